Source: an optimization exercise on an open RTL-to-GDS flow (aim: small area, a short achievable clock period and few clock cycles per item). Production flows keep margins and buffers that such runs may drop. Only simulation tests tie the RTL to the original design; equivalence was not proved. The runs stand in the order in which they began. Some may have run side by side, so a run need not build on the results above it, and the first need not be the original design. The series may have gaps, and a smaller design here may also do less where the tests do not look. Power is estimated from default activity; no workload was simulated.

<file path="design/flow/config.mk">
export PLATFORM = sky130hd
export DESIGN_NAME = mod_inv_unit
export DESIGN_NICKNAME = mod_inv_unit
export VERILOG_FILES = /design/flow/design.v
export SDC_FILE = /design/flow/constraint.sdc
export NUM_CORES = 4
export LEC_CHECK = 0
export CAP_MARGIN = 20
export CORE_MARGIN = 2
export CORE_UTILIZATION = 40
export SLEW_MARGIN = 20
</file>
<file path="design/flow/constraint.sdc">
create_clock -name core_clock -period 10.0 [get_ports {clk}]
set_input_delay 2.0000 -clock core_clock [delete_from_list [all_inputs] [get_ports {clk}]]
set_output_delay 2.0000 -clock core_clock [all_outputs]
set_load 0.01 [all_outputs]
</file>
<file path="design/flow/design.v">
module mod_inv_unit (
    input  wire        clk,
    input  wire        rst,
    input  wire        in_valid,
    output wire        in_ready,
    input  wire [63:0] in_a,
    input  wire [63:0] in_q,
    output reg         out_valid,
    output reg  [63:0] out_r,
    output reg         out_err
);
    reg        busy;
    reg [63:0] q_r;
    reg [63:0] u;
    reg [63:0] v;
    reg [63:0] x1;
    reg [63:0] x2;
    assign in_ready = !busy;
    wire accept = in_valid && in_ready;
    wire [63:0] a_canon = in_a[63] ? in_a + in_q : in_a;
    wire [63:0] x1_sum  = x1 + q_r;
    wire [63:0] x1_half = x1[0] ? {1'b0, x1_sum[63:1]} : {1'b0, x1[63:1]};
    wire [63:0] x12 = (x1 >= x2) ? x1 - x2 : x1 + q_r - x2;
    wire [63:0] x21 = (x2 >= x1) ? x2 - x1 : x2 + q_r - x1;
    always @(posedge clk) begin
        if (rst) begin
            busy      <= 1'b0;
            out_valid <= 1'b0;
        end else begin
            out_valid <= 1'b0;
            if (accept) begin
                busy <= 1'b1;
                q_r  <= in_q;
                u    <= a_canon;
                v    <= in_q;
                x1   <= 64'd1;
                x2   <= 64'd0;
            end else if (busy) begin
                if (u == 64'd0) begin
                    busy      <= 1'b0;
                    out_valid <= 1'b1;
                    out_r     <= x2;
                    out_err   <= (v != 64'd1);
                end else if (!u[0]) begin
                    u  <= {1'b0, u[63:1]};
                    x1 <= x1_half;
                end else if (u >= v) begin
                    u  <= u - v;
                    x1 <= x12;
                end else begin
                    u  <= v - u;
                    v  <= u;
                    x1 <= x21;
                    x2 <= x1;
                end
            end
        end
    end
endmodule
</file>
<file path="design/flow/run.sh">
#!/bin/bash
# synth_recipe.tcl (not shown) runs the flow's synth.tcl, then flattens the netlist and writes it again
# the make line also repeats each setting of config.mk as NAME=value (left out here)
make -C /OpenROAD-flow-scripts/flow DESIGN_CONFIG=/design/flow/config.mk WORK_HOME=/design/flow/orfs CLKGATE_MAP_FILE= SYNTH_SCRIPT=/design/flow/synth_recipe.tcl finish
</file>
==> results of run 1 <==
## worst max-delay path: cells and delay by family (launching register included)
family	cells	cell delay [ns]
AOI/OAI and AO/OA	10	3.56
xor gates and xnor gates	2	0.36
adders and majority gates	2	0.93
buffers and inverters	1	0.20
DFF	1	0.50
and+or+nand+nor	8	1.49
## synthesized netlist by cell type, types with 146 or more instances
| cell type | count |
|---|---|
| a21o_1 | 209 |
| a21oi_1 | 703 |
| clkbuf_1 | 238 |
| edfxtp_1 | 385 |
| ha_1 | 569 |
| inv_1 | 594 |
| nand2_1 | 527 |
| nor2_1 | 516 |
| o21ai_0 | 473 |
| o21bai_1 | 146 |
| xnor2_1 | 248 |
| xor2_1 | 146 |
## stage by stage
step / cells / instance area, sq um / hold WS [ns] / util / worst slack (ns)
final: 7979 / 54800 / 0.452 / 0.444 / 2.77
after global routing: 7975 / 54800 / 0.484 / 0.444 / 2.34
after CTS: 7975 / 54800 / 0.454 / 0.443 / 2.84
after detailed placement: 7877 / 53100 / 0.478 / 0.429 / 2.80
after global placement: 7877 / 53000 / 0.478 / 0.429 / 2.85
after floorplan: 6313 / 49800 / 0.454 / - / 0.337
## worst min path at each step
stage / startpoint / to / slack [ns] / cells after the start
after floorplan: x2[10] / out_r[10] / 0.45 / 0
after global placement: x2[36] / out_r[36] / 0.48 / 0
after detailed placement: x2[60] / out_r[60] / 0.48 / 0
after CTS: x2[62] / out_r[62] / 0.45 / 0
after global routing: x2[62] / out_r[62] / 0.48 / 0
final: x2[62] / out_r[62] / 0.45 / 0
## layout make-up
class | count | area share
diodes | 4 | 0.000183
flip-flops and latches | 387 | 0.212
clock inverters | 43 | 0.00801
multi-input cells | 5013 | 0.635
repair buffers | 245 | 0.0432
inverters | 595 | 0.0407
clock buffers | 55 | 0.0243
well taps | 1637 | 0.0373
## cells by family (layout without fill, tap and decap cells)
family / Yosys count / after routing / share of synthesized area
buf+inv: 913 / 938 / 0.0705
mux: 95 / 95 / 0.0193
other cells: 0 / 4 / 0
flops: 387 / 387 / 0.233
xor+xnor: 394 / 394 / 0.0693
fa+ha+maj: 639 / 639 / 0.171
simple gates: 1674 / 1674 / 0.155
compound gates: 2211 / 2211 / 0.281
## power groups by stage
stage	clock (uW)	sequential [uW]	combinational [uW]
floorplan	0	2120	4260
global placement	0	2180	6260
detailed placement	0	2190	6220
CTS	2030	2150	6260
global route	2080	2170	6900
finish	2000	2160	6450
## state kept, by name (all words and copies together) (netlist names)
name and flops:
busy 1, out_err 1, out_r 64, out_valid 1, q_r 64, u 64, v 64, x1 64
x2 64
## layer usage
layer / routed length (um) / GRT usage
met5: 66 / 0
met4: 11000 / 0.149
met3: 18500 / 0.0477
met2: 97700 / 0.529
met1: 97400 / 0.475
==> run summary, run 1 <==
Clock network:
- Hold repair after CTS inserted 0 buffers.
- The number of gates resized after CTS was 0.
- CTS built an H-tree with a depth of 2.
- The longest clock path from root to sink contains 3 buffers.
- The total clock buffers created by CTS is 53.
- Clock tree synthesis found a total of 387 sinks.
- TritonCTS built the clock tree.
- The clock reaches the later pin of the worst-skew pair after 0.70 ns.
- The CTS root buffer is clkbuf_16.
- Post-CTS timing repair inserted 0 buffers for setup.
- Clock-pin slew was measured on the worst setup and hold paths at 0.06 ns.

STA:
- The final hold violation count is 0.
- Setup violations remaining at the end of the flow were counted as 0.
- The maximum clock frequency is 138 MHz.
- The minimum period implied by the final worst setup slack is 7.23 ns.
- The worst-case clock skew is 0.0414 ns.
- For the pin with the worst max-slew slack, the measured transition is 1.23 ns.
- For the final routed database, the setup TNS stands at 0 ns.
- The number of pins with negative max-slew slack in the final report came to 0.
- Setup repair after global routing left no endpoint under its margin.
- The final worst-path cycle share is 0.723.
- Measured against its own limit, the worst slew margin works out to 0.170.

Cells and area:
- In the layout the commonest cells are 701 x a21oi_1, 593 x inv_1, 569 x ha_1.
- The filler cells instantiated in the layout total 12700.
- The footprint of the multi-input gates is 34800 sq um.
- The area growth from synthesis to layout is 10.1%.
- The flip-flop and latch area is 11600 sq um.
- The leading cell type in the layout, fill and taps excluded is a21oi_1.
- The total number of nets in the final design is 7065.
- The fraction of layout cells with a size suffix above 1 is 0.0366.

GRT:
- The global-route usage over all layers is 0.342.
- The via count of the first global-routing pass is 47600.
- The total global routing overflow is 0.
- The maximum number of pins on one net before global-route repair is 84.
- The initial antenna violation count was 14.
- The first global-routing pass estimated 324000 um of wire.

Power and ir drop:
- The power share of the sequential group is 0.204.
- Power comes to 10600 uW.
- Cell internal power was estimated by the tool at 5310 uW.
- Dividing total power by cell area gives a power density of 194 nW/um^2.
- The largest vdd supply drop is 0.000157 V.
- Summed over all cells, the static leakage comes to 0.0229 uW.
- The switching fraction of total power is 0.500.
- The part of the power in combinational logic is 0.608.
- For this design the total switching power over the nets is 5310 uW.
- Of the total power, the clock network draws 0.189.

Synthesis:
- The number of synthesized register bits is 387.
- Synthesis handed over a netlist of 6313 instances.
- In the post-synthesis netlist, the biggest area contributors are edfxtp_1 23%, ha_1 14%, a21oi_1 7.1%.
- The cell area that synthesis handed to floorplanning was 49800 sq um.
- Of the synthesized area, sequential elements account for 0.233.
- Counting flops with an async set or reset pin after synthesis yields a share of 0.
- The mean post-synth cell area is 7.89 sq um.
- The number of synthesized flops with an enable pin is 385.
- Synthesis instantiated 87 different standard cells from the library.
- Summed over all instances, the cell type with the most area after synthesis is edfxtp_1.
- The prevailing post-synth register cell is edfxtp_1.
- The post-synthesis net count is 7083.
- The number of warnings issued by yosys is 1.
- The share of synthesized area in the top cell type comes to 0.232.

Floorplan:
- The floorplan die height is 357 um.
- The die is 357 um wide.
- The effective utilization at floorplan is 0.403.
- The core region is 124000 sq um.
- The I/O pin count is 198.
- The floorplan die area is 127000 sq um.
- The floorplan has 129 rows.

Worst setup path:
- Tracing the worst setup path back leads to its startpoint at x1[1].
- Walking the worst path, the cells encountered are inv_1 > fa_1 > nor2_1 > o311ai_0 > a221oi_1 > o21ai_0 > and3_1 > o21ai_0 > a211oi_1 > xnor2_1 > ha_1 > nand4_1 > nor4_1 > nand2_1 > o311ai_0 > o31a_1 > nand2_1 > nand2_1 > a21boi_0 > o21ai_0 > xor2_1 > nor2_1 > o32ai_1.
- The startpoint type of the worst setup path is a register.
- The kind of critical path is register to register.
- The depth of the most critical reg-to-reg path is 23.
- The launching point of the worst reg2reg path is x1[1].
- Of all nets on the critical path, the largest fanout is 8.
- The arrival time reported for the critical path endpoint is 7.74 ns.
- For flop-to-flop paths, the worst setup slack is 2.77 ns.
- The critical path capture point is x1[60].
- The worst setup path is captured at a register.
- The delay of the slowest critical-path stage is 0.95 ns.
- The cell type of the slowest stage on the worst timing path is o311ai_0.
- The destination of the worst register-to-register timing path is x1[60].
- The required time reported for the critical path endpoint is 10.52 ns.

Routing:
- The via count is 49900.
- After detailed routing, the number of remaining DRC violations is 0.
- The first detailed-routing pass ran for 6 iterations.
- Using the TritonRoute via totals, the vias-per-cell ratio works out to 6.26.
- After detailed routing, the average wire length per cell comes to 28.2 um.
- For this block, the initial DRC count from the detailed router was 5781.
- The number of nets with antenna violations after routing is 0.
- The final wirelength is 225000 um.

Placement:
- Summed over all nets, the half-perimeter wirelength after detailed placement is 181000 um.
- Input and output buffers added on the ports amount to 197.
- The global placement routability congestion is 1.03.

Worst hold path:
- The type of the tightest min-delay check is register to register.

Flow run:
- Max-cap violations in this run came to 0.

Run status:
- The flow ran to the end and the layout has no timing, DRC or antenna violations.
Testbench counts, summed over its fixed seeds: cycles 174,308, items 1,600.
==> inputs of run 2 (changes only) <==
==> design/flow/design.v (replaced) <==
module mod_inv_unit (
    input  wire        clk,
    input  wire        rst,
    input  wire        in_valid,
    output wire        in_ready,
    input  wire [63:0] in_a,
    input  wire [63:0] in_q,
    output reg         out_valid,
    output wire [63:0] out_r,
    output reg         out_err
);
    reg        busy;
    reg        init;       
    reg [62:0] q_r;
    reg [63:0] u;
    reg [63:0] v;
    reg [63:0] x1;
    reg [63:0] x2;
    reg        uz;         
    reg        vz;         
    assign out_r = x1;
    wire u_zero = uz;
    wire done   = busy && (uz || vz);
    wire step   = busy && !done;
    assign in_ready = !busy || done;
    wire accept = in_valid && in_ready;
    wire sh    = !u[0] || !v[0];       
    wire sel_v = u[0];                 
    wire same  = (u[63] == v[63]);     
    wire [64:0] ua  = (sh && sel_v) ? {v[63], v} : {u[63], u};
    wire [64:0] ub  = sh ? 65'd0 : ({v[63], v} ^ {65{same}});
    wire [64:0] e   = ua + ub + {64'd0, !sh && same};
    wire [1:0]  j   = e[1] ? 2'd1 : (e[2] ? 2'd2 : 2'd3);
    wire [63:0] r   = (j == 2'd1) ? e[64:1] :
                      (j == 2'd2) ? {e[64], e[64:2]} : {{2{e[64]}}, e[64:3]};
    wire dneg = e[64] ^ u[63];
    wire ez   = (e[64:1] == 64'd0);
    wire wu   = step && (sh ? !sel_v : !dneg);
    wire wv   = step && (sh ?  sel_v :  dneg);
    wire [63:0] x1e = init ? 64'd1 : x1;
    wire [63:0] x2e = init ? 64'd0 : x2;
    wire        pfx2 = done ? u_zero : (sh && sel_v);
    wire [63:0] w    = u | v;                        
    wire        pinv = done && w[63];
    wire [63:0] pm   = pfx2 ? x2e : x1e;
    wire [63:0] p    = pm ^ {64{pinv}};
    wire        qinv = !sh && same && !done;
    wire [63:0] qq   = ((!sh && !done) ? x2e : 64'd0) ^ {64{qinv}};
    wire [2:0]  tl  = p[2:0] + qq[2:0] + {2'd0, pinv} + {2'd0, qinv};
    wire [2:0]  mk  = 3'd0 - tl * q_r[2:0];
    reg  [2:0]  kmag;
    reg         kneg;
    always @(*) begin
        kmag = 3'd0;
        kneg = 1'b0;
        if (done) begin
            kmag = {2'd0, pm[63] ^ pinv};
        end else if (j == 2'd1) begin
            kmag = {2'd0, mk[0]};
            kneg = !p[63];
        end else if (j == 2'd2) begin
            case (mk[1:0])
                2'd0: kmag = 3'd0;
                2'd1: kmag = 3'd1;
                2'd2: kmag = 3'd2;
                default: begin kmag = 3'd1; kneg = 1'b1; end
            endcase
        end else begin
            case (mk)
                3'd0: kmag = 3'd0;
                3'd1: kmag = 3'd1;
                3'd2: kmag = 3'd2;
                3'd3: kmag = 3'd3;
                3'd4: kmag = 3'd4;
                3'd5: begin kmag = 3'd3; kneg = 1'b1; end
                3'd6: begin kmag = 3'd2; kneg = 1'b1; end
                default: begin kmag = 3'd1; kneg = 1'b1; end
            endcase
        end
    end
    wire [1:0]  jx  = done ? 2'd0 : j;
    wire        k1n = kmag[0] && kneg;
    wire        k2n = (kmag[1] || kmag[2]) && kneg;
    wire [66:0] k1  = (kmag[0] ? {4'd0, q_r} : 67'd0) ^ {67{k1n}};
    wire [66:0] k2  = (kmag[2] ? {2'd0, q_r, 2'd0} :
                       kmag[1] ? {3'd0, q_r, 1'd0} : 67'd0) ^ {67{k2n}};
    wire [66:0] p67 = {{3{p[63]}}, p};
    wire [66:0] q67 = {{3{qq[63]}}, qq};
    wire [66:0] s1 = p67 ^ q67 ^ k1;
    wire [66:0] c1 = {(p67[65:0] & q67[65:0]) | (p67[65:0] & k1[65:0]) |
                      (q67[65:0] & k1[65:0]), pinv | qinv};
    wire [66:0] s2 = s1 ^ c1 ^ k2;
    wire [66:0] c2 = {(s1[65:0] & c1[65:0]) | (s1[65:0] & k2[65:0]) |
                      (c1[65:0] & k2[65:0]), k1n};
    wire [66:0] t  = s2 + c2 + {66'd0, k2n};
    wire [63:0] y  = (jx == 2'd0) ? t[63:0] :
                     (jx == 2'd1) ? t[64:1] :
                     (jx == 2'd2) ? t[65:2] : t[66:3];
    always @(posedge clk) begin
        if (rst) begin
            busy      <= 1'b0;
            out_valid <= 1'b0;
        end else begin
            out_valid <= done;
            if (done) begin
                busy    <= 1'b0;
                out_err <= !((w == 64'd1) || (w == {64{1'b1}}));
            end
            if (accept) begin
                busy <= 1'b1;
                init <= 1'b1;
                q_r  <= in_q[62:0];
                u    <= in_a;
                v    <= in_q;
                uz   <= (in_a == 64'd0);
                vz   <= (in_q == 64'd0);
            end else begin
                if (step) init <= 1'b0;
                if (wu) begin u <= r; uz <= ez; end
                if (wv) begin v <= r; vz <= ez; end
            end
            if (done || wu)         x1 <= y;
            else if (step && init)  x1 <= 64'd1;
            if (wv)                 x2 <= y;
            else if (step && init)  x2 <= 64'd0;
        end
    end
endmodule
==> run 2 against run 1 <==
- still clean
- critical path depth up 13
- sequential share of layout area up 4.2 points
- non-clock buffer count up 56
- sequential cell count down 62
- core utilization up 1.7 points
- global-route usage down 2.9 points
- combinational power up 51%
- synthesized area down 32%
- critical path type unchanged
- highest routed layer unchanged
==> run summary, run 2 <==
Run status:
- The run finished with no timing, DRC or antenna violations.

GRT:
- The initial antenna violation count is 4.
- The global-route wire length before repair is 203000 um.
- The via count of the first global-routing pass is 31100.
- The global-route usage over all layers is 0.313.
- The total overflow left after global routing is 0.
- Entering global routing, the biggest net connects 81 pins.

Synthesis:
- The synthesized design contains 323 enable-type register cells.
- The total standard cell area after synthesis is 33800 sq um.
- Of the post-synthesis cell area, the dominant cell type holds 0.287.
- Counting flops with an async set or reset pin after synthesis yields a share of 0.
- A synthesized cell averages 8.14 sq um.
- Synthesis produced a netlist whose cell count is 4149.
- Of the synthesized area, sequential elements account for 0.289.
- The post-synthesis net count is 4553.
- The prevailing post-synth register cell is edfxtp_1.
- The number of synthesized register bits is 325.
- The post-synthesis cell type with the largest combined area is edfxtp_1.
- The number of different library cells used by synthesis comes to 95.
- In the post-synthesis netlist, the biggest area contributors are edfxtp_1 29%, fa_1 7.8%, nand2_1 7.4%.
- Counting instances in the post-synthesis netlist gives the leading cell types as 668 x nand2_1, 543 x nor2_1, 323 x edfxtp_1.
- The number of warnings issued by yosys is 1.
- The dominant cell by count in the synthesized netlist is nand2_1.

Routing:
- The wire length the detailed router placed on met1 is 57700 um.
- The violation count after the first detailed-route iteration is 2993.
- The number of nets with antenna violations after routing is 0.
- The number of iterations in the first detailed-routing pass is 6.
- The number of remaining DRC errors is 0.
- The per-cell routed wire length is 25.9 um.
- The routed design has 138000 um of wire.
- The top metal layer carrying routed signals is met5.
- The routed length on met3 is 10700 um.
- The routed layout has 32200 vias.
- Detailed routing placed a total of 63800 um of wire on met2.
- The per-cell via count in the routed design is 6.03.

STA:
- The final hold violation count is 0.
- The worst-case clock skew is 0.0385 ns.
- The number of pins with negative max-slew slack in the final report is 0.
- Counting I/O delays and the setup requirement, the final critical path takes 9.53 ns.
- In the final timing run, aggregate negative setup slack is 0 ns.
- Setup repair after global routing left no endpoint under its margin.
- The tightest hold margin is 0.840 ns.
- The relative max-transition margin is 0.237.
- For the pin with the worst max-slew slack, the measured transition is 1.14 ns.
- In the finished design, the share of the clock period the worst path needs comes to 0.953.
- Setup violations remaining at the end of the flow were counted as 0.
- The maximum clock frequency is 105 MHz.
- Setup slack on the critical path of the routed design comes to 0.466 ns.

Worst setup path:
- STA classifies the critical path endpoint as a register.
- In this run the critical register-to-register path is captured at x2[58].
- The worst register-to-register path has a setup slack of 0.47 ns.
- The depth of the most critical reg-to-reg path is 36.
- STA puts the critical path data required time at 10.29 ns.
- In this run the worst path has a maximum fanout of 20.
- The most numerous cell type found on the critical path is ha_1.
- The startpoint identified for the worst register-to-register timing path is u[0].
- The arrival time reported for the critical path endpoint is 9.82 ns.
- The number of buffer and inverter stages on the critical path is 6.
- The critical path in this run is classified as register to register.
- In this design, the largest share of critical-path delay is due to adder cells.
- The delay of the slowest critical-path stage is 0.49 ns.
- The startpoint type of the worst setup path is a register.
- Among all stages on the critical path, the largest delay is contributed by edfxtp_1.

Clock network:
- The clock latency reported for the late side of the worst-skew pair is 0.61 ns.
- The total clock buffers created by CTS is 43.
- For this design, the sink count on the clock tree is 325.
- CTS built an H-tree with a depth of 2.
- The number of buffers on the longest clock path is 3.
- TritonCTS built the clock tree.
- The clock transition time at the flip-flop clock pins of the worst setup and hold paths is 0.07 ns.
- CTS placed an instance of clkbuf_16 at the clock tree root.
- The number of buffers added to fix hold violations after cts is 0.

Cells and area:
- The leading cell type in the layout, fill and taps excluded is nand2_1.
- Summing all multi-input logic gate instances after layout gives 22900 sq um.
- 0 antenna diodes ended up in the layout.
- The flip-flop and latch area is 9740 sq um.
- For this run, the post-layout net count is 4628.
- Leaving out fill and tap cells, the most frequent cells in the layout are 664 x nand2_1, 538 x nor2_1, 323 x edfxtp_1.
- The layout has 8285 filler cells.
- In the final layout, the share of cells above drive strength 1 is 0.0588.
- With fillers left out, the area of the finished cells amounts to 38400 sq um.
- The area added between synthesis and finish is 13.9%.
- The post-route non-filler standard cell count is 5334.

Floorplan:
- In this run the core area contains 106 standard-cell rows.
- The horizontal die dimension is 294 um.
- The I/O pin count is 198.
- The floorplan core area is 83600 sq um.
- The die covers 86700 sq um.
- The effective utilization at floorplan is 0.404.
- The floorplan die height is 294 um.

Placement:
- The total cell area at the placement stage is 37000 sq um.
- The count of input and output buffers is 197.
- The placed wire-length estimate is 105000 um.
- The total placed cells including tap cells is 5254.
- Before CTS, the worst setup slack after placement is 0.297 ns.
- The global placement routability congestion is 1.01.

Worst hold path:
- The hold-critical path endpoint is out_err.
- In this run the most critical hold path is launched from u[23].
- The worst hold path passes through 4 cells.
- The type of the tightest min-delay check is register to register.

Flow run:
- The count of maximum capacitance violations is 0.

Power and ir drop:
- In this run the power density over the cells is 341 nW/um^2.
- The static leakage power is 0.0156 uW.
- The largest vdd supply drop is 0.000146 V.
run 2: layout make-up:
type / count / area share
Clock buffer: 52 / 0.0294
Sequential cell: 325 / 0.253
Timing Repair Buffer: 301 / 0.0725
Inverter: 86 / 0.00846
Clock inverter: 23 / 0.00602
Multi-Input combinational cell: 3467 / 0.595
Tap cell: 1080 / 0.0351
run 2: kinds of logic (layout without fill, tap and decap cells):
group,Yosys count,in the layout,synth area share
xor gates and xnor gates,385,385,0.101
DFF,325,325,0.289
adders and majority gates,273,273,0.131
and+or+nand+nor,1742,1742,0.232
AOI/OAI and AO/OA,1042,1042,0.200
buffers and inverters,357,462,0.0400
muxes,25,25,0.00790
run 2: worst register-to-register path: cells and delay by family, from the launching register on:
kind                       cells  cell delay (ns)
AOI/OAI and AO/OA              9             2.23
xor gates and xnor gates       6             1.61
adders and majority gates      7             2.54
buffers and inverters          6             0.94
DFF                            1             0.49
and+or+nand+nor                8             1.41
run 2: routing by layer:
layer,vias to the layer above,GRT usage
met5,-,0
met4,4,0.123
met3,272,0.0546
met2,1360,0.515
met1,15700,0.409
li1,14900,-
run 2: how the worst max path moves through the flow:
stage | from | to | cells past startpoint
after global routing | u[0] | x2[57] | 38
after detailed placement | busy | x2[52] | 35
after global placement | u[0] | x2[57] | 35
after CTS | u[0] | x2[52] | 35
after floorplan | v[0] | x2[45] | 39
final | u[0] | x2[58] | 36
run 2: report_power, final:
group	switching [uW]	internal [uW]
Combinational	6290	3430
Sequential	101	1750
Clock	648	905
run 2: repair_timing:
item                       CTS  global route
resized for setup            0            14
setup endpoints to repair    0            49
setup buffers                0             3
run 2: metrics by stage:
stage           util  total power, uW
5_1_grt        0.460            14100
3_5_place_dp   0.443            11300
2_1_floorplan      -             8500
4_1_cts        0.459            12900
6_report       0.460            13100
3_3_place_gp   0.443            11300
Testbench counts for the RTL of run 2, summed over its fixed seeds: cycles 68,253, items 1,600.
==> inputs of run 3 (changes only) <==
==> design/flow/design.v (replaced) <==
module mod_inv_unit (
    input  wire        clk,
    input  wire        rst,
    input  wire        in_valid,
    output wire        in_ready,
    input  wire [63:0] in_a,
    input  wire [63:0] in_q,
    output reg         out_valid,
    output wire [63:0] out_r,
    output reg         out_err
);
    reg        busy;
    reg        init;       
    reg [62:0] q_r;
    reg [63:0] u;
    reg [63:0] v;
    reg [63:0] x1;
    reg [63:0] x2;
    reg        uz;         
    reg        vz;         
    reg [1:0]  mk_1;
    reg [1:0]  mk_2;
    reg [1:0]  mk_s;
    reg [1:0]  mk_a;
    assign out_r = x1;
    wire done   = busy && (uz || vz);
    wire step   = busy && !done;
    assign in_ready = !busy || done;
    wire accept = in_valid && in_ready;
    wire sh    = !u[0] || !v[0];       
    wire sel_v = u[0];                 
    wire same  = (u[63] == v[63]);     
    wire [64:0] vb   = {v[63], v} ^ {65{same}};
    wire [64:0] es   = {u[63], u} + vb + {64'd0, same};
    wire [64:0] ea   = sel_v ? {v[63], v} : {u[63], u};
    wire [64:0] e    = sh ? ea : es;
    wire e1s = !(u[1] ^ vb[1]);
    wire e2s = u[2] ^ vb[2] ^ (u[1] | vb[1]);
    wire e1  = sh ? ea[1] : e1s;
    wire e2  = sh ? ea[2] : e2s;
    wire j1  = e1;
    wire j2  = !e1 && e2;
    wire j3  = !e1 && !e2;
    wire [63:0] r   = j1 ? e[64:1] : j2 ? {e[64], e[64:2]} : {{2{e[64]}}, e[64:3]};
    wire dneg = es[64] ^ u[63];
    wire ez   = (e[64:1] == 64'd0);
    wire wu   = step && (sh ? !sel_v : !dneg);
    wire wv   = step && (sh ?  sel_v :  dneg);
    wire [63:0] w    = u | v;                        
    wire sp1  = step && !init && !(sh && sel_v);
    wire sp2  = step && !init && sh && sel_v;
    wire sp1i = step && init && !(sh && sel_v);      
    wire sq1  = done && !uz && !init;
    wire sq2  = (done ? uz : (step && !sh)) && !init;
    wire qinv = done ? w[63] : (step && !sh && same);
    wire [63:0] p  = (x1 & {64{sp1}}) | (x2 & {64{sp2}}) | {63'd0, sp1i};
    wire [63:0] qq = ((x1 & {64{sq1}}) | (x2 & {64{sq2}})) ^ {64{qinv}};
    wire [1:0] mk = sh ? (sel_v ? mk_2 : mk_1) : (same ? mk_s : mk_a);
    wire x1l0 = init ? 1'b1 : x1[0];
    wire x2l0 = init ? 1'b0 : x2[0];
    wire t0   = sh ? (sel_v ? x2l0 : x1l0) : (x1l0 ^ x2l0);
    wire psgn = init ? 1'b0 : ((sh && sel_v) ? x2[63] : x1[63]);
    wire k1on = done ? ((uz ? x2[63] : x1[63]) ^ w[63]) : t0;
    wire neg2 = !done && ((j1 && t0 && !psgn) || (j2 && mk[0]) ||
                          (j3 && mk[1] && mk[0]));
    wire pos2 = !done && j3 && !mk[1] && mk[0];
    wire neg4 = !done && j3 && mk[1] && !mk[0];
    wire k2n  = neg2 || neg4;
    wire [1:0] jx = done ? 2'd0 : (j1 ? 2'd1 : j2 ? 2'd2 : 2'd3);
    wire [66:0] k1  = k1on ? {4'd0, q_r} : 67'd0;
    wire [66:0] k2  = (((pos2 || neg2) ? {3'd0, q_r, 1'd0} : 67'd0) |
                       (neg4 ? {2'd0, q_r, 2'd0} : 67'd0)) ^ {67{k2n}};
    wire [66:0] p67 = {{3{p[63]}}, p};
    wire [66:0] q67 = {{3{qq[63]}}, qq};
    wire [66:0] s1 = p67 ^ q67 ^ k1;
    wire [66:0] c1 = {(p67[65:0] & q67[65:0]) | (p67[65:0] & k1[65:0]) |
                      (q67[65:0] & k1[65:0]), qinv};
    wire [66:0] s2 = s1 ^ c1 ^ k2;
    wire [66:0] c2 = {(s1[65:0] & c1[65:0]) | (s1[65:0] & k2[65:0]) |
                      (c1[65:0] & k2[65:0]), k2n};
    wire [66:0] t  = s2 + c2;
    wire [63:0] y  = (jx == 2'd0) ? t[63:0] :
                     (jx == 2'd1) ? t[64:1] :
                     (jx == 2'd2) ? t[65:2] : t[66:3];
    wire [2:0] nx1 = accept ? 3'd1 : wu ? y[2:0] : init ? 3'd1 : x1[2:0];
    wire [2:0] nx2 = accept ? 3'd0 : wv ? y[2:0] : init ? 3'd0 : x2[2:0];
    wire [2:1] nq  = accept ? in_q[2:1] : q_r[2:1];
    function [1:0] mkf(input [2:0] tt, input [2:1] qv);
        reg qa, qb;
        begin
            qa = !qv[1];
            qb = !qv[2];
            mkf[0] = tt[1] ^ (qa & tt[0]);
            mkf[1] = tt[2] ^ (qa & tt[1]) ^ (qb & tt[0]) ^ (qa & tt[1] & tt[0]);
        end
    endfunction
    wire [2:0] nts = nx1 - nx2;
    wire [2:0] nta = nx1 + nx2;
    always @(posedge clk) begin
        if (rst) begin
            busy      <= 1'b0;
            out_valid <= 1'b0;
        end else begin
            out_valid <= done;
            if (done) begin
                busy    <= 1'b0;
                out_err <= !((w == 64'd1) || (w == {64{1'b1}}));
            end
            if (accept) begin
                busy <= 1'b1;
                init <= 1'b1;
                q_r  <= in_q[62:0];
                u    <= in_a;
                v    <= in_q;
                uz   <= (in_a == 64'd0);
                vz   <= (in_q == 64'd0);
            end else begin
                if (step) init <= 1'b0;
                if (wu) begin u <= r; uz <= ez; end
                if (wv) begin v <= r; vz <= ez; end
            end
            if (done || wu)         x1 <= y;
            else if (step && init)  x1 <= 64'd1;
            if (wv)                 x2 <= y;
            else if (step && init)  x2 <= 64'd0;
        end
        mk_1 <= mkf(nx1, nq);
        mk_2 <= mkf(nx2, nq);
        mk_s <= mkf(nts, nq);
        mk_a <= mkf(nta, nq);
    end
endmodule
==> run 3 against run 2 <==
- count of clock-buffer cells in the layout unchanged
- critical path depth is 10 lower
- sequential share of layout area up 1.2 points
- sequential cell count up 8
- largest cell class unchanged
- clock skew decreased by 0.018 ns
- clock power is 3% higher
- via count decreased by 0.39%
- core utilization fell by 0.39 points
- setup slack improved by 0.64 ns
==> run summary, run 3 <==
Worst setup path:
- In this run the worst path has a maximum fanout of 50.
- STA puts the critical path data arrival time at 9.21 ns.
- The worst setup path is captured at a register.
- Data on the critical path is required at its endpoint by 10.32 ns.
- The startpoint type of the worst setup path is a register.
- The kind of critical path is register to register.

Floorplan:
- The horizontal die dimension is 291 um.
- The effective utilization at floorplan is 0.402.
- Measured along the y axis, the die boundary spans 291 um.
- After floorplanning, the core was divided into 105 placement rows.
- For this design the top-level I/O count stands at 198.
- The core region is 81800 sq um.
- The die covers 84700 sq um.

Routing:
- The count of nets left with antenna violations once routing finished came out at 0.
- The per-cell routed wire length is 27.6 um.
- The highest layer touched by signal routing is met4.
- The number of remaining DRC errors is 0.
- Using the TritonRoute via totals, the vias-per-cell ratio works out to 6.45.
- The final layout contains routed wiring with a total length of 137000 um.
- For this run, the detailed router's first-pass iteration total came to 6.
- The routed length on met3 is 11900 um.
- Detailed routing inserted a total of 32100 vias.
- Wire segments on met2 add up to 62400 um in the final route.
- In this run, the number of DRC markers left after iteration 0 of detailed routing was 3478.
- In the final routing, the length of wire on met1 measures 56000 um.

Synthesis:
- The total standard cell area after synthesis is 32900 sq um.
- Of all cell types, the one taking the most synthesized area is edfxtp_1.
- Synthesis instantiated 87 different standard cells from the library.
- Sorting the synthesized cells by how often they occur yields 460 x nor2_1, 362 x nand2_1, 323 x edfxtp_1.
- The top-area cell type share of the netlist area is 0.294.
- The post-synthesis instance total is 3821.
- The mean post-synth cell area is 8.62 sq um.
- Synthesis produced a netlist with a net count of 4217.
- The number of synthesized register bits is 333.
- The proportion of register bits with asynchronous set or reset after synthesis is 0.
- Sorting the synthesized cells by area gives the leading types as edfxtp_1 29%, fa_1 7.9%, xnor2_1 6.1%.
- For this run, the number of Yosys warnings is 1.
- For this run, the leading register cell type out of synthesis is edfxtp_1.
- The dominant cell by count in the synthesized netlist is nor2_1.
- The register area share after synthesis is 0.301.
- Yosys mapped a number of flops with a built-in enable equal to 323.

Placement:
- The HPWL after detailed placement is 103000 um.
- The total cell area at the placement stage is 35900 sq um.
- Routability-driven placement finished with a final weighted congestion of 1.00.
- The count of input and output buffers is 197.
- OpenSTA, run right after detailed placement, puts the worst setup slack at 1.22 ns.

STA:
- The number of pins with negative max-slew slack in the final report is 0.
- The transition time at the pin with the least slew margin is 1.10 ns.
- The maximum clock frequency is 112 MHz.
- Adding up every negative setup slack in the final design gives 0 ns.
- The relative max-transition margin is 0.258.
- The final hold violation count came to 0.
- Setup repair after global routing left no endpoint under its margin.
- The final worst-path cycle share is 0.889.
- The minimum period implied by the final worst setup slack is 8.89 ns.
- The slack of the critical path is 1.11 ns.
- Setup violations remaining at the end of the flow were counted as 0.
- The worst-case clock skew is 0.0204 ns.

Clock network:
- The number of buffers on the longest clock path is 3.
- Post-CTS repair changed the size of 0 cells.
- The number of H-tree branching levels is 2.
- The number of clock sinks seen by CTS is 333.
- Clock tree synthesis selected as its root buffer the cell clkbuf_16.
- The total clock buffers created by CTS is 42.
- After clock tree synthesis, the clock-pin slew on the worst setup and hold paths is 0.06 ns.
- TritonCTS built the clock tree.
- The clock latency reported for the late side of the worst-skew pair is 0.60 ns.
- Once the clock tree was built, the setup fixing pass inserted 0 buffers.
- Buffers inserted to repair hold after CTS numbered 0.

Cells and area:
- The flip-flop and latch area is 9900 sq um.
- Relative to the synthesized area, the layout overhead comes to 13.4%.
- The net count of the finished layout is 4255.
- The post-route cell area is 37300 sq um.
- Leaving out fill and tap cells, the most frequent cells in the layout are 457 x nor2_1, 361 x nand2_1, 323 x edfxtp_1.
- The post-route core utilization is 0.456.
- The footprint of the multi-input gates is 21900 sq um.
- Of the cells placed in the final design, the portion with a size suffix greater than 1 is 0.0552.
- The leading cell type in the layout, fill and taps excluded is nor2_1.
- Counting the fill cells in the layout gives 8060.

GRT:
- The initial antenna violation count is 3.
- For this run, the total global-route usage over all layers was measured as 0.316.
- Entering global routing, the biggest net connects 76 pins.
- The via count of the first global-routing pass is 30800.
- The first global-routing pass estimated 203000 um of wire.
- For this run the aggregate overflow at the end of global routing stands at 0.

Worst hold path:
- The worst hold path belongs to the class register to register.

Power and ir drop:
- Across the VDD grid, the largest voltage drop is 0.000156 V.
- Summed over all cells, the static leakage comes to 0.0140 uW.
- In this run the power density over the cells is 281 nW/um^2.

Run status:
- The run finished with no timing, DRC or antenna violations.

Flow run:
- Max-cap violations in this run came to 0.
[run 3: cell types whose count changed after synthesis, sizes merged, moves of 54 or more]
cell	before	now
a22oi	12	112
nor2b	21	86
or3	70	16
xor2	184	45
nor2	544	461
nand2	668	362
nand2b	76	20
[run 3: per-layer routing]
metal / vias up / track usage
met5: - / 0
met4: 0 / 0.142
met3: 311 / 0.0593
met2: 1673 / 0.509
met1: 15800 / 0.414
li1: 14300 / -
[run 3: power by group]
group | total (uW) | switching [uW] | leakage, uW | internal (uW)
Sequential | 1840 | 120 | 0.00310 | 1720
Combinational | 7050 | 4550 | 0.0102 | 2500
Clock | 1600 | 672 | 0.000684 | 926
[run 3: worst max-delay path, stage by stage (launching register included)]
cell and delay (ns):
edfxtp_1 0.40, inv_1 0.11, ha_4 0.71, xnor2_1 0.27, inv_1 0.08, ha_1 0.30
nand2_1 0.15, a31o_4 0.46, a211oi_1 0.15, a211oi_4 0.73, buf_4 0.57, nand2_1 0.13
xnor2_1 0.17, fa_1 0.55, fa_1 0.45, nor2b_1 0.18, o21ai_0 0.16, a21oi_1 0.21
o211ai_1 0.16, o21ai_1 0.50, a31oi_1 0.27, o31ai_1 0.77, a21oi_1 0.19, xnor2_1 0.36
mux2i_1 0.13, a221oi_1 0.35, nor2_1 0.06
[run 3: path summary, 6_finish.rpt]
path | from | end | slack (ns) | cells past startpoint
min reg2reg | x2[2] | mk_2[1] | 0.69 | 2
min | x2[2] | mk_2[1] | 0.69 | 2
max reg2reg | u[63] | x2[47] | 1.11 | 26
max | u[63] | x2[47] | 1.11 | 26
[run 3: kinds of logic (layout without fill, tap and decap cells)]
| logic type | Yosys count | in the layout | synth area share |
|---|---|---|---|
| compound gates | 1231 | 1231 | 0.256 |
| xor+xnor | 274 | 274 | 0.0729 |
| fa+ha+maj | 265 | 265 | 0.130 |
| buf+inv | 357 | 429 | 0.0413 |
| flops | 333 | 333 | 0.301 |
| mux | 44 | 44 | 0.0136 |
| other cells | 0 | 6 | 0 |
| simple gates | 1317 | 1317 | 0.185 |
[run 3: stage by stage]
step	hold WS (ns)	instances	total power (uW)
2_1_floorplan	0.626	3821	6830
3_3_place_gp	0.664	4884	8740
3_5_place_dp	0.682	4885	8740
4_1_cts	0.689	4963	10400
5_1_grt	0.737	4963	11200
6_report	0.688	4969	10500
[run 3: layout make-up]
| cell class | count | share of cell area |
|---|---|---|
| clock buffer | 52 | 0.0309 |
| sequential | 333 | 0.265 |
| antenna | 6 | 0.000402 |
| inverter | 95 | 0.00962 |
| tap | 1070 | 0.0359 |
| clock inverter | 26 | 0.00680 |
| timing repair buffer | 256 | 0.0649 |
| multi-input combinational | 3131 | 0.586 |
Testbench counts for the RTL of run 3, summed over its fixed seeds: cycles 68,253, items 1,600.
==> inputs of run 4 (changes only) <==
--- a/design/flow/design.v
+++ b/design/flow/design.v
@@ -24,2 +24,7 @@
     reg [1:0]  mk_a;
+    reg        sh;         
+    reg        sel_v;      
+    reg        same;       
+    reg        e1;         
+    reg        e2;
     assign out_r = x1;
@@ -29,13 +34,6 @@
     wire accept = in_valid && in_ready;
-    wire sh    = !u[0] || !v[0];       
-    wire sel_v = u[0];                 
-    wire same  = (u[63] == v[63]);     
-    wire [64:0] vb   = {v[63], v} ^ {65{same}};
-    wire [64:0] es   = {u[63], u} + vb + {64'd0, same};
-    wire [64:0] ea   = sel_v ? {v[63], v} : {u[63], u};
-    wire [64:0] e    = sh ? ea : es;
-    wire e1s = !(u[1] ^ vb[1]);
-    wire e2s = u[2] ^ vb[2] ^ (u[1] | vb[1]);
-    wire e1  = sh ? ea[1] : e1s;
-    wire e2  = sh ? ea[2] : e2s;
+    wire load   = !busy || done;
+    wire [64:0] ua   = (sh && sel_v) ? {v[63], v} : {u[63], u};
+    wire [64:0] ub   = sh ? 65'd0 : ({v[63], v} ^ {65{same}});
+    wire [64:0] e    = ua + ub + {64'd0, !sh && same};
     wire j1  = e1;
@@ -44,3 +42,3 @@
     wire [63:0] r   = j1 ? e[64:1] : j2 ? {e[64], e[64:2]} : {{2{e[64]}}, e[64:3]};
-    wire dneg = es[64] ^ u[63];
+    wire dneg = e[64] ^ u[63];
     wire ez   = (e[64:1] == 64'd0);
@@ -84,5 +82,5 @@
                      (jx == 2'd2) ? t[65:2] : t[66:3];
-    wire [2:0] nx1 = accept ? 3'd1 : wu ? y[2:0] : init ? 3'd1 : x1[2:0];
-    wire [2:0] nx2 = accept ? 3'd0 : wv ? y[2:0] : init ? 3'd0 : x2[2:0];
-    wire [2:1] nq  = accept ? in_q[2:1] : q_r[2:1];
+    wire [2:0] nx1 = load ? 3'd1 : wu ? y[2:0] : init ? 3'd1 : x1[2:0];
+    wire [2:0] nx2 = load ? 3'd0 : wv ? y[2:0] : init ? 3'd0 : x2[2:0];
+    wire [2:1] nq  = load ? in_q[2:1] : q_r[2:1];
     function [1:0] mkf(input [2:0] tt, input [2:1] qv);
@@ -96,2 +94,10 @@
     endfunction
+    wire [2:0] nu = load ? in_a[2:0] : wu ? r[2:0] : u[2:0];
+    wire [2:0] nv = load ? in_q[2:0] : wv ? r[2:0] : v[2:0];
+    wire nsame = load ? (in_a[63] == in_q[63]) : ((wv && !sh) ? 1'b0 : same);
+    wire nsh   = !nu[0] || !nv[0];
+    wire nselv = nu[0];
+    wire [2:1] nvb = nv[2:1] ^ {2{nsame}};
+    wire ne1 = nsh ? (nselv ? nv[1] : nu[1]) : !(nu[1] ^ nvb[1]);
+    wire ne2 = nsh ? (nselv ? nv[2] : nu[2]) : (nu[2] ^ nvb[2] ^ (nu[1] | nvb[1]));
     wire [2:0] nts = nx1 - nx2;
@@ -104,24 +110,27 @@
             out_valid <= done;
-            if (done) begin
-                busy    <= 1'b0;
-                out_err <= !((w == 64'd1) || (w == {64{1'b1}}));
-            end
-            if (accept) begin
-                busy <= 1'b1;
-                init <= 1'b1;
-                q_r  <= in_q[62:0];
-                u    <= in_a;
-                v    <= in_q;
-                uz   <= (in_a == 64'd0);
-                vz   <= (in_q == 64'd0);
-            end else begin
-                if (step) init <= 1'b0;
-                if (wu) begin u <= r; uz <= ez; end
-                if (wv) begin v <= r; vz <= ez; end
-            end
-            if (done || wu)         x1 <= y;
-            else if (step && init)  x1 <= 64'd1;
-            if (wv)                 x2 <= y;
-            else if (step && init)  x2 <= 64'd0;
+            if (accept)    busy <= 1'b1;
+            else if (done) busy <= 1'b0;
         end
+        if (done) out_err <= !((w == 64'd1) || (w == {64{1'b1}}));
+        if (load) begin
+            init <= 1'b1;
+            q_r  <= in_q[62:0];
+            u    <= in_a;
+            v    <= in_q;
+            uz   <= (in_a == 64'd0);
+            vz   <= (in_q == 64'd0);
+        end else begin
+            if (step) init <= 1'b0;
+            if (wu) begin u <= r; uz <= ez; end
+            if (wv) begin v <= r; vz <= ez; end
+        end
+        if (done || wu)         x1 <= y;
+        else if (step && init)  x1 <= 64'd1;
+        if (wv)                 x2 <= y;
+        else if (step && init)  x2 <= 64'd0;
+        sh    <= nsh;
+        sel_v <= nselv;
+        same  <= nsame;
+        e1    <= ne1;
+        e2    <= ne2;
         mk_1 <= mkf(nx1, nq);
--- a/design/flow/config.mk
+++ b/design/flow/config.mk
@@ -9,3 +9,5 @@
 export CORE_MARGIN = 2
-export CORE_UTILIZATION = 40
+export CORE_UTILIZATION = 65
+export PLACE_DENSITY = 0.75
+export SETUP_SLACK_MARGIN = 4
 export SLEW_MARGIN = 20
==> run 4 against run 3 <==
- the run now fails in global routing
- synthesized area up 0.39%
- synthesized cell count shrank 0.58%
==> run summary, run 4 <==
Run status:
- The flow did not finish.
- The stage at which the flow ended is global routing.
- The tool reported: "[ERROR GRT-0232] Routing congestion too high. Check the congestion heatmap in the GUI".

Placement:
- The count of buffers added on input and output ports is 197.
- The placed wire-length estimate is 93200 um.
- The congestion estimate from routability-driven global placement came to 1.08.

Synthesis:
- The prevailing post-synth register cell is edfxtp_1.
- The commonest cells after synthesis are 437 x nand2_1, 421 x nor2_1, 322 x edfxtp_1.
- The register area share after synthesis is 0.302.
- For this run, the number of Yosys warnings is 1.
- The number of nets in the synthesized netlist is 4194.
- The mean post-synth cell area is 8.70 sq um.
- The share of synthesized area in the top cell type comes to 0.292.
- In this run, synthesis produced a sequential element count of 338.
- The total standard cell area after synthesis is 33100 sq um.
- In the post-synthesis netlist, the biggest area contributors are edfxtp_1 29%, fa_1 7.9%, xnor2_1 6.2%.
- The number of synthesized flops with an enable pin is 322.
- The proportion of register bits with asynchronous set or reset after synthesis is 0.
- The post-synthesis cell type with the largest combined area is edfxtp_1.
- The number of unique standard cell types used by synthesis is 93.
- Synthesis handed over a netlist of 3799 instances.
- The dominant cell by count in the synthesized netlist is nand2_1.

Floorplan:
- The initial utilization of the core area, before any placement, comes to 0.659.
- The I/O pin count is 198.
- In this run the vertical extent of the chip is 230 um.
- The die is 230 um wide.
- The number of core rows is 82.

Clock network:
- For this design, the CTS-stage hold fixing added 0 buffers.
- The total clock buffers created by CTS is 38.
- CTS placed an instance of clkbuf_16 at the clock tree root.
- The number of buffers on the longest clock path is 3.
- The number of clock sinks seen by CTS is 338.
- The number of H-tree branching levels is 2.

GRT:
- The maximum number of pins on one net before global-route repair is 91.
- The global-route usage over all layers is 0.881.
- The total overflow left after global routing is 315.

STA:
- After the last repair the worst path ends at a register input.
- After global-route timing repair, the worst endpoint was x1[62]$_SDFFCE_PN0P_/D.
[run 4: routing by layer]
metal | GRT usage | GRT overflow
met1 | 0.870 | 36
met2 | 0.969 | 122
met3 | 0.822 | 48
met4 | 0.863 | 105
met5 | 0.675 | 4
[run 4: through the flow]
stage          setup WS [ns]  std cells  hold slack, ns   util  instance area [sq um]
2_1_floorplan           3.28       3799           0.579      -                  33300
3_3_place_gp            2.57       4454           0.624  0.706                  35400
3_5_place_dp            2.31       4454           0.656  0.706                  35400
4_1_cts                 3.96       4618           0.699  0.770                  38600
[run 4: worst max-delay path by stage]
stage	depth (start not counted)	to
CTS	24	mk_s[1]
detailed placement	20	x1[41]
global placement	20	x2[41]
floorplan	19	x2[0]
[run 4: kinds of logic after synthesis]
group | share of synthesized area
buffers and inverters | 0.0394
XOR/XNOR | 0.0826
adder cells (fa/ha/maj) | 0.129
AND/OR/NAND/NOR | 0.190
AO/OA/AOI/OAI | 0.220
multiplexers | 0.0362
flip-flops | 0.302
[run 4: repair_timing]
| action | CTS |
|---|---|
| endpoints found under the setup margin | 373 |
| resized for setup | 192 |
| pin swaps | 56 |
| setup buffers | 73 |
| cloned | 21 |
Testbench counts for the RTL of run 4, summed over its fixed seeds: cycles 68,253, items 1,600.
==> inputs of run 5 (changes only) <==
--- a/design/flow/config.mk
+++ b/design/flow/config.mk
@@ -9,5 +9,5 @@
 export CORE_MARGIN = 2
-export CORE_UTILIZATION = 65
-export PLACE_DENSITY = 0.75
-export SETUP_SLACK_MARGIN = 4
+export CORE_UTILIZATION = 70
+export PLACE_DENSITY = 0.8
+export SETUP_SLACK_MARGIN = 5
 export SLEW_MARGIN = 20
==> run 5 against run 4 <==
- synthesized cell count stayed put
- synthesized area did not move
- the run again fails in global routing
==> run summary, run 5 <==
Floorplan:
- The effective utilization at floorplan is 0.710.
- Pin placement for this block handled 198 I/O pins.
- The horizontal die dimension is 221 um.
- After floorplanning, the core was divided into 79 placement rows.
- The floorplan die height is 221 um.

Synthesis:
- Counting every net in the synthesized netlist gives 4194.
- Counting flops with an async set or reset pin after synthesis yields a share of 0.
- The synthesized netlist occupies a cell area of 33100 sq um.
- The main combinational cell family by area after synthesis is compound AO/OA/AOI/OAI gates.
- The share of the synthesized area in compound gates (AO/OA/AOI/OAI) is 0.220.
- The dominant cell by count in the synthesized netlist is nand2_1.
- Of the post-synthesis cell area, the dominant cell type holds 0.292.
- Of the synthesized area, sequential elements account for 0.302.
- The prevailing post-synth register cell is edfxtp_1.
- Sorting the synthesized cells by how often they occur yields 437 x nand2_1, 421 x nor2_1, 322 x edfxtp_1.
- By area the synthesized netlist is led by edfxtp_1 29%, fa_1 7.9%, xnor2_1 6.2%.
- The synthesized design contains 338 register bits.
- The portion of synthesized area spent on multiplexers is 0.0362.
- Of the total synthesized cell area, the portion taken by XOR and XNOR cells is 0.0826.
- The number of unique standard cell types used by synthesis is 93.
- The post-synthesis cell type with the largest combined area is edfxtp_1.
- Of the total synthesized cell area, the portion taken by AND, OR, NAND and NOR gates is 0.190.
- The number of warnings issued by yosys is 1.
- The post-synthesis instance total is 3799.
- A synthesized cell averages 8.70 sq um.
- The adder and majority cell fraction of the synthesized area is 0.129.
- The number of synthesized flops with an enable pin is 322.

Clock network:
- The tree is rooted in a clkbuf_16.
- In this run, CTS created clock tree buffers numbering 37.
- Buffers inserted to repair hold after CTS numbered 0.
- The H-tree was split into 2 levels.
- The number of clock sinks seen by CTS is 338.
- The number of buffers on the longest clock path is 3.

Run status:
- The flow did not finish.
- The first error in the log reads "[ERROR GRT-0116] Global routing finished with congestion. Check the congestion regions in the DRC Viewer".
- The flow halted during global routing.

Placement:
- Once detailed placement completed, the half-perimeter wirelength came to 90600 um.
- At the end of routability-driven placement, the weighted congestion stood at 1.16.
- The count of input and output buffers is 197.
- Timing analysis after detailed placement gives a worst setup slack of 2.15 ns.
- Summing all placed instances gives a cell area of 35300 sq um.

GRT:
- For this run, the total global-route usage over all layers was measured as 0.950.
- The first global-routing pass estimated 349000 um of wire.
- The maximum number of pins on one net before global-route repair is 92.
- The via count of the first global-routing pass is 48800.
- The total global routing overflow is 1185.
## run 5: cell counts after synthesis
No cell type changed its count.
## run 5: worst max-delay path by stage
stage,from,depth (start not counted),to
after CTS,uz,25,x1[63]
after detailed placement,sh,22,x2[48]
after global placement,sh,22,x1[47]
after floorplan,sh,19,x2[0]
## run 5: logic make-up after synthesis
family          Yosys count
compound gates         1084
buf+inv                 341
flops                   338
mux                     110
fa+ha+maj               264
simple gates           1350
xor+xnor                312
## run 5: metrics by stage
| stage | utilization | instances | hold WS [ns] |
|---|---|---|---|
| floorplan | - | 3799 | 0.579 |
| global placement | 0.758 | 4387 | 0.615 |
| detailed placement | 0.758 | 4387 | 0.635 |
| CTS | 0.916 | 4764 | 0.650 |
## run 5: what timing repair did
| action | 4_1_cts |
|---|---|
| pin swaps | 252 |
| hold endpoints to repair | 0 |
| endpoints found under the setup margin | 487 |
| setup buffers | 274 |
| gates cloned | 35 |
| resized for setup | 689 |
## run 5: per-layer routing
| layer | track usage | GRT overflow |
|---|---|---|
| met2 | 1.04 | 607 |
| met4 | 0.970 | 352 |
| met1 | 0.923 | 114 |
| met5 | 0.784 | 22 |
| met3 | 0.882 | 90 |
==> inputs of run 6 (changes only) <==
--- a/design/flow/design.v
+++ b/design/flow/design.v
@@ -29,2 +29,6 @@
     reg        e2;
+    reg        sp1, sp2, sp1i, sq1, sq2, qinv;
+    reg        dn;         
+    reg        t0;         
+    reg        jx0, jx1, jx2, jx3;
     assign out_r = x1;
@@ -47,8 +51,2 @@
     wire [63:0] w    = u | v;                        
-    wire sp1  = step && !init && !(sh && sel_v);
-    wire sp2  = step && !init && sh && sel_v;
-    wire sp1i = step && init && !(sh && sel_v);      
-    wire sq1  = done && !uz && !init;
-    wire sq2  = (done ? uz : (step && !sh)) && !init;
-    wire qinv = done ? w[63] : (step && !sh && same);
     wire [63:0] p  = (x1 & {64{sp1}}) | (x2 & {64{sp2}}) | {63'd0, sp1i};
@@ -56,13 +54,9 @@
     wire [1:0] mk = sh ? (sel_v ? mk_2 : mk_1) : (same ? mk_s : mk_a);
-    wire x1l0 = init ? 1'b1 : x1[0];
-    wire x2l0 = init ? 1'b0 : x2[0];
-    wire t0   = sh ? (sel_v ? x2l0 : x1l0) : (x1l0 ^ x2l0);
-    wire psgn = init ? 1'b0 : ((sh && sel_v) ? x2[63] : x1[63]);
-    wire k1on = done ? ((uz ? x2[63] : x1[63]) ^ w[63]) : t0;
-    wire neg2 = !done && ((j1 && t0 && !psgn) || (j2 && mk[0]) ||
-                          (j3 && mk[1] && mk[0]));
-    wire pos2 = !done && j3 && !mk[1] && mk[0];
-    wire neg4 = !done && j3 && mk[1] && !mk[0];
+    wire psgn = (x1[63] && sp1) || (x2[63] && sp2);
+    wire k1on = dn ? (((x1[63] && sq1) || (x2[63] && sq2)) ^ qinv) : t0;
+    wire neg2 = !dn && ((j1 && t0 && !psgn) || (j2 && mk[0]) ||
+                        (j3 && mk[1] && mk[0]));
+    wire pos2 = !dn && j3 && !mk[1] && mk[0];
+    wire neg4 = !dn && j3 && mk[1] && !mk[0];
     wire k2n  = neg2 || neg4;
-    wire [1:0] jx = done ? 2'd0 : (j1 ? 2'd1 : j2 ? 2'd2 : 2'd3);
     wire [66:0] k1  = k1on ? {4'd0, q_r} : 67'd0;
@@ -79,5 +73,4 @@
     wire [66:0] t  = s2 + c2;
-    wire [63:0] y  = (jx == 2'd0) ? t[63:0] :
-                     (jx == 2'd1) ? t[64:1] :
-                     (jx == 2'd2) ? t[65:2] : t[66:3];
+    wire [63:0] y  = ({64{jx0}} & t[63:0]) | ({64{jx1}} & t[64:1]) |
+                     ({64{jx2}} & t[65:2]) | ({64{jx3}} & t[66:3]);
     wire [2:0] nx1 = load ? 3'd1 : wu ? y[2:0] : init ? 3'd1 : x1[2:0];
@@ -103,2 +96,10 @@
     wire [2:0] nts = nx1 - nx2;
+    wire nbusy = !rst && (accept || (busy && !done));
+    wire ninit = load || (init && !step);
+    wire nuz   = load ? (in_a == 64'd0) : wu ? ez : uz;
+    wire nvz   = load ? (in_q == 64'd0) : wv ? ez : vz;
+    wire ndone = nbusy && (nuz || nvz);
+    wire nstep = nbusy && !(nuz || nvz);
+    wire nw63  = (load ? in_a[63] : wu ? r[63] : u[63]) |
+                 (load ? in_q[63] : wv ? r[63] : v[63]);
     wire [2:0] nta = nx1 + nx2;
@@ -130,2 +131,14 @@
         else if (step && init)  x2 <= 64'd0;
+        sp1   <= nstep && !ninit && !(nsh && nselv);
+        sp2   <= nstep && !ninit && nsh && nselv;
+        sp1i  <= nstep && ninit && !(nsh && nselv);
+        sq1   <= ndone && !nuz && !ninit;
+        sq2   <= (ndone ? nuz : (nstep && !nsh)) && !ninit;
+        qinv  <= ndone ? nw63 : (nstep && !nsh && nsame);
+        dn    <= ndone;
+        t0    <= nsh ? (nselv ? nx2[0] : nx1[0]) : (nx1[0] ^ nx2[0]);
+        jx0   <= ndone;
+        jx1   <= !ndone && ne1;
+        jx2   <= !ndone && !ne1 && ne2;
+        jx3   <= !ndone && !ne1 && !ne2;
         sh    <= nsh;
--- a/design/flow/config.mk
+++ b/design/flow/config.mk
@@ -9,5 +9,5 @@
 export CORE_MARGIN = 2
-export CORE_UTILIZATION = 70
-export PLACE_DENSITY = 0.8
-export SETUP_SLACK_MARGIN = 5
+export CORE_UTILIZATION = 50
+export PLACE_DENSITY = 0.65
+export SETUP_SLACK_MARGIN = 4
 export SLEW_MARGIN = 20
==> run 6 against run 5 <==
- the run now finishes clean
- synthesized area increased by 0.82%
- synthesized cell count decreased by 2.4%
==> run summary, run 6 <==
Run status:
- The flow ran to the end and the layout has no timing, DRC or antenna violations.

Clock network:
- TritonCTS built the clock tree.
- The clock transition time at the flip-flop clock pins of the worst setup and hold paths is 0.06 ns.
- At the later pin of the worst-skew pair, clock insertion delay measures 0.61 ns.
- The number of H-tree branching levels is 2.
- The total clock buffers created by CTS is 42.
- The number of clock sinks seen by CTS is 349.
- The CTS root buffer is clkbuf_16.
- In this run the deepest clock path goes through 3 buffers.

Worst setup path:
- The largest delay contributor family on the critical path is simple AND/OR/NAND/NOR gates.
- The number of cells on the worst reg-to-reg path is 16.
- The critical path crosses 16 cells after its start point.
- The delay of the slowest critical-path stage is 0.62 ns.
- The launching point of the worst reg2reg path is sel_v.
- The critical path starts at sel_v.
- In this run the critical register-to-register path is captured at sq2.
- Traced cell by cell, the critical path runs through buf_12 > nand2_8 > mux2_2 > ha_1 > nand2_1 > nor3_1 > o311ai_2 > a2111oi_2 > nor3_1 > xnor2_1 > nor4b_1 > and4_1 > and4_1 > nand2_1 > mux2_2 > nor3_1.
- Of all nets on the critical path, the largest fanout is 32.
- The number of buffers and inverters on the critical path is 1.
- On the critical path, the stage with the largest delay is an instance of a2111oi_2.
- The arrival time reported for the critical path endpoint is 6.46 ns.
- The library cell appearing most often on the critical path is nor3_1.
- The endpoint class of the critical path is a register.
- The kind of critical path is register to register.
- The critical path ends at sq2.
- The required time reported for the critical path endpoint is 10.48 ns.
- The startpoint type of the worst setup path is a register.
- Setup slack on the worst reg-to-reg path comes out at 4.02 ns.

Synthesis:
- After synthesis, the cell types taking the most area are edfxtp_1 29%, fa_1 7.8%, xnor2_1 6.8%.
- In the synthesized netlist, the cells that appear most often are 407 x nor2_1, 320 x edfxtp_1, 310 x nand2_1.
- The post-synthesis instance total is 3707.
- Of the post-synthesis cell area, the dominant cell type holds 0.288.
- For this run, the number of Yosys warnings is 1.
- The number of synthesized flops with an enable pin is 320.
- Synthesis inferred 349 register bits.
- A synthesized cell averages 8.99 sq um.
- The post-synthesis net count is 4103.
- nor2_1 is the most common cell in the netlist.
- The biggest area contributor in the post-synthesis netlist is edfxtp_1.
- The register area share after synthesis is 0.306.
- The proportion of register bits with asynchronous set or reset after synthesis is 0.
- The prevailing post-synth register cell is edfxtp_1.
- The number of unique standard cell types used by synthesis is 96.
- The cell area that synthesis handed to floorplanning was 33300 sq um.

Cells and area:
- The fraction of layout cells with a size suffix above 1 is 0.102.
- The finished layout holds 4684 standard cells, fillers aside.
- The post-route core utilization is 0.584.
- The leading cell type in the layout, fill and taps excluded is nor2_1.
- After the last flow step, the layout net total stands at 4183.
- The area added between synthesis and finish is 15.4%.
- Leaving out fill and tap cells, the most frequent cells in the layout are 402 x nor2_1, 320 x edfxtp_1, 308 x nand2_1.

Routing:
- Before antenna repair, the detailed router went through 7 iterations.
- The final wirelength is 136000 um.
- The via count is 31700.
- Dividing the detail-routed wire length by the instance count gives 29.0 um.
- After detailed routing, the number of vias per cell comes to 6.77.
- The number of nets with antenna violations after routing is 0.
- The number of remaining DRC errors is 0.
- The first routing iteration left 3747 violations.

STA:
- The transition time at the pin with the least slew margin is 1.17 ns.
- Setup repair after global routing could not meet its margin everywhere.
- The count of endpoints failing setup in the final report is 0.
- The worst-case clock skew is 0.0312 ns.
- The minimum period implied by the final worst setup slack is 5.98 ns.
- Adding up every negative setup slack in the final design gives 0 ns.
- Measured against its own limit, the worst slew margin works out to 0.211.
- The number of pins with negative max-slew slack in the final report is 0.
- The final hold violation count was 0.
- For this run, the top clock speed supported by timing is 167 MHz.
- The tightest hold margin is 0.616 ns.
- In the finished design, the share of the clock period the worst path needs comes to 0.598.

Placement:
- At the end of routability-driven placement, the weighted congestion stood at 1.04.
- The count of input and output buffers is 197.
- The total placed cells including tap cells is 4554.
- The wire-length estimate of the detail-placed layout is 99200 um.

Worst hold path:
- The depth of the worst hold-timing path is 2.
- The tightest min-delay check is of the register to register type.

GRT:
- The global-route wire length before repair is 198000 um.
- The via count of the first global-routing pass came to 30600.
- The initial antenna violation count is 1.
- After global routing the overflow that remains totals 0.
- The global-route usage over all layers is 0.379.
- Entering global routing, the biggest net connects 107 pins.

Floorplan:
- The number of core rows is 94.
- The floorplan step set the die height to 262 um.
- Pin placement for this block handled 198 I/O pins.
- The effective utilization at floorplan is 0.506.
- The core region is 65900 sq um.
- The die covers 68800 sq um.
- The horizontal die dimension is 262 um.

Flow run:
- The count of maximum capacitance violations is 0.
[run 6: metal layers]
metal | share of wire | wire [um] | track usage
met5 | 0.000059 | 8 | 0
met4 | 0.077 | 10500 | 0.239
met2 | 0.47 | 63400 | 0.629
met3 | 0.086 | 11700 | 0.0571
met1 | 0.37 | 50200 | 0.462
[run 6: worst min-delay path, stage by stage, from the launching register on]
cell     delay (ns)
dfxtp_1        0.30
o21ai_0        0.19
nor2_1         0.07
[run 6: cell type report]
cell class / instances / area (sq um)
Clock buffer: 50 / 1130
Antenna cell: 1 / 2.50
Fill cell: 5955 / 27400
Timing Repair Buffer: 279 / 2770
Clock inverter: 26 / 268
Sequential cell: 349 / 10200
Tap cell: 864 / 1080
Multi-Input combinational cell: 3026 / 22600
Inverter: 89 / 349
[run 6: timing repair]
item	4_1_cts	5_1_grt
setup buffers	27	20
pin swaps	11	19
hold buffers	0	0
cloned	5	1
endpoints found under the setup margin	366	154
resized for setup	58	122
[run 6: worst min-delay path by stage]
stage | from | endpoint
final | busy | out_valid
after global routing | busy | out_valid
after CTS | busy | out_valid
after detailed placement | busy | out_valid
after global placement | busy | out_valid
after floorplan | busy | out_valid
[run 6: kinds of logic after synthesis]
family	share of synthesized area
compound gates	0.243
xor+xnor	0.0791
fa+ha+maj	0.129
buf+inv	0.0391
flops	0.306
mux	0.0302
simple gates	0.175
[run 6: per-stage QoR]
step	setup WS (ns)	area, sq um
2_1_floorplan	3.21	33500
3_3_place_gp	2.76	35800
5_1_grt	3.98	38500
4_1_cts	4.01	37800
3_5_place_dp	2.68	35800
6_report	4.02	38500
Testbench counts for the RTL of run 6, summed over its fixed seeds: cycles 68,253, items 1,600.
Power of run 6 is not shown: default switching activity piles up to over one toggle a cycle in this logic, so the estimate is an artifact.
==> inputs of run 7 (changes only) <==
--- a/design/flow/config.mk
+++ b/design/flow/config.mk
@@ -9,5 +9,4 @@
 export CORE_MARGIN = 2
-export CORE_UTILIZATION = 50
-export PLACE_DENSITY = 0.65
-export SETUP_SLACK_MARGIN = 4
+export CORE_UTILIZATION = 45
+export SETUP_SLACK_MARGIN = 5
 export SLEW_MARGIN = 20
==> run 7 against run 6 <==
- clock skew decreased by 0.010 ns
- highest routed layer unchanged
- wire length up 11%
- synthesized area did not move
- still clean on timing, DRC and antenna
- die area rose by 11%
==> run summary, run 7 <==
Routing:
- The number of remaining DRC errors is 0.
- The final wirelength is 151000 um.
- The violation count after the first detailed-route iteration is 3957.
- The per-cell routed wire length is 30.5 um.
- The number of nets with antenna violations after routing is 0.
- The number of iterations in the first detailed-routing pass is 10.
- Dividing the detail-routed via count by the number of cells gives 6.69.
- The final route contains 33100 vias.

Synthesis:
- The dominant cell by count in the synthesized netlist is nor2_1.
- The share of the synthesized area in compound gates (AO/OA/AOI/OAI) came to 0.243.
- The synthesized netlist contains 96 unique library cells.
- The post-synthesis xor/xnor area fraction is 0.0791.
- The adder and majority cell fraction of the synthesized area is 0.129.
- After synthesis, the share of flip-flops with an asynchronous set or reset is 0.
- Of the total synthesized cell area, the portion taken by AND, OR, NAND and NOR gates is 0.175.
- The post-synthesis net count is 4103.
- The mean post-synth cell area is 8.99 sq um.
- The prevailing post-synth register cell is edfxtp_1.
- The total standard cell area after synthesis is 33300 sq um.
- Of the post-synthesis cell area, the part taken by muxes is 0.0302.
- After synthesis, the cell types taking the most area are edfxtp_1 29%, fa_1 7.8%, xnor2_1 6.8%.
- The post-synthesis instance total is 3707.
- The number of synthesized register bits is 349.
- The register area share after synthesis is 0.306.
- The top-area cell type share of the netlist area is 0.288.
- By area, the combinational part of the netlist is dominated by compound AO/OA/AOI/OAI gates.
- The synthesized design contains 320 enable-type register cells.
- The number of warnings issued by yosys is 1.
- The post-synthesis cell type with the largest combined area is edfxtp_1.
- By count the netlist is led by 407 x nor2_1, 320 x edfxtp_1, 310 x nand2_1.

GRT:
- The met3 layer usage reported by global route is 0.0587.
- For this run, the total global-route usage over all layers was measured as 0.376.
- Entering global routing, the biggest net connects 77 pins.
- The global-route wire length before repair is 215000 um.
- The via count of the first global-routing pass is 31800.
- The initial antenna violation count is 4.
- Summed over all layers, the global routing overflow is 0.
- In this run the most used layer during global routing was met2.
- The met2 routing resource usage after global routing is 0.614.
- For met1 alone, demand over resource in global routing was 0.463.

Floorplan:
- The effective utilization at floorplan is 0.455.
- The die covers 76300 sq um.
- The I/O pin count is 198.
- From left edge to right edge, the die measures 276 um.
- The number of core rows is 99.
- The floorplan die height is 276 um.
- The floorplan core area is 73200 sq um.

Placement:
- Port buffering added 197 buffers.
- The global placement routability congestion is 1.01.
- The placed wire-length estimate is 101000 um.

Worst setup path:
- The critical path contains buffers and inverters numbering 8 combined.
- In this design, the largest share of critical-path delay is due to compound AO/OA/AOI/OAI gates.
- The kind of critical path is register to register.
- The arrival time reported for the critical path endpoint is 6.02 ns.
- STA classifies the critical path startpoint as a register.
- The required time reported for the critical path endpoint is 10.31 ns.
- The cell type of the slowest stage on the worst timing path is fa_1.
- The setup check on the worst reg-to-reg path leaves a slack of 4.30 ns.
- Counting stages on the worst path, the most repeated cell is buf_6.
- The worst setup path is captured at a register.
- The delay of the slowest critical-path stage is 0.50 ns.
- The maximum net fanout on the critical path is 8.

STA:
- Headroom to the max-slew limit came out at 0.250.
- The final hold violation count is 0.
- The number of pins with negative max-slew slack in the final report is 0.
- The setup TNS is 0 ns.
- The maximum clock frequency is 175 MHz.
- Setup repair after global routing could not meet its margin everywhere.
- The final worst-path cycle share is 0.570.
- The minimum period implied by the final worst setup slack is 5.70 ns.
- Setup violations remaining at the end of the flow were counted as 0.
- The worst-case clock skew is 0.0210 ns.
- The transition time at the pin with the least slew margin is 1.12 ns.

Clock network:
- The clock passes through at most 3 buffers.
- The clock latency reported for the late side of the worst-skew pair is 0.60 ns.
- The CTS root buffer is clkbuf_16.
- The total clock buffers created by CTS is 42.
- The number of clock sinks seen by CTS is 349.
- The CTS tree is done.
- The H-tree was split into 2 levels.
- In this run, post-CTS hold repair placed 0 buffers.
- The clock transition time at the flip-flop clock pins of the worst setup and hold paths is 0.06 ns.

Run status:
- The flow ran to the end and the layout has no timing, DRC or antenna violations.

Cells and area:
- After filler insertion, the fill cell instance count of the layout stands at 6307.
- The flip-flop and latch area is 10200 sq um.
- In the layout the commonest cells are 391 x nor2_1, 320 x edfxtp_1, 298 x nand2_1.
- Compared with the post-synthesis result, the final layout area differs by 30.1%.
- The library cell used most frequently in the layout, excluding fill and tap cells, is nor2_1.
- The total number of nets in the final design is 4357.
- The fraction of layout cells with a size suffix above 1 is 0.228.
- Summing all multi-input logic gate instances after layout gives 25300 sq um.

Flow run:
- Max-cap violations in this run came to 0.

Worst hold path:
- The type of the tightest min-delay check is register to register.
[run 7: cell counts after synthesis]
Identical to the previous run, type by type.
[run 7: per-stage QoR]
stage	utilization	area, sq um	hold slack (ns)	setup slack, ns	cells
after floorplan	-	34100	0.452	3.21	3707
after global placement	0.498	36500	0.638	2.89	4650
after detailed placement	0.498	36500	0.636	2.81	4650
after CTS	0.570	41700	0.646	4.41	4887
after global routing	0.593	43400	0.677	4.07	4953
final	0.593	43400	0.648	4.30	4955
[run 7: path summary, 6_finish.rpt]
| path | start | to | depth (start not counted) |
|---|---|---|---|
| setup / recovery | sq1 | x2[43] | 27 |
| hold / removal | busy | out_valid | 2 |
| setup reg to reg | sq1 | x2[43] | 27 |
| hold reg to reg | busy | out_valid | 2 |
[run 7: kinds of logic after synthesis]
| family | after synthesis |
|---|---|
| AND/OR/NAND/NOR | 1223 |
| AO/OA/AOI/OAI | 1141 |
| flip-flops | 349 |
| buffers and inverters | 337 |
| XOR/XNOR | 301 |
| adder cells (fa/ha/maj) | 265 |
| multiplexers | 91 |
[run 7: worst reg2reg max path: cells and delay by family, from the launching register on]
kind                     cells  cell delay, ns
adder cells (fa/ha/maj)      3            1.43
XOR/XNOR                     2            0.26
buffers and inverters        8            1.04
AO/OA/AOI/OAI                8            1.57
multiplexers                 1            0.19
flip-flops                   1            0.36
AND/OR/NAND/NOR              5            0.59
[run 7: metal layers]
| layer | up-vias | wire length, um |
|---|---|---|
| li1 | 14400 | - |
| met1 | 16300 | 56400 |
| met2 | 1841 | 69100 |
| met3 | 533 | 12600 |
| met4 | 2 | 12800 |
| met5 | - | 11 |
[run 7: area by class of cell]
| type | count | share of cell area |
|---|---|---|
| Timing Repair Buffer | 452 | 0.114 |
| Clock buffer | 55 | 0.0261 |
| Antenna cell | 2 | 0.000115 |
| Tap cell | 959 | 0.0277 |
| Sequential cell | 349 | 0.236 |
| Inverter | 89 | 0.00805 |
| Multi-Input combinational cell | 3027 | 0.583 |
| Clock inverter | 22 | 0.00548 |
[run 7: what timing repair did]
action                                  in CTS  in global routing
gates resized for setup                    414                238
gates cloned                                26                  3
pin swaps                                   97                 76
setup buffers                              134                 63
endpoints found under the setup margin     487                276
Power of run 7 is left out for the same reason.
==> inputs of run 8 (changes only) <==
--- a/design/flow/design.v
+++ b/design/flow/design.v
@@ -12,3 +12,4 @@
     reg        busy;
-    reg        init;       
+    reg        x1c;        
+    reg        x2c;        
     reg [62:0] q_r;
@@ -29,5 +30,6 @@
     reg        e2;
-    reg        sp1, sp2, sp1i, sq1, sq2, qinv;
+    reg        sp1, sp2, sp1i, sq1, sq1i, sq2, qinv;
     reg        dn;         
     reg        t0;         
+    reg        k1on;       
     reg        jx0, jx1, jx2, jx3;
@@ -52,6 +54,5 @@
     wire [63:0] p  = (x1 & {64{sp1}}) | (x2 & {64{sp2}}) | {63'd0, sp1i};
-    wire [63:0] qq = ((x1 & {64{sq1}}) | (x2 & {64{sq2}})) ^ {64{qinv}};
+    wire [63:0] qq = ((x1 & {64{sq1}}) | (x2 & {64{sq2}}) | {63'd0, sq1i}) ^ {64{qinv}};
     wire [1:0] mk = sh ? (sel_v ? mk_2 : mk_1) : (same ? mk_s : mk_a);
     wire psgn = (x1[63] && sp1) || (x2[63] && sp2);
-    wire k1on = dn ? (((x1[63] && sq1) || (x2[63] && sq2)) ^ qinv) : t0;
     wire neg2 = !dn && ((j1 && t0 && !psgn) || (j2 && mk[0]) ||
@@ -75,4 +76,4 @@
                      ({64{jx2}} & t[65:2]) | ({64{jx3}} & t[66:3]);
-    wire [2:0] nx1 = load ? 3'd1 : wu ? y[2:0] : init ? 3'd1 : x1[2:0];
-    wire [2:0] nx2 = load ? 3'd0 : wv ? y[2:0] : init ? 3'd0 : x2[2:0];
+    wire [2:0] nx1 = load ? 3'd1 : wu ? y[2:0] : x1c ? 3'd1 : x1[2:0];
+    wire [2:0] nx2 = load ? 3'd0 : wv ? y[2:0] : x2c ? 3'd0 : x2[2:0];
     wire [2:1] nq  = load ? in_q[2:1] : q_r[2:1];
@@ -97,7 +98,14 @@
     wire nbusy = !rst && (accept || (busy && !done));
-    wire ninit = load || (init && !step);
-    wire nuz   = load ? (in_a == 64'd0) : wu ? ez : uz;
-    wire nvz   = load ? (in_q == 64'd0) : wv ? ez : vz;
+    wire nx1c  = load || (x1c && !wu);
+    wire nx2c  = load || (x2c && !wv);
+    wire nuz   = load ? 1'b0 : wu ? ez : uz;
+    wire nvz   = load ? 1'b0 : wv ? ez : vz;
     wire ndone = nbusy && (nuz || nvz);
     wire nstep = nbusy && !(nuz || nvz);
+    wire nt0   = nsh ? (nselv ? nx2[0] : nx1[0]) : (nx1[0] ^ nx2[0]);
+    wire nx1s  = !(load || x1c) && x1[63];
+    wire nx2s  = !(load || x2c) && x2[63];
+    wire nus   = load ? in_a[63] : u[63];
+    wire nvs   = load ? in_q[63] : v[63];
+    wire nkd   = nuz ? (nx2s ^ nvs) : (nx1s ^ nus);
     wire nw63  = (load ? in_a[63] : wu ? r[63] : u[63]) |
@@ -116,3 +124,2 @@
         if (load) begin
-            init <= 1'b1;
             q_r  <= in_q[62:0];
@@ -120,6 +127,5 @@
             v    <= in_q;
-            uz   <= (in_a == 64'd0);
-            vz   <= (in_q == 64'd0);
+            uz   <= 1'b0;
+            vz   <= 1'b0;
         end else begin
-            if (step) init <= 1'b0;
             if (wu) begin u <= r; uz <= ez; end
@@ -127,14 +133,16 @@
         end
-        if (done || wu)         x1 <= y;
-        else if (step && init)  x1 <= 64'd1;
-        if (wv)                 x2 <= y;
-        else if (step && init)  x2 <= 64'd0;
-        sp1   <= nstep && !ninit && !(nsh && nselv);
-        sp2   <= nstep && !ninit && nsh && nselv;
-        sp1i  <= nstep && ninit && !(nsh && nselv);
-        sq1   <= ndone && !nuz && !ninit;
-        sq2   <= (ndone ? nuz : (nstep && !nsh)) && !ninit;
+        if (done || wu) x1 <= y;
+        if (wv)         x2 <= y;
+        x1c <= nx1c;
+        x2c <= nx2c;
+        sp1   <= nstep && !nx1c && !(nsh && nselv);
+        sp2   <= nstep && !nx2c && nsh && nselv;
+        sp1i  <= nstep && nx1c && !(nsh && nselv);
+        sq1   <= ndone && !nuz && !nx1c;
+        sq1i  <= ndone && !nuz && nx1c;
+        sq2   <= (ndone ? nuz : (nstep && !nsh)) && !nx2c;
         qinv  <= ndone ? nw63 : (nstep && !nsh && nsame);
         dn    <= ndone;
-        t0    <= nsh ? (nselv ? nx2[0] : nx1[0]) : (nx1[0] ^ nx2[0]);
+        t0    <= nt0;
+        k1on  <= ndone ? nkd : nt0;
         jx0   <= ndone;
--- a/design/flow/config.mk
+++ b/design/flow/config.mk
@@ -9,4 +9,5 @@
 export CORE_MARGIN = 2
-export CORE_UTILIZATION = 45
-export SETUP_SLACK_MARGIN = 5
+export CORE_UTILIZATION = 50
+export PLACE_DENSITY = 0.65
+export SETUP_SLACK_MARGIN = 4
 export SLEW_MARGIN = 20
==> run 8 against run 7 <==
- still clean on timing, DRC and antenna
- via count decreased by 9.0%
- sequential share of layout area increased by 3.9 points
- die area decreased by 14%
- cell count decreased by 9.6%
- count of clock-buffer cells in the layout decreased by 4
- non-clock buffer count decreased by 159
- global-route usage decreased by 0.89 points
- maximum frequency decreased by 2.4%
- synthesized cell count decreased by 5.4%
- clock skew increased by 0.018 ns
- critical endpoint is now x1[35]
- largest cell class unchanged
==> run summary, run 8 <==
Run status:
- The run finished with no timing, DRC or antenna violations.

Synthesis:
- Ranked by instance count, the synthesized netlist is headed by 401 x nand2_1, 320 x edfxtp_1, 273 x nor2_1.
- For this run, the number of Yosys warnings is 1.
- The most common cell in the synthesized netlist is nand2_1.
- The top-area cell type share of the netlist area is 0.301.
- For this run, the register share of the synthesized area comes to 0.321.
- The mean post-synth cell area is 9.12 sq um.
- In the synthesized netlist, the number of instances is 3507.
- Synthesis inferred 352 register bits.
- Ranked by total cell area, the synthesized netlist is headed by edfxtp_1 30%, fa_1 8.1%, xnor2_1 5.6%.
- The number of unique standard cell types used by synthesis is 101.
- The prevailing post-synth register cell is edfxtp_1.
- When the netlist entered floorplanning its net count stood at 3903.
- The total standard cell area after synthesis is 32000 sq um.
- The post-synthesis cell type with the largest combined area is edfxtp_1.
- The number of synthesized flops with an enable pin is 320.
- The proportion of register bits with asynchronous set or reset after synthesis is 0.

GRT:
- The via count of the first global-routing pass is 28800.
- The global-route wire length before repair is 184000 um.
- The initial antenna violation count is 1.
- Entering global routing, the biggest net connects 92 pins.
- Global routing finished with a remaining overflow of 0.
- For this run, the total global-route usage over all layers was measured as 0.367.

Worst setup path:
- In this design, the stage delay of the slowest critical-path cell is 0.53 ns.
- The kind of critical path is register to register.
- The arrival time reported for the critical path endpoint is 6.17 ns.
- The required time reported for the critical path endpoint is 10.32 ns.
- The cell type of the slowest stage on the worst timing path is o41a_1.
- The signal on the critical path passes through buf_12 > inv_6 > mux2_4 > o41a_4 > clkbuf_16 > o21ai_0 > a21oi_1 > a31oi_1 > fa_1 > ha_1 > nand4_1 > or3_4 > nor2_2 > o21ai_2 > and2_2 > o41a_1 > o21ai_2 > a21oi_2 > o31ai_2 > xor2_1 > a221o_1.
- The most numerous cell type found on the critical path is o21ai_2.
- The largest delay contributor family on the critical path is compound AO/OA/AOI/OAI gates.
- The number of buffer and inverter stages on the critical path is 3.
- The maximum net fanout on the critical path is 6.
- The instance count on the critical path is 21.
- STA classifies the critical path endpoint as a register.
- STA classifies the critical path startpoint as a register.
- The depth of the most critical reg-to-reg path is 21.

Routing:
- The first TritonRoute pass finished after 10 iterations.
- The final wirelength is 127000 um.
- The via count is 30200.
- The number of remaining DRC errors is 0.
- The violation count after the first detailed-route iteration is 3973.
- The per-cell via count in the routed design is 6.73.
- The per-cell routed wire length is 28.3 um.
- The number of nets with antenna violations after routing is 0.

Cells and area:
- The area added between synthesis and finish is 17.1%.
- The leading cell type in the layout, fill and taps excluded is nand2_1.
- For this run, the post-layout net count is 3995.
- The library cells used most frequently in the layout, excluding fill and tap cells, are 396 x nand2_1, 320 x edfxtp_1, 270 x nor2_1.
- The filler cell count is 5418.
- In the final layout, the share of cells above drive strength 1 is 0.115.

STA:
- For this run, the top clock speed supported by timing is 171 MHz.
- The transition time at the pin with the least slew margin is 1.03 ns.
- Clock skew on the completed layout was measured at 0.0393 ns.
- The relative max-transition margin is 0.312.
- Counting I/O delays and the setup requirement, the final critical path takes 5.85 ns.
- The final hold violation count is 0.
- For the final routed database, the setup TNS stands at 0 ns.
- The final worst-path cycle share is 0.585.
- Setup repair after global routing could not meet its margin everywhere.
- The number of pins with negative max-slew slack in the final report is 0.
- The count of endpoints failing setup in the final report is 0.

Clock network:
- The clock latency reported for the late side of the worst-skew pair is 0.60 ns.
- The number of buffers on the longest clock path is 3.
- Clock-pin slew was measured on the worst setup and hold paths at 0.06 ns.
- TritonCTS built the clock tree.
- The total clock buffers created by CTS is 39.
- The tree built by TritonCTS fans out to 352 sinks.
- The CTS root buffer is clkbuf_16.
- The number of H-tree branching levels is 2.

Floorplan:
- The floorplan has 92 rows.
- The floorplan core area is 63200 sq um.
- The die covers 66000 sq um.
- The initial utilization of the core area, before any placement, comes to 0.506.
- The horizontal die dimension is 257 um.
- Measured along the y axis, the die boundary spans 257 um.
- The I/O pin count is 198.

Placement:
- The count of input and output buffers is 197.
- The global placement routability congestion is 1.03.
- Detailed placement finished with a half-perimeter wire length of 93800 um.

Flow run:
- The count of maximum capacitance violations is 0.

Worst hold path:
- The depth of the worst hold-timing path is 2.
- The type of the tightest min-delay check is register to register.
run 8: changes by cell type after synthesis, moves of 45 or more:
| cell | change |
|---|---|
| nor2b_1 | -71 |
| nor2_1 | -134 |
| o22ai_1 | -47 |
| and2_1 | +52 |
| a31oi_1 | +45 |
| nand2_1 | +91 |
| o21ai_0 | +94 |
| xnor2_1 | -52 |
run 8: cells by family after synthesis:
group | after synthesis | share of synthesized area
simple gates | 1057 | 0.155
flops | 352 | 0.321
buf+inv | 319 | 0.0393
fa+ha+maj | 265 | 0.134
compound gates | 1153 | 0.245
mux | 92 | 0.0316
xor+xnor | 269 | 0.0739
run 8: through the flow:
| stage | std cells | setup slack, ns | hold WS, ns | utilization | area [sq um] |
|---|---|---|---|---|---|
| global placement | 4342 | 2.71 | 0.542 | 0.545 | 34400 |
| detailed placement | 4342 | 2.67 | 0.550 | 0.545 | 34400 |
| finish | 4478 | 4.15 | 0.579 | 0.593 | 37400 |
| floorplan | 3507 | 2.07 | 0.470 | - | 32100 |
| CTS | 4437 | 3.96 | 0.558 | 0.577 | 36500 |
| global route | 4476 | 3.96 | 0.603 | 0.592 | 37400 |
run 8: path summary, 6_finish.rpt:
path	startpoint	endpoint	slack (ns)
worst min-delay path	x2c	x2c	0.58
worst max register to register	sh	x1[35]	4.15
worst max-delay path	sh	x1[35]	4.15
worst min register to register	x2c	x2c	0.58
run 8: per-layer routing:
| metal | track usage | up-vias | part of all wire |
|---|---|---|---|
| met5 | 0 | - | 0 |
| met4 | 0.175 | 0 | 0.058 |
| met3 | 0.0433 | 311 | 0.089 |
| met2 | 0.595 | 1814 | 0.46 |
| met1 | 0.491 | 14700 | 0.39 |
| li1 | - | 13300 | - |
run 8: timing repair:
| action | CTS | global route |
|---|---|---|
| resized for setup | 89 | 116 |
| hold buffers | 0 | 0 |
| setup endpoints to repair | 235 | 193 |
| setup buffers | 20 | 35 |
| cloned | 3 | 4 |
| pin swaps | 24 | 40 |
run 8: area by class of cell:
type / count / area (sq um) / area share
inverter: 76 / 302 / 0.00805
antenna: 2 / 5.00 / 0.000134
clock buffer: 51 / 1100 / 0.0295
multi-input combinational: 2837 / 21400 / 0.572
timing repair buffer: 293 / 3020 / 0.0806
sequential: 352 / 10300 / 0.275
tap: 846 / 1060 / 0.0283
clock inverter: 21 / 272 / 0.00725
run 8: worst register-to-register path, stage by stage, from the launching register on:
cell and delay (ns):
dfxtp_4 0.37, buf_12 0.14, inv_6 0.07, mux2_4 0.31, o41a_4 0.46, clkbuf_16 0.20, o21ai_0 0.08, a21oi_1 0.05
a31oi_1 0.21, fa_1 0.43, ha_1 0.39, nand4_1 0.17, or3_4 0.39, nor2_2 0.19, o21ai_2 0.11, and2_2 0.24
o41a_1 0.53, o21ai_2 0.26, a21oi_2 0.12, o31ai_2 0.22, xor2_1 0.20, a221o_1 0.41
Testbench counts for the RTL of run 8, summed over its fixed seeds: cycles 68,253, items 1,600.
Power of run 8 is left out for the same reason.
==> inputs of run 9 (changes only) <==
--- a/design/flow/design.v
+++ b/design/flow/design.v
@@ -21,2 +21,4 @@
     reg        vz;         
+    reg        u1;         
+    reg        v1;         
     reg [1:0]  mk_1;
@@ -33,2 +35,3 @@
     reg        t0;         
+    reg        psgn;       
     reg        k1on;       
@@ -36,3 +39,3 @@
     assign out_r = x1;
-    wire done   = busy && (uz || vz);
+    wire done   = busy && (uz || vz || u1 || v1);
     wire step   = busy && !done;
@@ -49,3 +52,4 @@
     wire dneg = e[64] ^ u[63];
-    wire ez   = (e[64:1] == 64'd0);
+    wire ez   = sh ? (ua[63:0] == 64'd0) :
+                     (((u ^ v) ^ ({u[62:0] | v[62:0], 1'b0} & {64{!same}})) == 64'd0);
     wire wu   = step && (sh ? !sel_v : !dneg);
@@ -56,3 +60,2 @@
     wire [1:0] mk = sh ? (sel_v ? mk_2 : mk_1) : (same ? mk_s : mk_a);
-    wire psgn = (x1[63] && sp1) || (x2[63] && sp2);
     wire neg2 = !dn && ((j1 && t0 && !psgn) || (j2 && mk[0]) ||
@@ -102,4 +105,7 @@
     wire nvz   = load ? 1'b0 : wv ? ez : vz;
-    wire ndone = nbusy && (nuz || nvz);
-    wire nstep = nbusy && !(nuz || nvz);
+    wire nu1   = !load && (u == 64'd1 || u == {64{1'b1}}) && !nuz;
+    wire nv1   = !load && (v == 64'd1 || v == {64{1'b1}}) && !nvz;
+    wire ndone = nbusy && (nuz || nvz || nu1 || nv1);
+    wire nstep = nbusy && !(nuz || nvz || nu1 || nv1);
+    wire ntu   = nu1 || nvz;
     wire nt0   = nsh ? (nselv ? nx2[0] : nx1[0]) : (nx1[0] ^ nx2[0]);
@@ -109,5 +115,4 @@
     wire nvs   = load ? in_q[63] : v[63];
-    wire nkd   = nuz ? (nx2s ^ nvs) : (nx1s ^ nus);
-    wire nw63  = (load ? in_a[63] : wu ? r[63] : u[63]) |
-                 (load ? in_q[63] : wv ? r[63] : v[63]);
+    wire nkd   = ntu ? (nx1s ^ nus) : (nx2s ^ nvs);
+    wire nw63  = ntu ? nus : nvs;
     wire [2:0] nta = nx1 + nx2;
@@ -122,3 +127,3 @@
         end
-        if (done) out_err <= !((w == 64'd1) || (w == {64{1'b1}}));
+        if (done) out_err <= !(u1 || v1 || (w == 64'd1) || (w == {64{1'b1}}));
         if (load) begin
@@ -129,2 +134,4 @@
             vz   <= 1'b0;
+            u1   <= 1'b0;
+            v1   <= 1'b0;
         end else begin
@@ -132,2 +139,4 @@
             if (wv) begin v <= r; vz <= ez; end
+            u1 <= nu1;
+            v1 <= nv1;
         end
@@ -140,5 +149,5 @@
         sp1i  <= nstep && nx1c && !(nsh && nselv);
-        sq1   <= ndone && !nuz && !nx1c;
-        sq1i  <= ndone && !nuz && nx1c;
-        sq2   <= (ndone ? nuz : (nstep && !nsh)) && !nx2c;
+        sq1   <= ndone && ntu && !nx1c;
+        sq1i  <= ndone && ntu && nx1c;
+        sq2   <= (ndone ? !ntu : (nstep && !nsh)) && !nx2c;
         qinv  <= ndone ? nw63 : (nstep && !nsh && nsame);
@@ -147,2 +156,3 @@
         k1on  <= ndone ? nkd : nt0;
+        psgn  <= wu ? (nx2s ^ nsame) : nx1s;
         jx0   <= ndone;
==> run 9 against run 8 <==
- synthesized cell count up 12%
- count of clock-buffer cells in the layout grew 3
- synthesized area increased by 7.1%
- clock skew shrank 0.0013 ns
- setup slack lost 0.018 ns
- still clean on timing, DRC and antenna
- sequential cell count is 3 higher
- critical path depth is 1 higher
- via count grew 7.6%
- register-to-register slack got worse by 0.02 ns
- core utilization down 0.37 points
==> run summary, run 9 <==
Synthesis:
- By area the synthesized netlist is led by edfxtp_1 28%, fa_1 7.6%, ha_1 7.3%.
- For this run, the number of Yosys warnings is 1.
- The prevailing post-synth register cell is edfxtp_1.
- The total standard cell area after synthesis is 34200 sq um.
- The number of synthesized register bits is 355.
- After synthesis, the most frequently instantiated cells are 493 x nand2_1, 320 x edfxtp_1, 320 x inv_1.
- The top-area cell type share of the netlist area is 0.281.
- The number of different library cells used by synthesis comes to 97.
- The post-synthesis cell type with the largest combined area is edfxtp_1.
- A synthesized cell averages 8.69 sq um.
- Counting flops with a built-in enable in the synthesized netlist gives 320.
- nand2_1 is the most common cell in the netlist.
- The post-synthesis instance total is 3941.
- The register area share after synthesis is 0.301.
- The number of nets handed over by synthesis was 4401.
- After synthesis, the share of flip-flops with an asynchronous set or reset is 0.

Routing:
- In the routed design, unresolved DRC markers number 0.
- In the routed layout, each cell is associated on average with a via count of 6.53.
- After detailed routing, the average wire length per cell comes to 28.0 um.
- In this run, the number of DRC markers left after iteration 0 of detailed routing was 3551.
- The final wirelength is 139000 um.
- The number of nets with antenna violations after routing is 0.
- The routed layout has 32500 vias.
- The first detailed-routing pass ran for 12 iterations.

Clock network:
- After clock tree synthesis, the clock-pin slew on the worst setup and hold paths is 0.06 ns.
- Clock latency on the worst-skew pair, taken at its later pin, is 0.63 ns.
- TritonCTS built the clock tree.
- No sink is reached through more buffers than the 3 on the longest clock path.
- The CTS root buffer is clkbuf_16.
- TritonCTS created 43 clock buffers.
- The number of H-tree branching levels is 2.
- CTS saw 355 sinks.

GRT:
- The via count of the first global-routing pass came to 31300.
- The first global-routing pass estimated 201000 um of wire.
- The initial antenna violation count came to 1.
- The total overflow left after global routing is 0.
- Entering global routing, the biggest net connects 81 pins.
- In the global route stage, overall resource usage came out at 0.383.

Placement:
- The count of input and output buffers is 197.
- At the end of routability-driven placement, the weighted congestion stood at 1.05.
- The placed wire-length estimate is 104000 um.
- The total placed cells including tap cells is 4812.

Worst setup path:
- The endpoint identified for the worst register-to-register timing path is x1[63].
- For the worst flop-to-flop path, the logic depth is 22.
- Of all nets on the critical path, the largest fanout is 8.
- The kind of critical path is register to register.
- The startpoint of the most critical setup path is jx0.
- The worst reg-to-reg setup slack is 4.14 ns.
- The startpoint type of the worst setup path is a register.
- STA classifies the critical path endpoint as a register.
- Data arrives at the worst endpoint at 6.24 ns.
- The most critical setup path has its endpoint at x1[63].
- The signal on the critical path passes through inv_1 > nand2_8 > buf_16 > a221oi_2 > a31oi_1 > fa_1 > inv_1 > ha_4 > o211a_1 > o31a_1 > o211ai_1 > buf_4 > a31oi_4 > a311o_2 > o211ai_1 > buf_4 > a31oi_4 > a221o_1 > a21oi_2 > xnor2_2 > a22o_1 > a221o_1.
- The required time reported for the critical path endpoint is 10.37 ns.
- The delay of the slowest critical-path stage is 0.79 ns.
- The cell type of the slowest stage on the worst timing path is inv_1.
- The startpoint identified for the worst register-to-register timing path is jx0.

STA:
- Setup violations remaining at the end of the flow were counted as 0.
- The worst-case clock skew is 0.0380 ns.
- The clock period could shrink to 5.86 ns.
- Summed over all failing endpoints, the final setup total negative slack is 0 ns.
- Measured against its own limit, the worst slew margin works out to 0.0988.
- The maximum clock frequency is 171 MHz.
- At the pin with the least slew margin, the transition time is 1.34 ns.
- The final worst-path cycle share is 0.586.
- The number of pins with negative max-slew slack in the final report was 0.
- Setup repair after global routing could not meet its margin everywhere.
- The final hold violation count was 0.

Run status:
- The flow ran to the end and the layout has no timing, DRC or antenna violations.

Floorplan:
- The number of core rows is 95.
- The core region is 67500 sq um.
- The effective utilization at floorplan is 0.507.
- The die is 266 um wide.
- The floorplan die height is 266 um.
- The I/O pin count is 198.
- The floorplan die area is 70600 sq um.

Flow run:
- The count of maximum capacitance violations is 0.

Cells and area:
- The post-route core utilization is 0.589.
- In the final design database the tool counted 4527 nets.
- The post-route non-filler standard cell count is 4973.
- The fraction of layout cells with a size suffix above 1 is 0.0805.
- The leading cell type in the layout, fill and taps excluded is nand2_1.
- From synthesis to final layout, the design area changed by 16.1%.
- The top cell types in the final layout, fill and taps aside, are 486 x nand2_1, 320 x edfxtp_1, 318 x inv_1.
- The number of antenna cells inserted is 0.
- The filler cell count is 6068.

Worst hold path:
- The type of the tightest min-delay check is register to register.
run 9: how the worst min path moves through the flow:
stage	startpoint	to	depth (start not counted)	slack [ns]
after floorplan	busy	out_valid	2	0.51
after global placement	u1	out_err	1	0.57
after detailed placement	v1	out_err	1	0.55
after CTS	v1	out_err	1	0.57
after global routing	u1	out_err	1	0.58
final	v1	out_err	1	0.57
run 9: kinds of logic (layout without fill, tap and decap cells):
group | Yosys count | count (layout) | share of synthesized area
xor+xnor | 334 | 334 | 0.0858
flops | 355 | 355 | 0.301
mux | 33 | 33 | 0.00979
buf+inv | 558 | 711 | 0.0617
simple gates | 1193 | 1197 | 0.166
compound gates | 1138 | 1140 | 0.226
fa+ha+maj | 330 | 330 | 0.149
run 9: metal layers:
metal,GRT usage,wire length (um),up-vias
met2,0.632,64000,1688
met4,0.201,9110,2
li1,-,-,14600
met5,0,13,-
met3,0.0680,12300,393
met1,0.482,53600,15800
run 9: critical path: cells and delay by family, from the launching register on:
| family | cells | cell delay (ns) |
|---|---|---|
| AO/OA/AOI/OAI | 13 | 2.70 |
| buffers and inverters | 5 | 1.43 |
| adder cells (fa/ha/maj) | 2 | 0.82 |
| XOR/XNOR | 1 | 0.11 |
| AND/OR/NAND/NOR | 1 | 0.26 |
| flip-flops | 1 | 0.33 |
run 9: cell type report:
class                      count  area [sq um]  share of cell area
tap                          873          1090              0.0275
clock inverter                24           240             0.00604
inverter                     324          1250              0.0313
clock buffer                  54          1140              0.0286
timing repair buffer         309          3150              0.0793
sequential                   355         10400               0.260
multi-input combinational   3034         22500               0.567
run 9: per-stage QoR:
stage	area [sq um]	hold slack, ns	setup slack (ns)
after floorplan	34300	0.515	4.06
after global placement	36800	0.566	2.47
after detailed placement	36800	0.554	2.36
after CTS	38900	0.571	3.98
after global routing	39800	0.582	3.94
final	39800	0.570	4.14
run 9: what timing repair did:
| item | CTS | global route |
|---|---|---|
| gates resized for setup | 63 | 106 |
| setup buffers | 32 | 41 |
| setup endpoints to repair | 450 | 242 |
| hold buffers | 0 | 0 |
| gates cloned | 7 | 3 |
| pin swaps | 13 | 32 |
Testbench counts for the RTL of run 9, summed over its fixed seeds: cycles 65,895, items 1,600.
Power of run 9 is left out for the same reason.
==> inputs of run 10 (changes only) <==
--- a/design/flow/design.v
+++ b/design/flow/design.v
@@ -21,4 +21,2 @@
     reg        vz;         
-    reg        u1;         
-    reg        v1;         
     reg [1:0]  mk_1;
@@ -39,3 +37,3 @@
     assign out_r = x1;
-    wire done   = busy && (uz || vz || u1 || v1);
+    wire done   = busy && (uz || vz);
     wire step   = busy && !done;
@@ -52,4 +50,3 @@
     wire dneg = e[64] ^ u[63];
-    wire ez   = sh ? (ua[63:0] == 64'd0) :
-                     (((u ^ v) ^ ({u[62:0] | v[62:0], 1'b0} & {64{!same}})) == 64'd0);
+    wire ez   = (e[64:1] == 64'd0);
     wire wu   = step && (sh ? !sel_v : !dneg);
@@ -105,7 +102,4 @@
     wire nvz   = load ? 1'b0 : wv ? ez : vz;
-    wire nu1   = !load && (u == 64'd1 || u == {64{1'b1}}) && !nuz;
-    wire nv1   = !load && (v == 64'd1 || v == {64{1'b1}}) && !nvz;
-    wire ndone = nbusy && (nuz || nvz || nu1 || nv1);
-    wire nstep = nbusy && !(nuz || nvz || nu1 || nv1);
-    wire ntu   = nu1 || nvz;
+    wire ndone = nbusy && (nuz || nvz);
+    wire nstep = nbusy && !(nuz || nvz);
     wire nt0   = nsh ? (nselv ? nx2[0] : nx1[0]) : (nx1[0] ^ nx2[0]);
@@ -115,4 +109,5 @@
     wire nvs   = load ? in_q[63] : v[63];
-    wire nkd   = ntu ? (nx1s ^ nus) : (nx2s ^ nvs);
-    wire nw63  = ntu ? nus : nvs;
+    wire nkd   = nuz ? (nx2s ^ nvs) : (nx1s ^ nus);
+    wire nw63  = (load ? in_a[63] : wu ? r[63] : u[63]) |
+                 (load ? in_q[63] : wv ? r[63] : v[63]);
     wire [2:0] nta = nx1 + nx2;
@@ -127,3 +122,3 @@
         end
-        if (done) out_err <= !(u1 || v1 || (w == 64'd1) || (w == {64{1'b1}}));
+        if (done) out_err <= !((w == 64'd1) || (w == {64{1'b1}}));
         if (load) begin
@@ -134,4 +129,2 @@
             vz   <= 1'b0;
-            u1   <= 1'b0;
-            v1   <= 1'b0;
         end else begin
@@ -139,4 +132,2 @@
             if (wv) begin v <= r; vz <= ez; end
-            u1 <= nu1;
-            v1 <= nv1;
         end
@@ -149,5 +140,5 @@
         sp1i  <= nstep && nx1c && !(nsh && nselv);
-        sq1   <= ndone && ntu && !nx1c;
-        sq1i  <= ndone && ntu && nx1c;
-        sq2   <= (ndone ? !ntu : (nstep && !nsh)) && !nx2c;
+        sq1   <= ndone && !nuz && !nx1c;
+        sq1i  <= ndone && !nuz && nx1c;
+        sq2   <= (ndone ? nuz : (nstep && !nsh)) && !nx2c;
         qinv  <= ndone ? nw63 : (nstep && !nsh && nsame);
==> run 10 against run 9 <==
- sequential share of layout area rose by 0.81 points
- count of clock-buffer cells in the layout decreased by 1
- core utilization is 0.92 points higher
- hold slack worse by 0.020 ns
- critical endpoint is now k1on
==> run summary, run 10 <==
Clock network:
- For this design, the CTS-stage hold fixing added 0 buffers.
- The clock latency reported for the late side of the worst-skew pair is 0.61 ns.
- The total clock buffers created by CTS is 42.
- The CTS root buffer is clkbuf_16.
- The number of clock sinks seen by CTS is 353.
- The CTS tree is done.
- The clock tree synthesis step divided the H-tree into 2 levels.
- Clock-pin slew was measured on the worst setup and hold paths at 0.06 ns.
- No sink is reached through more buffers than the 3 on the longest clock path.

GRT:
- The global-route usage over all layers is 0.370.
- The maximum number of pins on one net before global-route repair is 75.
- The via count of the first global-routing pass was 29800.
- The total global routing overflow is 0.
- The first global-routing pass estimated 188000 um of wire.
- The initial antenna violation count was 4.

Cells and area:
- The finished cells cover 38400 sq um.
- The library cells used most frequently in the layout, excluding fill and tap cells, are 455 x nand2_1, 320 x edfxtp_1, 318 x nor2_1.
- The leading cell type in the layout, fill and taps excluded is nand2_1.
- In the final layout, flip-flops and latches occupy 10300 sq um.
- In the final layout, the share of cells above drive strength 1 is 0.128.
- The area added between synthesis and finish is 18.7%.
- The footprint of the multi-input gates is 21900 sq um.
- In the final design database the tool counted 4131 nets.
- The filler cell count is 5538.

Placement:
- Buffers placed on the I/O ports in this run total 197.
- Detailed placement ended at an HPWL of 94100 um.
- The global placement routability congestion is 1.02.
- The total cell area at the placement stage is 34800 sq um.

STA:
- The worst-case clock skew is 0.0324 ns.
- The maximum clock frequency is 166 MHz.
- The routed design could run at a clock period as short as 6.01 ns.
- The relative max-transition margin is 0.290.
- Setup repair after global routing could not meet its margin everywhere.
- The number of pins with negative max-slew slack in the final report is 0.
- On the final layout, the worst hold slack is 0.550 ns.
- The transition time at the pin with the least slew margin is 1.07 ns.
- The final hold violation count is 0.
- The final worst-path cycle share is 0.601.
- The setup TNS is 0 ns.
- The count of endpoints failing setup in the final report is 0.

Synthesis:
- In this run, synthesis produced a sequential element count of 353.
- The number of synthesized flops with an enable pin is 320.
- The main combinational cell family by area after synthesis is compound AO/OA/AOI/OAI gates.
- Synthesis handed over a netlist of 3613 instances.
- The register area share after synthesis is 0.317.
- Synthesis produced a netlist with a net count of 4009.
- The proportion of register bits with asynchronous set or reset after synthesis is 0.
- The share of synthesized area in the top cell type comes to 0.297.
- The most used flip-flop cell after synthesis is edfxtp_1.
- Averaged over all synthesized cells, the footprint is 8.96 sq um.
- After synthesis, the most frequently instantiated cells are 460 x nand2_1, 321 x nor2_1, 320 x edfxtp_1.
- The number of unique standard cell types used by synthesis is 103.
- Yosys attributes the largest share of cell area to edfxtp_1 30%, fa_1 8.0%, nand2_1 5.3%.
- For this run, the number of Yosys warnings is 1.
- The total standard cell area after synthesis is 32400 sq um.
- The multiplexer share of the synthesized area is 0.0307.
- The post-synthesis cell type with the largest combined area is edfxtp_1.
- The share of the synthesized area in compound gates (AO/OA/AOI/OAI) is 0.241.
- By instance count, the leading cell after synthesis is nand2_1.
- Of the total synthesized cell area, the portion taken by AND, OR, NAND and NOR gates is 0.171.
- Of the total synthesized cell area, the portion taken by XOR and XNOR cells is 0.0695.
- Of the total synthesized cell area, the portion taken by full adders, half adders and majority gates is 0.133.

Worst setup path:
- STA classifies the critical path endpoint as a register.
- The number of cells on the worst reg-to-reg path is 17.
- The destination of the worst register-to-register timing path is k1on.
- Of all nets on the critical path, the largest fanout is 27.
- The worst reg-to-reg setup slack is 3.99 ns.
- In this run the worst setup path begins at sh.
- The launching point of the worst reg2reg path is sh.
- STA puts the critical path data required time at 10.47 ns.
- The worst setup path is launched from a register.
- The most critical setup path has its endpoint at k1on.
- The kind of critical path is register to register.
- The arrival time reported for the critical path endpoint is 6.48 ns.

Floorplan:
- The core region is 64200 sq um.
- Row generation in the floorplan step produced 93 rows.
- For this configuration, the core starts out at a cell density of 0.504.
- The die is 258 um tall.
- 198 I/O pins were placed.
- The floorplan step defined a die boundary enclosing 66800 sq um.
- The horizontal die dimension is 258 um.

Run status:
- The run finished with no timing, DRC or antenna violations.

Worst hold path:
- The path class of the tightest hold or removal check is register to register.
- The startpoint identified for the worst hold timing path is busy.

Routing:
- In the routed layout, each cell is associated on average with a via count of 6.77.
- The detail route stage leaves a number of antenna-violating nets equal to 0.
- The number of iterations in the first detailed-routing pass is 13.
- The per-cell routed wire length is 28.3 um.
- The number of remaining DRC errors is 0.
- Summing over every cut layer, the via total after detailed routing is 31300.
- The violation count after the first detailed-route iteration is 3563.
- Summed over all layers, the routed wires come to 131000 um.

Flow run:
- The count of maximum capacitance violations is 0.
[run 10: changes by cell type in the layout (fill, tap and decap cells not counted), moves of 40 or more]
cell / delta
xnor2_1: -71
a22oi_1: -40
o21ai_0: -63
mux2_2: +68
nor4_1: -43
nor2_1: +109
nand4_1: -45
inv_1: -253
ha_1: -85
[run 10: repair_timing]
item / in CTS / in global routing
cloned: 4 / 9
resized for setup: 88 / 158
pin swaps: 15 / 42
setup buffers: 31 / 45
endpoints found under the setup margin: 305 / 86
[run 10: how the worst min path moves through the flow]
stage	end	cells past startpoint	slack (ns)
after floorplan	x1c	2	0.51
after global placement	out_valid	2	0.55
after detailed placement	x1c	2	0.56
after CTS	out_valid	2	0.55
after global routing	out_valid	2	0.59
final	out_valid	2	0.55
[run 10: final cells by class]
class                   instances  area share
clock inverters                25     0.00730
repair inverters                2    0.000586
multi-input cells            2949       0.569
diodes                          2    0.000130
inverters                      70     0.00850
repair buffers                317      0.0865
flip-flops and latches        353       0.268
well taps                     855      0.0278
clock buffers                  53      0.0317
[run 10: per-layer routing]
| metal | part of all wire | global-route usage |
|---|---|---|
| met2 | 0.46 | 0.608 |
| met4 | 0.059 | 0.166 |
| met3 | 0.097 | 0.0584 |
| met1 | 0.38 | 0.482 |
| met5 | 0.000099 | 0 |
[run 10: worst max-delay path: stages, from the launching register on]
cell and delay [ns]:
dfxtp_4 0.40, buf_12 0.14, nand2_8 0.10, buf_8 0.26
mux2_2 0.40, ha_1 0.42, a21oi_1 0.33, o21ai_0 0.20
a221oi_2 0.37, o221ai_4 0.28, or2_4 0.39, o311ai_4 0.47
nand4b_1 0.24, or4b_1 0.57, nor4_2 0.31, nand4_2 0.30
nor3_4 0.31, mux2_2 0.36
[run 10: stage by stage]
stage | worst slack (ns) | utilization | cells
after global routing | 3.95 | 0.598 | 4626
after global placement | 2.02 | 0.542 | 4457
after detailed placement | 2.07 | 0.542 | 4457
after CTS | 3.98 | 0.578 | 4570
final | 3.99 | 0.598 | 4626
after floorplan | 4.00 | - | 3613
[run 10: logic make-up after synthesis]
family,count (synthesis)
AO/OA/AOI/OAI,1138
flip-flops,353
adder cells (fa/ha/maj),265
multiplexers,90
XOR/XNOR,256
buffers and inverters,314
AND/OR/NAND/NOR,1197
Testbench counts for the RTL of run 10, summed over its fixed seeds: cycles 68,253, items 1,600.
Power of run 10 is left out for the same reason.
==> inputs of run 11 (changes only) <==
--- a/design/flow/design.v
+++ b/design/flow/design.v
@@ -21,2 +21,4 @@
     reg        vz;         
+    reg        u1;         
+    reg        v1;         
     reg [1:0]  mk_1;
@@ -37,3 +39,3 @@
     assign out_r = x1;
-    wire done   = busy && (uz || vz);
+    wire done   = busy && (uz || vz || u1 || v1);
     wire step   = busy && !done;
@@ -53,3 +55,2 @@
     wire wv   = step && (sh ?  sel_v :  dneg);
-    wire [63:0] w    = u | v;                        
     wire [63:0] p  = (x1 & {64{sp1}}) | (x2 & {64{sp2}}) | {63'd0, sp1i};
@@ -102,4 +103,7 @@
     wire nvz   = load ? 1'b0 : wv ? ez : vz;
-    wire ndone = nbusy && (nuz || nvz);
-    wire nstep = nbusy && !(nuz || nvz);
+    wire nu1   = !load && (u == 64'd1 || u == {64{1'b1}}) && !nuz;
+    wire nv1   = !load && (v == 64'd1 || v == {64{1'b1}}) && !nvz;
+    wire ndone = nbusy && (nuz || nvz || nu1 || nv1);
+    wire nstep = nbusy && !(nuz || nvz || nu1 || nv1);
+    wire ntu   = nu1 || nvz;
     wire nt0   = nsh ? (nselv ? nx2[0] : nx1[0]) : (nx1[0] ^ nx2[0]);
@@ -109,5 +113,4 @@
     wire nvs   = load ? in_q[63] : v[63];
-    wire nkd   = nuz ? (nx2s ^ nvs) : (nx1s ^ nus);
-    wire nw63  = (load ? in_a[63] : wu ? r[63] : u[63]) |
-                 (load ? in_q[63] : wv ? r[63] : v[63]);
+    wire nkd   = ntu ? (nx1s ^ nus) : (nx2s ^ nvs);
+    wire nw63  = ntu ? nus : nvs;
     wire [2:0] nta = nx1 + nx2;
@@ -122,3 +125,3 @@
         end
-        if (done) out_err <= !((w == 64'd1) || (w == {64{1'b1}}));
+        if (done) out_err <= !(u1 || v1);
         if (load) begin
@@ -129,2 +132,4 @@
             vz   <= 1'b0;
+            u1   <= 1'b0;
+            v1   <= 1'b0;
         end else begin
@@ -132,2 +137,4 @@
             if (wv) begin v <= r; vz <= ez; end
+            u1 <= nu1;
+            v1 <= nv1;
         end
@@ -140,5 +147,5 @@
         sp1i  <= nstep && nx1c && !(nsh && nselv);
-        sq1   <= ndone && !nuz && !nx1c;
-        sq1i  <= ndone && !nuz && nx1c;
-        sq2   <= (ndone ? nuz : (nstep && !nsh)) && !nx2c;
+        sq1   <= ndone && ntu && !nx1c;
+        sq1i  <= ndone && ntu && nx1c;
+        sq2   <= (ndone ? !ntu : (nstep && !nsh)) && !nx2c;
         qinv  <= ndone ? nw63 : (nstep && !nsh && nsame);
==> run 11 against run 10 <==
- still clean
- global-route usage hardly changed
- wire length is 4.0% lower
- count of clock-buffer cells in the layout is 1 lower
- critical endpoint unchanged
- largest cell class unchanged
- highest routed layer unchanged
==> run summary, run 11 <==
Routing:
- The detail route stage leaves a number of antenna-violating nets equal to 0.
- Dividing the detail-routed wire length by the instance count gives 27.6 um.
- The violation count after the first detailed-route iteration is 3155.
- The number of iterations in the first detailed-routing pass is 11.
- Summed over all layers, the routed wires come to 126000 um.
- The number of remaining DRC errors is 0.
- The per-cell via count in the routed design is 6.61.
- Across all layers, the routed design uses 30200 vias.

Worst setup path:
- STA classifies the critical path endpoint as a register.
- The arrival time reported for the critical path endpoint is 6.46 ns.
- STA puts the critical path data required time at 10.46 ns.
- The critical path is of the register to register type.
- The startpoint type of the worst setup path is a register.
- Of all nets on the critical path, the largest fanout is 21.

Clock network:
- Clock latency on the worst-skew pair, taken at its later pin, is 0.58 ns.
- In this run, post-CTS hold repair placed 0 buffers.
- The total clock buffers created by CTS is 40.
- CTS saw 355 sinks.
- The CTS root buffer is clkbuf_16.
- Clock-pin slew was measured on the worst setup and hold paths at 0.06 ns.
- TritonCTS built the clock tree.
- The clock passes through at most 3 buffers.
- The number of H-tree branching levels is 2.

GRT:
- For this run, the total global-route usage over all layers was measured as 0.370.
- The total global routing overflow is 0.
- The first global-routing pass estimated 186000 um of wire.
- Entering global routing, the biggest net connects 146 pins.
- The via count of the first global-routing pass is 29400.
- The initial antenna violation count came to 2.

Synthesis:
- After synthesis, the most frequently instantiated cells are 591 x nand2_1, 320 x edfxtp_1, 256 x nor2_1.
- The share of synthesized area in the top cell type comes to 0.300.
- The register area share after synthesis is 0.321.
- Summing every instance area after synthesis gives 32100 sq um.
- For this run, the number of Yosys warnings is 1.
- The number of synthesized register bits is 355.
- The post-synthesis instance total is 3577.
- The dominant cell by count in the synthesized netlist is nand2_1.
- Counting flops with a built-in enable in the synthesized netlist gives 320.
- The mean post-synth cell area is 8.97 sq um.
- Sorting the synthesized cells by area gives the leading types as edfxtp_1 30%, fa_1 8.1%, nand2_1 6.9%.
- The netlist uses 103 different library cells.
- The prevailing post-synth register cell is edfxtp_1.
- The biggest area contributor in the post-synthesis netlist is edfxtp_1.
- Counting every net in the synthesized netlist gives 3973.
- The proportion of register bits with asynchronous set or reset after synthesis is 0.

STA:
- Setup violations remaining at the end of the flow were counted as 0.
- Setup repair after global routing could not meet its margin everywhere.
- The number of pins with negative max-slew slack in the final report is 0.
- Of the available clock period, the critical path in the final layout requires 0.600.
- For the pin with the worst max-slew slack, the measured transition is 1.04 ns.
- After layout, the minimum clock period comes to 6.00 ns.
- Adding up every negative setup slack in the final design gives 0 ns.
- The final hold violation count is 0.
- The maximum clock frequency is 167 MHz.
- The worst pin sits at a relative slew slack of 0.309.
- Clock skew on the completed layout was measured at 0.0184 ns.

Cells and area:
- Summing all multi-input logic gate instances after layout gives 21300 sq um.
- After filler insertion, the fill cell instance count of the layout stands at 5458.
- Registers take 10300 sq um.
- Leaving out fill and tap cells, the most frequent cell in the layout is nand2_1.
- Leaving out fill and tap cells, the most frequent cells in the layout are 586 x nand2_1, 320 x edfxtp_1, 253 x nor2_1.
- The total number of nets in the final design is 4086.
- 0 antenna diodes ended up in the layout.
- From synthesis to final layout, the design area changed by 17.0%.
- The fraction of layout cells with a size suffix above 1 is 0.108.

Run status:
- The run finished with no timing, DRC or antenna violations.

Placement:
- At the end of routability-driven placement, the weighted congestion stood at 1.05.
- The wire-length estimate of the detail-placed layout is 94500 um.
- In this run the tool buffered the top-level ports with 197 buffer cells.

Floorplan:
- The floorplan core area is 63200 sq um.
- After floorplanning, the core was divided into 92 placement rows.
- During I/O placement, the number of pins put on the boundary was 198.
- The horizontal die dimension is 257 um.
- The die covers 66200 sq um.
- The effective utilization at floorplan is 0.508.
- The die is 257 um tall.

Flow run:
- The count of maximum capacitance violations is 0.

Worst hold path:
- The worst hold path belongs to the class register to register.
[run 11: changes by cell type in the layout (fill, tap and decap cells not counted), sizes merged, moves of 15 or more]
| cell | delta |
|---|---|
| nor2 | -66 |
| xnor2 | +31 |
| nand3 | +31 |
| nor3 | -34 |
| nor4 | +15 |
| o21ai | -39 |
| a21o | -35 |
| a31oi | -47 |
| a21oi | -37 |
| inv | +15 |
| nand4 | +34 |
| nand2 | +131 |
[run 11: area by class of cell]
class,count,share of cell area
clock buffer,52,0.0295
clock inverter,19,0.00577
inverter,88,0.00900
multi-input combinational,2900,0.568
sequential,355,0.276
tap,846,0.0282
timing repair buffer,305,0.0842
[run 11: worst paths after layout]
check / from / endpoint / slack [ns] / cells after the start
worst max-delay path: sel_v / k1on / 4.00 / 19
worst max register to register: sel_v / k1on / 4.00 / 19
worst min-delay path: u1 / out_err / 0.51 / 1
worst min register to register: u1 / out_err / 0.51 / 1
[run 11: metal layers]
| metal | vias up | track usage | share of wire |
|---|---|---|---|
| li1 | 13400 | - | - |
| met1 | 14700 | 0.474 | 0.38 |
| met2 | 1771 | 0.618 | 0.47 |
| met3 | 375 | 0.0486 | 0.084 |
| met4 | 2 | 0.181 | 0.063 |
| met5 | - | 0 | 0.00010 |
[run 11: cell families (layout without fill, tap and decap cells)]
group | Yosys count | in the layout | synth area share
AO/OA/AOI/OAI | 960 | 961 | 0.210
XOR/XNOR | 293 | 293 | 0.0802
adder cells (fa/ha/maj) | 265 | 265 | 0.134
buffers and inverters | 325 | 464 | 0.0390
flip-flops | 355 | 355 | 0.321
multiplexers | 87 | 87 | 0.0302
AND/OR/NAND/NOR | 1292 | 1294 | 0.186
[run 11: metrics by stage]
| stage | hold WS (ns) | cells | utilization | setup WS [ns] | instance area [sq um] |
|---|---|---|---|---|---|
| 2_1_floorplan | 0.465 | 3577 | - | 2.44 | 32200 |
| 3_3_place_gp | 0.491 | 4421 | 0.548 | 2.27 | 34600 |
| 3_5_place_dp | 0.491 | 4422 | 0.549 | 2.22 | 34700 |
| 4_1_cts | 0.506 | 4542 | 0.584 | 4.00 | 36900 |
| 5_1_grt | 0.559 | 4565 | 0.594 | 3.95 | 37500 |
| 6_report | 0.506 | 4565 | 0.594 | 4.00 | 37500 |
[run 11: worst max-delay path, cell delays in order, from the launching register on]
cell and delay (ns):
dfxtp_4 0.42, nand2_8 0.20, mux2_4 0.37, ha_4 0.20, nand3b_1 0.10, nand2b_1 0.08
fa_2 0.36, a21o_1 0.24, a221oi_4 0.22, buf_4 0.20, o31a_4 0.23, o22ai_2 0.14
o31ai_2 0.55, a32o_2 0.30, xnor2_1 0.16, or4b_1 0.63, or4b_4 0.59, mux2_4 0.34
mux2_4 0.30, mux2_4 0.25
[run 11: what timing repair did]
action / 4_1_cts / 5_1_grt
pin swaps: 26 / 24
setup buffers: 42 / 22
endpoints found under the setup margin: 361 / 107
resized for setup: 93 / 91
cloned: 7 / 1
Testbench counts for the RTL of run 11, summed over its fixed seeds: cycles 65,895, items 1,600.
Power of run 11 is left out for the same reason.
==> inputs of run 12 (changes only) <==
--- a/design/flow/config.mk
+++ b/design/flow/config.mk
@@ -11,3 +11,3 @@
 export PLACE_DENSITY = 0.65
-export SETUP_SLACK_MARGIN = 4
+export SETUP_SLACK_MARGIN = 4.5
 export SLEW_MARGIN = 20
==> run 12 against run 11 <==
- non-clock buffer count grew 43
- core utilization grew 2.6 points
- sequential cell count is the same
- synthesized cell count is the same
- hold slack gained 0.010 ns
- critical path type unchanged
==> run summary, run 12 <==
Floorplan:
- The horizontal die dimension is 257 um.
- The I/O pin count is 198.
- The die is 257 um tall.
- The floorplan die area is 66200 sq um.
- For this configuration, the core starts out at a cell density of 0.508.
- The floorplan core area is 63200 sq um.
- The floorplan has 92 rows.

Placement:
- The count of input and output buffers is 197.
- The placed instances occupy a cell area of 34600 sq um.
- Summed over all nets, the half-perimeter wirelength after detailed placement is 93100 um.
- Counting tap cells, the placed design contains a total of 4413 instances.
- The global placement routability congestion is 1.06.

Clock network:
- The clock latency reported for the late side of the worst-skew pair is 0.59 ns.
- The H-tree generated during clock tree synthesis spans 2 levels.
- The clock transition time at the flip-flop clock pins of the worst setup and hold paths is 0.06 ns.
- CTS placed an instance of clkbuf_16 at the clock tree root.
- For this design, the CTS-stage hold fixing added 0 buffers.
- The number of clock buffers added by TritonCTS is 42.
- The number of clock sinks seen by CTS is 355.
- The clock passes through at most 3 buffers.
- The CTS tree is done.

Worst setup path:
- The endpoint class of the critical path is a register.
- The startpoint type of the worst setup path is a register.
- The setup path with the least slack is of type register to register.
- The delay of the slowest critical-path stage is 0.62 ns.
- The arrival time reported for the critical path endpoint is 6.24 ns.
- The maximum net fanout on the critical path is 8.
- The launching point of the worst reg2reg path is sel_v.
- The number of cells on the worst reg-to-reg path is 20.
- The cell type of the slowest stage on the worst timing path is or4b_4.
- The signal on the critical path passes through nand2_8 > mux2_4 > ha_4 > nand3b_1 > nand2b_1 > fa_2 > a21o_1 > a221oi_4 > buf_6 > o31a_4 > o21bai_4 > xor2_1 > nor3_2 > nand4_1 > nor4b_2 > nand4_1 > or4b_4 > mux2_4 > mux2_4 > mux2_4.
- The library cell appearing most often on the critical path is mux2_4.
- The endpoint identified for the worst register-to-register timing path is k1on.
- The required time reported for the critical path endpoint is 10.47 ns.
- The worst register-to-register path has a setup slack of 4.23 ns.

Cells and area:
- The count of cells in the finished layout, fillers not included, comes to 4617.
- From synthesis to final layout, the design area changed by 22.2%.
- The post-route core utilization is 0.620.
- Of the cells placed in the final design, the portion with a size suffix greater than 1 is 0.161.
- The library cells used most frequently in the layout, excluding fill and tap cells, are 584 x nand2_1, 320 x edfxtp_1, 247 x nor2_1.
- The leading cell type in the layout, fill and taps excluded is nand2_1.
- The post-route cell area is 39200 sq um.
- The filler cell count is 5305.
- For this run, the post-layout net count is 4134.

Routing:
- The count of nets left with antenna violations once routing finished came out at 0.
- Dividing the detail-routed wire length by the instance count gives 27.6 um.
- After detailed routing, the number of vias per cell comes to 6.63.
- In the routed design, unresolved DRC markers number 0.
- In this run, the number of DRC markers left after iteration 0 of detailed routing was 3366.
- The via count is 30600.
- Before antenna repair, the detailed router went through 8 iterations.
- After detailed routing, the total wire length is 127000 um.

Flow run:
- The count of maximum capacitance violations is 0.

Synthesis:
- For this run, the register share of the synthesized area comes to 0.321.
- The prevailing post-synth register cell is edfxtp_1.
- The proportion of register bits with asynchronous set or reset after synthesis is 0.
- A synthesized cell averages 8.97 sq um.
- The dominant cell by count in the synthesized netlist is nand2_1.
- The largest total area in the synthesized netlist belongs to edfxtp_1.
- The netlist uses 103 different library cells.
- Yosys attributes the largest share of cell area to edfxtp_1 30%, fa_1 8.1%, nand2_1 6.9%.
- The post-synthesis instance total is 3577.
- The number of synthesized register bits is 355.
- Sorting the synthesized cells by how often they occur yields 591 x nand2_1, 320 x edfxtp_1, 256 x nor2_1.
- The share of synthesized area in the top cell type comes to 0.300.
- For this run, the number of Yosys warnings is 1.
- Yosys mapped a number of flops with a built-in enable equal to 320.
- The post-synthesis net count is 3973.
- After synthesis the cells add up to 32100 sq um.

Worst hold path:
- The startpoint identified for the worst hold timing path is u1.
- The depth of the worst hold-timing path is 1.
- The path with the worst hold slack has its endpoint at out_err.
- The worst hold path belongs to the class register to register.

GRT:
- The via count of the first global-routing pass is 30100.
- The first global-routing pass estimated 189000 um of wire.
- The met2 routing resource usage after global routing is 0.614.
- The global-route usage over all layers is 0.377.
- The met3 layer usage reported by global route is 0.0542.
- Entering global routing, the biggest net connects 118 pins.
- For met1 alone, demand over resource in global routing was 0.478.
- The total global routing overflow is 0.
- The initial antenna violation count is 1.
- The layer flagged by global routing as most heavily used is met2.

STA:
- The relative max-transition margin is 0.240.
- The setup TNS is 0 ns.
- Setup repair after global routing could not meet its margin everywhere.
- The count of endpoints failing setup in the final report is 0.
- At the pin with the least slew margin, the transition time is 1.13 ns.
- The number of pins with negative max-slew slack in the final report came to 0.
- On the final layout, the worst clock skew is 0.0187 ns.
- Subtracting the final worst setup slack from the clock period gives 5.77 ns.
- Of the available clock period, the critical path in the final layout requires 0.577.
- The final hold violation count was 0.
- The maximum clock frequency is 173 MHz.

Run status:
- The flow ran to the end and the layout has no timing, DRC or antenna violations.
[run 12: cell types whose count changed in the layout (fill, tap and decap cells not counted), moves of 11 or more]
cell | previous run | this run
o21ai_0 | 119 | 95
o21ai_2 | 6 | 19
a21oi_1 | 204 | 184
ha_2 | 11 | 31
buf_4 | 80 | 109
ha_4 | 2 | 26
xnor2_2 | 10 | 21
a21oi_2 | 17 | 32
ha_1 | 122 | 78
xnor2_1 | 216 | 201
[run 12: final cells by class]
| cell class | count | area (sq um) | share of cell area |
|---|---|---|---|
| Inverter | 88 | 338 | 0.00862 |
| Antenna cell | 1 | 2.50 | 0.0000639 |
| Clock buffer | 56 | 1190 | 0.0303 |
| Sequential cell | 355 | 10400 | 0.264 |
| Timing Repair Buffer | 348 | 3630 | 0.0927 |
| Clock inverter | 20 | 139 | 0.00354 |
| Tap cell | 846 | 1060 | 0.0270 |
| Multi-Input combinational cell | 2903 | 22500 | 0.574 |
[run 12: how the worst max path moves through the flow]
stage          slack, ns  depth (start not counted)  endpoint  start
3_3_place_gp        2.50                         20    x1[61]     sh
5_1_grt             4.15                         24   mk_a[1]   same
3_5_place_dp        2.37                         20    x2[63]     sh
2_1_floorplan       2.44                         23      k1on     sh
4_1_cts             4.36                         20      k1on  sel_v
6_report            4.23                         20      k1on  sel_v
[run 12: cells by family (layout without fill, tap and decap cells)]
logic type      Yosys count  after routing  share of synthesized area
other cells               0              1                          0
flops                   355            355                      0.321
xor+xnor                293            293                     0.0802
compound gates          960            961                      0.210
simple gates           1292           1297                      0.186
buf+inv                 325            512                     0.0390
fa+ha+maj               265            265                      0.134
mux                      87             87                     0.0302
[run 12: critical path, delay by kind of cell, from the launching register on]
family / cells / cell delay (ns)
flip-flops: 1 / 0.51
AND/OR/NAND/NOR: 8 / 2.16
XOR/XNOR: 1 / 0.21
multiplexers: 4 / 1.24
adder cells (fa/ha/maj): 2 / 0.47
AO/OA/AOI/OAI: 4 / 0.92
buffers and inverters: 1 / 0.15
[run 12: metal layers]
metal	vias up	share of wire	wire [um]
met5	-	0	0
met1	15000	0.38	48900
met4	0	0.068	8710
met2	1700	0.46	58900
met3	395	0.084	10700
li1	13500	-	-
[run 12: repair_timing]
item	4_1_cts	5_1_grt
gates cloned	14	0
pin swaps	119	48
setup buffers	98	15
setup endpoints to repair	408	213
resized for setup	355	64
[run 12: per-stage QoR]
stage | hold WS [ns] | worst slack, ns
5_1_grt | 0.570 | 4.15
3_5_place_dp | 0.522 | 2.37
6_report | 0.516 | 4.23
3_3_place_gp | 0.495 | 2.50
4_1_cts | 0.514 | 4.36
2_1_floorplan | 0.465 | 2.44
Power of run 12 is left out for the same reason.
==> inputs of run 13 (changes only) <==
--- a/design/flow/config.mk
+++ b/design/flow/config.mk
@@ -9,5 +9,5 @@
 export CORE_MARGIN = 2
-export CORE_UTILIZATION = 50
-export PLACE_DENSITY = 0.65
-export SETUP_SLACK_MARGIN = 4.5
+export CORE_UTILIZATION = 55
+export PLACE_DENSITY = 0.7
+export SETUP_SLACK_MARGIN = 4
 export SLEW_MARGIN = 20
==> run 13 against run 12 <==
- still clean
- final area down 4.0%
- synthesized area is the same
- global-route usage grew 2.7 points
- core utilization up 3.2 points
- hold slack worse by 0.012 ns
- critical path depth increased by 2
- count of clock-buffer cells in the layout fell by 5
==> run summary, run 13 <==
Run status:
- The run finished with no timing, DRC or antenna violations.

Synthesis:
- The commonest cells after synthesis are 591 x nand2_1, 320 x edfxtp_1, 256 x nor2_1.
- The mapped netlist covers 32100 sq um.
- The post-synthesis cell type with the largest combined area is edfxtp_1.
- The share of synthesized area in the top cell type comes to 0.300.
- The mean post-synth cell area is 8.97 sq um.
- Of the synthesized area, sequential elements account for 0.321.
- The prevailing post-synth register cell is edfxtp_1.
- The synthesized design contains 320 enable-type register cells.
- Ranked by total cell area, the synthesized netlist is headed by edfxtp_1 30%, fa_1 8.1%, nand2_1 6.9%.
- The post-synthesis net count is 3973.
- For this run, the number of Yosys warnings is 1.
- The number of unique standard cell types used by synthesis is 103.
- Counting every instance in the synthesized netlist gives 3577.
- The proportion of register bits with asynchronous set or reset after synthesis is 0.
- The most common cell in the synthesized netlist is nand2_1.
- The number of synthesized register bits is 355.

Clock network:
- The clock latency reported for the late side of the worst-skew pair is 0.59 ns.
- After clock tree synthesis, the clock-pin slew on the worst setup and hold paths is 0.06 ns.
- Clock tree synthesis selected as its root buffer the cell clkbuf_16.
- The tree built by TritonCTS fans out to 355 sinks.
- The number of buffers on the longest clock path is 3.
- In this run the number of H-tree levels came out at 2.
- Counting the buffers created by CTS gives 41.
- TritonCTS built the clock tree.

Routing:
- The number of remaining DRC errors is 0.
- The pre-antenna-repair detailed-routing pass consisted of 10 iterations.
- Once detail routing completed, the nets flagged for antenna violations numbered 0.
- After detailed routing, the total wire length is 125000 um.
- Across all layers, the routed design uses 30700 vias.
- The per-cell via count in the routed design is 6.84.
- The detailed router finished its first iteration with 3757 violations.
- After detailed routing, the average wire length per cell comes to 27.9 um.

Worst setup path:
- The largest delay contributor family on the critical path is compound AO/OA/AOI/OAI gates.
- The startpoint type of the worst setup path is a register.
- In this design, the stage delay of the slowest critical-path cell is 0.63 ns.
- The number of buffer and inverter stages on the critical path is 5.
- The launching point of the worst reg2reg path is sh.
- The worst setup path is captured at a register.
- In this run the worst path has a maximum fanout of 13.
- The kind of critical path is register to register.
- The depth of the most critical reg-to-reg path is 22.
- The worst register-to-register path has a setup slack of 4.03 ns.
- The required time reported for the critical path endpoint is 10.50 ns.
- The destination of the worst register-to-register timing path is mk_a[1].
- The cell type of the slowest stage on the worst timing path is or4_4.
- STA puts the critical path data arrival time at 6.47 ns.
- Traced cell by cell, the critical path runs through buf_12 > buf_4 > buf_4 > nor2_1 > ha_1 > a21oi_1 > o21ai_0 > a21oi_2 > o31ai_1 > a221oi_2 > a21oi_4 > or4_4 > nand3_4 > mux2_2 > nor2_4 > inv_1 > ha_1 > inv_1 > fa_1 > o22ai_2 > xor2_1 > xnor2_1.

Floorplan:
- The horizontal die dimension is 246 um.
- The floorplan core area is 57700 sq um.
- The floorplan has 88 rows.
- The initial utilization of the core area, before any placement, comes to 0.556.
- The floorplan die area is 60300 sq um.
- The I/O pin count is 198.
- The floorplan die height is 246 um.

GRT:
- Summed over all layers, the global routing overflow is 0.
- The global-route wire length before repair is 184000 um.
- Entering global routing, the biggest net connects 132 pins.
- In the global route stage, overall resource usage came out at 0.404.
- The via count of the first global-routing pass is 30000.
- The initial antenna violation count came to 1.

Placement:
- The placed wire-length estimate is 92300 um.
- The congestion estimate from routability-driven global placement came to 1.04.
- The count of input and output buffers is 197.

STA:
- The worst path needs 5.97 ns of the cycle, external delays included.
- For the pin with the worst max-slew slack, the measured transition is 1.12 ns.
- Static timing analysis puts the maximum clock frequency at 168 MHz.
- The final hold violation count came to 0.
- Of the available clock period, the critical path in the final layout requires 0.597.
- Setup violations remaining at the end of the flow were counted as 0.
- The number of pins with negative max-slew slack in the final report came to 0.
- The worst pin sits at a relative slew slack of 0.248.
- The setup TNS is 0 ns.
- Setup repair after global routing left no endpoint under its margin.
- Across the routed clock network, the largest skew measured is 0.0143 ns.

Cells and area:
- The library cell used most frequently in the layout, excluding fill and tap cells, is nand2_1.
- At the end of the flow, the number of nets in the layout was 4081.
- In the layout the commonest cells are 585 x nand2_1, 320 x edfxtp_1, 252 x nor2_1.
- The fraction of layout cells with a size suffix above 1 is 0.118.
- The area added between synthesis and finish is 17.2%.

Worst hold path:
- The startpoint identified for the worst hold timing path is u1.
- Counting instances, the worst hold path has a depth of 1.
- The worst hold path terminates at out_err.
- The path class of the tightest hold or removal check is register to register.

Flow run:
- Max-cap violations in this run came to 0.
[run 13: cell types whose count changed in the layout (fill, tap and decap cells not counted), moves of 14 or more]
cell / change
ha_1: +33
o21ai_0: +16
ha_2: -18
xnor2_1: +14
buf_4: -32
ha_4: -15
[run 13: worst max path at each step]
| stage | start | end | depth (start not counted) |
|---|---|---|---|
| finish | sh | mk_a[1] | 22 |
| global route | sh | k1on | 20 |
| CTS | sel_v | x2[60] | 26 |
| detailed placement | sh | x2[63] | 23 |
| global placement | sh | x1[60] | 23 |
| floorplan | sh | k1on | 23 |
[run 13: cells by family after synthesis]
logic type,share of synthesized area
and+or+nand+nor,0.186
AOI/OAI and AO/OA,0.210
DFF,0.321
buffers and inverters,0.0390
xor gates and xnor gates,0.0802
adders and majority gates,0.134
muxes,0.0302
[run 13: metal layers]
metal,GRT usage,vias to the layer above,part of all wire
met4,0.252,0,0.073
met1,0.499,14800,0.36
met5,0,-,0
met2,0.658,2013,0.47
met3,0.0685,445,0.096
li1,-,13400,-
[run 13: per-stage QoR]
step	worst slack (ns)	std cells	instance area, sq um	utilization	hold WS [ns]
final	4.03	4485	37600	0.652	0.504
after global placement	2.24	4335	34500	0.598	0.486
after CTS	3.97	4444	36700	0.637	0.509
after global routing	3.97	4481	37600	0.652	0.513
after floorplan	2.44	3577	32200	-	0.465
after detailed placement	2.11	4335	34500	0.598	0.518
[run 13: layout make-up]
class / instances / area, sq um
Antenna cell: 4 / 10.0
Inverter: 88 / 338
Tap cell: 765 / 957
Clock inverter: 23 / 224
Multi-Input combinational cell: 2902 / 21700
Sequential cell: 355 / 10400
Clock buffer: 51 / 1130
Timing Repair Buffer: 297 / 2950
Fill cell: 4623 / 20100
[run 13: what timing repair did]
action	4_1_cts	5_1_grt
hold buffers	0	0
pin swaps	22	38
endpoints found under the setup margin	397	167
cloned	5	3
gates resized for setup	112	136
setup buffers	30	33
Power of run 13 is left out for the same reason.
==> inputs of run 14 (changes only) <==
--- a/design/flow/config.mk
+++ b/design/flow/config.mk
@@ -9,4 +9,4 @@
 export CORE_MARGIN = 2
-export CORE_UTILIZATION = 55
-export PLACE_DENSITY = 0.7
+export CORE_UTILIZATION = 45
+export PLACE_DENSITY = 0.6
 export SETUP_SLACK_MARGIN = 4
==> run 14 against run 13 <==
- highest routed layer unchanged
- core utilization down 11 points
- hold slack improved by 0.031 ns
- largest cell class unchanged
- cell count is 4.2% higher
- still clean
==> run summary, run 14 <==
Clock network:
- The CTS tree is done.
- The longest clock path from root to sink contains 3 buffers.
- The number of clock sinks seen by CTS is 355.
- Clock tree synthesis selected as its root buffer the cell clkbuf_16.
- The total clock buffers created by CTS is 42.
- The clock latency reported for the late side of the worst-skew pair is 0.59 ns.
- The clock transition time at the flip-flop clock pins of the worst setup and hold paths is 0.06 ns.
- The number of H-tree branching levels is 2.

STA:
- The number of pins with negative max-slew slack in the final report is 0.
- The smallest clock period supported by the final layout is computed as 6.05 ns.
- Derived from the worst setup path, the maximum achievable clock frequency is 165 MHz.
- Setup repair after global routing could not meet its margin everywhere.
- The final worst-path cycle share is 0.605.
- The count of endpoints failing setup in the final report is 0.
- The relative max-transition margin is 0.186.
- For the pin with the worst max-slew slack, the measured transition is 1.21 ns.
- The final hold violation count was 0.
- The worst-case clock skew is 0.0263 ns.
- The setup TNS is 0 ns.

Routing:
- The first TritonRoute pass finished after 9 iterations.
- The per-cell routed wire length is 27.8 um.
- The routed design has 130000 um of wire.
- The per-cell via count in the routed design is 6.41.
- For this run, design rule violations remaining after detail routing come to 0.
- The detailed router finished its first iteration with 3340 violations.
- The number of nets with antenna violations after routing is 0.
- The via count is 29900.

Placement:
- The global placement routability congestion is 1.01.
- The placed wire-length estimate is 97700 um.
- The total cell area at the placement stage is 34700 sq um.
- Port buffering added 197 buffers.

GRT:
- The maximum number of pins on one net before global-route repair is 71.
- The total global routing overflow is 0.
- The via count of the first global-routing pass was 29000.
- The first global-routing pass estimated 189000 um of wire.
- The initial antenna violation count came to 1.
- In the global route stage, overall resource usage came out at 0.339.

Synthesis:
- The synthesized design spends more area on one cell type than any other, namely edfxtp_1.
- The synthesized netlist occupies a cell area of 32100 sq um.
- For this run, the leading register cell type out of synthesis is edfxtp_1.
- Synthesis handed over a netlist of 3577 instances.
- Yosys attributes the largest share of cell area to edfxtp_1 30%, fa_1 8.1%, nand2_1 6.9%.
- Yosys mapped a number of flops with a built-in enable equal to 320.
- Sorting the synthesized cells by how often they occur yields 591 x nand2_1, 320 x edfxtp_1, 256 x nor2_1.
- The mean post-synth cell area is 8.97 sq um.
- For this run, the number of Yosys warnings is 1.
- The post-synthesis net count is 3973.
- The number of different library cells used by synthesis comes to 103.
- The register area share after synthesis is 0.321.
- The top-area cell type share of the netlist area is 0.300.
- After synthesis the netlist holds a flip-flop and latch count of 355.
- The proportion of register bits with asynchronous set or reset after synthesis is 0.
- The dominant cell by count in the synthesized netlist is nand2_1.

Floorplan:
- The number of core rows is 97.
- The floorplan core area is 70300 sq um.
- For this configuration, the core starts out at a cell density of 0.456.
- In this run the count of I/O pins placed on the die edge is 198.
- The floorplan die area is 73400 sq um.
- In this run the horizontal extent of the chip is 271 um.
- The floorplan die height is 271 um.

Worst setup path:
- The worst setup path is launched from a register.
- STA puts the critical path data required time at 10.47 ns.
- Of all nets on the critical path, the largest fanout is 7.
- The arrival time reported for the critical path endpoint is 6.52 ns.
- STA classifies the critical path endpoint as a register.
- The setup path with the least slack is of type register to register.

Cells and area:
- The layout has 6385 filler cells.
- The top cell types in the final layout, fill and taps aside, are 585 x nand2_1, 320 x edfxtp_1, 250 x nor2_1.
- The total number of nets in the final design is 4097.
- The post-route cell area is 38100 sq um.
- The leading cell type in the layout, fill and taps excluded is nand2_1.
- The fraction of layout cells with a size suffix above 1 is 0.121.
- The area growth from synthesis to layout is 18.8%.

Flow run:
- The tool flagged a number of max-cap violations equal to 0.

Worst hold path:
- The type of the tightest min-delay check is register to register.

Run status:
- The run finished with no timing, DRC or antenna violations.
## run 14: critical path, stage by stage, from the launching register on
cell      delay, ns
dfxtp_4        0.41
nand2_8        0.16
buf_4          0.18
mux2_2         0.36
ha_1           0.38
a21oi_1        0.34
o21ai_0        0.29
a32o_1         0.33
a211oi_4       0.32
a21o_1         0.21
a221oi_1       0.08
buf_4          0.20
or3_1          0.43
nor4_4         0.35
nand4_1        0.32
or4b_4         0.66
mux2_4         0.35
mux2_4         0.30
mux2_4         0.25
## run 14: cell type report
class	instances	area, sq um	area share
repair buffers	311	3180	0.0835
diodes	2	5.00	0.000131
flip-flops and latches	355	10400	0.272
inverters	88	338	0.00886
clock buffers	51	1180	0.0310
multi-input cells	2903	21600	0.567
well taps	940	1180	0.0309
clock inverters	22	248	0.00650
## run 14: path summary, 6_finish.rpt
path / slack (ns) / cells after the start / end / startpoint
min: 0.54 / 1 / out_err / u1
min reg2reg: 0.54 / 1 / out_err / u1
max: 3.95 / 18 / k1on / sel_v
max reg2reg: 3.95 / 18 / k1on / sel_v
## run 14: kinds of logic after synthesis
group | count (synthesis) | synth area share
XOR/XNOR | 293 | 0.0802
flip-flops | 355 | 0.321
multiplexers | 87 | 0.0302
adder cells (fa/ha/maj) | 265 | 0.134
AO/OA/AOI/OAI | 960 | 0.210
AND/OR/NAND/NOR | 1292 | 0.186
buffers and inverters | 325 | 0.0390
## run 14: timing repair
item                       in CTS  in global routing
gates cloned                    6                  5
pin swaps                      16                 41
hold endpoints to repair        0                  0
setup buffers                  29                 44
setup endpoints to repair     366                113
hold buffers                    0                  0
resized for setup             116                123
## run 14: per-layer routing
| layer | vias to the layer above | wire length, um | GRT usage | share of wire |
|---|---|---|---|---|
| li1 | 13400 | - | - | - |
| met1 | 14800 | 52300 | 0.445 | 0.40 |
| met2 | 1472 | 61000 | 0.565 | 0.47 |
| met3 | 287 | 9340 | 0.0413 | 0.072 |
| met4 | 0 | 7040 | 0.147 | 0.054 |
| met5 | - | 0 | 0 | 0 |
## run 14: through the flow
step,setup slack (ns),utilization,cells,hold WS [ns]
CTS,4.00,0.527,4621,0.517
global placement,2.15,0.494,4513,0.489
global route,3.90,0.542,4670,0.559
detailed placement,2.00,0.494,4513,0.503
finish,3.95,0.542,4672,0.535
floorplan,2.44,-,3577,0.465
Power of run 14 is left out for the same reason.
==> inputs of run 15 (changes only) <==
--- a/design/flow/config.mk
+++ b/design/flow/config.mk
@@ -9,4 +9,4 @@
 export CORE_MARGIN = 2
-export CORE_UTILIZATION = 45
-export PLACE_DENSITY = 0.6
+export CORE_UTILIZATION = 50
+export PLACE_DENSITY = 0.72
 export SETUP_SLACK_MARGIN = 4
==> run 15 against run 14 <==
- count of clock-buffer cells in the layout decreased by 6
- non-clock buffer count decreased by 21
- sequential share of layout area increased by 0.59 points
- final area decreased by 2.1%
- global-route usage increased by 0.30 points
- wire length decreased by 9.3%
- die area decreased by 9.9%
- cell count decreased by 2.6%
- synthesized cell count unchanged
- critical path depth decreased by 2
==> run summary, run 15 <==
Run status:
- The run finished with no timing, DRC or antenna violations.

Synthesis:
- Of all flip-flops after synthesis, the portion carrying an async set or reset was 0.
- The total standard cell area after synthesis is 32100 sq um.
- Of the synthesized area, sequential elements account for 0.321.
- The top-area cell type share of the netlist area is 0.300.
- The post-synthesis net count is 3973.
- In the synthesized netlist the dominant register cell turns out to be edfxtp_1.
- In the synthesized netlist, the number of instances is 3577.
- Summed over all instances, the cell type with the most area after synthesis is edfxtp_1.
- The mean post-synth cell area is 8.97 sq um.
- The number of synthesized flops with an enable pin is 320.
- The number of warnings issued by yosys is 1.
- The number of unique standard cell types used by synthesis is 103.
- In the post-synthesis netlist, the cell with the most instances is nand2_1.
- Yosys attributes the largest share of cell area to edfxtp_1 30%, fa_1 8.1%, nand2_1 6.9%.
- After synthesis, the most frequently instantiated cells are 591 x nand2_1, 320 x edfxtp_1, 256 x nor2_1.
- The number of synthesized register bits is 355.

Routing:
- The final route contains 29800 vias.
- The first detailed-routing pass ran for 9 iterations.
- The number of nets with antenna violations after routing is 0.
- The per-cell routed wire length is 25.9 um.
- The per-cell via count in the routed design is 6.54.
- Summed over all layers, the routed wires come to 118000 um.
- After detailed routing, the number of remaining DRC violations is 0.
- The violation count after the first detailed-route iteration is 3350.

Cells and area:
- The post-route non-filler standard cell count is 4552.
- The total number of nets in the final design is 4069.
- The library cell used most frequently in the layout, excluding fill and tap cells, is nand2_1.
- Of the cells placed in the final design, the portion with a size suffix greater than 1 is 0.104.
- In the final layout, the multi-input gates occupy 21200 sq um.
- Summing all flip-flop and latch instances after layout gives 10400 sq um.
- The library cells used most frequently in the layout, excluding fill and tap cells, are 589 x nand2_1, 320 x edfxtp_1, 253 x nor2_1.
- Counting the fill cells in the layout gives 5534.
- The area added between synthesis and finish is 16.3%.

STA:
- For the final routed database, the setup TNS stands at 0 ns.
- The maximum clock frequency is 166 MHz.
- The tightest hold margin is 0.493 ns.
- In this run the tightest slew margin relative to its limit is 0.219.
- The number of pins with negative max-slew slack in the final report is 0.
- In the finished design, the share of the clock period the worst path needs comes to 0.603.
- Setup repair after global routing could not meet its margin everywhere.
- The count of endpoints failing setup in the final report is 0.
- The smallest clock period supported by the final layout is computed as 6.03 ns.
- At the pin with the least slew margin, the transition time is 1.16 ns.
- The final hold violation count is 0.
- Clock skew on the completed layout was measured at 0.0381 ns.

Worst setup path:
- Data on the critical path is required at its endpoint by 10.50 ns.
- At the worst endpoint, the arrival time is 6.53 ns.
- By startpoint and endpoint, the worst setup path is classified as register to register.
- The maximum net fanout on the critical path is 27.
- The startpoint type of the worst setup path is a register.
- The endpoint class of the critical path is a register.

Clock network:
- TritonCTS built the clock tree.
- CTS built an H-tree with a depth of 2.
- The clock latency reported for the late side of the worst-skew pair is 0.61 ns.
- Counting along the longest clock path gives a buffer depth of 3.
- TritonCTS created 39 clock buffers.
- The tree is rooted in a clkbuf_16.
- Clock-pin slew was measured on the worst setup and hold paths at 0.07 ns.
- The number of clock sinks seen by CTS is 355.

GRT:
- In the global route stage, overall resource usage came out at 0.342.
- The initial antenna violation count is 1.
- For this run the aggregate overflow at the end of global routing stands at 0.
- The via count of the first global-routing pass is 28100.
- The first global-routing pass estimated 174000 um of wire.
- The maximum number of pins on one net before global-route repair is 78.

Placement:
- The total placed cells including tap cells is 4414.
- Buffers placed on the I/O ports in this run total 197.
- The global placement routability congestion is 1.05.
- Detailed placement finished with a half-perimeter wire length of 88700 um.

Flow run:
- The tool flagged a number of max-cap violations equal to 0.

Floorplan:
- The horizontal die dimension is 257 um.
- The number of core rows is 92.
- The floorplan core area is 63200 sq um.
- The effective utilization at floorplan is 0.508.
- The I/O pin count is 198.
- The floorplan die area is 66200 sq um.
- From bottom edge to top edge, the die measures 257 um.

Worst hold path:
- The type of the tightest min-delay check is register to register.
[run 15: final cells by class]
| type | instances | area share |
|---|---|---|
| Sequential cell | 355 | 0.278 |
| Tap cell | 846 | 0.0284 |
| Multi-Input combinational cell | 2899 | 0.569 |
| Inverter | 88 | 0.00916 |
| Timing Repair Buffer | 290 | 0.0782 |
| Clock inverter | 27 | 0.00889 |
| Antenna cell | 2 | 0.000134 |
| Clock buffer | 45 | 0.0282 |
[run 15: worst paths after layout]
check	from	endpoint	slack, ns	cells past startpoint
max	sel_v	k1on	3.97	16
min	u1	out_err	0.49	1
max reg2reg	sel_v	k1on	3.97	16
min reg2reg	u1	out_err	0.49	1
[run 15: routing by layer]
| metal | global-route usage | wire length (um) | vias to the layer above |
|---|---|---|---|
| li1 | - | - | 13400 |
| met1 | 0.446 | 45700 | 14300 |
| met2 | 0.552 | 53600 | 1703 |
| met3 | 0.0511 | 10800 | 374 |
| met4 | 0.181 | 7580 | 0 |
| met5 | 0 | 0 | - |
[run 15: kinds of logic (layout without fill, tap and decap cells)]
kind of cell,after synthesis,in the layout,share of synthesized area
buffers and inverters,325,450,0.0390
multiplexers,87,87,0.0302
AO/OA/AOI/OAI,960,960,0.210
flip-flops,355,355,0.321
adder cells (fa/ha/maj),265,265,0.134
AND/OR/NAND/NOR,1292,1294,0.186
XOR/XNOR,293,293,0.0802
other,0,2,0
[run 15: per-stage QoR]
step	worst slack, ns	utilization	instance area [sq um]
2_1_floorplan	2.44	-	32200
3_3_place_gp	2.50	0.547	34600
3_5_place_dp	2.33	0.547	34600
4_1_cts	3.96	0.579	36600
5_1_grt	3.88	0.590	37300
6_report	3.97	0.590	37300
[run 15: critical path, cell delays in order (launching register included)]
cell and delay (ns):
dfxtp_4 0.39, nand2_8 0.22, buf_12 0.23, mux2_2 0.35, ha_1 0.46, nand2_1 0.17
or3_1 0.41, o22ai_1 0.45, a21oi_1 0.09, o21ai_0 0.35, xnor2_1 0.36, nor4b_1 0.52
nand4_1 0.34, or4b_4 0.64, mux2_4 0.35, mux2_4 0.30, mux2_4 0.25
[run 15: repair_timing]
item,in CTS,in global routing
gates resized for setup,72,101
endpoints found under the setup margin,374,93
gates cloned,3,3
pin swaps,20,37
setup buffers,30,28
hold buffers,0,0
Power of run 15 is left out for the same reason.
==> inputs of run 16 (changes only) <==
--- a/design/flow/config.mk
+++ b/design/flow/config.mk
@@ -7,7 +7,7 @@
 export LEC_CHECK = 0
-export CAP_MARGIN = 20
+export CAP_MARGIN = 10
 export CORE_MARGIN = 2
 export CORE_UTILIZATION = 50
-export PLACE_DENSITY = 0.72
+export PLACE_DENSITY = 0.65
 export SETUP_SLACK_MARGIN = 4
-export SLEW_MARGIN = 20
+export SLEW_MARGIN = 10
==> run 16 against run 15 <==
- still clean on timing, DRC and antenna
- final area is 0.80% higher
- setup slack better by 0.097 ns
- register-to-register slack better by 0.097 ns
- critical path depth is 2 higher
- first-iteration DRC count is 7.0% lower
- maximum frequency is 1.6% higher
- global-route usage is 2.7 points higher
- wire length is 6.9% higher
- count of clock-buffer cells in the layout is 7 higher
- core utilization is 0.47 points higher
- critical endpoint unchanged
- highest routed layer is now met5
==> run summary, run 16 <==
Run status:
- The run finished with no timing, DRC or antenna violations.

Clock network:
- The number of buffers on the longest clock path is 3.
- TritonCTS built the clock tree.
- The clock latency reported for the late side of the worst-skew pair is 0.58 ns.
- In this run the number of H-tree levels came out at 2.
- Counting every sink on the clock net gives 355.
- The clock transition time at the flip-flop clock pins of the worst setup and hold paths is 0.06 ns.
- The total clock buffers created by CTS is 40.
- The number of buffers added to fix hold violations after cts is 0.
- In this run the clock root is driven by a clkbuf_16.

STA:
- The final hold violation count came to 0.
- Setup repair after global routing could not meet its margin everywhere.
- The minimum period implied by the final worst setup slack is 5.94 ns.
- The number of pins with negative max-slew slack in the final report came to 0.
- The relative max-transition margin is 0.301.
- The worst-case clock skew is 0.0226 ns.
- Based on the critical path, the design can be clocked at up to 168 MHz.
- The transition time at the pin with the least slew margin is 1.05 ns.
- The final worst-path cycle share is 0.594.
- The count of endpoints failing setup in the final report is 0.
- The setup TNS is 0 ns.

Cells and area:
- The post-route non-filler standard cell count is 4566.
- In the final layout, the share of cells above drive strength 1 is 0.113.
- Relative to the synthesized area, the layout overhead comes to 17.2%.
- The library cell used most frequently in the layout, excluding fill and tap cells, is nand2_1.
- Once layout is done, the placed cells without fillers occupy 37600 sq um.
- In the layout the commonest cells are 586 x nand2_1, 320 x edfxtp_1, 250 x nor2_1.
- The filler cell count is 5479.
- In the final layout, flip-flops and latches occupy 10300 sq um.
- The total number of nets in the final design is 4085.
- Summing all multi-input logic gate instances after layout gives 21400 sq um.

Routing:
- The via count is 30300.
- In this run the remaining antenna-violating nets after routing total 0.
- The per-cell via count in the routed design is 6.64.
- After detailed routing, the average wire length per cell comes to 27.6 um.
- The number of remaining DRC errors is 0.
- For this block, the routed nets add up to 126000 um of wire.
- The first detailed-routing pass took 9 iterations.
- The violation count after the first detailed-route iteration is 3116.

Synthesis:
- The post-synthesis net count is 3973.
- The number of synthesized flops with an enable pin is 320.
- Of the total synthesized cell area, the portion taken by full adders, half adders and majority gates is 0.134.
- By area, the combinational part of the netlist is dominated by compound AO/OA/AOI/OAI gates.
- After synthesis, the netlist uses 103 different library cells.
- The total standard cell area after synthesis is 32100 sq um.
- In this run, synthesis produced a sequential element count of 355.
- The share of synthesized area in the top cell type comes to 0.300.
- After synthesis, the cell types taking the most area are edfxtp_1 30%, fa_1 8.1%, nand2_1 6.9%.
- The post-synthesis cell type with the largest combined area is edfxtp_1.
- A synthesized cell averages 8.97 sq um.
- Of the post-synthesis cell area, the part taken by muxes is 0.0302.
- Of the total synthesized cell area, the portion taken by AND, OR, NAND and NOR gates is 0.186.
- The commonest cells after synthesis are 591 x nand2_1, 320 x edfxtp_1, 256 x nor2_1.
- Of the synthesized area, sequential elements account for 0.321.
- For this run, the number of Yosys warnings is 1.
- Of the total synthesized cell area, the portion taken by XOR and XNOR cells is 0.0802.
- The prevailing post-synth register cell is edfxtp_1.
- The post-synthesis instance total is 3577.
- The share of the synthesized area in compound gates (AO/OA/AOI/OAI) was 0.210.
- The most common cell in the synthesized netlist is nand2_1.
- In the synthesized netlist the async set-or-reset flop fraction comes to 0.

Placement:
- Routability-driven placement finished with a final weighted congestion of 1.05.
- The placed wire-length estimate is 94400 um.
- Once placement completed, the tool counted placed cells totaling 4421.
- The total cell area at the placement stage is 34600 sq um.
- Port buffering added 197 buffers.

Worst setup path:
- The endpoint class of the critical path is a register.
- The required time reported for the critical path endpoint is 10.45 ns.
- The maximum net fanout on the critical path is 26.
- STA classifies the critical path startpoint as a register.
- The kind of critical path is register to register.
- STA puts the critical path data arrival time at 6.39 ns.

Flow run:
- The count of maximum capacitance violations is 0.

GRT:
- The global-route wire length before repair is 186000 um.
- The global-route usage over all layers is 0.370.
- The maximum number of pins on one net before global-route repair is 146.
- The via count of the first global-routing pass is 29600.
- The total global routing overflow is 0.
- The initial antenna violation count is 1.

Floorplan:
- The floorplan step set the die height to 257 um.
- The horizontal die dimension is 257 um.
- The number of core rows is 92.
- The die covers 66200 sq um.
- The I/O pin count is 198.
- The initial utilization of the core area, before any placement, comes to 0.508.
- The core region is 63200 sq um.

Worst hold path:
- The type of the tightest min-delay check is register to register.
[run 16: cell counts after synthesis]
No cell type changed its count.
[run 16: cell type report]
class,count,area share
Multi-Input combinational cell,2903,0.569
Sequential cell,355,0.275
Timing Repair Buffer,301,0.0825
Clock buffer,52,0.0295
Tap cell,846,0.0282
Inverter,88,0.00899
Clock inverter,20,0.00636
Antenna cell,1,0.0000666
[run 16: final timing paths]
| check | endpoint | slack (ns) | from | depth (start not counted) |
|---|---|---|---|---|
| setup / recovery | k1on | 4.06 | same | 18 |
| hold / removal | out_err | 0.51 | u1 | 1 |
| setup reg to reg | k1on | 4.06 | same | 18 |
| hold reg to reg | out_err | 0.51 | u1 | 1 |
[run 16: per-layer routing]
layer	track usage	vias to the layer above	share of wire
met5	0	-	0.000064
met1	0.473	14800	0.39
met3	0.0501	356	0.083
met4	0.196	2	0.065
li1	-	13400	-
met2	0.610	1728	0.46
[run 16: through the flow]
| stage | util | setup slack (ns) | hold WS [ns] |
|---|---|---|---|
| 2_1_floorplan | - | 2.44 | 0.465 |
| 3_3_place_gp | 0.548 | 2.27 | 0.491 |
| 3_5_place_dp | 0.548 | 2.15 | 0.493 |
| 4_1_cts | 0.583 | 4.00 | 0.505 |
| 5_1_grt | 0.595 | 3.89 | 0.558 |
| 6_report | 0.595 | 4.06 | 0.507 |
[run 16: repair_timing]
| action | in CTS | in global routing |
|---|---|---|
| setup endpoints to repair | 361 | 121 |
| gates cloned | 7 | 4 |
| resized for setup | 89 | 120 |
| pin swaps | 21 | 35 |
| setup buffers | 35 | 26 |
[run 16: critical path, stage by stage (launching register included)]
cell and delay, ns:
dfxtp_4 0.37, buf_6 0.16, buf_4 0.17, buf_12 0.23, xnor2_1 0.16, nor2_1 0.09, ha_1 0.48, nand4_1 0.31
o211ai_1 0.30, a22oi_1 0.19, a21oi_1 0.43, o31ai_4 0.21, a32o_2 0.32, xnor2_1 0.23, or4b_1 0.63, or4b_4 0.60
mux2_4 0.33, mux2_4 0.30, mux2_4 0.25
[run 16: logic make-up (layout without fill, tap and decap cells)]
| group | Yosys count | in the layout |
|---|---|---|
| simple gates | 1292 | 1297 |
| compound gates | 960 | 961 |
| flops | 355 | 355 |
| buf+inv | 325 | 461 |
| xor+xnor | 293 | 293 |
| fa+ha+maj | 265 | 265 |
| mux | 87 | 87 |
| other cells | 0 | 1 |
Power of run 16 is left out for the same reason.
==> inputs of run 17 (changes only) <==
--- a/design/flow/design.v
+++ b/design/flow/design.v
@@ -52,3 +52,2 @@
     wire dneg = e[64] ^ u[63];
-    wire ez   = (e[64:1] == 64'd0);
     wire wu   = step && (sh ? !sel_v : !dneg);
@@ -101,6 +100,8 @@
     wire nx2c  = load || (x2c && !wv);
-    wire nuz   = load ? 1'b0 : wu ? ez : uz;
-    wire nvz   = load ? 1'b0 : wv ? ez : vz;
-    wire nu1   = !load && (u == 64'd1 || u == {64{1'b1}}) && !nuz;
-    wire nv1   = !load && (v == 64'd1 || v == {64{1'b1}}) && !nvz;
+    wire uh0   = (u[63:1] == 63'd0);
+    wire vh0   = (v[63:1] == 63'd0);
+    wire nuz   = !load && uh0 && !u[0];
+    wire nvz   = !load && vh0 && !v[0];
+    wire nu1   = !load && ((uh0 && u[0]) || (u == {64{1'b1}}));
+    wire nv1   = !load && ((vh0 && v[0]) || (v == {64{1'b1}}));
     wire ndone = nbusy && (nuz || nvz || nu1 || nv1);
@@ -130,12 +131,10 @@
             v    <= in_q;
-            uz   <= 1'b0;
-            vz   <= 1'b0;
-            u1   <= 1'b0;
-            v1   <= 1'b0;
         end else begin
-            if (wu) begin u <= r; uz <= ez; end
-            if (wv) begin v <= r; vz <= ez; end
-            u1 <= nu1;
-            v1 <= nv1;
+            if (wu) u <= r;
+            if (wv) v <= r;
         end
+        uz <= nuz;
+        vz <= nvz;
+        u1 <= nu1;
+        v1 <= nv1;
         if (done || wu) x1 <= y;
--- a/design/flow/config.mk
+++ b/design/flow/config.mk
@@ -7,3 +7,3 @@
 export LEC_CHECK = 0
-export CAP_MARGIN = 10
+export CAP_MARGIN = 20
 export CORE_MARGIN = 2
@@ -12,2 +12,2 @@
 export SETUP_SLACK_MARGIN = 4
-export SLEW_MARGIN = 10
+export SLEW_MARGIN = 20
==> run 17 against run 16 <==
- still clean
- largest cell class unchanged
- die area is 0.87% lower
- synthesized cell count is 2.2% lower
- core utilization is 0.85 points lower
- wire length is 11% lower
- first-iteration DRC count is 5.6% higher
- critical path type unchanged
==> run summary, run 17 <==
Run status:
- The run finished with no timing, DRC or antenna violations.

Clock network:
- Buffers inserted during clock tree synthesis total 44.
- Clock-pin slew was measured on the worst setup and hold paths at 0.06 ns.
- The CTS tree is done.
- The clock latency reported for the late side of the worst-skew pair is 0.62 ns.
- The number of buffers added to fix hold violations after cts is 0.
- The number of clock sinks seen by CTS is 355.
- In this run the clock root is driven by a clkbuf_16.
- CTS built an H-tree with a depth of 2.
- The number of buffers on the longest clock path is 3.

Synthesis:
- By area, the combinational part of the netlist is dominated by compound AO/OA/AOI/OAI gates.
- For this run, the number of Yosys warnings is 1.
- The multiplexer share of the synthesized area is 0.0347.
- The proportion of register bits with asynchronous set or reset after synthesis is 0.
- The post-synthesis net count is 3894.
- Counting instances in the post-synthesis netlist gives the leading cell types as 433 x nand2_1, 320 x edfxtp_1, 266 x nor2_1.
- The number of unique standard cell types used by synthesis is 87.
- The number of synthesized flops with an enable pin is 320.
- Of the total synthesized cell area, the portion taken by AND, OR, NAND and NOR gates is 0.157.
- The mean post-synth cell area is 9.09 sq um.
- Of the total synthesized cell area, the portion taken by XOR and XNOR cells is 0.0746.
- The number of synthesized register bits is 355.
- The post-synthesis cell type with the largest combined area is edfxtp_1.
- The total standard cell area after synthesis is 31800 sq um.
- After synthesis, the cell types taking the most area are edfxtp_1 30%, fa_1 8.2%, xnor2_1 5.7%.
- Of the synthesized area, sequential elements account for 0.324.
- Among all cell types in the netlist, the one instantiated most often is nand2_1.
- The post-synthesis instance total is 3498.
- The top-area cell type share of the netlist area is 0.302.
- Of the total synthesized cell area, the portion taken by full adders, half adders and majority gates is 0.135.
- The share of the synthesized area in compound gates (AO/OA/AOI/OAI) is 0.224.
- The most used flip-flop cell after synthesis is edfxtp_1.

STA:
- The relative max-transition margin is 0.311.
- The slack of the critical path is 4.12 ns.
- The number of pins with negative max-slew slack in the final report came to 0.
- The worst path in the final design needs a cycle of 5.88 ns, including I/O delays and setup.
- The final hold violation count is 0.
- After routing, the total negative slack on setup checks comes to 0 ns.
- The transition time at the pin with the least slew margin is 1.03 ns.
- The count of endpoints failing setup in the final report is 0.
- The tightest hold path in the finished design has a slack of 0.577 ns.
- The maximum clock frequency is 170 MHz.
- The final worst-path cycle share is 0.588.
- Setup repair after global routing could not meet its margin everywhere.
- The worst-case clock skew is 0.0332 ns.

Routing:
- The first detailed-routing pass took 9 iterations.
- In the routed design, unresolved DRC markers number 0.
- Across all layers, the routed design uses 28900 vias.
- The per-cell routed wire length is 25.1 um.
- The number of nets with antenna violations after routing is 0.
- The per-cell via count in the routed design is 6.46.
- The first routing iteration left 3292 violations.
- The final wirelength is 112000 um.

Placement:
- After legalization and detailed placement, the total HPWL measured 80700 um.
- Port buffering added 197 buffers.
- The post-place setup slack is 2.25 ns.
- The global placement routability congestion is 0.986.
- The total cell area at the placement stage is 34200 sq um.

Flow run:
- The count of maximum capacitance violations is 0.

Worst hold path:
- The type of the tightest min-delay check is register to register.

Cells and area:
- The flip-flop and latch area is 10300 sq um.
- The footprint of the multi-input gates is 20400 sq um.
- The area growth from synthesis to layout is 16.1%.
- The layout has 5514 filler cells.
- The repair_antennas step left the layout with diodes totalling 0.
- Leaving out fill and tap cells, the most frequent cell in the layout is nand2_1.
- The finished cells cover 36900 sq um.
- Of the cells placed in the final design, the portion with a size suffix greater than 1 is 0.103.
- The total number of nets in the final design is 3987.
- Leaving out fill and tap cells, the most frequent cells in the layout are 430 x nand2_1, 320 x edfxtp_1, 261 x nor2_1.

Worst setup path:
- The arrival time reported for the critical path endpoint is 6.22 ns.
- The maximum net fanout on the critical path is 36.
- The required time reported for the critical path endpoint is 10.34 ns.
- The startpoint type of the worst setup path is a register.
- The endpoint class of the critical path is a register.
- The setup check on the worst reg-to-reg path leaves a slack of 4.12 ns.
- The kind of critical path is register to register.

Floorplan:
- The floorplan step set the die height to 256 um.
- The horizontal die dimension is 256 um.
- The floorplan core area is 63000 sq um.
- The die covers 65600 sq um.
- The number of core rows is 92.
- For this design the top-level I/O count stands at 198.
- For this configuration, the core starts out at a cell density of 0.505.

GRT:
- In the global route stage, overall resource usage came out at 0.328.
- The maximum number of pins on one net before global-route repair is 85.
- The global-route wire length before repair is 167000 um.
- The total overflow left after global routing is 0.
- The initial antenna violation count is 2.
- The via count of the first global-routing pass is 27600.
==> run 17: cell count changes after synthesis, moves of 35 or more <==
cell	change
inv_1	+111
a211oi_1	+60
a21o_1	+71
o21ai_0	-35
nand3_1	-44
nand2_1	-158
==> run 17: through the flow <==
stage / cells / utilization
final: 4473 / 0.586
after global routing: 4473 / 0.586
after CTS: 4445 / 0.576
after detailed placement: 4338 / 0.544
after global placement: 4338 / 0.544
after floorplan: 3498 / -
==> run 17: layer usage <==
layer	global-route usage	vias up	share of wire
met2	0.529	1480	0.46
met5	0	-	0.00012
li1	-	13000	-
met4	0.148	2	0.052
met1	0.444	14100	0.41
met3	0.0387	282	0.078
==> run 17: kinds of logic after synthesis <==
group / Yosys count
buf+inv: 430
compound gates: 1000
flops: 355
mux: 100
simple gates: 1078
fa+ha+maj: 265
xor+xnor: 270
==> run 17: path summary, 6_finish.rpt <==
check                           from       to  depth (start not counted)
worst max-delay path             sp1   x1[58]                         19
worst min-delay path              v1  out_err                          1
worst max register to register   sp1   x1[58]                         19
worst min register to register    v1  out_err                          1
==> run 17: worst max-delay path: stages, from the launching register on <==
cell and delay, ns:
dfxtp_2 0.82, buf_6 0.41, a22o_1 0.26, fa_1 0.44, fa_1 0.52, ha_2 0.33, a21o_1 0.21, a21o_1 0.19
a21oi_2 0.18, nor2b_2 0.25, o211ai_1 0.17, a221o_1 0.41, nor3_4 0.13, buf_6 0.15, o21ba_4 0.14, buf_4 0.14
o21bai_1 0.08, xor2_1 0.19, a22o_1 0.26, a221o_1 0.30
==> run 17: cell type report <==
type | count | share of cell area
clock buffers | 51 | 0.0305
clock inverters | 31 | 0.0104
inverters | 198 | 0.0204
multi-input cells | 2718 | 0.552
flip-flops and latches | 355 | 0.280
well taps | 846 | 0.0287
repair buffers | 273 | 0.0777
repair inverters | 1 | 0.000136
==> run 17: what timing repair did <==
item                                    4_1_cts  5_1_grt
resized for setup                            58       81
endpoints found under the setup margin      424      132
setup buffers                                17       23
gates cloned                                  8        4
pin swaps                                     8       27
Testbench counts for the RTL of run 17, summed over its fixed seeds: cycles 66,210, items 1,600.
Power of run 17 is left out for the same reason.
==> inputs of run 18 (changes only) <==
--- a/design/flow/config.mk
+++ b/design/flow/config.mk
@@ -11,3 +11,3 @@
 export PLACE_DENSITY = 0.65
-export SETUP_SLACK_MARGIN = 4
+export SETUP_SLACK_MARGIN = 4.5
 export SLEW_MARGIN = 20
==> run 18 against run 17 <==
- still clean on timing, DRC and antenna
- critical path depth is 4 higher
- synthesized cell count stayed put
- register-to-register slack worse by 0.02 ns
- setup slack worse by 0.024 ns
- sequential share of layout area is 1.5 points lower
==> run summary, run 18 <==
Run status:
- The flow ran to the end and the layout has no timing, DRC or antenna violations.

Synthesis:
- The number of synthesized flops with an enable pin is 320.
- The multiplexer share of the synthesized area is 0.0347.
- The register area share after synthesis is 0.324.
- The number of unique standard cell types used by synthesis is 87.
- The share of the synthesized area in compound gates (AO/OA/AOI/OAI) is 0.224.
- Summing every instance area after synthesis gives 31800 sq um.
- The synthesized design spends more area on one cell type than any other, namely edfxtp_1.
- The post-synthesis instance total is 3498.
- Of the total synthesized cell area, the portion taken by XOR and XNOR cells is 0.0746.
- The dominant cell by count in the synthesized netlist is nand2_1.
- After synthesis the netlist holds a flip-flop and latch count of 355.
- The proportion of register bits with asynchronous set or reset after synthesis is 0.
- The adder and majority cell fraction of the synthesized area is 0.135.
- For this run, the leading register cell type out of synthesis is edfxtp_1.
- After synthesis, the mean cell area works out to 9.09 sq um.
- By area the synthesized netlist is led by edfxtp_1 30%, fa_1 8.2%, xnor2_1 5.7%.
- After synthesis, the largest family of logic cells by area is compound AO/OA/AOI/OAI gates.
- Of the total synthesized cell area, the portion taken by AND, OR, NAND and NOR gates is 0.157.
- The top-area cell type share of the netlist area is 0.302.
- The number of warnings issued by yosys is 1.
- After synthesis, the most frequently instantiated cells are 433 x nand2_1, 320 x edfxtp_1, 266 x nor2_1.
- The number of nets handed over by synthesis was 3894.

Placement:
- The total cell area at the placement stage is 34300 sq um.
- Before CTS, the worst setup slack after placement is 2.53 ns.
- The global placement routability congestion is 0.990.
- In this run the tool buffered the top-level ports with 197 buffer cells.
- The placed wire-length estimate is 80600 um.

Worst setup path:
- Walking the worst path, the cells encountered are mux2i_2 > mux2_4 > a2111o_2 > buf_12 > nand2_8 > buf_6 > buf_4 > a211oi_1 > a31o_2 > fa_1 > inv_1 > ha_4 > a21oi_1 > o21ai_0 > a21oi_1 > nor2_1 > nor3_4 > o21ba_4 > o21bai_4 > a21boi_2 > o21ai_2 > xor2_2 > a221o_1.
- The worst setup path is captured at a register.
- The required time reported for the critical path endpoint is 10.32 ns.
- The maximum net fanout on the critical path is 6.
- The cell type of the slowest stage on the worst timing path is a2111o_2.
- For the worst flop-to-flop path, the logic depth is 23.
- The arrival time reported for the critical path endpoint is 6.23 ns.
- The kind of critical path is register to register.
- STA classifies the critical path startpoint as a register.
- The delay of the slowest critical-path stage is 0.54 ns.
- By instance count, the cell type seen most on the critical path is a21oi_1.

Clock network:
- The number of buffers on the longest clock path is 3.
- The CTS root buffer is clkbuf_16.
- The clock transition time at the flip-flop clock pins of the worst setup and hold paths is 0.06 ns.
- The number of clock sinks seen by CTS is 355.
- The clock latency reported for the late side of the worst-skew pair is 0.59 ns.
- The number of H-tree branching levels is 2.
- The total clock buffers created by CTS is 43.
- TritonCTS built the clock tree.

STA:
- The minimum period implied by the final worst setup slack is 5.90 ns.
- For the pin with the worst max-slew slack, the measured transition is 1.06 ns.
- The final worst-path cycle share is 0.590.
- The number of pins with negative max-slew slack in the final report is 0.
- The setup TNS is 0 ns.
- The count of endpoints failing setup in the final report is 0.
- Static timing analysis puts the maximum clock frequency at 169 MHz.
- The worst-case clock skew is 0.0184 ns.
- The final hold violation count is 0.
- Setup repair after global routing could not meet its margin everywhere.
- The worst path meets setup with 4.10 ns of slack.
- Measured against its own limit, the worst slew margin works out to 0.291.

Floorplan:
- The I/O pin count is 198.
- The initial utilization of the core area, before any placement, comes to 0.505.
- The number of core rows is 92.
- In this run the standard cell core region covers 63000 sq um.
- The die covers 65600 sq um.
- From bottom edge to top edge, the die measures 256 um.
- Measured along the x axis, the die boundary spans 256 um.

Flow run:
- The count of maximum capacitance violations is 0.

GRT:
- After global routing the overflow that remains totals 0.
- The global-route wire length before repair is 176000 um.
- The global-route usage over all layers is 0.348.
- The initial antenna violation count was 3.
- The via count of the first global-routing pass is 28700.
- The maximum number of pins on one net before global-route repair is 111.

Routing:
- After the first detailed-routing iteration, the DRC count stood at 3439.
- The number of remaining DRC errors is 0.
- The number of iterations in the first detailed-routing pass is 13.
- Wires add up to 120000 um.
- The per-cell via count in the routed design is 6.52.
- The detail route stage leaves a number of antenna-violating nets equal to 0.
- The per-cell routed wire length is 26.2 um.
- The via count is 29900.

Cells and area:
- The filler cell count is 5281.
- At the end of the flow the core is filled with cells to 0.620.
- After routing the design area is 39000 sq um.
- For this run, the post-layout net count is 4091.
- The area added between synthesis and finish is 22.7%.
- Leaving out fill and tap cells, the most frequent cell in the layout is nand2_1.
- The fraction of layout cells with a size suffix above 1 is 0.166.
- In the layout the commonest cells are 422 x nand2_1, 320 x edfxtp_1, 251 x nor2_1.

Worst hold path:
- The type of the tightest min-delay check is register to register.
- The depth of the worst hold-timing path is 1.
==> run 18: what timing repair did <==
item / 4_1_cts / 5_1_grt
setup buffers: 88 / 52
resized for setup: 245 / 118
gates cloned: 16 / 3
pin swaps: 100 / 86
endpoints found under the setup margin: 452 / 192
hold buffers: 0 / 0
==> run 18: area by class of cell <==
| type | count | area (sq um) | area share |
|---|---|---|---|
| Inverter | 198 | 759 | 0.0195 |
| Timing Repair Buffer | 377 | 3950 | 0.101 |
| Sequential cell | 355 | 10300 | 0.265 |
| Multi-Input combinational cell | 2718 | 21500 | 0.551 |
| Tap cell | 846 | 1060 | 0.0271 |
| Clock inverter | 28 | 234 | 0.00600 |
| Timing Repair inverter | 2 | 15.0 | 0.000385 |
| Antenna cell | 4 | 10.0 | 0.000257 |
| Clock buffer | 49 | 1140 | 0.0292 |
==> run 18: cell families after synthesis <==
logic type / count (synthesis)
AOI/OAI and AO/OA: 1000
xor gates and xnor gates: 270
DFF: 355
buffers and inverters: 430
adders and majority gates: 265
muxes: 100
and+or+nand+nor: 1078
==> run 18: path summary, 6_finish.rpt <==
kind	from	endpoint	slack (ns)
worst min-delay path	u1	out_err	0.57
worst min register to register	u1	out_err	0.57
worst max-delay path	same	x2[60]	4.10
worst max register to register	same	x2[60]	4.10
==> run 18: metal layers <==
layer  global-route usage  part of all wire  vias up
li1                     -                 -    13200
met1                0.458              0.39    14600
met2                0.563              0.46     1735
met3               0.0542             0.090      327
met4                0.165             0.055        2
met5                    0           0.00013        -
==> run 18: per-stage QoR <==
stage	hold slack, ns	cells
2_1_floorplan	0.465	3498
3_3_place_gp	0.549	4337
3_5_place_dp	0.553	4337
4_1_cts	0.572	4518
5_1_grt	0.575	4573
6_report	0.566	4577
==> run 18: critical path, delay by kind of cell (launching register included) <==
kind	cells	cell delay (ns)
flip-flops	1	0.37
XOR/XNOR	1	0.17
multiplexers	2	0.43
AND/OR/NAND/NOR	3	0.64
buffers and inverters	4	0.46
adder cells (fa/ha/maj)	2	0.81
AO/OA/AOI/OAI	11	2.75
Power of run 18 is left out for the same reason.

-- re-timing with driven ports --
In the flow no input, the clock included, has a driving cell. The finished layouts below were timed again as built, in two steps. Step 1 sets driving cells, clkbuf_16 on the clock port and buf_2 on the other inputs (assumed; they add their load-dependent delay and slew). Step 2 adds t to the input delays and takes it off the output delays; t is the mean of the earliest and latest rising clock arrival at the registers after step 1. Input paths then give back, and output paths get back, about the clock's delay inside the block. a / b / c = ideal ports / drivers / drivers and shift; a / b = the first two.
| run | t (ns) | slack for setup (ns) | pins driven straight from the clock port |
|---|---|---|---|
| run 1 | 0.754 | 2.775 / 2.775 / 2.641 | 1 |
| run 2 | 0.657 | 0.466 / 0.466 / 0.466 | 1 |
| run 3 | 0.663 | 1.111 / 1.111 / 1.111 | 1 |
| run 6 | 0.663 | 4.024 / 4.024 / 4.024 | 1 |
| run 7 | 0.659 | 4.296 / 4.296 / 4.296 | 1 |
| run 8 | 0.647 | 4.153 / 4.153 / 4.153 | 1 |
| run 9 | 0.679 | 4.135 / 4.135 / 4.135 | 1 |
| run 10 | 0.661 | 3.993 / 3.993 / 3.993 | 1 |
| run 11 | 0.632 | 3.999 / 3.999 / 3.999 | 1 |
| run 12 | 0.635 | 4.228 / 4.228 / 4.228 | 1 |
| run 13 | 0.645 | 4.032 / 4.032 / 4.032 | 1 |
| run 14 | 0.635 | 3.949 / 3.949 / 3.949 | 1 |
| run 15 | 0.649 | 3.968 / 3.968 / 3.968 | 1 |
| run 16 | 0.629 | 4.065 / 4.065 / 4.065 | 1 |
| run 17 | 0.666 | 4.120 / 4.120 / 4.120 | 1 |
| run 18 | 0.651 | 4.095 / 4.095 / 4.095 | 1 |
After both steps every run listed still meets setup and hold. The setup slack of run 1, which loses most, moves by 0.000 ns with the drivers and by -0.134 ns with both steps.
